What follows belongs to an exercise in optimizing a design on an open flow for small area, a short achievable clock period and few clock cycles; a production flow would make more cautious choices. At most, simulation tests tie the RTL to the original design; equivalence was not proved. Order is by start time. A run may have started before the one above it ended, and the first run may already hold edits. Not every run is shown, and edits may drop behaviour that the tests do not exercise. For runs 9, 13, 15, 25 and 26, only the layout was checked, not whether the RTL still works.

==> flow/design.v <==
module trpx_prolix_dec (
    input  wire        clk,
    input  wire        rst,
    input  wire        start,
    output wire        start_ready,
    input  wire [6:0]  cfg_block,      
    input  wire        cfg_signed,     
    input  wire [6:0]  cfg_pb,         
    input  wire [15:0] cfg_n,          
    input  wire [1:0]  cfg_dwc,        
    input  wire        cfg_dsigned,    
    input  wire        cfg_clamp_en,   
    input  wire [21:0] cfg_limit,      
    input  wire        in_valid,
    output wire        in_ready,
    input  wire [31:0] in_data,
    output wire        out_valid,
    input  wire        out_ready,
    output wire [63:0] out_data,
    output reg         done,
    output reg  [2:0]  done_err,       
    output reg  [21:0] done_bits       
);
    localparam S_IDLE  = 3'd0;
    localparam S_HT    = 3'd1;    
    localparam S_HB3   = 3'd2;    
    localparam S_HB2   = 3'd3;    
    localparam S_HB6   = 3'd4;    
    localparam S_BODY  = 3'd5;
    localparam S_DRAIN = 3'd6;
    localparam S_DONE  = 3'd7;
    reg [2:0]   state;
    reg [5:0]   blk;
    reg         sgn;
    reg [1:0]   dwc;
    reg         dsgn;
    reg [21:0]  limit;
    reg [16:0]  rem;           
    reg [17:0]  words_left;    
    reg [5:0]   nblk;          
    reg [5:0]   idx;
    reg [6:0]   s;
    reg [6:0]   prev_s;
    reg [21:0]  pos;           
    reg [21:0]  blk_start;     
    reg [2:0]   err;
    reg [127:0] bb;
    reg [7:0]   bb_cnt;
    reg [6:0] need;
    always @(*) begin
        case (state)
            S_HT:    need = 7'd1;
            S_HB3:   need = 7'd3;
            S_HB2:   need = 7'd2;
            S_HB6:   need = 7'd6;
            S_BODY:  need = s;
            default: need = 7'd0;
        endcase
    end
    wire        reading  = (state == S_HT) || (state == S_HB3) || (state == S_HB2) ||
                           (state == S_HB6) || (state == S_BODY);
    wire        trunc    = ({1'b0, pos} + {16'd0, need}) > {1'b0, limit};
    wire        have     = bb_cnt >= {1'b0, need};
    wire [63:0] need_mask = (need == 7'd64) ? {64{1'b1}} : ((64'd1 << need) - 64'd1);
    wire [63:0] field    = bb[63:0] & need_mask;
    wire [5:0]  s_m1     = s[5:0] - 6'd1;    
    wire        f_neg    = sgn && field[s_m1];
    wire [64:0] v        = f_neg ? ({1'b1, field} | ~{1'b0, need_mask}) : {1'b0, field};
    reg  [64:0] dmin, dmax;
    always @(*) begin
        case (dwc)
            2'd0: begin dmax = dsgn ? 65'h7F               : 65'hFF;               end
            2'd1: begin dmax = dsgn ? 65'h7FFF             : 65'hFFFF;             end
            2'd2: begin dmax = dsgn ? 65'h7FFF_FFFF        : 65'hFFFF_FFFF;        end
            default: begin dmax = dsgn ? 65'h7FFF_FFFF_FFFF_FFFF : 65'hFFFF_FFFF_FFFF_FFFF; end
        endcase
        if (!dsgn) dmin = 65'd0;
        else dmin = ~dmax;    
    end
    wire        lt_min  = $signed(v) < $signed(dmin);
    wire        gt_max  = $signed(v) > $signed(dmax);
    wire [64:0] y       = lt_min ? dmin : gt_max ? dmax : v;
    reg  [63:0] y_out;
    always @(*) begin
        case (dwc)
            2'd0:    y_out = dsgn ? {{56{y[7]}},  y[7:0]}  : {56'd0, y[7:0]};
            2'd1:    y_out = dsgn ? {{48{y[15]}}, y[15:0]} : {48'd0, y[15:0]};
            2'd2:    y_out = dsgn ? {{32{y[31]}}, y[31:0]} : {32'd0, y[31:0]};
            default: y_out = y[63:0];
        endcase
    end
    wire        body_zero = (s == 7'd0);
    wire [12:0] body_bits = nblk * s;
    wire        body_err  = (state == S_BODY) && (idx == 6'd0) && !body_zero &&
                            ({10'd0, body_bits} + {1'b0, pos}) > {1'b0, limit};
    assign out_valid = (state == S_BODY) && !body_err && (body_zero || have);
    assign out_data  = body_zero ? 64'd0 : y_out;
    wire   out_fire  = out_valid && out_ready;
    wire        hdr_take = reading && (state != S_BODY) && !trunc && have;
    wire        body_take = (state == S_BODY) && !body_zero && out_fire;
    wire        take     = hdr_take || body_take;
    assign start_ready = (state == S_IDLE);
    wire [7:0] cnt_after = take ? (bb_cnt - {1'b0, need}) : bb_cnt;
    assign in_ready = (state != S_IDLE) && (state != S_DONE) && (words_left != 18'd0) &&
                      (state == S_DRAIN || bb_cnt <= 8'd96);
    wire   in_fire  = in_valid && in_ready;
    wire [127:0] bb_shift = take ? (bb >> need) : bb;
    wire [127:0] bb_next  = in_fire ? (bb_shift | ({96'd0, in_data} << cnt_after)) : bb_shift;
    wire [7:0]   cnt_next = in_fire ? (cnt_after + 8'd32) : cnt_after;
    wire [16:0] blk17 = {11'd0, blk};
    always @(posedge clk) begin
        if (rst) begin
            state      <= S_IDLE;
            blk        <= 6'd12;
            sgn        <= 1'b0;
            dwc        <= 2'd3;
            dsgn       <= 1'b0;
            limit      <= 22'd0;
            rem        <= 17'd0;
            words_left <= 18'd0;
            nblk       <= 6'd0;
            idx        <= 6'd0;
            s          <= 7'd0;
            prev_s     <= 7'd0;
            pos        <= 22'd0;
            blk_start  <= 22'd0;
            err        <= 3'd0;
            bb         <= 128'd0;
            bb_cnt     <= 8'd0;
            done       <= 1'b0;
            done_err   <= 3'd0;
            done_bits  <= 22'd0;
        end else begin
            done <= 1'b0;
            if (state == S_DRAIN) begin
                bb     <= 128'd0;
                bb_cnt <= 8'd0;
            end else begin
                bb     <= bb_next;
                bb_cnt <= cnt_next;
            end
            if (in_fire)
                words_left <= words_left - 18'd1;
            if (take)
                pos <= pos + {15'd0, need};
            case (state)
                S_IDLE: begin
                    if (start) begin
                        blk       <= cfg_block[5:0];
                        sgn       <= cfg_signed;
                        dwc       <= cfg_dwc;
                        dsgn      <= cfg_dsigned;
                        limit     <= cfg_limit;
                        rem       <= {1'b0, cfg_n};
                        pos       <= 22'd0;
                        blk_start <= 22'd0;
                        prev_s    <= 7'd0;
                        bb        <= 128'd0;
                        bb_cnt    <= 8'd0;
                        if (cfg_block == 7'd0 || cfg_block > 7'd32) begin
                            err <= 3'd1; state <= S_DONE;
                        end else if (cfg_pb == 7'd0 || cfg_pb > 7'd32) begin
                            err <= 3'd2; state <= S_DONE;
                        end else if (cfg_signed && !cfg_dsigned) begin
                            err <= 3'd3; state <= S_DONE;
                        end else if (({3'd0, cfg_dwc} == 5'd0 && cfg_pb > 7'd8  && !cfg_clamp_en) ||
                                     ({3'd0, cfg_dwc} == 5'd1 && cfg_pb > 7'd16 && !cfg_clamp_en)) begin
                            err <= 3'd4; state <= S_DONE;
                        end else begin
                            err        <= 3'd0;
                            words_left <= {1'b0, cfg_limit[21:5]} + {17'd0, (cfg_limit[4:0] != 5'd0)};
                            nblk       <= (cfg_n < {10'd0, cfg_block[5:0]}) ? cfg_n[5:0] : cfg_block[5:0];
                            idx        <= 6'd0;
                            state      <= (cfg_n == 16'd0) ? S_DRAIN : S_HT;
                        end
                    end
                end
                S_HT: begin
                    if (trunc) begin
                        err <= 3'd5; state <= S_DRAIN;
                    end else if (have) begin
                        if (field[0]) begin
                            s     <= prev_s;
                            state <= S_BODY;
                        end else begin
                            state <= S_HB3;
                        end
                    end
                end
                S_HB3: begin
                    if (trunc) begin
                        err <= 3'd5; state <= S_DRAIN;
                    end else if (have) begin
                        s     <= {4'd0, field[2:0]};
                        state <= (field[2:0] == 3'd7) ? S_HB2 : S_BODY;
                    end
                end
                S_HB2: begin
                    if (trunc) begin
                        err <= 3'd5; state <= S_DRAIN;
                    end else if (have) begin
                        s     <= 7'd7 + {5'd0, field[1:0]};
                        state <= (field[1:0] == 2'd3) ? S_HB6 : S_BODY;
                    end
                end
                S_HB6: begin
                    if (trunc) begin
                        err <= 3'd5; state <= S_DRAIN;
                    end else if (have) begin
                        if (field[5:0] >= 6'd55) begin
                            err <= 3'd6; state <= S_DRAIN;
                        end else begin
                            s     <= 7'd10 + {1'b0, field[5:0]};
                            state <= S_BODY;
                        end
                    end
                end
                S_BODY: begin
                    if (body_err) begin
                        err   <= 3'd5;
                        state <= S_DRAIN;
                    end else if (out_fire) begin
                        if (idx + 6'd1 == nblk) begin
                            idx       <= 6'd0;
                            prev_s    <= s;
                            rem       <= rem - {11'd0, nblk};
                            nblk      <= ((rem - {11'd0, nblk}) < blk17) ? rem[5:0] - nblk : blk;
                            blk_start <= pos + (body_zero ? 22'd0 : {15'd0, s});
                            state     <= (rem == {11'd0, nblk}) ? S_DRAIN : S_HT;
                        end else begin
                            idx <= idx + 6'd1;
                        end
                    end
                end
                S_DRAIN: begin
                    if (words_left == 18'd0 || (words_left == 18'd1 && in_fire))
                        state <= S_DONE;
                end
                S_DONE: begin
                    done      <= 1'b1;
                    done_err  <= err;
                    done_bits <= (err == 3'd0) ? pos : blk_start;
                    state     <= S_IDLE;
                end
                default: state <= S_IDLE;
            endcase
        end
    end
endmodule
==> flow/run.sh <==
#!/bin/bash
# synth_recipe.tcl (not shown) runs the flow's synth.tcl, then flattens the netlist and writes it again
# the make line also repeats each setting of config.mk as NAME=value (left out here)
make -C /OpenROAD-flow-scripts/flow DESIGN_CONFIG=/design/flow/config.mk WORK_HOME=/design/flow/orfs CLKGATE_MAP_FILE= SYNTH_SCRIPT=/design/flow/synth_recipe.tcl finish
==> flow/config.mk <==
export PLATFORM = sky130hd
export DESIGN_NAME = trpx_prolix_dec
export DESIGN_NICKNAME = trpx_prolix_dec
export VERILOG_FILES = /design/flow/design.v
export SDC_FILE = /design/flow/constraint.sdc
export NUM_CORES = 4
export LEC_CHECK = 0
export CAP_MARGIN = 20
export CORE_MARGIN = 5
export CORE_UTILIZATION = 25
export PLACE_DENSITY = 0.45
export SLEW_MARGIN = 20
==> flow/constraint.sdc <==
create_clock -name core_clock -period 13.0 [get_ports {clk}]
set_input_delay 2.6000 -clock core_clock [delete_from_list [all_inputs] [get_ports {clk}]]
set_output_delay 2.6000 -clock core_clock [all_outputs]
set_load 0.01 [all_outputs]
==> key figures, run 1 <==
Die
  • Starting Density: 0.251
  • FP Rows: 142
  • Core ar.: 150000 µm²
  • Total die area: 158000 µm²
  • I/O pin count: 187
  • Die Ht: 398 µm
  • Die W: 398 µm

Clock tree
  • Clk sinks: 305
  • CTS Hold Bufs: 0
  • Reg clk slew, reported paths: 0.06 ns
  • CTS tree: done
  • CTS H-tree depth: 2
  • CTS root buf: clkbuf_16
  • Clock buffer count from CTS: 43
  • Clock buffer depth: 3
  • Worst-skew pair later-pin latency: 0.61 ns

Place
  • Port-buffer cells: 186
  • Final HPWL DP: 152 mm
  • Placement Setup Slack: 0.394 ns
  • Placer congestion estimate: 1.01
  • Cell Count Post-Placement: 7053

STA
  • FMAX: 79.9 MHz
  • Final Cycle Share: 0.963
  • Worst Tran Pin Value: 1.30 ns
  • Clk_skew: 0.0195 ns
  • Final setup violation count: 0
  • Setup TNS Final: 0 ns
  • Final WS setup: 0.484 ns
  • Minimum clock period: 12.52 ns
  • Slew Viols, Final: 0
  • Final hold vios: 0
  • Worst rel slew slack: 0.132

Setup path
  • Crit-path max cell delay: 0.58 ns
  • Critical Path RT: 10.40 ns
  • CP Launch Type: flop
  • Crit path DAT: 9.92 ns
  • Setup CP Type: flop to primary output
  • Slowest cell on crit path: clkdlybuf4s50_1
  • Critical Path Sink Type: primary output
  • Crit-path most repeated cell: buf_4
  • Crit-path max FO: 32

Synth
  • Synth Flop Type: dfxtp_1
  • Syn Inst Count: 5048
  • Count of cell types in the netlist: 96
  • Seq/Total Area, Yosys: 0.162
  • Ys async rst share: 0
  • EDFF count, synth: 0
  • Post-Syn Nets: 5423
  • Synthesized area: 37600 µm²
  • Average size of a mapped cell: 7.44 µm²
  • Register bit total from synthesis: 305
  • Synth warn: 1

Layout
  • Commonest non-fill, non-tap cell in the layout: mux2i_1
  • Post-Layout Cell Count: 7143
  • Share of cells above drive strength 1: 0.0835
  • Final net count: 5469
  • Most frequent cells in the layout: mux2i_1, nand2_1, a21oi_1
  • P&R area growth vs syn: 16.5%

Routing
  • Vias: 41200
  • Routed wire length: 196 mm
  • Routed WL per cell: 27.4 µm
  • DRC errors left: 0
  • Vias/cell: 5.77
  • Initial DRC count: 4621
  • Routed Antenna Nets: 0
  • Detailed Routing Iterations Pass 1: 8

Global routing
  • Vias in the first global route: 39000
  • First-pass GRT wire length: 281 mm
  • Largest net degree at the start of global routing: 109
  • Gr ovfl total: 0
  • Gr usage total: 0.236
  • Initial antenna violation count: 8

Run
  • Maxcap violations: 0

Worst hold path
  • Worst min path class: flop to flop

Run status
  • Run status: finished clean
-- repair_timing --
action	4_1_cts	5_1_grt
hold endpoints to repair	0	0
resized for setup	5	29
endpoints found under the setup margin	47	65
pin swaps	2	5
setup buffers	4	8
-- sequential cells by signal, summed over array words and instances, names as in the netlist, 6 cells and up --
| register | flops |
|---|---|
| rem | 17 |
| limit | 22 |
| bb | 128 |
| words_left | 18 |
| idx | 6 |
| blk_start | 22 |
| done_bits | 22 |
| s | 7 |
| pos | 22 |
| prev_s | 7 |
| nblk | 6 |
| bb_cnt | 8 |
| blk | 6 |
-- kinds of logic after synthesis --
logic type / share of synthesized area
fa+ha+maj: 0.101
compound gates: 0.240
simple gates: 0.203
buf+inv: 0.0564
flops: 0.162
xor+xnor: 0.0324
mux: 0.205
-- stage by stage --
stage,util,hold slack [ns],area (µm²)
final,0.293,0.449,43800
after global routing,0.293,0.464,43800
after CTS,0.291,0.450,43600
after detailed placement,0.282,0.442,42100
after global placement,0.282,0.437,42100
after floorplan,-,0.431,37600
-- final cells by class --
| class | count | area, µm² |
|---|---|---|
| Fill cell | 16300 | 106000 |
| Sequential cell | 305 | 6110 |
| Timing Repair Buffer | 391 | 3410 |
| Inverter | 164 | 618 |
| Multi-Input combinational cell | 4189 | 29700 |
| Clock inverter | 17 | 251 |
| Antenna cell | 3 | 7.51 |
| Clock buffer | 58 | 1180 |
| Tap cell | 2016 | 2520 |
-- worst max-delay path, delay by kind of cell, from the launching register on --
| kind | cells | cell delay, ns |
|---|---|---|
| DFF | 1 | 0.43 |
| muxes | 2 | 0.71 |
| and+or+nand+nor | 8 | 1.88 |
| buffers and inverters | 10 | 2.33 |
| xor gates and xnor gates | 1 | 0.28 |
| AOI/OAI and AO/OA | 17 | 3.01 |
| adders and majority gates | 2 | 0.63 |
-- per-layer routing --
metal	wire, µm	vias up	track usage
met4	9420	0	0.0979
met3	16500	410	0.0475
met5	0	-	0
met1	88300	20000	0.330
met2	81400	1959	0.352
li1	-	18800	-
-- Yosys cell counts (all sizes together), types with 14 or more instances --
cell type | count | area [µm²]
a2111oi | 15 | 156
o21ai | 218 | 1090
and3 | 62 | 388
a211oi | 92 | 703
a221oi | 52 | 497
o221ai | 16 | 140
a311oi | 21 | 196
xnor2 | 79 | 711
a22oi | 43 | 323
nand3 | 155 | 776
o311ai | 18 | 165
mux2i | 704 | 7050
dfxtp | 305 | 6110
o211ai | 40 | 300
nor3 | 144 | 721
nand2b | 55 | 344
fa | 35 | 701
and4 | 16 | 140
or3 | 29 | 181
nor2 | 403 | 1520
inv | 158 | 596
a21oi | 399 | 2000
a32oi | 25 | 226
xor2 | 58 | 508
nand4 | 83 | 526
nand2 | 562 | 2110
mux2 | 57 | 646
o22ai | 69 | 432
ha | 246 | 3080
o31ai | 36 | 270
and2 | 33 | 206
nor4 | 41 | 263
a21o | 110 | 826
a21boi | 14 | 105
a31oi | 45 | 282
nor2b | 34 | 215
clkbuf | 294 | 1100
buf | 96 | 399
o21a | 18 | 135
-- path summary, 6_finish.rpt --
path,cells after the start,slack (ns),startpoint,to
worst max-delay path,40,0.48,state[1],out_data[32]
worst min-delay path,2,0.45,blk_start[15],blk_start[15]
worst max register to register,39,1.71,s[3],bb[126]
worst min register to register,2,0.45,blk_start[15],blk_start[15]
Testbench counts, summed over its fixed seeds: cycles 11,393.
Power of run 1 is not shown: the default activity estimate is doubtful for this run.
==> inputs of run 2 (changes only) <==
==> flow/design.v (replaced) <==
module trpx_prolix_dec (
    input  wire        clk,
    input  wire        rst,
    input  wire        start,
    output wire        start_ready,
    input  wire [6:0]  cfg_block,      
    input  wire        cfg_signed,     
    input  wire [6:0]  cfg_pb,         
    input  wire [15:0] cfg_n,          
    input  wire [1:0]  cfg_dwc,        
    input  wire        cfg_dsigned,    
    input  wire        cfg_clamp_en,   
    input  wire [21:0] cfg_limit,      
    input  wire        in_valid,
    output wire        in_ready,
    input  wire [31:0] in_data,
    output wire        out_valid,
    input  wire        out_ready,
    output wire [63:0] out_data,
    output reg         done,
    output reg  [2:0]  done_err,       
    output reg  [21:0] done_bits       
);
    localparam S_HDR   = 2'd0;
    localparam S_BODY  = 2'd1;
    localparam S_DRAIN = 2'd2;
    localparam S_FIN   = 2'd3;
    reg         idle;
    reg  [1:0]  st;
    reg  [5:0]  blk;
    reg         sgn;
    reg  [1:0]  dwc;
    reg         dsgn;
    reg  [15:0] rem;           
    reg  [5:0]  bl;            
    reg         first;         
    reg         hi;            
    reg  [6:0]  s;             
    reg  [3:0]  hlen;          
    reg  [22:0] avail;         
    reg         in_rdy;
    reg  [31:0] q0, q1, q2;
    reg  [1:0]  nw;            
    reg  [4:0]  ptr;           
    reg         ffirst;
    reg  [12:0] prod;          
    reg         fv;
    reg  [63:0] fd;
    reg  [6:0]  fs;
    reg         ov;
    reg  [63:0] od;
    assign start_ready = idle;
    assign in_ready    = in_rdy;
    assign out_valid   = ov;
    assign out_data    = od;
    wire [63:0] pair = {q1, q0};
    wire [31:0] win  = pair >> ptr;
    wire [6:0]  bufbits = {nw, 5'd0} - {2'd0, ptr};
    wire        more    = !avail[22] && (avail[21:0] > {15'd0, bufbits});            
    wire        more1   = !avail[22] && (avail[21:0] > {15'd0, bufbits} + 22'd32);   
    wire        a_ge1  = (avail != 22'd0);
    wire        a_ge4  = (avail[21:2] != 20'd0);
    wire        a_ge6  = (avail[21:3] != 19'd0) || (avail[2:0] >= 3'd6);
    wire        a_ge12 = (avail[21:4] != 18'd0) || (avail[3:0] >= 4'd12);
    reg         h_trunc, h_err6;
    reg  [6:0]  h_s;
    reg  [3:0]  h_len;
    always @(*) begin
        h_trunc = 1'b0;
        h_err6  = 1'b0;
        h_s     = s;
        h_len   = 4'd1;
        if (!a_ge1) begin
            h_trunc = 1'b1;
        end else if (win[0]) begin
            h_s   = s;
            h_len = 4'd1;
        end else if (!a_ge4) begin
            h_trunc = 1'b1;
        end else if (win[3:1] != 3'd7) begin
            h_s   = {4'd0, win[3:1]};
            h_len = 4'd4;
        end else if (!a_ge6) begin
            h_trunc = 1'b1;
        end else if (win[5:4] != 2'd3) begin
            h_s   = 7'd7 + {5'd0, win[5:4]};
            h_len = 4'd6;
        end else if (!a_ge12) begin
            h_trunc = 1'b1;
        end else begin
            h_s    = 7'd10 + {1'b0, win[11:6]};
            h_len  = 4'd12;
            h_err6 = (win[11:6] >= 6'd55);
        end
    end
    wire [5:0]  nb = (rem < {10'd0, blk}) ? rem[5:0] : blk;
    wire        big  = (s > 7'd32);
    wire [5:0]  need = big ? (hi ? {1'b0, s[5:0] - 6'd32} : 6'd32) : s[5:0];
    wire [31:0] nmask = ~({32{1'b1}} << need);
    wire [31:0] fpart = win & nmask;
    wire [5:0]  fneed = (fs > 7'd32) ? 6'd32 : fs[5:0];    
    wire [12:0] rest  = (bl * s) - {7'd0, need};
    wire        kill  = ffirst && (avail[22] ||
                                  ((avail[21:12] == 10'd0) && (prod > {1'b0, avail[11:0]})));
    wire        out_ld   = !ov || out_ready;
    wire        ds_ready = !fv || out_ld;
    wire        hdr_go  = (st == S_HDR) && !idle && !kill && ((bufbits >= 7'd12) || !more);
    wire        body_go = (st == S_BODY) && !idle && !kill && ds_ready &&
                          ((bufbits >= {1'b0, need}) || !more);
    wire        hdr_ok  = hdr_go && !h_trunc && !h_err6;
    wire        body_end = body_go && !(big && !hi);    
    wire        in_fire = in_valid && in_rdy;
    wire        draining = (st == S_DRAIN);
    wire [5:0]  psum_h = {1'b0, ptr} + {2'd0, h_len};
    wire [5:0]  psum_b = {1'b0, ptr} + need;
    wire        drop = hdr_ok ? psum_h[5] : (body_go && psum_b[5]);
    wire [63:0] m    = ~({64{1'b1}} << fs);            
    wire        neg  = sgn && ((fd & ~(m >> 1)) != 64'd0);
    wire [63:0] ext  = fd | ({64{neg}} & ~m);
    wire [63:0] zin  = ~fd & m;                       
    reg         hor_u, hor_s, und;
    reg  [63:0] dmask;                                
    always @(*) begin
        case (dwc)
            2'd0: begin hor_u = |fd[63:8];  hor_s = |fd[63:7];  und = |zin[63:7];  dmask = 64'h0000_0000_0000_00FF; end
            2'd1: begin hor_u = |fd[63:16]; hor_s = |fd[63:15]; und = |zin[63:15]; dmask = 64'h0000_0000_0000_FFFF; end
            2'd2: begin hor_u = |fd[63:32]; hor_s = |fd[63:31]; und = |zin[63:31]; dmask = 64'h0000_0000_FFFF_FFFF; end
            default: begin hor_u = 1'b0;    hor_s = fd[63];     und = 1'b0;        dmask = 64'hFFFF_FFFF_FFFF_FFFF; end
        endcase
    end
    wire        sat  = dsgn ? (neg ? und : hor_s) : hor_u;
    wire [63:0] satv = dsgn ? (neg ? ~(dmask >> 1) : (dmask >> 1)) : dmask;
    wire [63:0] y    = sat ? satv : ext;
    reg  [2:0]  cerr;
    always @(*) begin
        if (cfg_block == 7'd0 || cfg_block > 7'd32)                 cerr = 3'd1;
        else if (cfg_pb == 7'd0 || cfg_pb > 7'd32)                  cerr = 3'd2;
        else if (cfg_signed && !cfg_dsigned)                        cerr = 3'd3;
        else if (!cfg_clamp_en && ((cfg_dwc == 2'd0 && cfg_pb > 7'd8) ||
                                   (cfg_dwc == 2'd1 && cfg_pb > 7'd16))) cerr = 3'd4;
        else                                                        cerr = 3'd0;
    end
    wire        drain_n = draining || kill || (hdr_go && !hdr_ok) ||
                          (body_end && bl == 6'd1 && rem == 16'd0);
    wire [1:0]  nw_keep = nw - {1'b0, drop};
    wire        room0 = (nw_keep != 2'd3);      
    wire        room1 = (nw_keep[1] == 1'b0);   
    wire        rdy0  = more  && (drain_n || room0);
    wire        rdy1  = more1 && (drain_n || room1);
    always @(posedge clk) begin
        if (rst) begin
            idle   <= 1'b1;
            st     <= S_FIN;
            in_rdy <= 1'b0;
            fv     <= 1'b0;
            ov     <= 1'b0;
            ffirst <= 1'b0;
            done   <= 1'b0;
        end else begin
            done   <= 1'b0;
            ffirst <= body_go && first && !hi;
            if (out_ld) begin
                ov <= fv && !kill;
                od <= y;
            end
            if (body_go) begin
                if (big && !hi) begin
                    fd[31:0] <= win;
                    fv       <= 1'b0;
                end else if (big) begin
                    fd[63:32] <= fpart;
                    fv        <= 1'b1;
                end else begin
                    fd <= {32'd0, fpart};
                    fv <= 1'b1;
                end
                fs <= s;
            end else if (kill || out_ld) begin
                fv <= 1'b0;
            end
            if (idle) begin
                blk   <= cfg_block[5:0];
                sgn   <= cfg_signed;
                dwc   <= cfg_dwc;
                dsgn  <= cfg_dsigned;
                rem   <= cfg_n;
                avail <= {1'b0, cfg_limit};
                s     <= 7'd0;
                done_bits <= 22'd0;
                nw    <= 2'd0;
                ptr   <= 5'd0;
                done_err <= cerr;
                in_rdy <= start && (cerr == 3'd0) && (cfg_limit != 22'd0);
                if (start) begin
                    idle <= 1'b0;
                    st   <= (cerr != 3'd0) ? S_FIN : (cfg_n == 16'd0) ? S_DRAIN : S_HDR;
                end
            end else begin
                in_rdy <= in_fire ? rdy1 : rdy0;
                if (draining) begin
                    if (in_fire)
                        avail <= (avail > 23'd32) ? avail - 23'd32 : 23'd0;
                end else begin
                    if (hdr_ok)       ptr <= psum_h[4:0];
                    else if (body_go) ptr <= psum_b[4:0];
                    nw  <= nw_keep + {1'b0, in_fire};
                    if (in_fire && (drop ? nw == 2'd1 : nw == 2'd0)) q0 <= in_data;
                    else if (drop)                                   q0 <= q1;
                    if (in_fire && (drop ? nw == 2'd2 : nw == 2'd1)) q1 <= in_data;
                    else if (drop)                                   q1 <= q2;
                    if (in_fire && (drop ? nw == 2'd3 : nw == 2'd2)) q2 <= in_data;
                end
                if (hdr_go) begin
                    if (h_trunc) begin
                        done_err <= 3'd5;
                        st       <= S_DRAIN;
                    end else if (h_err6) begin
                        done_err <= 3'd6;
                        st       <= S_DRAIN;
                    end else begin
                        s         <= h_s;
                        hlen      <= h_len;
                        avail     <= avail - {19'd0, h_len};
                        done_bits <= done_bits + {18'd0, h_len};
                        first     <= 1'b1;
                        hi        <= 1'b0;
                        bl        <= nb;
                        rem       <= rem - {10'd0, nb};
                        st        <= S_BODY;
                    end
                end
                if (body_go) begin
                    avail     <= avail - {17'd0, need};
                    done_bits <= done_bits + {16'd0, need};
                    if (big && !hi) begin
                        hi <= 1'b1;
                    end else begin
                        hi    <= 1'b0;
                        first <= 1'b0;
                        bl    <= bl - 6'd1;
                        if (bl == 6'd1)
                            st <= (rem == 16'd0) ? S_DRAIN : S_HDR;
                    end
                end
                if (kill) begin
                    done_err  <= 3'd5;
                    done_bits <= done_bits - {18'd0, hlen} - {16'd0, fneed};
                    st        <= S_DRAIN;
                end
                if (draining && !more)
                    st <= S_FIN;
                if (st == S_FIN && !fv && (!ov || out_ready)) begin
                    done <= 1'b1;
                    idle <= 1'b1;
                end
            end
        end
    end
    always @(posedge clk)
        prod <= rest;
endmodule
==> run 2 against run 1 <==
  * Still clean on timing, DRC and antenna
  * Synthesized cell count down 47%
  * Global-route usage down 7.4 points
  * Critical path depth down 14
  * Synthesized area down 31%
  * Non-clock buffer count down 158
  * First-iteration DRC count down 55%
  * Count of clock-buffer cells in the layout up 2
==> key figures, run 2 <==
Layout
  • Design Area, Final: 31100 µm²
  • Most frequent cells in the layout: edfxtp_1, nand2_1, nor2_1
  • Share of cells above drive strength 1: 0.106
  • Final net count: 3030
  • P&R area growth vs syn: 19.4%
  • Fillers: 10800
  • Multi-input logic area: 14500 µm²
  • Commonest non-fill, non-tap cell in the layout: edfxtp_1
  • FF+latch area: 10400 µm²
  • Top flop regs: fd (64), od (64)

Routing
  • Detailed Routing Iterations Pass 1: 5
  • Routed WL per cell: 22.4 µm
  • Initial DRC count: 2076
  • Vias: 21900
  • Vias/cell: 5.21
  • Routed wire length: 94.0 mm
  • DRC errors left: 0
  • Routed Antenna Nets: 0

Synth
  • Seq/Total Area, Yosys: 0.397
  • Post-synth top cells: edfxtp_1, nand2_1, nor2_1
  • Count of cell types in the netlist: 86
  • Cell taking the most area after synthesis: edfxtp_1
  • Synthesized area: 26100 µm²
  • Area share of the largest cell type after synthesis: 0.381
  • Synth area leaders: edfxtp_1, ha_1, mux2_2
  • Register bit total from synthesis: 352
  • Average size of a mapped cell: 9.79 µm²
  • Ys async rst share: 0
  • Count leader, synth: edfxtp_1
  • EDFF count, synth: 331
  • Post-Syn Nets: 2914
  • Syn Inst Count: 2664
  • Synth Flop Type: edfxtp_1
  • Synth warn: 1

Global routing
  • Initial antenna violation count: 1
  • Largest net degree at the start of global routing: 86
  • Gr ovfl total: 0
  • First-pass GRT wire length: 141 mm
  • Vias in the first global route: 21400
  • Gr usage total: 0.162

Setup path
  • Critical Path RT: 13.33 ns
  • Setup CP Type: flop to flop
  • Crit-path max cell delay: 0.63 ns
  • Reg2reg setup slack: 5.68 ns
  • CP Buf/Inv Count: 1
  • Crit path DAT: 7.65 ns
  • Crit path launch: s[2]
  • R2r endpoint: done_bits[19]
  • Slowest cell on crit path: edfxtp_1
  • Worst path depth: 26
  • Crit-path max FO: 30
  • Critical R2R Launch: s[2]
  • CP Launch Type: flop
  • Worst R2R Path Depth: 26
  • Setup crit end: done_bits[19]
  • Delay-heaviest family, CP: compound AO/OA/AOI/OAI gates
  • Critical Path Sink Type: flop

STA
  • FMAX: 137 MHz
  • Worst rel slew slack: 0.253
  • Final setup violation count: 0
  • Final hold vios: 0
  • Worst Tran Pin Value: 1.11 ns
  • Clk_skew: 0.0321 ns
  • Setup TNS Final: 0 ns
  • Minimum clock period: 7.32 ns
  • Unrepaired setup endpoints after global routing: no
  • Final Cycle Share: 0.563
  • Slew Viols, Final: 0

Die
  • I/O pin count: 187
  • Core ar.: 103000 µm²
  • Die Ht: 333 µm
  • FP Rows: 118
  • Die W: 333 µm
  • Total die area: 111000 µm²
  • Starting Density: 0.252

Clock tree
  • CTS Hold Bufs: 0
  • Worst-skew pair later-pin latency: 0.62 ns
  • Clk sinks: 352
  • CTS H-tree depth: 2
  • Clock buffer count from CTS: 47
  • CTS tree: done
  • Setup Fix Bufs, Post-CTS: 0
  • Reg clk slew, reported paths: 0.06 ns
  • CTS root buf: clkbuf_16
  • Clock buffer depth: 3
  • Post-CTS resize count: 0

Worst hold path
  • Hold path cells: 1
  • Worst min path class: flop to flop

Place
  • Placer congestion estimate: 0.947
  • Port-buffer cells: 186
  • Final HPWL DP: 71.2 mm
  • Area after DPL: 29400 µm²

Run
  • Maxcap violations: 0

Run status
  • Run status: finished clean
run 2: area by class of cell:
| cell class | instances | share of cell area |
|---|---|---|
| repair buffers | 233 | 0.0724 |
| flip-flops and latches | 352 | 0.333 |
| inverters | 147 | 0.0177 |
| clock inverters | 25 | 0.0129 |
| clock buffers | 60 | 0.0416 |
| well taps | 1380 | 0.0555 |
| multi-input cells | 1999 | 0.467 |
| diodes | 1 | 0.0000804 |
run 2: stage by stage:
| stage | worst slack [ns] | util | instances | hold WS (ns) |
|---|---|---|---|---|
| 2_1_floorplan | 5.48 | - | 2664 | 0.424 |
| 3_3_place_gp | 5.90 | 0.284 | 4109 | 0.528 |
| 3_5_place_dp | 5.72 | 0.284 | 4109 | 0.531 |
| 4_1_cts | 5.66 | 0.300 | 4194 | 0.527 |
| 5_1_grt | 5.07 | 0.301 | 4196 | 0.550 |
| 6_report | 5.68 | 0.301 | 4197 | 0.525 |
run 2: cell families after synthesis:
| kind of cell | share of synthesized area |
|---|---|
| and+or+nand+nor | 0.146 |
| xor gates and xnor gates | 0.0323 |
| DFF | 0.397 |
| adders and majority gates | 0.0866 |
| AOI/OAI and AO/OA | 0.180 |
| buffers and inverters | 0.0485 |
| muxes | 0.109 |
run 2: worst min path at each step:
stage	start	end	slack (ns)
2_1_floorplan	s[2]	fs[2]	0.42
3_3_place_gp	q2[0]	q1[0]	0.53
3_5_place_dp	fv	ov	0.53
4_1_cts	q2[1]	q1[1]	0.53
5_1_grt	first	ffirst	0.55
6_report	q2[1]	q1[1]	0.52
run 2: metal layers:
metal,vias to the layer above,track usage,wire length (µm)
li1,10200,-,-
met1,10700,0.231,43100
met2,779,0.257,42800
met3,154,0.0232,5360
met4,0,0.0484,2760
met5,-,0,0
Testbench counts for the RTL of run 2, summed over its fixed seeds: cycles 10,172.
Power of run 2 is not shown: the default activity estimate is doubtful for this run.
==> inputs of run 3 (changes only) <==
==> flow/design.v (replaced) <==
module trpx_prolix_dec (
    input  wire        clk,
    input  wire        rst,
    input  wire        start,
    output wire        start_ready,
    input  wire [6:0]  cfg_block,      
    input  wire        cfg_signed,     
    input  wire [6:0]  cfg_pb,         
    input  wire [15:0] cfg_n,          
    input  wire [1:0]  cfg_dwc,        
    input  wire        cfg_dsigned,    
    input  wire        cfg_clamp_en,   
    input  wire [21:0] cfg_limit,      
    input  wire        in_valid,
    output wire        in_ready,
    input  wire [31:0] in_data,
    output wire        out_valid,
    input  wire        out_ready,
    output wire [63:0] out_data,
    output reg         done,
    output reg  [2:0]  done_err,       
    output reg  [21:0] done_bits       
);
    reg         idle;
    reg         st_hdr, st_body, st_drain, st_fin;
    reg  [5:0]  blk;
    reg         sgn;
    reg  [1:0]  dwc;
    reg         dsgn;
    reg  [15:0] rem;           
    reg  [5:0]  bl;            
    reg         first;         
    reg         big;           
    reg         hi;            
    reg  [6:0]  s;             
    reg  [5:0]  need;          
    reg  [3:0]  hlen;          
    reg  [21:0] avail_r;       
    reg  [5:0]  take_r;        
    reg  [16:0] wl_hi;         
    reg         wl_lo;
    reg         in_rdy;
    reg  [31:0] q0, q1, q2;
    reg  [1:0]  nw;            
    reg  [4:0]  ptr;           
    reg         ffirst;
    reg  [11:0] prod;          
    reg         fv;
    reg  [63:0] fd;
    reg         ov;
    reg  [63:0] od;
    assign start_ready = idle;
    assign in_ready    = in_rdy;
    assign out_valid   = ov;
    assign out_data    = od;
    wire        more  = (wl_hi != 17'd0) || wl_lo;    
    wire [21:0] avail = avail_r - {16'd0, take_r};    
    wire [63:0] pair = {q1, q0};
    wire [31:0] win  = pair >> ptr;
    wire        a_big  = (avail_r[21:7] != 15'd0);
    wire [6:0]  a_lo   = avail_r[6:0] - {1'b0, take_r};
    wire        a_ge1  = a_big || (a_lo != 7'd0);
    wire        a_ge4  = a_big || (a_lo >= 7'd4);
    wire        a_ge6  = a_big || (a_lo >= 7'd6);
    wire        a_ge12 = a_big || (a_lo >= 7'd12);
    wire        h_t1  = win[0];
    wire        h_b3  = (win[3:1] != 3'd7);
    wire        h_b2  = (win[5:4] != 2'd3);
    wire [3:0]  h_len = h_t1 ? 4'd1 : h_b3 ? 4'd4 : h_b2 ? 4'd6 : 4'd12;
    wire [6:0]  h_s   = h_t1 ? s : h_b3 ? {4'd0, win[3:1]} :
                        h_b2 ? 7'd7 + {5'd0, win[5:4]} : 7'd10 + {1'b0, win[11:6]};
    wire        h_trunc = !a_ge1 || (!h_t1 && (!a_ge4 || (!h_b3 && (!a_ge6 || (!h_b2 && !a_ge12)))));
    wire        h_err6  = !h_t1 && !h_b3 && !h_b2 && (win[11:6] >= 6'd55);
    wire [5:0]  nb = (rem < {10'd0, blk}) ? rem[5:0] : blk;
    wire [31:0] nmask = ~({32{1'b1}} << need);
    wire [31:0] fpart = win & nmask;
    wire        fneg  = sgn && ((fpart & ~(nmask >> 1)) != 32'd0);
    wire [31:0] fext  = fpart | ({32{fneg}} & ~nmask);
    wire        kill  = ffirst && (avail_r[21:12] == 10'd0) && (prod > avail_r[11:0]);
    wire        out_ld   = !ov || out_ready;
    wire        ds_ready = !fv || out_ld;
    wire [5:0]  psum_b = {1'b0, ptr} + need;
    wire [5:0]  psum_h = {1'b0, ptr} + {2'd0, h_len};
    wire        carry_h = h_t1 ? (ptr == 5'd31) : h_b3 ? (ptr >= 5'd28) :
                          h_b2 ? (ptr >= 5'd26) : (ptr >= 5'd20);
    wire        have_b = nw[1] || (nw[0] && psum_b <= 6'd32) || (psum_b == 6'd0);
    wire        have_h = nw[1] || (nw[0] && ptr <= 5'd20);
    wire        hdr_go  = st_hdr && !kill && (have_h || !more);
    wire        body_go = st_body && !kill && ds_ready && (have_b || !more);
    wire        hdr_ok  = hdr_go && !h_trunc && !h_err6;
    wire        part_lo = big && !hi;                   
    wire        in_fire = in_valid && in_rdy;
    wire        drop = hdr_go ? carry_h : (body_go && psum_b[5]);
    wire [64:0] e = {sgn && fd[63], fd};
    reg         ones, zeros, hor;
    reg  [63:0] dmask;                                
    always @(*) begin
        case (dwc)
            2'd0: begin ones = &e[64:7];  zeros = ~|e[64:7];  hor = |e[63:8];  dmask = 64'h0000_0000_0000_00FF; end
            2'd1: begin ones = &e[64:15]; zeros = ~|e[64:15]; hor = |e[63:16]; dmask = 64'h0000_0000_0000_FFFF; end
            2'd2: begin ones = &e[64:31]; zeros = ~|e[64:31]; hor = |e[63:32]; dmask = 64'h0000_0000_FFFF_FFFF; end
            default: begin ones = &e[64:63]; zeros = ~|e[64:63]; hor = 1'b0; dmask = 64'hFFFF_FFFF_FFFF_FFFF; end
        endcase
    end
    wire        sat  = dsgn ? !(ones || zeros) : hor;
    wire [63:0] satv = dsgn ? (e[64] ? ~(dmask >> 1) : (dmask >> 1)) : dmask;
    wire [63:0] y    = sat ? satv : fd;
    reg  [2:0]  cerr;
    always @(*) begin
        if (cfg_block == 7'd0 || cfg_block > 7'd32)                 cerr = 3'd1;
        else if (cfg_pb == 7'd0 || cfg_pb > 7'd32)                  cerr = 3'd2;
        else if (cfg_signed && !cfg_dsigned)                        cerr = 3'd3;
        else if (!cfg_clamp_en && ((cfg_dwc == 2'd0 && cfg_pb > 7'd8) ||
                                   (cfg_dwc == 2'd1 && cfg_pb > 7'd16))) cerr = 3'd4;
        else                                                        cerr = 3'd0;
    end
    wire        more1 = wl_lo ? (wl_hi != 17'd0) : (wl_hi > 17'd1);
    wire [1:0]  nw_keep = nw - {1'b0, drop};
    wire        rdy0  = more  && (st_drain || nw_keep != 2'd3);
    wire        rdy1  = more1 && (st_drain || !nw_keep[1]);
    always @(posedge clk) begin
        if (rst) begin
            idle     <= 1'b1;
            st_hdr   <= 1'b0;
            st_body  <= 1'b0;
            st_drain <= 1'b0;
            st_fin   <= 1'b0;
            in_rdy   <= 1'b0;
            fv       <= 1'b0;
            ov       <= 1'b0;
            ffirst   <= 1'b0;
            done     <= 1'b0;
        end else begin
            done   <= 1'b0;
            ffirst <= body_go && first && !hi;
            if (out_ld) begin
                ov <= fv && !kill;
                od <= y;
            end
            if (body_go) begin
                if (part_lo) begin
                    fd[31:0] <= win;
                    fv       <= 1'b0;
                end else if (big) begin
                    fd[63:32] <= fext;
                    fv        <= 1'b1;
                end else begin
                    fd <= {{32{fneg}}, fext};
                    fv <= 1'b1;
                end
            end else if (kill || out_ld) begin
                fv <= 1'b0;
            end
            if (in_fire) begin
                if (wl_lo) wl_lo <= 1'b0;
                else       wl_hi <= wl_hi - 17'd1;
            end
            if (idle) begin
                blk     <= cfg_block[5:0];
                sgn     <= cfg_signed;
                dwc     <= cfg_dwc;
                dsgn    <= cfg_dsigned;
                rem     <= cfg_n;
                avail_r <= cfg_limit;
                take_r  <= 6'd0;
                wl_hi   <= cfg_limit[21:5];
                wl_lo   <= (cfg_limit[4:0] != 5'd0);
                s       <= 7'd0;
                done_bits <= 22'd0;
                nw      <= 2'd0;
                ptr     <= 5'd0;
                done_err <= cerr;
                in_rdy  <= start && (cerr == 3'd0) && (cfg_limit != 22'd0);
                if (start) begin
                    idle     <= 1'b0;
                    st_fin   <= (cerr != 3'd0);
                    st_drain <= (cerr == 3'd0) && (cfg_n == 16'd0);
                    st_hdr   <= (cerr == 3'd0) && (cfg_n != 16'd0);
                end
            end else begin
                in_rdy    <= in_fire ? rdy1 : rdy0;
                avail_r   <= avail;
                done_bits <= done_bits + {16'd0, take_r};
                take_r    <= hdr_ok ? {2'd0, h_len} : body_go ? need : 6'd0;
                if (hdr_go)       ptr <= psum_h[4:0];
                else if (body_go) ptr <= psum_b[4:0];
                nw <= nw_keep + {1'b0, in_fire};
                if (in_fire && (drop ? nw == 2'd1 : nw == 2'd0)) q0 <= in_data;
                else if (drop)                                   q0 <= q1;
                if (in_fire && (drop ? nw == 2'd2 : nw == 2'd1)) q1 <= in_data;
                else if (drop)                                   q1 <= q2;
                if (in_fire && (drop ? nw == 2'd3 : nw == 2'd2)) q2 <= in_data;
                if (hdr_go) begin
                    if (h_trunc) begin
                        done_err <= 3'd5;
                        st_hdr   <= 1'b0;
                        st_drain <= 1'b1;
                    end else if (h_err6) begin
                        done_err <= 3'd6;
                        st_hdr   <= 1'b0;
                        st_drain <= 1'b1;
                    end else begin
                        s       <= h_s;
                        big     <= (h_s > 7'd32);
                        need    <= (h_s > 7'd32) ? 6'd32 : h_s[5:0];
                        hlen    <= h_len;
                        first   <= 1'b1;
                        hi      <= 1'b0;
                        bl      <= nb;
                        rem     <= rem - {10'd0, nb};
                        st_hdr  <= 1'b0;
                        st_body <= 1'b1;
                    end
                end
                if (body_go) begin
                    if (part_lo) begin
                        hi   <= 1'b1;
                        need <= s[5:0] - 6'd32;
                    end else begin
                        hi    <= 1'b0;
                        first <= 1'b0;
                        if (big) need <= 6'd32;
                        bl    <= bl - 6'd1;
                        if (bl == 6'd1) begin
                            st_body  <= 1'b0;
                            st_hdr   <= (rem != 16'd0);
                            st_drain <= (rem == 16'd0);
                        end
                    end
                end
                if (kill) begin
                    done_err  <= 3'd5;
                    done_bits <= done_bits - {18'd0, hlen};
                    st_hdr    <= 1'b0;
                    st_body   <= 1'b0;
                    st_drain  <= 1'b1;
                end
                if (st_drain && !more) begin
                    st_drain <= 1'b0;
                    st_fin   <= 1'b1;
                end
                if (st_fin && !fv && (!ov || out_ready)) begin
                    st_fin <= 1'b0;
                    done   <= 1'b1;
                    idle   <= 1'b1;
                end
            end
        end
    end
    always @(posedge clk)
        prod <= bl * s;
endmodule
==> run 3 against run 2 <==
  * Still clean on timing, DRC and antenna
  * Flip-flop and latch count is 24 higher
  * First-iteration DRC count is 18% lower
  * Register-to-register slack better by 1.2 ns
  * Setup slack better by 1.2 ns
  * Synthesized cell count is 12% lower
  * Non-clock buffer count is 16 lower
  * Worst hold slack worse by 0.031 ns
==> key figures, run 3 <==
Clock tree
  • CTS root buf: clkbuf_16
  • Clock buffer count from CTS: 46
  • Setup Fix Bufs, Post-CTS: 0
  • Worst-skew pair later-pin latency: 0.61 ns
  • CTS Hold Bufs: 0
  • Post-CTS resize count: 0
  • Clock buffer depth: 3
  • Clk sinks: 376
  • CTS H-tree depth: 2
  • CTS tree: done
  • Reg clk slew, reported paths: 0.06 ns

Synth
  • Count leader, synth: edfxtp_1
  • Area share of the largest cell type after synthesis: 0.429
  • Post-synthesis xor/xnor area fraction: 0.0314
  • Syn Inst Count: 2341
  • Cell taking the most area after synthesis: edfxtp_1
  • Synth Flop Type: edfxtp_1
  • Post-Syn Nets: 2548
  • Mux contribution to synthesized area: 0.149
  • Seq/Total Area, Yosys: 0.446
  • Adder-cell share of the synthesized area: 0.0650
  • Post-synth top cells: edfxtp_1, nand2_1, nor2_1
  • Synth warn: 1
  • Post-synthesis compound-gate area fraction: 0.120
  • Average size of a mapped cell: 10.6 µm²
  • Synth area leaders: edfxtp_1, mux2_2, mux4_2
  • Largest family of logic cells by synthesized area: multiplexers
  • Register bit total from synthesis: 376
  • Ys async rst share: 0
  • Count of cell types in the netlist: 80
  • Synthesized area: 24800 µm²
  • Post-synthesis simple-gate area fraction: 0.147
  • EDFF count, synth: 354

Routing
  • Routed WL per cell: 20.8 µm
  • Vias: 19200
  • Routed Antenna Nets: 0
  • Vias/cell: 5.05
  • Initial DRC count: 1702
  • Detailed Routing Iterations Pass 1: 5
  • DRC errors left: 0
  • Routed wire length: 79.2 mm

STA
  • Final Cycle Share: 0.468
  • Minimum clock period: 6.08 ns
  • Final hold vios: 0
  • Worst Tran Pin Value: 1.10 ns
  • Worst rel slew slack: 0.262
  • Clk_skew: 0.0354 ns
  • Slew Viols, Final: 0
  • FMAX: 164 MHz
  • Unrepaired setup endpoints after global routing: no
  • Setup TNS Final: 0 ns
  • Final setup violation count: 0

Place
  • Port-buffer cells: 186
  • Placer congestion estimate: 0.883
  • Area after DPL: 28000 µm²
  • Final HPWL DP: 60.7 mm

Die
  • I/O pin count: 187
  • Core ar.: 98400 µm²
  • Starting Density: 0.252
  • Total die area: 106000 µm²
  • Die W: 325 µm
  • FP Rows: 115
  • Die Ht: 325 µm

Global routing
  • Vias in the first global route: 19300
  • Initial antenna violation count: 1
  • First-pass GRT wire length: 121 mm
  • Largest net degree at the start of global routing: 95
  • Gr usage total: 0.145
  • Gr ovfl total: 0

Setup path
  • Crit path DAT: 6.35 ns
  • CP Launch Type: flop
  • Crit-path max FO: 61
  • Crit-path max cell delay: 0.72 ns
  • CP Cell Sequence: buf_4 > buf_4 > mux2i_1 > o22ai_1 > o21a_1 > or4_1 > clkinv_1 > a41oi_1 > nor3_1 > o2111ai_1 > nand2_1 > a21oi_2 > buf_4
  • Critical Path Sink Type: flop
  • Setup CP Type: flop to flop
  • Crit-path most repeated cell: buf_4
  • Slowest cell on crit path: a21oi_2
  • Critical Path RT: 13.27 ns

Layout
  • Final net count: 2688
  • Commonest non-fill, non-tap cell in the layout: edfxtp_1
  • Top flop regs: fd (64), od (64)
  • Design Area, Final: 29500 µm²
  • Most frequent cells in the layout: edfxtp_1, nand2_1, nor2_1
  • Share of cells above drive strength 1: 0.123
  • P&R area growth vs syn: 19.1%

Run status
  • Run status: finished clean

Run
  • Maxcap violations: 0

Worst hold path
  • Worst min path class: flop to flop
run 3: layout make-up:
| cell class | instances | area [µm²] |
|---|---|---|
| fill | 10100 | 68900 |
| tap | 1287 | 1610 |
| multi-input combinational | 1733 | 12800 |
| sequential | 376 | 11100 |
| inverter | 107 | 402 |
| clock inverter | 34 | 367 |
| antenna | 1 | 2.50 |
| timing repair buffer | 217 | 2110 |
| clock buffer | 52 | 1170 |
run 3: final timing paths:
check / start / slack, ns / end / cells after the start
max reg2reg: ptr[0] / 6.92 / rem[11] / 13
min: st_drain / 0.49 / st_drain / 2
min reg2reg: st_drain / 0.49 / st_drain / 2
max: ptr[0] / 6.92 / rem[11] / 13
run 3: per-layer routing:
layer | GRT usage | up-vias | routed length (µm)
met5 | 0 | - | 0
met1 | 0.200 | 9548 | 35900
met2 | 0.237 | 571 | 37100
met4 | 0.0379 | 0 | 1810
li1 | - | 9005 | -
met3 | 0.0230 | 108 | 4450
run 3: per-stage QoR:
step	worst slack, ns	cells	util	hold WS, ns
finish	6.92	3807	0.300	0.493
global route	6.41	3806	0.300	0.529
CTS	6.96	3805	0.300	0.493
detailed placement	6.98	3719	0.284	0.484
global placement	7.10	3719	0.284	0.484
floorplan	6.24	2341	-	0.446
run 3: cells by family (layout without fill, tap and decap cells):
kind of cell,after synthesis,count (layout)
compound gates,451,451
buf+inv,232,410
fa+ha+maj,114,114
flops,376,376
mux,289,289
simple gates,790,790
other cells,0,1
xor+xnor,89,89
run 3: worst max-delay path: cells and delay by family (launching register included):
family	cells	cell delay, ns
buffers and inverters	4	2.21
AOI/OAI and AO/OA	5	1.69
and+or+nand+nor	3	1.17
DFF	1	0.32
muxes	1	0.28
Testbench counts for the RTL of run 3, summed over its fixed seeds: cycles 10,172.
Power of run 3 is not shown: the default activity estimate is doubtful for this run.
==> inputs of run 4 (changes only) <==
==> flow/flow/run.sh (new file) <==
#!/bin/bash
# Standard layout (standard.sh) with port buffers of buf_1 and repair_timing
# asked for extra setup slack.
cp standard.sh standard_sh.txt
export SETUP_SLACK_MARGIN=8
export BUFFER_PORTS_ARGS="-buffer_cell sky130_fd_sc_hd__buf_1"
bash standard.sh > standard.log 2>&1
==> flow/standard.sh (new file) <==
#!/bin/bash
# synth_recipe.tcl (not shown) runs the flow's synth.tcl, then flattens the netlist and writes it again
# the make line also repeats each setting of config.mk as NAME=value (left out here)
make -C /OpenROAD-flow-scripts/flow DESIGN_CONFIG=/design/flow/config.mk WORK_HOME=/design/flow/orfs CLKGATE_MAP_FILE= SYNTH_SCRIPT=/design/flow/synth_recipe.tcl "${@:-finish}"
--- a/flow/config.mk
+++ b/flow/config.mk
@@ -9,4 +9,4 @@
 export CORE_MARGIN = 5
-export CORE_UTILIZATION = 25
-export PLACE_DENSITY = 0.45
+export CORE_UTILIZATION = 50
+export PLACE_DENSITY = 0.65
 export SLEW_MARGIN = 20
removed: flow/run.sh
==> run 4 against run 3 <==
  * Count of clock-buffer cells in the layout is 3 higher
  * Via count rose by 1.2%
  * Routed wire length down 11%
  * Fmax grew 26%
  * Utilization up 26 points
  * Synthesized cell count is the same
  * First-iteration DRC count increased by 20%
  * Sequential share of layout area is 2.6 points higher
  * Clock skew shrank 0.013 ns
  * Cell count is 17% lower
==> key figures, run 4 <==
Run status
  • Run status: finished clean

Worst hold path
  • Worst min path class: flop to flop

Synth
  • Post-Syn Nets: 2548
  • Post-synth top cells: edfxtp_1, nand2_1, nor2_1
  • Synth area leaders: edfxtp_1, mux2_2, mux4_2
  • Area share of the largest cell type after synthesis: 0.429
  • Syn Inst Count: 2341
  • Synth warn: 1
  • Register bit total from synthesis: 376
  • EDFF count, synth: 354
  • Count of cell types in the netlist: 80
  • Cell taking the most area after synthesis: edfxtp_1
  • Seq/Total Area, Yosys: 0.446
  • Average size of a mapped cell: 10.6 µm²
  • Count leader, synth: edfxtp_1
  • Synth Flop Type: edfxtp_1
  • Ys async rst share: 0
  • Synthesized area: 24800 µm²

Clock tree
  • Worst-skew pair later-pin latency: 0.57 ns
  • Clock buffer count from CTS: 42
  • CTS Hold Bufs: 0
  • CTS H-tree depth: 2
  • Clock buffer depth: 3
  • CTS tree: done
  • Reg clk slew, reported paths: 0.06 ns
  • CTS root buf: clkbuf_16
  • Clk sinks: 376

Die
  • Total die area: 54200 µm²
  • Core ar.: 49100 µm²
  • Die W: 233 µm
  • Die Ht: 233 µm
  • Starting Density: 0.506
  • FP Rows: 81
  • I/O pin count: 187

STA
  • Worst rel slew slack: 0.260
  • Setup TNS Final: 0 ns
  • Clk_skew: 0.0219 ns
  • Unrepaired setup endpoints after global routing: yes
  • Final setup violation count: 0
  • FMAX: 208 MHz
  • Final hold vios: 0
  • Worst Tran Pin Value: 1.11 ns
  • Final Cycle Share: 0.370
  • Slew Viols, Final: 0
  • Minimum clock period: 4.81 ns

Global routing
  • First-pass GRT wire length: 108 mm
  • Initial antenna violation count: 1
  • Gr ovfl total: 0
  • Largest net degree at the start of global routing: 89
  • Vias in the first global route: 18800
  • Gr usage total: 0.253

Routing
  • Initial DRC count: 2049
  • Routed Antenna Nets: 0
  • Detailed Routing Iterations Pass 1: 5
  • DRC errors left: 0
  • Vias: 19500
  • Vias/cell: 6.13
  • Routed wire length: 70.4 mm
  • Routed WL per cell: 22.2 µm

Layout
  • FF+latch area: 11100 µm²
  • Inserted Diodes: 0
  • Share of cells above drive strength 1: 0.128
  • Fillers: 4281
  • P&R area growth vs syn: 11.3%
  • Commonest non-fill, non-tap cell in the layout: edfxtp_1
  • Most frequent cells in the layout: edfxtp_1, nand2_1, nor2_1
  • Top flop regs: fd (64), od (64)
  • Multi-input logic area: 12900 µm²
  • Final net count: 2685

Setup path
  • Critical Path RT: 13.28 ns
  • Crit path DAT: 5.10 ns
  • Crit-path max cell delay: 0.77 ns
  • Setup CP Type: flop to flop
  • Critical Path Sink Type: flop
  • CP Cell Sequence: buf_6 > mux4_2 > a22oi_1 > o21ai_1 > nor3_1 > o32ai_1 > nor3_1 > nand4_1 > o41ai_4 > buf_6 > mux2i_1
  • CP Buf/Inv Count: 2
  • Delay-heaviest family, CP: compound AO/OA/AOI/OAI gates
  • CP Launch Type: flop
  • Crit-path max FO: 66
  • Slowest cell on crit path: o41ai_4

Place
  • Port-buffer cells: 186
  • Placer congestion estimate: 0.996
  • Final HPWL DP: 51.7 mm

Run
  • Maxcap violations: 0
-- run 4: cell counts after synthesis --
No cell type changed its count.
-- run 4: routing by layer --
layer	GRT usage	routed length, µm
met5	0	13
met2	0.390	31900
met4	0.0775	2040
met3	0.0545	6170
met1	0.360	30300
-- run 4: worst register-to-register path: cells and delay by family, from the launching register on --
kind | cells | cell delay [ns]
flip-flops | 1 | 0.33
AND/OR/NAND/NOR | 3 | 0.96
buffers and inverters | 2 | 0.86
multiplexers | 2 | 0.85
AO/OA/AOI/OAI | 4 | 1.51
-- run 4: timing repair --
| item | in CTS | in global routing |
|---|---|---|
| cloned | 0 | 1 |
| pin swaps | 1 | 0 |
| gates resized for setup | 19 | 20 |
| endpoints found under the setup margin | 287 | 177 |
| setup buffers | 2 | 0 |
-- run 4: cell type report --
type	instances	area share
timing repair buffer	218	0.0374
clock inverter	21	0.00884
multi-input combinational	1733	0.467
clock buffer	55	0.0410
tap	664	0.0301
sequential	376	0.401
inverter	107	0.0147
-- run 4: final timing paths --
kind / startpoint / to / slack [ns] / cells after the start
setup / recovery: ptr[1] / fd[20] / 8.19 / 11
hold / removal: st_drain / st_drain / 0.50 / 2
setup reg to reg: ptr[1] / fd[20] / 8.19 / 11
hold reg to reg: st_drain / st_drain / 0.50 / 2
-- run 4: logic make-up after synthesis --
family | Yosys count | synth area share
xor gates and xnor gates | 89 | 0.0314
buffers and inverters | 232 | 0.0408
muxes | 289 | 0.149
AOI/OAI and AO/OA | 451 | 0.120
and+or+nand+nor | 790 | 0.147
adders and majority gates | 114 | 0.0650
DFF | 376 | 0.446
-- run 4: stage by stage --
step / instances / area (µm²) / utilization / worst slack, ns / hold slack, ns
CTS: 3172 / 27500 / 0.560 / 8.01 / 0.490
detailed placement: 3094 / 26000 / 0.530 / 7.06 / 0.482
global route: 3174 / 27600 / 0.563 / 7.92 / 0.512
finish: 3174 / 27600 / 0.563 / 8.19 / 0.501
global placement: 3094 / 26000 / 0.530 / 7.17 / 0.465
floorplan: 2341 / 24800 / - / 8.00 / 0.446
Power of run 4 is not shown: the default activity estimate is doubtful for this run.
==> inputs of run 5 (changes only) <==
--- a/flow/config.mk
+++ b/flow/config.mk
@@ -9,4 +9,4 @@
 export CORE_MARGIN = 5
-export CORE_UTILIZATION = 50
-export PLACE_DENSITY = 0.65
+export CORE_UTILIZATION = 25
+export PLACE_DENSITY = 0.45
 export SLEW_MARGIN = 20
==> run 5 against run 4 <==
  * Die area up 95%
  * Clock skew fell by 0.0013 ns
  * Still clean on timing, DRC and antenna
  * Sequential share of layout area fell by 1.7 points
  * Worst hold slack got worse by 0.0083 ns
  * Synthesized area unchanged
  * Flip-flop and latch count unchanged
  * Fmax fell by 0.52%
  * Setup slack got worse by 0.025 ns
  * Global-route usage fell by 11 points
  * Non-clock buffer count rose by 8
  * Via count decreased by 0.61%
  * Cell count rose by 20%
==> key figures, run 5 <==
Synth
  • Syn Inst Count: 2341
  • Ys async rst share: 0
  • Synth area leaders: edfxtp_1, mux2_2, mux4_2
  • Seq/Total Area, Yosys: 0.446
  • Post-synth top cells: edfxtp_1, nand2_1, nor2_1
  • Count of cell types in the netlist: 80
  • Cell taking the most area after synthesis: edfxtp_1
  • Area share of the largest cell type after synthesis: 0.429
  • Count leader, synth: edfxtp_1
  • Average size of a mapped cell: 10.6 µm²
  • Register bit total from synthesis: 376
  • Post-Syn Nets: 2548
  • EDFF count, synth: 354
  • Synth warn: 1
  • Synthesized area: 24800 µm²
  • Synth Flop Type: edfxtp_1

Global routing
  • Largest net degree at the start of global routing: 86
  • Gr usage total: 0.146
  • Vias in the first global route: 19600
  • First-pass GRT wire length: 123 mm
  • Gr ovfl total: 0
  • Initial antenna violation count: 0

STA
  • Clk_skew: 0.0206 ns
  • Final Cycle Share: 0.372
  • Worst rel slew slack: 0.300
  • Slew Viols, Final: 0
  • FMAX: 207 MHz
  • Final setup violation count: 0
  • Final hold vios: 0
  • Worst Tran Pin Value: 1.05 ns
  • Unrepaired setup endpoints after global routing: no
  • Setup TNS Final: 0 ns
  • Minimum clock period: 4.84 ns

Routing
  • Routed WL per cell: 21.2 µm
  • Routed wire length: 80.8 mm
  • DRC errors left: 0
  • Vias: 19400
  • Detailed Routing Iterations Pass 1: 5
  • Routed Antenna Nets: 0
  • Vias/cell: 5.07
  • Initial DRC count: 1477

Layout
  • Inserted Diodes: 0
  • P&R area growth vs syn: 16.1%
  • Final net count: 2698
  • Top flop regs: fd (64), od (64)
  • Final core occ: 0.293
  • Share of cells above drive strength 1: 0.133
  • Most frequent cells in the layout: edfxtp_1, nand2_1, nor2_1
  • Design Area, Final: 28800 µm²
  • Commonest non-fill, non-tap cell in the layout: edfxtp_1

Die
  • Die Ht: 325 µm
  • Core ar.: 98400 µm²
  • Total die area: 106000 µm²
  • I/O pin count: 187
  • Starting Density: 0.252
  • FP Rows: 115
  • Die W: 325 µm

Worst hold path
  • Hold path cells: 2
  • Worst min path class: flop to flop
  • Min-delay src: st_drain
  • WHS Endpoint: st_drain

Place
  • Area after DPL: 26800 µm²
  • Final HPWL DP: 60.7 mm
  • Placer congestion estimate: 0.867
  • Port-buffer cells: 186

Clock tree
  • CTS tree: done
  • Clk sinks: 376
  • CTS root buf: clkbuf_16
  • Worst-skew pair later-pin latency: 0.60 ns
  • CTS H-tree depth: 2
  • Clock buffer depth: 3
  • Clock buffer count from CTS: 47
  • Reg clk slew, reported paths: 0.06 ns

Setup path
  • Crit-path max FO: 32
  • Critical Path RT: 13.27 ns
  • Reg2reg setup slack: 8.16 ns
  • Worst R2R Path Depth: 13
  • CP Launch Type: flop
  • Critical R2R Launch: ptr[3]
  • Critical Path Sink Type: flop
  • Crit path DAT: 5.11 ns
  • R2r endpoint: rem[12]
  • Setup CP Type: flop to flop

Run
  • Maxcap violations: 0

Run status
  • Run status: finished clean
## run 5: changes by cell type in the layout (fill, tap and decap cells not counted), moves of 3 or more
| cell | change |
|---|---|
| clkbuf_16 | +6 |
| buf_4 | +4 |
| bufinv_16 | +4 |
| a21oi_2 | -3 |
| buf_6 | +3 |
| mux2i_1 | -3 |
| mux2i_2 | +3 |
## run 5: how the worst max path moves through the flow
| stage | from | endpoint | slack (ns) | cells after the start |
|---|---|---|---|---|
| after floorplan | out_ready | fd[32] | 8.00 | 8 |
| after global placement | ptr[0] | rem[12] | 7.16 | 12 |
| after detailed placement | ptr[0] | rem[11] | 7.09 | 12 |
| after CTS | cfg_pb[1] | st_drain | 8.01 | 10 |
| after global routing | ptr[4] | q0[21] | 8.00 | 15 |
| final | ptr[3] | rem[12] | 8.16 | 13 |
## run 5: critical path, cell delays in order, from the launching register on
cell,delay [ns]
edfxtp_1,0.38
buf_4,0.28
nor2_1,0.61
o21ai_0,0.23
nor3_1,0.35
or4_1,0.17
buf_4,0.24
clkinv_1,0.38
a41oi_1,0.30
nor3_1,0.09
o2111ai_1,0.24
nand2_2,0.41
a21oi_4,0.44
buf_4,0.34
## run 5: layout make-up
| type | count | area (µm²) |
|---|---|---|
| clock buffers | 61 | 1270 |
| well taps | 1287 | 1610 |
| multi-input cells | 1733 | 12900 |
| inverters | 107 | 409 |
| fillers | 10300 | 69600 |
| flip-flops and latches | 376 | 11100 |
| repair buffers | 226 | 1130 |
| clock inverters | 25 | 370 |
## run 5: what timing repair did
item | in CTS | in global routing
hold buffers | 0 | 0
gates cloned | 0 | 2
setup buffers | 0 | 6
gates resized for setup | 20 | 28
endpoints found under the hold margin | 0 | 0
pin swaps | 0 | 2
endpoints found under the setup margin | 288 | 260
## run 5: per-stage QoR
step | hold WS [ns] | instances | setup WS [ns]
floorplan | 0.446 | 2341 | 8.00
global placement | 0.478 | 3719 | 7.16
detailed placement | 0.471 | 3720 | 7.09
CTS | 0.484 | 3806 | 8.01
global route | 0.519 | 3815 | 8.00
finish | 0.493 | 3815 | 8.16
## run 5: cell families (layout without fill, tap and decap cells)
kind of cell               count (synthesis)  in the layout  share of synthesized area
AOI/OAI and AO/OA                        451            451                      0.120
xor gates and xnor gates                  89             89                     0.0314
adders and majority gates                114            114                     0.0650
buffers and inverters                    232            419                     0.0408
DFF                                      376            376                      0.446
muxes                                    289            289                      0.149
and+or+nand+nor                          790            790                      0.147
## run 5: per-layer routing
metal	up-vias	GRT usage	routed length [µm]
met5	-	0	0
met3	127	0.0245	4420
met4	0	0.0394	2150
met1	9618	0.202	36900
met2	589	0.239	37400
li1	9019	-	-
Power of run 5 is not shown: the default activity estimate is doubtful for this run.
==> inputs of run 6 (changes only) <==
--- a/flow/design.v
+++ b/flow/design.v
@@ -107,11 +107,8 @@
     wire [63:0] y    = sat ? satv : fd;
-    reg  [2:0]  cerr;
-    always @(*) begin
-        if (cfg_block == 7'd0 || cfg_block > 7'd32)                 cerr = 3'd1;
-        else if (cfg_pb == 7'd0 || cfg_pb > 7'd32)                  cerr = 3'd2;
-        else if (cfg_signed && !cfg_dsigned)                        cerr = 3'd3;
-        else if (!cfg_clamp_en && ((cfg_dwc == 2'd0 && cfg_pb > 7'd8) ||
-                                   (cfg_dwc == 2'd1 && cfg_pb > 7'd16))) cerr = 3'd4;
-        else                                                        cerr = 3'd0;
-    end
+    wire        ce1  = (cfg_block == 7'd0) || (cfg_block > 7'd32);
+    wire        ce2  = (cfg_pb == 7'd0) || (cfg_pb > 7'd32);
+    wire        ce3  = cfg_signed && !cfg_dsigned;
+    wire        ce4  = !cfg_clamp_en && !cfg_dwc[1] && (cfg_dwc[0] ? (cfg_pb > 7'd16) : (cfg_pb > 7'd8));
+    wire        cbad = ce1 || ce2 || ce3 || ce4;
+    wire [2:0]  cerr = ce1 ? 3'd1 : ce2 ? 3'd2 : ce3 ? 3'd3 : ce4 ? 3'd4 : 3'd0;
     wire        more1 = wl_lo ? (wl_hi != 17'd0) : (wl_hi > 17'd1);
@@ -172,8 +169,8 @@
                 done_err <= cerr;
-                in_rdy  <= start && (cerr == 3'd0) && (cfg_limit != 22'd0);
+                in_rdy  <= start && !cbad && (cfg_limit != 22'd0);
                 if (start) begin
                     idle     <= 1'b0;
-                    st_fin   <= (cerr != 3'd0);
-                    st_drain <= (cerr == 3'd0) && (cfg_n == 16'd0);
-                    st_hdr   <= (cerr == 3'd0) && (cfg_n != 16'd0);
+                    st_fin   <= cbad;
+                    st_drain <= !cbad && (cfg_n == 16'd0);
+                    st_hdr   <= !cbad && (cfg_n != 16'd0);
                 end
@@ -187,28 +184,21 @@
                 nw <= nw_keep + {1'b0, in_fire};
-                if (in_fire && (drop ? nw == 2'd1 : nw == 2'd0)) q0 <= in_data;
-                else if (drop)                                   q0 <= q1;
-                if (in_fire && (drop ? nw == 2'd2 : nw == 2'd1)) q1 <= in_data;
-                else if (drop)                                   q1 <= q2;
-                if (in_fire && (drop ? nw == 2'd3 : nw == 2'd2)) q2 <= in_data;
+                if (in_rdy && (drop ? nw == 2'd1 : nw == 2'd0)) q0 <= in_data;
+                else if (drop)                                  q0 <= q1;
+                if (in_rdy && (drop ? nw == 2'd2 : nw == 2'd1)) q1 <= in_data;
+                else if (drop)                                  q1 <= q2;
+                if (in_rdy && (drop ? nw == 2'd3 : nw == 2'd2)) q2 <= in_data;
                 if (hdr_go) begin
-                    if (h_trunc) begin
-                        done_err <= 3'd5;
-                        st_hdr   <= 1'b0;
-                        st_drain <= 1'b1;
-                    end else if (h_err6) begin
-                        done_err <= 3'd6;
-                        st_hdr   <= 1'b0;
-                        st_drain <= 1'b1;
-                    end else begin
-                        s       <= h_s;
-                        big     <= (h_s > 7'd32);
-                        need    <= (h_s > 7'd32) ? 6'd32 : h_s[5:0];
-                        hlen    <= h_len;
-                        first   <= 1'b1;
-                        hi      <= 1'b0;
-                        bl      <= nb;
-                        rem     <= rem - {10'd0, nb};
-                        st_hdr  <= 1'b0;
-                        st_body <= 1'b1;
-                    end
+                    s        <= h_s;
+                    big      <= (h_s > 7'd32);
+                    need     <= (h_s > 7'd32) ? 6'd32 : h_s[5:0];
+                    hlen     <= h_len;
+                    first    <= 1'b1;
+                    hi       <= 1'b0;
+                    bl       <= nb;
+                    rem      <= rem - {10'd0, nb};
+                    st_hdr   <= 1'b0;
+                    st_body  <= !h_trunc && !h_err6;
+                    st_drain <= h_trunc || h_err6;
+                    if (h_trunc)     done_err <= 3'd5;
+                    else if (h_err6) done_err <= 3'd6;
                 end
--- a/flow/config.mk
+++ b/flow/config.mk
@@ -9,4 +9,4 @@
 export CORE_MARGIN = 5
-export CORE_UTILIZATION = 25
-export PLACE_DENSITY = 0.45
+export CORE_UTILIZATION = 50
+export PLACE_DENSITY = 0.65
 export SLEW_MARGIN = 20
==> run 6 against run 5 <==
  * Still clean
  * Register-to-register slack better by 0.07 ns
  * Fmax is 1.5% higher
  * Via count fell by 5.1%
  * Synthesized area shrank 2.2%
  * Cell count fell by 22%
  * Die area down 50%
  * Critical path type unchanged
  * Highest routed layer unchanged
==> key figures, run 6 <==
Synth
  • Post-synthesis compound-gate area fraction: 0.125
  • Post-synth top cells: edfxtp_1, nand2_1, nor2_1
  • Syn Inst Count: 2162
  • Synthesized area: 24300 µm²
  • Post-Syn Nets: 2369
  • Register bit total from synthesis: 376
  • Count of cell types in the netlist: 91
  • Ys async rst share: 0
  • Mux contribution to synthesized area: 0.151
  • EDFF count, synth: 354
  • Seq/Total Area, Yosys: 0.456
  • Synth Flop Type: edfxtp_1
  • Count leader, synth: edfxtp_1
  • Post-synthesis simple-gate area fraction: 0.135
  • Largest family of logic cells by synthesized area: multiplexers
  • Cell taking the most area after synthesis: edfxtp_1
  • Adder-cell share of the synthesized area: 0.0660
  • Average size of a mapped cell: 11.2 µm²
  • Area share of the largest cell type after synthesis: 0.438
  • Post-synthesis xor/xnor area fraction: 0.0296
  • Synth area leaders: edfxtp_1, mux4_2, ha_1
  • Synth warn: 1

Clock tree
  • Clk sinks: 376
  • Clock buffer count from CTS: 42
  • CTS root buf: clkbuf_16
  • CTS tree: done
  • CTS Hold Bufs: 0
  • Worst-skew pair later-pin latency: 0.57 ns
  • Clock buffer depth: 3
  • CTS H-tree depth: 2
  • Reg clk slew, reported paths: 0.06 ns

Worst hold path
  • Worst min path class: flop to flop

Global routing
  • Vias in the first global route: 17800
  • Initial antenna violation count: 0
  • Largest net degree at the start of global routing: 69
  • First-pass GRT wire length: 101 mm
  • Gr ovfl total: 0
  • Gr usage total: 0.236

Routing
  • Vias/cell: 6.19
  • Vias: 18400
  • Routed Antenna Nets: 0
  • Routed WL per cell: 21.7 µm
  • Detailed Routing Iterations Pass 1: 5
  • Routed wire length: 64.3 mm
  • DRC errors left: 0
  • Initial DRC count: 1746

STA
  • Final Cycle Share: 0.366
  • Clk_skew: 0.0221 ns
  • Setup TNS Final: 0 ns
  • Worst rel slew slack: 0.286
  • Final hold vios: 0
  • FMAX: 210 MHz
  • Slew Viols, Final: 0
  • Final WS setup: 8.24 ns
  • Minimum clock period: 4.76 ns
  • Worst Tran Pin Value: 1.07 ns
  • Unrepaired setup endpoints after global routing: yes
  • Final setup violation count: 0

Setup path
  • Crit path DAT: 5.04 ns
  • Worst R2R Path Depth: 18
  • Crit path launch: rem[1]
  • Setup CP Type: flop to flop
  • CP Launch Type: flop
  • Setup crit end: rem[14]
  • Critical R2R Launch: rem[1]
  • Crit-path max FO: 5
  • Critical Path RT: 13.28 ns
  • Critical Path Sink Type: flop
  • Reg2reg setup slack: 8.24 ns
  • R2r endpoint: rem[14]

Layout
  • Inserted Diodes: 0
  • Top flop regs: fd (64), od (64)
  • Most frequent cells in the layout: edfxtp_1, nand2_1, buf_1
  • Commonest non-fill, non-tap cell in the layout: edfxtp_1
  • Final net count: 2525
  • Final core occ: 0.567
  • P&R area growth vs syn: 11.7%
  • Share of cells above drive strength 1: 0.128

Place
  • Placer congestion estimate: 0.930
  • Final HPWL DP: 47.0 mm
  • Port-buffer cells: 186
  • Placement Setup Slack: 7.54 ns

Die
  • Starting Density: 0.507
  • Core ar.: 47800 µm²
  • I/O pin count: 187
  • Die Ht: 230 µm
  • FP Rows: 80
  • Die W: 230 µm
  • Total die area: 53000 µm²

Run
  • Maxcap violations: 0

Run status
  • Run status: finished clean
==> run 6: cell count changes in the layout (fill, tap and decap cells not counted), sizes merged, moves of 11 or more <==
cell	previous run	this run
mux2	120	97
xnor2	59	48
mux4	52	69
a21oi	127	112
a21o	23	76
nand2	280	188
o21a	25	11
mux2i	117	88
nor2	205	169
inv	104	93
==> run 6: worst min path at each step <==
stage               cells after the start       to     from  slack [ns]
floorplan                               1  st_body  st_body        0.46
global route                            2       fv       fv        0.52
detailed placement                      1  st_body  st_body        0.49
CTS                                     1  st_body  st_body        0.50
global placement                        1  st_body  st_body        0.49
finish                                  2       fv       fv        0.50
==> run 6: through the flow <==
step,instance area (µm²),cells,hold slack [ns]
finish,27100,2966,0.504
global route,27100,2966,0.521
CTS,27000,2960,0.504
detailed placement,25500,2878,0.487
global placement,25500,2878,0.487
floorplan,24300,2162,0.464
==> run 6: metal layers <==
| metal | track usage | wire length, µm | vias to the layer above |
|---|---|---|---|
| li1 | - | - | 8507 |
| met1 | 0.344 | 28300 | 8947 |
| met2 | 0.368 | 29300 | 792 |
| met3 | 0.0413 | 5150 | 123 |
| met4 | 0.0607 | 1580 | 0 |
| met5 | 0 | 0 | - |
==> run 6: timing repair <==
action / 4_1_cts / 5_1_grt
pin swaps: 4 / 2
setup endpoints to repair: 144 / 123
setup buffers: 3 / 5
resized for setup: 13 / 24
cloned: 2 / 0
==> run 6: kinds of logic (layout without fill, tap and decap cells) <==
| group | after synthesis | in the layout |
|---|---|---|
| and+or+nand+nor | 668 | 668 |
| AOI/OAI and AO/OA | 460 | 462 |
| DFF | 376 | 376 |
| muxes | 254 | 254 |
| buffers and inverters | 209 | 396 |
| adders and majority gates | 113 | 113 |
| xor gates and xnor gates | 82 | 82 |
==> run 6: layout make-up <==
class,instances,area (µm²)
inverters,96,375
repair buffers,223,1040
clock inverters,25,225
clock buffers,52,1130
fillers,4088,20700
flip-flops and latches,376,11100
well taps,615,769
multi-input cells,1579,12500
==> run 6: critical path: stages (launching register included) <==
cell	delay [ns]
edfxtp_1	0.44
ha_1	0.31
a21o_1	0.16
a21o_1	0.17
a21o_1	0.17
a21o_1	0.20
a21oi_4	0.27
mux2_2	0.26
ha_1	0.19
fa_1	0.22
nor2b_1	0.06
o21ai_1	0.17
a21boi_0	0.14
o21ai_1	0.18
or4b_2	0.65
or4_1	0.47
nor4_2	0.19
xnor2_1	0.16
o21ai_0	0.09
Testbench counts for the RTL of run 6, summed over its fixed seeds: cycles 10,172.
Power of run 6 is not shown: the default activity estimate is doubtful for this run.
==> inputs of run 7 (changes only) <==
--- a/flow/flow/run.sh
+++ b/flow/flow/run.sh
@@ -4,3 +4,3 @@
 cp standard.sh standard_sh.txt
-export SETUP_SLACK_MARGIN=8
+export SETUP_SLACK_MARGIN=9
 export BUFFER_PORTS_ARGS="-buffer_cell sky130_fd_sc_hd__buf_1"
==> run 7 against run 6 <==
  * Final area increased by 12%
  * Synthesized cell count unchanged
  * Setup slack improved by 0.28 ns
  * Fmax increased by 6.3%
  * Worst hold slack improved by 0.022 ns
  * Via count increased by 6.8%
  * Cell count increased by 5.9%
  * Flip-flop and latch count unchanged
  * Register-to-register slack improved by 0.28 ns
  * Routed wire length increased by 12%
  * Count of clock-buffer cells in the layout increased by 1
  * Largest cell class unchanged
==> key figures, run 7 <==
Routing
  • Initial DRC count: 2178
  • Vias: 19600
  • Routed wire length: 72.0 mm
  • Routed Antenna Nets: 0
  • Routed WL per cell: 22.9 µm
  • DRC errors left: 0
  • Vias/cell: 6.24
  • Detailed Routing Iterations Pass 1: 8

Setup path
  • Setup CP Type: flop to flop
  • Critical Path Sink Type: flop
  • Crit path DAT: 4.93 ns
  • Critical Path RT: 13.45 ns
  • CP Launch Type: flop
  • CP Cell Sequence: or4_4 > nor4b_4 > o311ai_2 > a21oi_2 > buf_12 > buf_8 > mux2i_4 > fa_2 > a21o_1 > a22o_1 > o211ai_1 > a21oi_2 > a31oi_2 > a21oi_2 > a41oi_2 > or4b_4 > nand3_2
  • Crit-path max FO: 3
  • Slowest cell on crit path: or4_4
  • Crit-path most repeated cell: a21oi_2
  • Reg2reg setup slack: 8.52 ns
  • Crit-path max cell delay: 0.59 ns
  • Delay-heaviest family, CP: compound AO/OA/AOI/OAI gates
  • CP Buf/Inv Count: 2

Clock tree
  • Clock buffer depth: 3
  • Clk sinks: 376
  • Reg clk slew, reported paths: 0.06 ns
  • CTS tree: done
  • Worst-skew pair later-pin latency: 0.59 ns
  • Clock buffer count from CTS: 43
  • CTS H-tree depth: 2
  • CTS root buf: clkbuf_16

Layout
  • Most frequent cells in the layout: edfxtp_1, buf_1, nand2_1
  • Top flop regs: fd (64), od (64)
  • Fillers: 3700
  • P&R area growth vs syn: 25.5%
  • Inserted Diodes: 0
  • Commonest non-fill, non-tap cell in the layout: edfxtp_1
  • Final net count: 2703
  • Share of cells above drive strength 1: 0.263

Global routing
  • Initial antenna violation count: 0
  • Gr ovfl total: 0
  • Largest net degree at the start of global routing: 65
  • First-pass GRT wire length: 107 mm
  • Gr usage total: 0.252
  • Vias in the first global route: 18700

Synth
  • Synth warn: 1
  • Ys async rst share: 0
  • EDFF count, synth: 354
  • Synth Flop Type: edfxtp_1
  • Average size of a mapped cell: 11.2 µm²
  • Seq/Total Area, Yosys: 0.456
  • Register bit total from synthesis: 376
  • Post-synth top cells: edfxtp_1, nand2_1, nor2_1
  • Cell taking the most area after synthesis: edfxtp_1
  • Synthesized area: 24300 µm²
  • Count of cell types in the netlist: 91
  • Synth area leaders: edfxtp_1, mux4_2, ha_1
  • Count leader, synth: edfxtp_1
  • Area share of the largest cell type after synthesis: 0.438
  • Syn Inst Count: 2162
  • Post-Syn Nets: 2369

STA
  • Final setup violation count: 0
  • Final hold vios: 0
  • Slew Viols, Final: 0
  • Worst rel slew slack: 0.271
  • Final Cycle Share: 0.345
  • Minimum clock period: 4.48 ns
  • Setup TNS Final: 0 ns
  • Worst Tran Pin Value: 1.09 ns
  • Unrepaired setup endpoints after global routing: yes
  • Clk_skew: 0.0200 ns
  • FMAX: 223 MHz

Worst hold path
  • Worst min path class: flop to flop

Run status
  • Run status: finished clean

Die
  • FP Rows: 80
  • Die W: 230 µm
  • Total die area: 53000 µm²
  • I/O pin count: 187
  • Core ar.: 47800 µm²
  • Die Ht: 230 µm
  • Starting Density: 0.507

Run
  • Maxcap violations: 0

Place
  • Final HPWL DP: 47.3 mm
  • Port-buffer cells: 186
  • Placer congestion estimate: 0.928
[run 7: cell count changes in the layout (fill, tap and decap cells not counted), moves of 8 or more]
| cell | change |
|---|---|
| buf_4 | +107 |
| mux2_4 | +36 |
| mux2_1 | -30 |
| a21oi_1 | -26 |
| buf_6 | +23 |
| a21oi_2 | +21 |
| o21ai_0 | -20 |
| buf_12 | +19 |
| o21ai_2 | +19 |
| mux2i_1 | -16 |
| buf_16 | +9 |
| mux2i_4 | +9 |
| inv_1 | -8 |
[run 7: per-stage QoR]
stage / setup WS [ns] / cell area (µm²) / utilization / cells / hold WS, ns
floorplan: 8.15 / 24800 / - / 2162 / 0.481
global placement: 7.51 / 25900 / 0.540 / 2877 / 0.518
detailed placement: 7.43 / 25900 / 0.540 / 2877 / 0.515
CTS: 8.56 / 29100 / 0.607 / 3062 / 0.530
global route: 8.38 / 30400 / 0.636 / 3142 / 0.555
finish: 8.52 / 30400 / 0.636 / 3142 / 0.527
[run 7: worst paths after layout]
kind,startpoint,to,depth (start not counted)
worst max-delay path,avail_r[17],done_bits[20],17
worst min-delay path,fd[6],od[6],2
worst max register to register,avail_r[17],done_bits[20],17
worst min register to register,fd[6],od[6],2
[run 7: timing repair]
item,CTS,global route
hold buffers,0,0
resized for setup,152,138
gates cloned,16,11
pin swaps,56,64
setup buffers,93,69
setup endpoints to repair,368,338
[run 7: worst register-to-register path, cell delays in order (launching register included)]
cell      delay, ns
edfxtp_1       0.40
or4_4          0.59
nor4b_4        0.35
o311ai_2       0.18
a21oi_2        0.18
buf_12         0.14
buf_8          0.11
mux2i_4        0.26
fa_2           0.24
a21o_1         0.16
a22o_1         0.17
o211ai_1       0.16
a21oi_2        0.23
a31oi_2        0.14
a21oi_2        0.24
a41oi_2        0.18
or4b_4         0.55
nand3_2        0.07
[run 7: cells by family (layout without fill, tap and decap cells)]
kind of cell	after synthesis	after routing	synth area share
and+or+nand+nor	668	670	0.135
DFF	376	376	0.456
muxes	254	254	0.151
xor gates and xnor gates	82	82	0.0296
AOI/OAI and AO/OA	460	463	0.125
adders and majority gates	113	113	0.0660
buffers and inverters	209	569	0.0374
[run 7: final cells by class]
class                      instances  area, µm²  area share
clock buffer                      53       1150      0.0379
timing repair buffer             395       3060       0.100
inverter                          96        384      0.0126
tap                              615        769      0.0253
multi-input combinational       1582      13800       0.453
sequential                       376      11100       0.364
timing repair inverter             2       10.0    0.000329
clock inverter                    23        204     0.00670
[run 7: routing by layer]
metal	share of wire	routed length (µm)	up-vias	global-route usage
met3	0.085	6150	190	0.0419
met5	0	0	-	0
met4	0.030	2190	0	0.0699
met1	0.42	30100	9558	0.359
li1	-	-	8869	-
met2	0.47	33600	1003	0.405
Power of run 7 is not shown: the default activity estimate is doubtful for this run.
==> inputs of run 8 (changes only) <==
--- a/flow/flow/run.sh
+++ b/flow/flow/run.sh
@@ -4,3 +4,3 @@
 cp standard.sh standard_sh.txt
-export SETUP_SLACK_MARGIN=9
+export SETUP_SLACK_MARGIN=9.5
 export BUFFER_PORTS_ARGS="-buffer_cell sky130_fd_sc_hd__buf_1"
==> run 8 against run 7 <==
  * Clock skew about the same
  * Fmax up 2.4%
  * Worst hold slack better by 0.0026 ns
  * Setup slack better by 0.11 ns
  * Cell count up 2.9%
  * Sequential share of layout area down 2.1 points
  * Highest routed layer unchanged
==> key figures, run 8 <==
Setup path
  • Critical R2R Launch: avail_r[19]
  • Setup CP Type: flop to flop
  • Critical Path Sink Type: flop
  • Crit-path max FO: 5
  • Crit path DAT: 4.80 ns
  • Worst R2R Path Depth: 18
  • Reg2reg setup slack: 8.63 ns
  • Crit path launch: avail_r[19]
  • CP Launch Type: flop
  • Critical Path RT: 13.43 ns
  • R2r endpoint: done_bits[20]

Synth
  • Post-Syn Nets: 2369
  • Area share of the largest cell type after synthesis: 0.438
  • Cell taking the most area after synthesis: edfxtp_1
  • Synthesized area: 24300 µm²
  • Post-synth top cells: edfxtp_1, nand2_1, nor2_1
  • Ys async rst share: 0
  • Register bit total from synthesis: 376
  • Synth warn: 1
  • Synth Flop Type: edfxtp_1
  • Syn Inst Count: 2162
  • Average size of a mapped cell: 11.2 µm²
  • Synth area leaders: edfxtp_1, mux4_2, ha_1
  • Count of cell types in the netlist: 91
  • Count leader, synth: edfxtp_1
  • Seq/Total Area, Yosys: 0.456
  • EDFF count, synth: 354

Global routing
  • Vias in the first global route: 19500
  • First-pass GRT wire length: 113 mm
  • Largest net degree at the start of global routing: 65
  • Gr usage total: 0.269
  • Gr ovfl total: 0
  • Initial antenna violation count: 0

Layout
  • Share of cells above drive strength 1: 0.351
  • Top flop regs: fd (64), od (64)
  • Commonest non-fill, non-tap cell in the layout: edfxtp_1
  • Final net count: 2794
  • P&R area growth vs syn: 33.3%
  • Inserted Diodes: 0
  • Most frequent cells in the layout: edfxtp_1, buf_4, nand2_1
  • Fillers: 3403

Place
  • Placement Setup Slack: 7.63 ns
  • Final HPWL DP: 48.7 mm
  • Placer congestion estimate: 0.909
  • Port-buffer cells: 186

Clock tree
  • CTS root buf: clkbuf_16
  • Clock buffer count from CTS: 42
  • Clk sinks: 376
  • CTS H-tree depth: 2
  • Clock buffer depth: 3
  • Reg clk slew, reported paths: 0.06 ns
  • CTS tree: done
  • Worst-skew pair later-pin latency: 0.57 ns

STA
  • Unrepaired setup endpoints after global routing: yes
  • Final Cycle Share: 0.336
  • Worst rel slew slack: 0.330
  • Slew Viols, Final: 0
  • Worst Tran Pin Value: 1.00 ns
  • Final hold vios: 0
  • Final WS setup: 8.63 ns
  • FMAX: 229 MHz
  • Minimum clock period: 4.37 ns
  • Clk_skew: 0.0199 ns
  • Setup TNS Final: 0 ns
  • Final setup violation count: 0

Routing
  • Met3 Wirelength: 6.07 mm
  • Routed Antenna Nets: 0
  • Initial DRC count: 1980
  • Top Metal Used: met4
  • Post-Route M1 WL: 30.8 mm
  • Routed wire length: 74.6 mm
  • Vias: 20000
  • Vias/cell: 6.20
  • DRC errors left: 0
  • Met2 routed WL: 35.6 mm
  • Detailed Routing Iterations Pass 1: 7
  • Routed WL per cell: 23.1 µm

Run status
  • Run status: finished clean

Die
  • Core ar.: 47800 µm²
  • Starting Density: 0.507
  • Die W: 230 µm
  • FP Rows: 80
  • Die Ht: 230 µm
  • I/O pin count: 187
  • Total die area: 53000 µm²

Worst hold path
  • WHS Endpoint: od[1]
  • Hold path cells: 2
  • Min-delay src: fd[1]
  • Worst min path class: flop to flop

Run
  • Maxcap violations: 0
==> run 8: cell count changes in the layout (fill, tap and decap cells not counted), moves of 7 or more <==
cell,before,now
buf_6,25,69
o21ai_0,63,55
a21oi_1,77,63
a21oi_4,12,25
nor3_2,1,8
clkbuf_2,0,78
nor3_1,44,37
buf_4,138,185
buf_1,185,97
buf_16,9,21
mux2i_4,10,26
mux2i_1,66,51
==> run 8: logic make-up after synthesis <==
family | synth area share
buffers and inverters | 0.0374
flip-flops | 0.456
AO/OA/AOI/OAI | 0.125
AND/OR/NAND/NOR | 0.135
adder cells (fa/ha/maj) | 0.0660
XOR/XNOR | 0.0296
multiplexers | 0.151
==> run 8: worst max-delay path: stages, from the launching register on <==
cell      delay [ns]
edfxtp_1        0.39
or4_4           0.57
nor4b_4         0.21
buf_4           0.17
o311ai_4        0.12
a21oi_2         0.16
buf_8           0.15
mux2i_4         0.24
buf_4           0.14
fa_2            0.21
a21o_1          0.13
a22o_1          0.17
o211ai_1        0.14
a21oi_2         0.25
a31oi_4         0.13
a21oi_2         0.24
a41oi_2         0.18
or4b_4          0.53
nand3_1         0.09
==> run 8: worst max-delay path by stage <==
stage | end | slack [ns] | cells past startpoint
after floorplan | q2[0] | 8.15 | 6
after global placement | q0[10] | 7.75 | 11
after detailed placement | q0[10] | 7.63 | 11
after CTS | done_bits[21] | 8.67 | 16
after global routing | rem[11] | 8.46 | 23
final | done_bits[20] | 8.63 | 18
==> run 8: area by class of cell <==
| type | count | area [µm²] | area share |
|---|---|---|---|
| Sequential cell | 376 | 11100 | 0.342 |
| Clock buffer | 59 | 1190 | 0.0367 |
| Tap cell | 615 | 769 | 0.0238 |
| Clock inverter | 16 | 151 | 0.00468 |
| Inverter | 96 | 390 | 0.0121 |
| Timing Repair Buffer | 488 | 4220 | 0.131 |
| Multi-Input combinational cell | 1583 | 14600 | 0.450 |
==> run 8: repair_timing <==
item	in CTS	in global routing
hold buffers	0	0
endpoints found under the setup margin	604	560
endpoints found under the hold margin	0	0
pin swaps	95	71
gates resized for setup	294	224
gates cloned	29	2
setup buffers	193	53
==> run 8: stage by stage <==
stage	cells	util	instance area, µm²	hold WS, ns
finish	3233	0.676	32400	0.529
global route	3233	0.676	32400	0.551
CTS	3178	0.649	31000	0.527
detailed placement	2881	0.546	26100	0.511
global placement	2881	0.546	26100	0.523
floorplan	2162	-	25100	0.481
==> run 8: layer usage <==
metal	global-route usage	up-vias
met2	0.440	1041
met4	0.0721	0
met5	0	-
met1	0.380	9763
li1	-	9059
met3	0.0371	183
Power of run 8 is not shown: the default activity estimate is doubtful for this run.
==> inputs of run 9 (changes only) <==
--- a/flow/design.v
+++ b/flow/design.v
@@ -38,3 +38,3 @@
     reg  [21:0] avail_r;       
-    reg  [5:0]  take_r;        
+    reg  [6:0]  take_r;        
     reg  [16:0] wl_hi;         
@@ -48,3 +48,6 @@
     reg         fv;
-    reg  [63:0] fd;
+    reg  [63:0] fd;            
+    reg         fneg;          
+    reg         fbig;          
+    reg  [5:0]  fw;            
     reg         ov;
@@ -56,3 +59,3 @@
     wire        more  = (wl_hi != 17'd0) || wl_lo;    
-    wire [21:0] avail = avail_r - {16'd0, take_r};    
+    wire [21:0] avail = avail_r - {{15{take_r[6]}}, take_r};    
     wire [63:0] pair = {q1, q0};
@@ -60,3 +63,3 @@
     wire        a_big  = (avail_r[21:7] != 15'd0);
-    wire [6:0]  a_lo   = avail_r[6:0] - {1'b0, take_r};
+    wire [6:0]  a_lo   = avail_r[6:0] - take_r;
     wire        a_ge1  = a_big || (a_lo != 7'd0);
@@ -73,7 +76,9 @@
     wire        h_err6  = !h_t1 && !h_b3 && !h_b2 && (win[11:6] >= 6'd55);
-    wire [5:0]  nb = (rem < {10'd0, blk}) ? rem[5:0] : blk;
+    wire [16:0] rem_d = {1'b0, rem} - {11'd0, blk};
+    wire        rem_lt = rem_d[16];                        
+    wire [5:0]  nb = rem_lt ? rem[5:0] : blk;
+    wire [15:0] rem_n = rem_lt ? 16'd0 : rem_d[15:0];
     wire [31:0] nmask = ~({32{1'b1}} << need);
     wire [31:0] fpart = win & nmask;
-    wire        fneg  = sgn && ((fpart & ~(nmask >> 1)) != 32'd0);
-    wire [31:0] fext  = fpart | ({32{fneg}} & ~nmask);
+    wire        pneg  = sgn && ((fpart & ~(nmask >> 1)) != 32'd0);
     wire        kill  = ffirst && (avail_r[21:12] == 10'd0) && (prod > avail_r[11:0]);
@@ -93,3 +98,6 @@
     wire        drop = hdr_go ? carry_h : (body_go && psum_b[5]);
-    wire [64:0] e = {sgn && fd[63], fd};
+    wire [31:0] wm  = ~({32{1'b1}} << fw);            
+    wire [31:0] ehi = fbig ? (fd[63:32] | ({32{fneg}} & ~wm)) : {32{fneg}};
+    wire [31:0] elo = fbig ? fd[31:0] : (fd[31:0] | ({32{fneg}} & ~wm));
+    wire [64:0] e   = {fneg, ehi, elo};               
     reg         ones, zeros, hor;
@@ -106,3 +114,3 @@
     wire [63:0] satv = dsgn ? (e[64] ? ~(dmask >> 1) : (dmask >> 1)) : dmask;
-    wire [63:0] y    = sat ? satv : fd;
+    wire [63:0] y    = sat ? satv : e[63:0];
     wire        ce1  = (cfg_block == 7'd0) || (cfg_block > 7'd32);
@@ -141,8 +149,11 @@
                 end else if (big) begin
-                    fd[63:32] <= fext;
+                    fd[63:32] <= fpart;
                     fv        <= 1'b1;
                 end else begin
-                    fd <= {{32{fneg}}, fext};
-                    fv <= 1'b1;
-                end
+                    fd[31:0] <= fpart;
+                    fv       <= 1'b1;
+                end
+                fneg <= pneg;
+                fbig <= big;
+                fw   <= need;
             end else if (kill || out_ld) begin
@@ -161,3 +172,3 @@
                 avail_r <= cfg_limit;
-                take_r  <= 6'd0;
+                take_r  <= 7'd0;
                 wl_hi   <= cfg_limit[21:5];
@@ -179,4 +190,5 @@
                 avail_r   <= avail;
-                done_bits <= done_bits + {16'd0, take_r};
-                take_r    <= hdr_ok ? {2'd0, h_len} : body_go ? need : 6'd0;
+                done_bits <= done_bits + {{15{take_r[6]}}, take_r};
+                take_r    <= kill ? 7'd0 - {3'd0, hlen} - take_r :
+                             hdr_ok ? {3'd0, h_len} : body_go ? {1'b0, need} : 7'd0;
                 if (hdr_go)       ptr <= psum_h[4:0];
@@ -197,3 +209,3 @@
                     bl       <= nb;
-                    rem      <= rem - {10'd0, nb};
+                    rem      <= rem_n;
                     st_hdr   <= 1'b0;
@@ -222,3 +234,2 @@
                     done_err  <= 3'd5;
-                    done_bits <= done_bits - {18'd0, hlen};
                     st_hdr    <= 1'b0;
--- a/flow/flow/run.sh
+++ b/flow/flow/run.sh
@@ -4,3 +4,3 @@
 cp standard.sh standard_sh.txt
-export SETUP_SLACK_MARGIN=9.5
+export SETUP_SLACK_MARGIN=8.5
 export BUFFER_PORTS_ARGS="-buffer_cell sky130_fd_sc_hd__buf_1"
==> run 9 against run 8 <==
  * First-iteration DRC count grew 7.0%
  * Clock skew grew 0.0090 ns
  * Worst hold slack lost 0.028 ns
  * Synthesized cell count grew 15%
  * Global-route usage grew 0.34 points
  * Die area grew 7.4%
  * Count of clock-buffer cells in the layout shrank 3
  * Critical path depth shrank 5
  * Routed wire length grew 9.2%
  * Synthesized area grew 7.7%
  * Register-to-register slack is essentially flat
  * Critical endpoint is now q0[31]
==> key figures, run 9 <==
Synth
  • Post-synth top cells: edfxtp_1, nor2_1, nand2_1
  • EDFF count, synth: 363
  • Post-Syn Nets: 2702
  • Average size of a mapped cell: 10.5 µm²
  • Syn Inst Count: 2479
  • Ys async rst share: 0
  • Cell taking the most area after synthesis: edfxtp_1
  • Synth Flop Type: edfxtp_1
  • Synth area leaders: edfxtp_1, ha_1, mux4_2
  • Area share of the largest cell type after synthesis: 0.417
  • Synth warn: 1
  • Synthesized area: 26100 µm²
  • Count leader, synth: edfxtp_1
  • Seq/Total Area, Yosys: 0.434
  • Count of cell types in the netlist: 97
  • Register bit total from synthesis: 385

Layout
  • Share of cells above drive strength 1: 0.139
  • Top flop regs: fd (64), od (64)
  • P&R area growth vs syn: 12.9%
  • Commonest non-fill, non-tap cell in the layout: edfxtp_1
  • Final net count: 2868
  • Most frequent cells in the layout: edfxtp_1, nor2_1, nand2_1

Die
  • FP Rows: 83
  • Die Ht: 239 µm
  • I/O pin count: 187
  • Core ar.: 51500 µm²
  • Total die area: 57000 µm²
  • Die W: 239 µm
  • Starting Density: 0.508

Routing
  • Routed WL per cell: 24.2 µm
  • Detailed Routing Iterations Pass 1: 6
  • Vias/cell: 6.29
  • Routed Antenna Nets: 0
  • Vias: 21100
  • Routed wire length: 81.4 mm
  • DRC errors left: 0
  • Initial DRC count: 2118

Global routing
  • Gr usage total: 0.272
  • Gr ovfl total: 0
  • Largest net degree at the start of global routing: 87
  • Vias in the first global route: 20600
  • Initial antenna violation count: 0
  • First-pass GRT wire length: 122 mm

Clock tree
  • Clk sinks: 385
  • Reg clk slew, reported paths: 0.06 ns
  • Clock buffer count from CTS: 44
  • CTS Hold Bufs: 0
  • CTS root buf: clkbuf_16
  • CTS H-tree depth: 2
  • Worst-skew pair later-pin latency: 0.59 ns
  • CTS tree: done
  • Clock buffer depth: 3

STA
  • Worst Tran Pin Value: 0.926 ns
  • Setup TNS Final: 0 ns
  • Slew Viols, Final: 0
  • Minimum clock period: 4.45 ns
  • FMAX: 225 MHz
  • Unrepaired setup endpoints after global routing: yes
  • Final hold vios: 0
  • Final WS setup: 8.55 ns
  • Final Cycle Share: 0.342
  • Clk_skew: 0.0289 ns
  • Worst rel slew slack: 0.378
  • Final setup violation count: 0

Setup path
  • Crit-path max FO: 8
  • Crit path DAT: 4.77 ns
  • Setup CP Type: primary input to flop
  • Critical Path RT: 13.32 ns
  • Critical Path Sink Type: flop
  • CP Launch Type: primary input

Run status
  • Run status: finished clean

Worst hold path
  • Worst min path class: flop to flop

Place
  • Port-buffer cells: 186
  • Placement Setup Slack: 7.16 ns
  • Final HPWL DP: 59.0 mm
  • Placer congestion estimate: 1.01

Run
  • Maxcap violations: 0
==> run 9: cell count changes in the layout (fill, tap and decap cells not counted), sizes merged, moves of 14 or more <==
cell / delta
a21oi: +80
o21ai: +62
ha: +15
mux2: +20
nor2: +36
a21o: -44
mux4: -21
a211oi: +25
nand2: +14
inv: +20
clkbuf: -79
nor3: +21
buf: -162
==> run 9: worst paths after layout <==
check	startpoint	endpoint	slack, ns	cells past startpoint
worst max-delay path	out_ready	q0[31]	8.55	13
worst min-delay path	st_body	st_body	0.50	2
worst max register to register	ptr[2]	need[2]	8.62	13
worst min register to register	st_body	st_body	0.50	2
==> run 9: final cells by class <==
cell class / instances / area [µm²]
clock inverters: 25 / 323
inverters: 111 / 438
repair inverters: 1 / 5.00
flip-flops and latches: 385 / 11300
repair buffers: 249 / 1340
well taps: 680 / 851
multi-input cells: 1853 / 14000
fillers: 4510 / 22000
clock buffers: 56 / 1220
diodes: 1 / 2.50
==> run 9: metal layers <==
| metal | routed length, µm | up-vias | track usage |
|---|---|---|---|
| met5 | 0 | - | 0 |
| met4 | 3250 | 0 | 0.100 |
| met3 | 6390 | 214 | 0.0452 |
| met2 | 37500 | 992 | 0.433 |
| met1 | 34300 | 10200 | 0.379 |
| li1 | - | 9703 | - |
==> run 9: kinds of logic after synthesis <==
group	Yosys count	synth area share
xor+xnor	91	0.0305
buf+inv	245	0.0413
compound gates	639	0.156
mux	243	0.131
fa+ha+maj	130	0.0696
flops	385	0.434
simple gates	746	0.138
==> run 9: critical path, stage by stage <==
cell and delay, ns:
clkbuf_2 0.10, nor2b_4 0.06, nand2_2 0.07, nand2_1 0.05
a31o_2 0.21, a21o_1 0.19, nor2_4 0.16, a21oi_4 0.09
a31oi_4 0.29, mux2i_4 0.30, buf_12 0.16, buf_12 0.15
mux2_2 0.34
==> run 9: through the flow <==
| stage | area, µm² | hold slack [ns] | utilization | cells |
|---|---|---|---|---|
| floorplan | 26300 | 0.450 | - | 2479 |
| global placement | 27400 | 0.458 | 0.531 | 3240 |
| detailed placement | 27400 | 0.483 | 0.531 | 3240 |
| CTS | 29200 | 0.494 | 0.568 | 3345 |
| global route | 29500 | 0.525 | 0.573 | 3360 |
| finish | 29500 | 0.501 | 0.573 | 3361 |
==> run 9: what timing repair did <==
item,CTS,global route
cloned,3,7
setup buffers,21,8
pin swaps,2,5
setup endpoints to repair,318,234
gates resized for setup,31,16
Power of run 9 is not shown: the default activity estimate is doubtful for this run.
==> inputs of run 10 (changes only) <==
==> flow/design.v: back to that of run 6 <==
==> run 10 against run 9 <==
  * Still clean on timing, DRC and antenna
  * Critical path depth rose by 4
  * Sequential share of layout area rose by 0.86 points
  * Register-to-register slack got worse by 0.06 ns
  * Flip-flop and latch count fell by 9
  * Synthesized area fell by 7.2%
  * Setup slack improved by 0.0072 ns
  * Fmax rose by 0.16%
  * Count of clock-buffer cells in the layout fell by 1
  * Worst hold slack improved by 0.0036 ns
  * Cell count fell by 10%
  * Final area fell by 4.5%
==> key figures, run 10 <==
Clock tree
  • CTS tree: done
  • Worst-skew pair later-pin latency: 0.57 ns
  • Reg clk slew, reported paths: 0.06 ns
  • CTS H-tree depth: 2
  • CTS Hold Bufs: 0
  • Clk sinks: 376
  • Clock buffer count from CTS: 43
  • Clock buffer depth: 3
  • CTS root buf: clkbuf_16

Routing
  • Detailed Routing Iterations Pass 1: 6
  • Vias/cell: 6.27
  • Routed Antenna Nets: 0
  • Routed WL per cell: 22.9 µm
  • Routed wire length: 69.0 mm
  • Vias: 19000
  • Initial DRC count: 1952
  • DRC errors left: 0

Synth
  • Synth Flop Type: edfxtp_1
  • Largest family of logic cells by synthesized area: multiplexers
  • Post-Syn Nets: 2369
  • Seq/Total Area, Yosys: 0.456
  • Count of cell types in the netlist: 91
  • Post-synthesis simple-gate area fraction: 0.135
  • Synth warn: 1
  • EDFF count, synth: 354
  • Post-synthesis compound-gate area fraction: 0.125
  • Average size of a mapped cell: 11.2 µm²
  • Count leader, synth: edfxtp_1
  • Adder-cell share of the synthesized area: 0.0660
  • Cell taking the most area after synthesis: edfxtp_1
  • Post-synthesis xor/xnor area fraction: 0.0296
  • Syn Inst Count: 2162
  • Area share of the largest cell type after synthesis: 0.438
  • Post-synth top cells: edfxtp_1, nand2_1, nor2_1
  • Register bit total from synthesis: 376
  • Synth area leaders: edfxtp_1, mux4_2, ha_1
  • Mux contribution to synthesized area: 0.151
  • Ys async rst share: 0
  • Synthesized area: 24300 µm²

STA
  • FMAX: 225 MHz
  • Worst Tran Pin Value: 1.04 ns
  • Final Cycle Share: 0.342
  • Clk_skew: 0.0159 ns
  • Setup TNS Final: 0 ns
  • Final WS setup: 8.56 ns
  • Minimum clock period: 4.44 ns
  • Slew Viols, Final: 0
  • Worst rel slew slack: 0.300
  • Final setup violation count: 0
  • Final hold vios: 0
  • Unrepaired setup endpoints after global routing: yes

Setup path
  • Crit-path max FO: 4
  • Delay-heaviest family, CP: compound AO/OA/AOI/OAI gates
  • Setup CP Type: flop to flop
  • Crit path DAT: 4.74 ns
  • Crit-path most repeated cell: a21o_1
  • CP Cell Sequence: ha_1 > a21o_1 > a21o_1 > a21o_1 > a21o_1 > a21oi_4 > buf_12 > mux2i_2 > ha_1 > o21ai_2 > a21boi_2 > o21ai_2 > or4b_4 > or4_4 > nor4_4 > xnor2_1 > o21ai_1
  • Critical Path RT: 13.30 ns
  • Crit-path max cell delay: 0.57 ns
  • CP Launch Type: flop
  • Critical Path Sink Type: flop
  • CP Buf/Inv Count: 1
  • Slowest cell on crit path: or4_4

Die
  • Starting Density: 0.507
  • Core ar.: 47800 µm²
  • Total die area: 53000 µm²
  • Die Ht: 230 µm
  • FP Rows: 80
  • I/O pin count: 187
  • Die W: 230 µm

Layout
  • Final net count: 2580
  • Commonest non-fill, non-tap cell in the layout: edfxtp_1
  • Share of cells above drive strength 1: 0.172
  • P&R area growth vs syn: 16.1%
  • Design Area, Final: 28200 µm²
  • Most frequent cells in the layout: edfxtp_1, buf_1, nand2_1
  • Inserted Diodes: 0
  • Top flop regs: fd (64), od (64)

Global routing
  • Largest net degree at the start of global routing: 65
  • Vias in the first global route: 18400
  • First-pass GRT wire length: 107 mm
  • Gr usage total: 0.252
  • Gr ovfl total: 0
  • Initial antenna violation count: 0

Place
  • Area after DPL: 25500 µm²
  • Final HPWL DP: 48.2 mm
  • Placer congestion estimate: 0.960
  • Port-buffer cells: 186
  • Placement Setup Slack: 7.27 ns

Worst hold path
  • Worst min path class: flop to flop

Run
  • Maxcap violations: 0

Run status
  • Run status: finished clean
[run 10: cell types whose count changed after synthesis, sizes merged, moves of 16 or more]
cell / previous run / this run
inv: 110 / 93
mux4: 48 / 69
nor3: 71 / 50
a211oi: 39 / 14
a21oi: 192 / 110
o21ai: 164 / 102
buf: 57 / 41
nor2: 206 / 169
mux2: 117 / 97
a21o: 33 / 76
[run 10: tightest hold or removal path, stage by stage (launching register included)]
cell and delay [ns]:
dfxtp_1 0.33, nand3_1 0.07, a21oi_1 0.06
[run 10: worst paths after layout]
path	startpoint	to	slack, ns	depth (start not counted)
worst max-delay path	rem[1]	rem[14]	8.56	17
worst min-delay path	fv	fv	0.50	2
worst max register to register	rem[1]	rem[14]	8.56	17
worst min register to register	fv	fv	0.50	2
[run 10: final cells by class]
| class | instances | area, µm² |
|---|---|---|
| Tap cell | 615 | 769 |
| Sequential cell | 376 | 11100 |
| Timing Repair inverter | 1 | 5.00 |
| Inverter | 96 | 382 |
| Timing Repair Buffer | 271 | 1490 |
| Fill cell | 3986 | 19700 |
| Multi-Input combinational cell | 1584 | 13000 |
| Clock buffer | 55 | 1180 |
| Clock inverter | 23 | 236 |
[run 10: layer usage]
metal,global-route usage,vias to the layer above,wire length [µm]
li1,-,8621,-
met1,0.359,9250,29300
met2,0.397,932,31500
met3,0.0465,151,6110
met4,0.0764,0,2050
met5,0,-,0
[run 10: through the flow]
stage / util / hold WS [ns] / instances
after global placement: 0.534 / 0.481 / 2877
after floorplan: - / 0.464 / 2162
after global routing: 0.589 / 0.533 / 3021
after detailed placement: 0.534 / 0.497 / 2877
after CTS: 0.580 / 0.505 / 2998
final: 0.589 / 0.504 / 3021
[run 10: logic make-up after synthesis]
family,after synthesis
flip-flops,376
AO/OA/AOI/OAI,460
AND/OR/NAND/NOR,668
multiplexers,254
XOR/XNOR,82
buffers and inverters,209
adder cells (fa/ha/maj),113
[run 10: timing repair]
| action | in CTS | in global routing |
|---|---|---|
| cloned | 9 | 1 |
| pin swaps | 27 | 42 |
| setup buffers | 34 | 21 |
| setup endpoints to repair | 303 | 194 |
| endpoints found under the hold margin | 0 | 0 |
| resized for setup | 81 | 54 |
Testbench counts for the RTL of run 10, summed over its fixed seeds: cycles 10,172.
Power of run 10 is not shown: the default activity estimate is doubtful for this run.
==> inputs of run 11 (changes only) <==
--- a/flow/config.mk
+++ b/flow/config.mk
@@ -9,4 +9,4 @@
 export CORE_MARGIN = 5
-export CORE_UTILIZATION = 50
-export PLACE_DENSITY = 0.65
+export CORE_UTILIZATION = 65
+export PLACE_DENSITY = 0.8
 export SLEW_MARGIN = 20
==> run 11 against run 10 <==
  * Final area decreased by 1.6%
  * First-iteration DRC count increased by 14%
  * Register-to-register slack worse by 0.12 ns
  * Synthesized cell count unchanged
  * Die area decreased by 22%
  * Fmax is 2.7% lower
  * Cell count decreased by 5.2%
  * Global-route usage rose by 5.3 points
  * Critical path depth grew 7
  * Sequential share of layout area is 0.63 points higher
  * Synthesized area unchanged
  * Critical path type unchanged
  * Critical endpoint is now done_bits[10]
==> key figures, run 11 <==
Run status
  • Run status: finished clean

Die
  • Die W: 203 µm
  • Die Ht: 203 µm
  • FP Rows: 70
  • Core ar.: 36700 µm²
  • I/O pin count: 187
  • Total die area: 41300 µm²
  • Starting Density: 0.661

Clock tree
  • Worst-skew pair later-pin latency: 0.57 ns
  • Clk sinks: 376
  • Clock buffer depth: 3
  • Clock buffer count from CTS: 41
  • CTS tree: done
  • CTS H-tree depth: 2
  • CTS root buf: clkbuf_16
  • Reg clk slew, reported paths: 0.06 ns

Layout
  • Most frequent cells in the layout: edfxtp_1, buf_1, nand2_1
  • Top flop regs: fd (64), od (64)
  • Inserted Diodes: 0
  • Post-Layout Cell Count: 2864
  • Commonest non-fill, non-tap cell in the layout: edfxtp_1
  • P&R area growth vs syn: 14.2%
  • Final net count: 2574
  • Share of cells above drive strength 1: 0.166
  • Fillers: 2407

Routing
  • Initial DRC count: 2234
  • Met3 Wirelength: 6.96 mm
  • Top Metal Used: met4
  • Routed WL per cell: 22.9 µm
  • Post-Route M1 WL: 26.3 mm
  • DRC errors left: 0
  • Vias: 19100
  • Routed wire length: 65.6 mm
  • Routed Antenna Nets: 0
  • Met2 routed WL: 30.3 mm
  • Vias/cell: 6.69
  • Detailed Routing Iterations Pass 1: 6

Global routing
  • Gr usage total: 0.305
  • First-pass GRT wire length: 101 mm
  • Largest net degree at the start of global routing: 72
  • Initial antenna violation count: 0
  • Gr ovfl total: 0
  • Vias in the first global route: 18400

Synth
  • Post-synthesis simple-gate area fraction: 0.135
  • Post-synthesis compound-gate area fraction: 0.125
  • Count leader, synth: edfxtp_1
  • Mux contribution to synthesized area: 0.151
  • Cell taking the most area after synthesis: edfxtp_1
  • Synth Flop Type: edfxtp_1
  • Synth warn: 1
  • Post-Syn Nets: 2369
  • Average size of a mapped cell: 11.2 µm²
  • Adder-cell share of the synthesized area: 0.0660
  • Syn Inst Count: 2162
  • Count of cell types in the netlist: 91
  • Ys async rst share: 0
  • Post-synthesis xor/xnor area fraction: 0.0296
  • Seq/Total Area, Yosys: 0.456
  • Largest family of logic cells by synthesized area: multiplexers
  • EDFF count, synth: 354
  • Area share of the largest cell type after synthesis: 0.438
  • Register bit total from synthesis: 376
  • Post-synth top cells: edfxtp_1, nand2_1, nor2_1
  • Synth area leaders: edfxtp_1, mux4_2, ha_1
  • Synthesized area: 24300 µm²

Place
  • Final HPWL DP: 45.9 mm
  • Placement Setup Slack: 7.47 ns
  • Cell Count Post-Placement: 2731
  • Port-buffer cells: 186
  • Placer congestion estimate: 0.958

STA
  • Worst Tran Pin Value: 1.03 ns
  • Worst rel slew slack: 0.305
  • FMAX: 219 MHz
  • Final hold vios: 0
  • Clk_skew: 0.0200 ns
  • Minimum clock period: 4.56 ns
  • Final setup violation count: 0
  • Final WS setup: 8.44 ns
  • Slew Viols, Final: 0
  • Unrepaired setup endpoints after global routing: yes
  • Setup TNS Final: 0 ns
  • Final Cycle Share: 0.351

Run
  • Maxcap violations: 0

Setup path
  • Setup CP Type: flop to flop
  • Critical Path Sink Type: flop
  • Crit-path max FO: 5
  • Critical Path RT: 13.29 ns
  • CP Launch Type: flop
  • Crit path DAT: 4.85 ns

Worst hold path
  • Worst min path class: flop to flop
## run 11: worst paths after layout
kind	start	endpoint	slack (ns)	depth (start not counted)
max	avail_r[17]	done_bits[10]	8.44	24
max reg2reg	avail_r[17]	done_bits[10]	8.44	24
min reg2reg	fd[5]	od[5]	0.51	2
min	fd[5]	od[5]	0.51	2
## run 11: repair_timing
item                                    in CTS  in global routing
cloned                                       5                  1
pin swaps                                   18                 36
setup buffers                               28                 27
endpoints found under the setup margin     294                286
hold buffers                                 0                  0
resized for setup                           70                 54
## run 11: critical path, stage by stage (launching register included)
cell and delay [ns]:
edfxtp_1 0.41, or4_4 0.59, nor4b_4 0.21, buf_4 0.19, o311ai_4 0.11, a21oi_2 0.15, buf_6 0.16, nand2_4 0.05
o21ai_2 0.06, ha_2 0.22, inv_2 0.05, fa_2 0.35, a21o_1 0.20, a22o_1 0.25, o211ai_1 0.30, buf_4 0.16
buf_4 0.09, buf_4 0.09, buf_4 0.09, buf_4 0.09, buf_6 0.09, nand2b_4 0.05, a21oi_4 0.12, xor2_1 0.15
nor2_1 0.06
## run 11: kinds of logic (layout without fill, tap and decap cells)
kind of cell | after synthesis | count (layout)
AO/OA/AOI/OAI | 460 | 463
XOR/XNOR | 82 | 82
adder cells (fa/ha/maj) | 113 | 113
buffers and inverters | 209 | 439
flip-flops | 376 | 376
multiplexers | 254 | 254
AND/OR/NAND/NOR | 668 | 669
## run 11: final cells by class
type                       count  area (µm²)  share of cell area
sequential                   376       11100               0.399
clock inverter                21         211             0.00763
timing repair buffer         271        1480              0.0532
inverter                      96         374              0.0135
multi-input combinational   1581       12900               0.465
clock buffer                  51        1110              0.0399
tap                          468         586              0.0211
## run 11: layer usage
metal / GRT usage / up-vias
li1: - / 8611
met2: 0.481 / 1163
met5: 0 / -
met4: 0.104 / 0
met1: 0.433 / 9198
met3: 0.0574 / 175
## run 11: through the flow
stage / util / hold slack (ns) / instance area, µm²
after floorplan: - / 0.464 / 24400
after global placement: 0.691 / 0.480 / 25400
after detailed placement: 0.691 / 0.494 / 25400
after CTS: 0.743 / 0.509 / 27300
after global routing: 0.756 / 0.534 / 27700
final: 0.756 / 0.514 / 27700
Power of run 11 is not shown: the default activity estimate is doubtful for this run.
==> inputs of run 12 (changes only) <==
--- a/flow/config.mk
+++ b/flow/config.mk
@@ -7,6 +7,7 @@
 export LEC_CHECK = 0
+export ABC_AREA = 1
 export CAP_MARGIN = 20
 export CORE_MARGIN = 5
-export CORE_UTILIZATION = 65
-export PLACE_DENSITY = 0.8
+export CORE_UTILIZATION = 50
+export PLACE_DENSITY = 0.65
 export SLEW_MARGIN = 20
==> run 12 against run 11 <==
  * Utilization down 19 points
  * Clock skew is 0.0061 ns higher
  * Setup slack gained 0.20 ns
  * Synthesized cell count is 46% higher
  * First-iteration DRC count down 11%
  * Critical path depth is 22 lower
  * Routed wire length increased by 9.2%
  * Global-route usage fell by 5.0 points
  * Sequential share of layout area up 0.18 points
  * Final area fell by 0.44%
  * Via count increased by 17%
  * Critical path type is now flop to primary output
  * Critical endpoint is now start_ready
  * Highest routed layer unchanged
==> key figures, run 12 <==
Routing
  • Routed wire length: 71.7 mm
  • DRC errors left: 0
  • Vias: 22400
  • Routed WL per cell: 18.0 µm
  • Initial DRC count: 1990
  • Detailed Routing Iterations Pass 1: 6
  • Routed Antenna Nets: 0
  • Vias/cell: 5.61

Setup path
  • Critical Path RT: 10.40 ns
  • Worst R2R Path Depth: 21
  • Crit path launch: idle
  • Setup crit end: start_ready
  • R2r endpoint: done_bits[19]
  • Crit path DAT: 1.77 ns
  • CP Launch Type: flop
  • Reg2reg setup slack: 8.73 ns
  • Critical R2R Launch: avail_r[10]
  • Critical Path Sink Type: primary output
  • Crit-path max FO: 76
  • Setup CP Type: flop to primary output

Die
  • Die W: 233 µm
  • Starting Density: 0.508
  • Die Ht: 233 µm
  • FP Rows: 81
  • Core ar.: 49200 µm²
  • Total die area: 54500 µm²
  • I/O pin count: 187

STA
  • Unrepaired setup endpoints after global routing: no
  • Final setup violation count: 0
  • Worst Tran Pin Value: 1.03 ns
  • Slew Viols, Final: 0
  • Clk_skew: 0.0261 ns
  • Final WS setup: 8.63 ns
  • Worst rel slew slack: 0.307
  • Minimum clock period: 4.37 ns
  • Setup TNS Final: 0 ns
  • Final hold vios: 0
  • FMAX: 229 MHz
  • Final Cycle Share: 0.336

Layout
  • Post-Layout Cell Count: 3987
  • Final net count: 3496
  • Share of cells above drive strength 1: 0.0608
  • Most frequent cells in the layout: nand2_1, edfxtp_1, nand3_1
  • Top flop regs: fd (64), od (64)
  • P&R area growth vs syn: 10.6%
  • Commonest non-fill, non-tap cell in the layout: nand2_1
  • Design Area, Final: 27600 µm²

Clock tree
  • CTS tree: done
  • Worst-skew pair later-pin latency: 0.58 ns
  • CTS root buf: clkbuf_16
  • Reg clk slew, reported paths: 0.06 ns
  • Clock buffer count from CTS: 43
  • CTS H-tree depth: 2
  • Clock buffer depth: 3
  • Clk sinks: 376

Global routing
  • Gr usage total: 0.255
  • First-pass GRT wire length: 111 mm
  • Initial antenna violation count: 0
  • Gr ovfl total: 0
  • Largest net degree at the start of global routing: 77
  • Vias in the first global route: 20900

Synth
  • Ys async rst share: 0
  • Synth Flop Type: edfxtp_1
  • Synth area leaders: edfxtp_1, nand2_1, nand3_1
  • Average size of a mapped cell: 7.89 µm²
  • Post-synth top cells: nand2_1, edfxtp_1, nand3_1
  • Cell taking the most area after synthesis: edfxtp_1
  • Area share of the largest cell type after synthesis: 0.426
  • Post-Syn Nets: 3371
  • Synthesized area: 25000 µm²
  • Seq/Total Area, Yosys: 0.443
  • Count of cell types in the netlist: 50
  • Syn Inst Count: 3164
  • Register bit total from synthesis: 376
  • Count leader, synth: nand2_1
  • EDFF count, synth: 354
  • Synth warn: 1

Place
  • Cell Count Post-Placement: 3890
  • Port-buffer cells: 186
  • Area after DPL: 26000 µm²
  • Placer congestion estimate: 0.931
  • Final HPWL DP: 53.1 mm
  • Placement Setup Slack: 7.55 ns

Run status
  • Run status: finished clean

Worst hold path
  • Worst min path class: flop to flop

Run
  • Maxcap violations: 0
run 12: cell type report:
class | count | area [µm²]
inverter | 304 | 1160
multi-input combinational | 2341 | 12100
sequential | 376 | 11100
antenna | 1 | 2.50
timing repair inverter | 2 | 15.0
clock buffer | 49 | 1110
tap | 664 | 831
timing repair buffer | 221 | 1040
fill | 4636 | 21500
clock inverter | 29 | 229
run 12: timing repair:
action,in CTS,in global routing
pin swaps,1,7
cloned,3,4
endpoints found under the setup margin,164,234
gates resized for setup,9,29
setup buffers,2,8
hold buffers,0,0
run 12: through the flow:
stage	hold slack, ns	util
floorplan	0.441	-
global placement	0.464	0.528
detailed placement	0.465	0.528
CTS	0.480	0.557
global route	0.506	0.562
finish	0.476	0.562
run 12: how the worst min path moves through the flow:
stage / from / cells past startpoint / to
global route: fv / 2 / ov
finish: fv / 2 / ov
CTS: fv / 2 / ov
detailed placement: fv / 2 / ov
floorplan: fv / 2 / ov
global placement: fv / 2 / ov
run 12: cells by family (layout without fill, tap and decap cells):
| logic type | after synthesis | after routing | share of synthesized area |
|---|---|---|---|
| and+or+nand+nor | 1795 | 1799 | 0.315 |
| DFF | 376 | 376 | 0.443 |
| AOI/OAI and AO/OA | 376 | 377 | 0.0813 |
| buffers and inverters | 452 | 605 | 0.0778 |
| adders and majority gates | 113 | 113 | 0.0641 |
| muxes | 1 | 1 | 0.000401 |
| xor gates and xnor gates | 51 | 51 | 0.0179 |
| other | 0 | 1 | 0 |
run 12: worst max-delay path, stage by stage, from the launching register on:
cell,delay (ns)
dfxtp_2,0.31
buf_4,0.64
buf_1,0.22
run 12: layer usage:
layer	up-vias	part of all wire	GRT usage
met5	-	0	0
met2	851	0.45	0.403
met1	10400	0.45	0.366
li1	11000	-	-
met4	0	0.030	0.0763
met3	143	0.075	0.0405
Power of run 12 is not shown: the default activity estimate is doubtful for this run.
==> inputs of run 13 (changes only) <==
--- a/flow/design.v
+++ b/flow/design.v
@@ -46,2 +46,3 @@
     reg         ffirst;
+    reg         undo;          
     reg  [11:0] prod;          
@@ -73,3 +74,3 @@
     wire        h_err6  = !h_t1 && !h_b3 && !h_b2 && (win[11:6] >= 6'd55);
-    wire [5:0]  nb = (rem < {10'd0, blk}) ? rem[5:0] : blk;
+    wire [5:0]  nb = ((rem[15:6] == 10'd0) && (rem[5:0] < blk)) ? rem[5:0] : blk;
     wire [31:0] nmask = ~({32{1'b1}} << need);
@@ -128,2 +129,3 @@
             ffirst   <= 1'b0;
+            undo     <= 1'b0;
             done     <= 1'b0;
@@ -132,2 +134,3 @@
             ffirst <= body_go && first && !hi;
+            undo   <= kill;
             if (out_ld) begin
@@ -197,3 +200,2 @@
                     bl       <= nb;
-                    rem      <= rem - {10'd0, nb};
                     st_hdr   <= 1'b0;
@@ -213,6 +215,7 @@
                         bl    <= bl - 6'd1;
+                        rem   <= rem - 16'd1;
                         if (bl == 6'd1) begin
                             st_body  <= 1'b0;
-                            st_hdr   <= (rem != 16'd0);
-                            st_drain <= (rem == 16'd0);
+                            st_hdr   <= (rem != 16'd1);
+                            st_drain <= (rem == 16'd1);
                         end
@@ -220,5 +223,6 @@
                 end
+                if (undo)
+                    done_bits <= done_bits - {18'd0, hlen} - (hi ? 22'd32 : {16'd0, need});
                 if (kill) begin
                     done_err  <= 3'd5;
-                    done_bits <= done_bits - {18'd0, hlen};
                     st_hdr    <= 1'b0;
==> run 13 against run 12 <==
  * Synthesized area is 0.16% higher
  * Setup slack worse by 0.086 ns
  * Via count is 0.64% higher
  * Critical path depth is 11 higher
  * Flip-flop and latch count is 1 higher
  * Count of clock-buffer cells in the layout is 1 higher
  * Die area is 0.15% higher
  * Cell count is 0.70% higher
==> key figures, run 13 <==
Routing
  • DRC errors left: 0
  • Routed WL per cell: 18.3 µm
  • Vias: 22500
  • Routed Antenna Nets: 0
  • Initial DRC count: 2025
  • Detailed Routing Iterations Pass 1: 6
  • Vias/cell: 5.60
  • Routed wire length: 73.3 mm

Setup path
  • Setup crit end: q1[26]
  • Crit path launch: out_ready
  • Crit path DAT: 4.67 ns
  • CP Cell Sequence: buf_1 > nor2_2 > inv_1 > nor2_2 > nor3_2 > nand3_1 > nand2_2 > nand3_1 > nand3_2 > buf_12 > nand2_1 > nand2_2 > clkinvlp_4
  • Setup CP Type: primary input to flop
  • CP Launch Type: primary input
  • Reg2reg setup slack: 8.71 ns
  • CP Buf/Inv Count: 4
  • Crit-path max cell delay: 0.33 ns
  • Worst R2R Path Depth: 20
  • Critical Path RT: 13.22 ns
  • Crit-path max FO: 65
  • Delay-heaviest family, CP: simple AND/OR/NAND/NOR gates
  • Critical R2R Launch: ptr[3]
  • Slowest cell on crit path: clkinvlp_4
  • Worst path depth: 13
  • R2r endpoint: q1[26]
  • Critical Path Sink Type: flop

STA
  • Clk_skew: 0.0234 ns
  • Worst Tran Pin Value: 1.06 ns
  • FMAX: 225 MHz
  • Minimum clock period: 4.45 ns
  • Final Cycle Share: 0.342
  • Setup TNS Final: 0 ns
  • Unrepaired setup endpoints after global routing: yes
  • Final hold vios: 0
  • Slew Viols, Final: 0
  • Worst rel slew slack: 0.289
  • Final WS setup: 8.55 ns
  • Final setup violation count: 0

Synth
  • Area share of the largest cell type after synthesis: 0.425
  • Average size of a mapped cell: 7.85 µm²
  • Count of cell types in the netlist: 52
  • Ys async rst share: 0
  • EDFF count, synth: 354
  • Largest family of logic cells by synthesized area: simple AND/OR/NAND/NOR gates
  • Post-synthesis xor/xnor area fraction: 0.0189
  • Synth warn: 1
  • Mux contribution to synthesized area: 0
  • Post-synth top cells: nand2_1, nand3_1, edfxtp_1
  • Syn Inst Count: 3187
  • Post-synthesis simple-gate area fraction: 0.303
  • Count leader, synth: nand2_1
  • Post-synthesis compound-gate area fraction: 0.0888
  • Register bit total from synthesis: 377
  • Synth Flop Type: edfxtp_1
  • Cell taking the most area after synthesis: edfxtp_1
  • Seq/Total Area, Yosys: 0.443
  • Synth area leaders: edfxtp_1, nand2_1, nand3_1
  • Post-Syn Nets: 3387
  • Synthesized area: 25000 µm²
  • Adder-cell share of the synthesized area: 0.0614

Place
  • Placement Setup Slack: 7.31 ns
  • Placer congestion estimate: 0.952
  • Port-buffer cells: 186
  • Final HPWL DP: 54.8 mm

Global routing
  • Largest net degree at the start of global routing: 82
  • First-pass GRT wire length: 113 mm
  • Initial antenna violation count: 0
  • Gr ovfl total: 0
  • Gr usage total: 0.260
  • Vias in the first global route: 20700

Clock tree
  • CTS Hold Bufs: 0
  • Clock buffer depth: 3
  • CTS H-tree depth: 2
  • Reg clk slew, reported paths: 0.06 ns
  • CTS tree: done
  • Clock buffer count from CTS: 43
  • Worst-skew pair later-pin latency: 0.57 ns
  • Clk sinks: 377
  • CTS root buf: clkbuf_16

Layout
  • Most frequent cells in the layout: nand2_1, nand3_1, edfxtp_1
  • Final core occ: 0.559
  • Multi-input logic area: 12000 µm²
  • Commonest non-fill, non-tap cell in the layout: nand2_1
  • Fillers: 4784
  • FF+latch area: 11100 µm²
  • Top flop regs: fd (64), od (64)
  • Final net count: 3510
  • Share of cells above drive strength 1: 0.0658
  • P&R area growth vs syn: 11.5%
  • Inserted Diodes: 0

Worst hold path
  • Worst min path class: flop to flop

Die
  • FP Rows: 82
  • I/O pin count: 187
  • Die W: 234 µm
  • Starting Density: 0.502
  • Core ar.: 49900 µm²
  • Total die area: 54600 µm²
  • Die Ht: 234 µm

Run status
  • Run status: finished clean

Run
  • Maxcap violations: 0
==> run 13: how the worst min path moves through the flow <==
stage          from  slack, ns  cells after the start  endpoint
2_1_floorplan    fv       0.44                      2        ov
3_3_place_gp     fv       0.47                      2        ov
3_5_place_dp     fv       0.48                      2        ov
4_1_cts          fv       0.48                      2        ov
5_1_grt          fv       0.50                      2        ov
6_report         fv       0.48                      2        ov
==> run 13: logic make-up (layout without fill, tap and decap cells) <==
| logic type | Yosys count | count (layout) |
|---|---|---|
| fa+ha+maj | 106 | 106 |
| xor+xnor | 54 | 54 |
| simple gates | 1742 | 1745 |
| buf+inv | 503 | 655 |
| flops | 377 | 377 |
| compound gates | 405 | 406 |
==> run 13: layout make-up <==
type / instances / area share
clock buffer: 50 / 0.0406
clock inverter: 28 / 0.0147
inverter: 359 / 0.0492
multi-input combinational: 2311 / 0.430
sequential: 377 / 0.398
tap: 672 / 0.0302
timing repair buffer: 217 / 0.0376
timing repair inverter: 1 / 0.000269
==> run 13: what timing repair did <==
action,4_1_cts,5_1_grt
pin swaps,0,6
setup buffers,1,5
gates cloned,1,4
setup endpoints to repair,208,210
hold endpoints to repair,0,0
resized for setup,10,12
==> run 13: worst min-delay path, stage by stage (launching register included) <==
cell and delay, ns:
dfxtp_1 0.32, nand2_1 0.06, a21oi_1 0.05
==> run 13: metrics by stage <==
stage               instance area, µm²  hold WS [ns]  instances
finish                           27900         0.484       4015
CTS                              27700         0.484       4005
floorplan                        25100         0.441       3187
global route                     27900         0.499       4015
detailed placement               26100         0.475       3925
global placement                 26000         0.475       3923
==> run 13: per-layer routing <==
metal,vias up,share of wire,global-route usage
met5,-,0,0
met4,0,0.022,0.0595
met3,113,0.070,0.0355
met2,818,0.46,0.416
met1,10600,0.45,0.377
li1,11000,-,-
Power of run 13 is not shown: the default activity estimate is doubtful for this run.
==> inputs of run 14 (changes only) <==
--- a/flow/design.v
+++ b/flow/design.v
@@ -46,3 +46,2 @@
     reg         ffirst;
-    reg         undo;          
     reg  [11:0] prod;          
@@ -74,3 +73,3 @@
     wire        h_err6  = !h_t1 && !h_b3 && !h_b2 && (win[11:6] >= 6'd55);
-    wire [5:0]  nb = ((rem[15:6] == 10'd0) && (rem[5:0] < blk)) ? rem[5:0] : blk;
+    wire [5:0]  nb = (rem < {10'd0, blk}) ? rem[5:0] : blk;
     wire [31:0] nmask = ~({32{1'b1}} << need);
@@ -129,3 +128,2 @@
             ffirst   <= 1'b0;
-            undo     <= 1'b0;
             done     <= 1'b0;
@@ -134,3 +132,2 @@
             ffirst <= body_go && first && !hi;
-            undo   <= kill;
             if (out_ld) begin
@@ -200,2 +197,3 @@
                     bl       <= nb;
+                    rem      <= rem - {10'd0, nb};
                     st_hdr   <= 1'b0;
@@ -215,7 +213,6 @@
                         bl    <= bl - 6'd1;
-                        rem   <= rem - 16'd1;
                         if (bl == 6'd1) begin
                             st_body  <= 1'b0;
-                            st_hdr   <= (rem != 16'd1);
-                            st_drain <= (rem == 16'd1);
+                            st_hdr   <= (rem != 16'd0);
+                            st_drain <= (rem == 16'd0);
                         end
@@ -223,6 +220,5 @@
                 end
-                if (undo)
-                    done_bits <= done_bits - {18'd0, hlen} - (hi ? 22'd32 : {16'd0, need});
                 if (kill) begin
                     done_err  <= 3'd5;
+                    done_bits <= done_bits - {18'd0, hlen};
                     st_hdr    <= 1'b0;
--- a/flow/flow/run.sh
+++ b/flow/flow/run.sh
@@ -4,3 +4,3 @@
 cp standard.sh standard_sh.txt
-export SETUP_SLACK_MARGIN=8.5
+export SETUP_SLACK_MARGIN=8
 export BUFFER_PORTS_ARGS="-buffer_cell sky130_fd_sc_hd__buf_1"
==> run 14 against run 13 <==
  * Routed wire length down 4.1%
  * Critical path depth up 2
  * Flip-flop and latch count down 1
  * Worst hold slack worse by 0.012 ns
  * First-iteration DRC count up 6.4%
  * Critical path type is now flop to flop
==> key figures, run 14 <==
Synth
  • Post-Syn Nets: 3371
  • EDFF count, synth: 354
  • Count of cell types in the netlist: 50
  • Cell taking the most area after synthesis: edfxtp_1
  • Synthesized area: 25000 µm²
  • Synth area leaders: edfxtp_1, nand2_1, nand3_1
  • Count leader, synth: nand2_1
  • Ys async rst share: 0
  • Area share of the largest cell type after synthesis: 0.426
  • Average size of a mapped cell: 7.89 µm²
  • Synth Flop Type: edfxtp_1
  • Register bit total from synthesis: 376
  • Syn Inst Count: 3164
  • Post-synth top cells: nand2_1, edfxtp_1, nand3_1
  • Seq/Total Area, Yosys: 0.443
  • Synth warn: 1

Clock tree
  • Reg clk slew, reported paths: 0.06 ns
  • Worst-skew pair later-pin latency: 0.57 ns
  • CTS tree: done
  • CTS Hold Bufs: 0
  • CTS H-tree depth: 2
  • Clock buffer count from CTS: 44
  • Post-CTS resize count: 1
  • CTS root buf: clkbuf_16
  • Setup Fix Bufs, Post-CTS: 0
  • Clock buffer depth: 3
  • Clk sinks: 376

STA
  • Worst Tran Pin Value: 0.973 ns
  • Worst rel slew slack: 0.347
  • Final Cycle Share: 0.362
  • Final setup violation count: 0
  • Slew Viols, Final: 0
  • Setup TNS Final: 0 ns
  • FMAX: 212 MHz
  • Minimum clock period: 4.71 ns
  • Unrepaired setup endpoints after global routing: yes
  • Clk_skew: 0.0157 ns
  • Final WS setup: 8.29 ns
  • Final hold vios: 0
  • Hold WS: 0.472 ns

Global routing
  • Met3 usage: 0.0300
  • GRT met1 Usage: 0.364
  • Vias in the first global route: 20900
  • Top Usage Layer GRT: met2
  • GRT met2 Usage: 0.402
  • First-pass GRT wire length: 111 mm
  • Initial antenna violation count: 0
  • Gr ovfl total: 0
  • Gr usage total: 0.253
  • Largest net degree at the start of global routing: 80

Routing
  • Initial DRC count: 2155
  • Routed Antenna Nets: 0
  • Vias: 22200
  • DRC errors left: 0
  • Routed WL per cell: 17.7 µm
  • Vias/cell: 5.59
  • Routed wire length: 70.3 mm
  • Detailed Routing Iterations Pass 1: 6

Die
  • Starting Density: 0.508
  • Die W: 233 µm
  • I/O pin count: 187
  • Die Ht: 233 µm
  • Total die area: 54500 µm²
  • Core ar.: 49200 µm²
  • FP Rows: 81

Layout
  • Fillers: 4641
  • Top flop regs: fd (64), od (64)
  • Share of cells above drive strength 1: 0.0574
  • P&R area growth vs syn: 10.6%
  • Most frequent cells in the layout: nand2_1, edfxtp_1, nand3_1
  • Inserted Diodes: 0
  • FF+latch area: 11100 µm²
  • Final net count: 3485
  • Commonest non-fill, non-tap cell in the layout: nand2_1
  • Multi-input logic area: 12000 µm²
  • Post-Layout Cell Count: 3975

Setup path
  • Critical Path Sink Type: flop
  • Setup CP Type: flop to flop
  • Crit path launch: ptr[2]
  • Critical Path RT: 13.32 ns
  • Critical R2R Launch: ptr[2]
  • Crit path DAT: 5.03 ns
  • Crit-path max FO: 55
  • CP Launch Type: flop

Run
  • Maxcap violations: 0

Run status
  • Run status: finished clean

Place
  • Final HPWL DP: 53.1 mm
  • Cell Count Post-Placement: 3894
  • Placer congestion estimate: 0.937
  • Port-buffer cells: 186
  • Placement Setup Slack: 7.24 ns

Worst hold path
  • Worst min path class: flop to flop
  • Min-delay src: fv
run 14: cell types whose count changed after synthesis, sizes merged, moves of 5 or more:
cell,before,now
a21oi,122,115
ha,78,88
inv,355,303
nand2,952,1033
nand3,418,378
nand4,68,97
nor2,217,194
nor4,22,32
o21a,4,9
o21ai,234,205
run 14: kinds of logic (layout without fill, tap and decap cells):
logic type / count (synthesis) / in the layout / synth area share
xor gates and xnor gates: 51 / 51 / 0.0179
AOI/OAI and AO/OA: 376 / 376 / 0.0813
muxes: 1 / 1 / 0.000401
adders and majority gates: 113 / 113 / 0.0641
DFF: 376 / 376 / 0.443
and+or+nand+nor: 1795 / 1795 / 0.315
buffers and inverters: 452 / 599 / 0.0778
run 14: routing by layer:
layer | share of wire | up-vias | wire length (µm)
met5 | 0 | - | 0
met4 | 0.030 | 0 | 2110
met3 | 0.069 | 127 | 4880
met2 | 0.45 | 812 | 31800
met1 | 0.45 | 10400 | 31600
li1 | - | 10900 | -
run 14: path summary, 6_finish.rpt:
kind         slack, ns      to  depth (start not counted)
max               8.29  q1[12]                         15
max reg2reg       8.29  q1[12]                         15
min               0.47      ov                          2
min reg2reg       0.47      ov                          2
run 14: through the flow:
step / area [µm²] / util
final: 27600 / 0.562
after global routing: 27600 / 0.562
after CTS: 27500 / 0.560
after detailed placement: 25900 / 0.528
after global placement: 25900 / 0.528
after floorplan: 25000 / -
run 14: area by class of cell:
class,count,area share
repair buffers,216,0.0344
flip-flops and latches,376,0.401
clock inverters,25,0.0150
inverters,304,0.0417
multi-input cells,2336,0.435
well taps,664,0.0301
clock buffers,54,0.0424
run 14: critical path: stages, from the launching register on:
cell      delay [ns]
edfxtp_1        0.39
buf_4           0.33
inv_2           0.69
nand3_1         0.37
nand3_1         0.21
nand3_1         0.09
nand2_1         0.21
nand3_1         0.34
a21oi_1         0.21
o21ai_1         0.09
nand3_2         0.12
nand2_2         0.12
nand2_2         0.50
nand3_4         0.47
nand2_1         0.19
nand2_1         0.07
Testbench counts for the RTL of run 14, summed over its fixed seeds: cycles 10,172.
Power of run 14 is not shown: the default activity estimate is doubtful for this run.
==> inputs of run 15 (changes only) <==
--- a/flow/design.v
+++ b/flow/design.v
@@ -24,2 +24,3 @@
     reg         idle;
+    reg         busy;          
     reg         st_hdr, st_body, st_drain, st_fin;
@@ -42,2 +43,3 @@
     reg         in_rdy;
+    reg         nrdy;          
     reg  [31:0] q0, q1, q2;
@@ -50,2 +52,3 @@
     reg         ov;
+    reg         oempty;        
     reg  [63:0] od;
@@ -79,3 +82,3 @@
     wire        kill  = ffirst && (avail_r[21:12] == 10'd0) && (prod > avail_r[11:0]);
-    wire        out_ld   = !ov || out_ready;
+    wire        out_ld   = oempty || out_ready;
     wire        ds_ready = !fv || out_ld;
@@ -91,3 +94,3 @@
     wire        part_lo = big && !hi;                   
-    wire        in_fire = in_valid && in_rdy;
+    wire        in_fire = in_valid && !nrdy;
     wire        drop = hdr_go ? carry_h : (body_go && psum_b[5]);
@@ -120,2 +123,3 @@
             idle     <= 1'b1;
+            busy     <= 1'b0;
             st_hdr   <= 1'b0;
@@ -125,4 +129,6 @@
             in_rdy   <= 1'b0;
+            nrdy     <= 1'b1;
             fv       <= 1'b0;
             ov       <= 1'b0;
+            oempty   <= 1'b1;
             ffirst   <= 1'b0;
@@ -133,3 +139,4 @@
             if (out_ld) begin
-                ov <= fv && !kill;
+                ov     <= fv && !kill;
+                oempty <= !(fv && !kill);
                 od <= y;
@@ -154,3 +161,3 @@
             end
-            if (idle) begin
+            if (!busy) begin
                 blk     <= cfg_block[5:0];
@@ -170,4 +177,6 @@
                 in_rdy  <= start && !cbad && (cfg_limit != 22'd0);
+                nrdy    <= !(start && !cbad && (cfg_limit != 22'd0));
                 if (start) begin
                     idle     <= 1'b0;
+                    busy     <= 1'b1;
                     st_fin   <= cbad;
@@ -178,2 +187,3 @@
                 in_rdy    <= in_fire ? rdy1 : rdy0;
+                nrdy      <= !(in_fire ? rdy1 : rdy0);
                 avail_r   <= avail;
@@ -184,7 +194,7 @@
                 nw <= nw_keep + {1'b0, in_fire};
-                if (in_rdy && (drop ? nw == 2'd1 : nw == 2'd0)) q0 <= in_data;
+                if (!nrdy && (drop ? nw == 2'd1 : nw == 2'd0)) q0 <= in_data;
                 else if (drop)                                  q0 <= q1;
-                if (in_rdy && (drop ? nw == 2'd2 : nw == 2'd1)) q1 <= in_data;
+                if (!nrdy && (drop ? nw == 2'd2 : nw == 2'd1)) q1 <= in_data;
                 else if (drop)                                  q1 <= q2;
-                if (in_rdy && (drop ? nw == 2'd3 : nw == 2'd2)) q2 <= in_data;
+                if (!nrdy && (drop ? nw == 2'd3 : nw == 2'd2)) q2 <= in_data;
                 if (hdr_go) begin
@@ -231,3 +241,3 @@
                 end
-                if (st_fin && !fv && (!ov || out_ready)) begin
+                if (st_fin && !fv && (oempty || out_ready)) begin
                     st_fin <= 1'b0;
@@ -235,2 +245,3 @@
                     idle   <= 1'b1;
+                    busy   <= 1'b0;
                 end
--- a/flow/flow/run.sh
+++ b/flow/flow/run.sh
@@ -4,3 +4,3 @@
 cp standard.sh standard_sh.txt
-export SETUP_SLACK_MARGIN=8
+export SETUP_SLACK_MARGIN=8.5
 export BUFFER_PORTS_ARGS="-buffer_cell sky130_fd_sc_hd__buf_1"
==> run 15 against run 14 <==
  * Flip-flop and latch count is 3 higher
  * Die area is 0.76% lower
  * Still clean on timing, DRC and antenna
  * Worst hold slack better by 0.035 ns
  * Largest cell class unchanged
==> key figures, run 15 <==
Synth
  • Seq/Total Area, Yosys: 0.449
  • Post-synthesis compound-gate area fraction: 0.105
  • Synth area leaders: edfxtp_1, nand2_1, nand3_1
  • Post-synthesis xor/xnor area fraction: 0.0202
  • EDFF count, synth: 354
  • Cell taking the most area after synthesis: edfxtp_1
  • Synth warn: 1
  • Largest family of logic cells by synthesized area: simple AND/OR/NAND/NOR gates
  • Mux contribution to synthesized area: 0.00323
  • Synth Flop Type: edfxtp_1
  • Average size of a mapped cell: 8.01 µm²
  • Area share of the largest cell type after synthesis: 0.429
  • Adder-cell share of the synthesized area: 0.0646
  • Ys async rst share: 0
  • Count of cell types in the netlist: 58
  • Count leader, synth: nand2_1
  • Post-synthesis simple-gate area fraction: 0.275
  • Post-synth top cells: nand2_1, edfxtp_1, nand3_1
  • Syn Inst Count: 3093
  • Post-Syn Nets: 3300
  • Register bit total from synthesis: 379
  • Synthesized area: 24800 µm²

Die
  • I/O pin count: 187
  • FP Rows: 81
  • Total die area: 54100 µm²
  • Core ar.: 49000 µm²
  • Starting Density: 0.506
  • Die Ht: 233 µm
  • Die W: 233 µm

Clock tree
  • Clk sinks: 379
  • Clock buffer depth: 3
  • Reg clk slew, reported paths: 0.06 ns
  • CTS H-tree depth: 2
  • Clock buffer count from CTS: 44
  • CTS root buf: clkbuf_16
  • CTS Hold Bufs: 0
  • CTS tree: done
  • Worst-skew pair later-pin latency: 0.57 ns

Setup path
  • Delay-heaviest family, CP: simple AND/OR/NAND/NOR gates
  • Worst R2R Path Depth: 19
  • Setup crit end: q1[3]
  • CP Cell Sequence: buf_1 > nor2_4 > inv_2 > nor2_2 > nor3_2 > nand2_2 > o21ai_4 > nand2_4 > nand2_2 > nand3_4 > buf_12 > nand2_2 > nand2_2 > clkinvlp_4 > buf_4
  • Worst path depth: 15
  • Reg2reg setup slack: 8.78 ns
  • Crit path launch: out_ready
  • Crit-path max FO: 17
  • Setup CP Type: primary input to flop
  • Critical R2R Launch: avail_r[11]
  • Slowest cell on crit path: nor3_2
  • Critical Path Sink Type: flop
  • R2r endpoint: done_bits[21]
  • Crit-path max cell delay: 0.22 ns
  • CP Launch Type: primary input
  • Crit path DAT: 4.63 ns
  • Critical Path RT: 13.26 ns
  • CP Buf/Inv Count: 5
  • Crit-path most repeated cell: nand2_2

STA
  • Hold WS: 0.507 ns
  • Setup TNS Final: 0 ns
  • FMAX: 229 MHz
  • Worst rel slew slack: 0.150
  • Clk_skew: 0.0192 ns
  • Unrepaired setup endpoints after global routing: yes
  • Final Cycle Share: 0.336
  • Worst Tran Pin Value: 1.26 ns
  • Final hold vios: 0
  • Slew Viols, Final: 0
  • Minimum clock period: 4.36 ns
  • Final WS setup: 8.64 ns
  • Final setup violation count: 0

Place
  • Port-buffer cells: 186
  • Area after DPL: 25900 µm²
  • Final HPWL DP: 51.8 mm
  • Placement Setup Slack: 6.94 ns
  • Placer congestion estimate: 0.973

Layout
  • Design Area, Final: 27700 µm²
  • Share of cells above drive strength 1: 0.0696
  • P&R area growth vs syn: 11.9%
  • Commonest non-fill, non-tap cell in the layout: nand2_1
  • Most frequent cells in the layout: nand2_1, edfxtp_1, nand3_1
  • Inserted Diodes: 0
  • Top flop regs: fd (64), od (64)
  • Final net count: 3437

Routing
  • DRC errors left: 0
  • Vias: 22000
  • Detailed Routing Iterations Pass 1: 7
  • Routed Antenna Nets: 0
  • Routed WL per cell: 17.9 µm
  • Vias/cell: 5.60
  • Routed wire length: 70.1 mm
  • Initial DRC count: 2064

Run
  • Maxcap violations: 0

Worst hold path
  • Worst min path class: flop to flop

Global routing
  • Initial antenna violation count: 0
  • Gr ovfl total: 0
  • Gr usage total: 0.251
  • First-pass GRT wire length: 110 mm
  • Vias in the first global route: 20600
  • Largest net degree at the start of global routing: 81

Run status
  • Run status: finished clean
-- run 15: changes by cell type after synthesis, sizes merged, moves of 8 or more --
cell,delta
nand2,-142
o21ai,+55
inv,+47
nand4,-38
nand3,-26
a21oi,+15
nor3,-14
o22ai,+8
xor2,+8
-- run 15: kinds of logic (layout without fill, tap and decap cells) --
group / count (synthesis) / after routing
adders and majority gates: 113 / 113
DFF: 379 / 379
xor gates and xnor gates: 57 / 57
buffers and inverters: 495 / 663
and+or+nand+nor: 1581 / 1583
AOI/OAI and AO/OA: 460 / 460
muxes: 8 / 8
-- run 15: worst register-to-register path, stage by stage (launching register included) --
cell and delay (ns):
edfxtp_1 0.44, inv_1 0.07, ha_1 0.36, nand2_1 0.14, nor3_2 0.24, nand2_1 0.13, o2111ai_4 0.14, nand2_2 0.17
o21ai_0 0.25, ha_1 0.32, a21oi_1 0.16, nand2_1 0.11, a31oi_2 0.25, nor2_1 0.10, a211oi_2 0.30, o21bai_1 0.15
a31oi_1 0.23, o21ai_0 0.15, o21ai_0 0.20, a21oi_1 0.06
-- run 15: through the flow --
step                utilization  instances
floorplan                     -       3093
global route              0.567       3927
global placement          0.528       3829
CTS                       0.561       3915
detailed placement        0.528       3829
finish                    0.567       3927
-- run 15: what timing repair did --
item	in CTS	in global routing
resized for setup	10	36
setup buffers	5	8
hold endpoints to repair	0	0
endpoints found under the setup margin	205	179
pin swaps	0	8
gates cloned	2	4
-- run 15: worst min path at each step --
stage,start,to,slack [ns],cells past startpoint
finish,st_fin,st_fin,0.51,2
global route,q2[8],q1[8],0.54,2
CTS,st_fin,st_fin,0.51,2
detailed placement,st_fin,st_fin,0.50,2
global placement,st_fin,st_fin,0.49,2
floorplan,hi,ffirst,0.46,1
-- run 15: cell type report --
cell class | instances | area, µm²
clock inverter | 30 | 357
clock buffer | 49 | 1140
tap | 664 | 831
inverter | 354 | 1350
timing repair buffer | 228 | 1080
timing repair inverter | 2 | 12.5
fill | 4561 | 21200
sequential | 379 | 11100
multi-input combinational | 2221 | 11800
-- run 15: metal layers --
| metal | vias to the layer above | track usage | routed length, µm |
|---|---|---|---|
| met5 | - | 0 | 0 |
| met4 | 0 | 0.0720 | 1860 |
| met3 | 123 | 0.0337 | 4910 |
| met2 | 841 | 0.395 | 31700 |
| met1 | 10300 | 0.367 | 31700 |
| li1 | 10700 | - | - |
Power of run 15 is not shown: the default activity estimate is doubtful for this run.
==> inputs of run 16 (changes only) <==
==> flow/design.v: back to that of run 6 <==
--- a/flow/flow/run.sh
+++ b/flow/flow/run.sh
@@ -4,3 +4,3 @@
 cp standard.sh standard_sh.txt
-export SETUP_SLACK_MARGIN=8.5
+export SETUP_SLACK_MARGIN=9.5
 export BUFFER_PORTS_ARGS="-buffer_cell sky130_fd_sc_hd__buf_1"
==> run 16 against run 15 <==
  * Die area increased by 0.76%
  * Sequential share of layout area decreased by 5.8 points
  * Via count rose by 12%
  * Still clean
==> key figures, run 16 <==
Setup path
  • Setup CP Type: flop to flop
  • Critical Path Sink Type: flop
  • Slowest cell on crit path: edfxtp_1
  • Crit-path most repeated cell: inv_2
  • Crit path DAT: 4.46 ns
  • Reg2reg setup slack: 8.98 ns
  • CP Launch Type: flop
  • Crit-path max cell delay: 0.42 ns
  • Critical Path RT: 13.44 ns
  • Critical R2R Launch: avail_r[2]
  • Crit-path max FO: 4
  • R2r endpoint: done_bits[16]
  • Worst R2R Path Depth: 27

Synth
  • Count of cell types in the netlist: 50
  • Post-synthesis xor/xnor area fraction: 0.0179
  • Syn Inst Count: 3164
  • Synthesized area: 25000 µm²
  • Post-Syn Nets: 3371
  • Register bit total from synthesis: 376
  • Synth Flop Type: edfxtp_1
  • Mux contribution to synthesized area: 0.000401
  • Average size of a mapped cell: 7.89 µm²
  • Largest family of logic cells by synthesized area: simple AND/OR/NAND/NOR gates
  • Cell taking the most area after synthesis: edfxtp_1
  • Post-synthesis compound-gate area fraction: 0.0813
  • Ys async rst share: 0
  • Count leader, synth: nand2_1
  • Post-synthesis simple-gate area fraction: 0.315
  • Synth warn: 1
  • Post-synth top cells: nand2_1, edfxtp_1, nand3_1
  • EDFF count, synth: 354
  • Area share of the largest cell type after synthesis: 0.426
  • Seq/Total Area, Yosys: 0.443
  • Adder-cell share of the synthesized area: 0.0641
  • Synth area leaders: edfxtp_1, nand2_1, nand3_1

STA
  • Worst rel slew slack: 0.380
  • Setup TNS Final: 0 ns
  • Final Cycle Share: 0.310
  • Unrepaired setup endpoints after global routing: yes
  • Final hold vios: 0
  • Slew Viols, Final: 0
  • Final setup violation count: 0
  • Worst Tran Pin Value: 0.930 ns
  • Clk_skew: 0.0261 ns
  • FMAX: 249 MHz
  • Minimum clock period: 4.02 ns

Die
  • Die W: 233 µm
  • Die Ht: 233 µm
  • Starting Density: 0.508
  • I/O pin count: 187
  • Total die area: 54500 µm²
  • FP Rows: 81
  • Core ar.: 49200 µm²

Routing
  • Vias/cell: 5.82
  • Detailed Routing Iterations Pass 1: 7
  • Routed wire length: 86.2 mm
  • Vias: 24700
  • Routed Antenna Nets: 0
  • Initial DRC count: 2452
  • DRC errors left: 0
  • Routed WL per cell: 20.3 µm

Place
  • Port-buffer cells: 186
  • Placer congestion estimate: 1.00
  • Final HPWL DP: 52.9 mm

Clock tree
  • CTS tree: done
  • Clock buffer depth: 3
  • Worst-skew pair later-pin latency: 0.58 ns
  • CTS root buf: clkbuf_16
  • CTS H-tree depth: 2
  • Clock buffer count from CTS: 43
  • Clk sinks: 376
  • Reg clk slew, reported paths: 0.06 ns

Layout
  • Multi-input logic area: 14000 µm²
  • Inserted Diodes: 0
  • Most frequent cells in the layout: nand2_1, edfxtp_1, nand3_1
  • Share of cells above drive strength 1: 0.231
  • Commonest non-fill, non-tap cell in the layout: nand2_1
  • Top flop regs: fd (64), od (64)
  • P&R area growth vs syn: 29.2%
  • Fillers: 3960
  • Final net count: 3759
  • FF+latch area: 11100 µm²

Run status
  • Run status: finished clean

Global routing
  • Gr usage total: 0.290
  • Initial antenna violation count: 0
  • Largest net degree at the start of global routing: 79
  • First-pass GRT wire length: 126 mm
  • Gr ovfl total: 0
  • Vias in the first global route: 23000

Worst hold path
  • Hold path cells: 2
  • WHS Endpoint: q1[3]
  • Worst min path class: flop to flop
  • Min-delay src: q2[3]

Run
  • Maxcap violations: 0
run 16: cell type report:
cell class,instances,share of cell area
clock buffers,55,0.0357
clock inverters,22,0.00655
inverters,304,0.0373
multi-input cells,2353,0.434
flip-flops and latches,376,0.343
well taps,664,0.0257
repair buffers,470,0.116
repair inverters,4,0.00101
run 16: routing by layer:
metal | up-vias | GRT usage | share of wire
li1 | 11600 | - | -
met4 | 0 | 0.103 | 0.044
met3 | 274 | 0.0376 | 0.081
met1 | 11600 | 0.399 | 0.40
met2 | 1268 | 0.476 | 0.47
met5 | - | 0 | 0
run 16: metrics by stage:
stage | hold WS, ns | area, µm² | utilization | std cells | setup slack (ns)
2_1_floorplan | 0.439 | 25300 | - | 3164 | 8.70
3_3_place_gp | 0.468 | 26100 | 0.532 | 3886 | 7.95
3_5_place_dp | 0.467 | 26100 | 0.532 | 3886 | 7.88
4_1_cts | 0.475 | 30400 | 0.618 | 4151 | 9.19
5_1_grt | 0.529 | 32300 | 0.656 | 4248 | 8.81
6_report | 0.516 | 32300 | 0.656 | 4248 | 8.98
run 16: cell families after synthesis:
logic type,count (synthesis)
AOI/OAI and AO/OA,376
xor gates and xnor gates,51
adders and majority gates,113
buffers and inverters,452
DFF,376
muxes,1
and+or+nand+nor,1795
run 16: worst max path at each step:
stage	start	end	slack, ns
after floorplan	rst	fd[0]	8.70
after global placement	out_ready	q1[18]	7.95
after detailed placement	out_ready	q1[22]	7.88
after CTS	done_bits[16]	done_bits[16]	9.19
after global routing	avail_r[2]	done_bits[9]	8.81
final	avail_r[2]	done_bits[16]	8.98
run 16: worst max-delay path, delay by kind of cell, from the launching register on:
family / cells / cell delay, ns
adders and majority gates: 3 / 0.88
AOI/OAI and AO/OA: 8 / 1.09
and+or+nand+nor: 10 / 0.97
DFF: 1 / 0.42
buffers and inverters: 6 / 0.53
run 16: what timing repair did:
action	4_1_cts	5_1_grt
pin swaps	92	104
hold buffers	0	0
setup endpoints to repair	589	478
gates cloned	32	8
gates resized for setup	238	334
setup buffers	156	88
Testbench counts for the RTL of run 16, summed over its fixed seeds: cycles 10,172.
Power of run 16 is not shown: the default activity estimate is doubtful for this run.
==> inputs of run 17 (changes only) <==
==> flow/design.v (replaced) <==
module trpx_prolix_dec (
    input  wire        clk,
    input  wire        rst,
    input  wire        start,
    output wire        start_ready,
    input  wire [6:0]  cfg_block,      
    input  wire        cfg_signed,     
    input  wire [6:0]  cfg_pb,         
    input  wire [15:0] cfg_n,          
    input  wire [1:0]  cfg_dwc,        
    input  wire        cfg_dsigned,    
    input  wire        cfg_clamp_en,   
    input  wire [21:0] cfg_limit,      
    input  wire        in_valid,
    output wire        in_ready,
    input  wire [31:0] in_data,
    output wire        out_valid,
    input  wire        out_ready,
    output wire [63:0] out_data,
    output reg         done,
    output reg  [2:0]  done_err,       
    output reg  [21:0] done_bits       
);
    reg         idle;
    reg         busy;          
    reg         st_hdr, st_body, st_drain, st_fin;
    reg  [5:0]  blk;
    reg         sgn;
    reg  [1:0]  dwc;
    reg         dsgn;
    reg  [15:0] rem;           
    reg  [5:0]  bl;            
    reg         first;         
    reg         big;           
    reg         hi;            
    reg  [6:0]  s;             
    reg  [5:0]  need;          
    reg  [3:0]  hlen;          
    reg  [21:0] avail_r;       
    reg  [5:0]  take_r;        
    reg  [16:0] wl_hi;         
    reg         wl_lo;
    reg         in_rdy;
    reg         nrdy;          
    reg  [31:0] q0, q1, q2;
    reg  [1:0]  nw;            
    reg  [4:0]  ptr;           
    reg         ffirst;
    reg         undo;          
    reg  [11:0] prod;          
    reg         fv;
    reg  [63:0] fd;
    reg         ov;
    reg         oempty;        
    reg  [63:0] od;
    assign start_ready = idle;
    assign in_ready    = in_rdy;
    assign out_valid   = ov;
    assign out_data    = od;
    wire        more  = (wl_hi != 17'd0) || wl_lo;    
    wire [21:0] avail = avail_r - {16'd0, take_r};    
    wire [63:0] pair = {q1, q0};
    wire [31:0] win  = pair >> ptr;
    wire        a_big  = (avail_r[21:7] != 15'd0);
    wire [6:0]  a_lo   = avail_r[6:0] - {1'b0, take_r};
    wire        a_ge1  = a_big || (a_lo != 7'd0);
    wire        a_ge4  = a_big || (a_lo >= 7'd4);
    wire        a_ge6  = a_big || (a_lo >= 7'd6);
    wire        a_ge12 = a_big || (a_lo >= 7'd12);
    wire        h_t1  = win[0];
    wire        h_b3  = (win[3:1] != 3'd7);
    wire        h_b2  = (win[5:4] != 2'd3);
    wire [3:0]  h_len = h_t1 ? 4'd1 : h_b3 ? 4'd4 : h_b2 ? 4'd6 : 4'd12;
    wire [6:0]  h_s   = h_t1 ? s : h_b3 ? {4'd0, win[3:1]} :
                        h_b2 ? 7'd7 + {5'd0, win[5:4]} : 7'd10 + {1'b0, win[11:6]};
    wire        h_trunc = !a_ge1 || (!h_t1 && (!a_ge4 || (!h_b3 && (!a_ge6 || (!h_b2 && !a_ge12)))));
    wire        h_err6  = !h_t1 && !h_b3 && !h_b2 && (win[11:6] >= 6'd55);
    wire [5:0]  nb = ((rem[15:6] == 10'd0) && (rem[5:0] < blk)) ? rem[5:0] : blk;
    wire [31:0] nmask = ~({32{1'b1}} << need);
    wire [31:0] fpart = win & nmask;
    wire        fneg  = sgn && ((fpart & ~(nmask >> 1)) != 32'd0);
    wire [31:0] fext  = fpart | ({32{fneg}} & ~nmask);
    wire        kill  = ffirst && (avail_r[21:12] == 10'd0) && (prod > avail_r[11:0]);
    wire        out_ld   = oempty || out_ready;
    wire        ds_ready = !fv || out_ld;
    wire [5:0]  psum_b = {1'b0, ptr} + need;
    wire [5:0]  psum_h = {1'b0, ptr} + {2'd0, h_len};
    wire        carry_h = h_t1 ? (ptr == 5'd31) : h_b3 ? (ptr >= 5'd28) :
                          h_b2 ? (ptr >= 5'd26) : (ptr >= 5'd20);
    wire        have_b = nw[1] || (nw[0] && psum_b <= 6'd32) || (psum_b == 6'd0);
    wire        have_h = nw[1] || (nw[0] && ptr <= 5'd20);
    wire        hdr_go  = st_hdr && !kill && (have_h || !more);
    wire        body_go = st_body && !kill && ds_ready && (have_b || !more);
    wire        hdr_ok  = hdr_go && !h_trunc && !h_err6;
    wire        part_lo = big && !hi;                   
    wire        in_fire = in_valid && !nrdy;
    wire        drop = hdr_go ? carry_h : (body_go && psum_b[5]);
    wire [64:0] e = {sgn && fd[63], fd};
    reg         ones, zeros, hor;
    reg  [63:0] dmask;                                
    always @(*) begin
        case (dwc)
            2'd0: begin ones = &e[64:7];  zeros = ~|e[64:7];  hor = |e[63:8];  dmask = 64'h0000_0000_0000_00FF; end
            2'd1: begin ones = &e[64:15]; zeros = ~|e[64:15]; hor = |e[63:16]; dmask = 64'h0000_0000_0000_FFFF; end
            2'd2: begin ones = &e[64:31]; zeros = ~|e[64:31]; hor = |e[63:32]; dmask = 64'h0000_0000_FFFF_FFFF; end
            default: begin ones = &e[64:63]; zeros = ~|e[64:63]; hor = 1'b0; dmask = 64'hFFFF_FFFF_FFFF_FFFF; end
        endcase
    end
    wire        sat  = dsgn ? !(ones || zeros) : hor;
    wire [63:0] satv = dsgn ? (e[64] ? ~(dmask >> 1) : (dmask >> 1)) : dmask;
    wire [63:0] y    = sat ? satv : fd;
    wire        ce1  = (cfg_block == 7'd0) || (cfg_block > 7'd32);
    wire        ce2  = (cfg_pb == 7'd0) || (cfg_pb > 7'd32);
    wire        ce3  = cfg_signed && !cfg_dsigned;
    wire        ce4  = !cfg_clamp_en && !cfg_dwc[1] && (cfg_dwc[0] ? (cfg_pb > 7'd16) : (cfg_pb > 7'd8));
    wire        cbad = ce1 || ce2 || ce3 || ce4;
    wire [2:0]  cerr = ce1 ? 3'd1 : ce2 ? 3'd2 : ce3 ? 3'd3 : ce4 ? 3'd4 : 3'd0;
    wire        more1 = wl_lo ? (wl_hi != 17'd0) : (wl_hi > 17'd1);
    wire [1:0]  nw_keep = nw - {1'b0, drop};
    wire        rdy0  = more  && (st_drain || nw_keep != 2'd3);
    wire        rdy1  = more1 && (st_drain || !nw_keep[1]);
    always @(posedge clk) begin
        done   <= 1'b0;
        ffirst <= body_go && first && !hi;
        undo   <= kill;
        if (out_ld) begin
            ov     <= fv && !kill;
            oempty <= !(fv && !kill);
            od <= y;
        end
        if (body_go) begin
            if (part_lo) begin
                fd[31:0] <= win;
                fv       <= 1'b0;
            end else if (big) begin
                fd[63:32] <= fext;
                fv        <= 1'b1;
            end else begin
                fd <= {{32{fneg}}, fext};
                fv <= 1'b1;
            end
        end else if (kill || out_ld) begin
            fv <= 1'b0;
        end
        if (in_fire) begin
            if (wl_lo) wl_lo <= 1'b0;
            else       wl_hi <= wl_hi - 17'd1;
        end
        if (!busy) begin
            blk     <= cfg_block[5:0];
            sgn     <= cfg_signed;
            dwc     <= cfg_dwc;
            dsgn    <= cfg_dsigned;
            rem     <= cfg_n;
            avail_r <= cfg_limit;
            take_r  <= 6'd0;
            wl_hi   <= cfg_limit[21:5];
            wl_lo   <= (cfg_limit[4:0] != 5'd0);
            s       <= 7'd0;
            done_bits <= 22'd0;
            nw      <= 2'd0;
            ptr     <= 5'd0;
            done_err <= cerr;
            in_rdy  <= start && !cbad && (cfg_limit != 22'd0);
            nrdy    <= !(start && !cbad && (cfg_limit != 22'd0));
            if (start) begin
                idle     <= 1'b0;
                busy     <= 1'b1;
                st_fin   <= cbad;
                st_drain <= !cbad && (cfg_n == 16'd0);
                st_hdr   <= !cbad && (cfg_n != 16'd0);
            end
        end else begin
            in_rdy    <= in_fire ? rdy1 : rdy0;
            nrdy      <= !(in_fire ? rdy1 : rdy0);
            avail_r   <= avail;
            done_bits <= done_bits + {16'd0, take_r};
            take_r    <= hdr_ok ? {2'd0, h_len} : body_go ? need : 6'd0;
            if (hdr_go)       ptr <= psum_h[4:0];
            else if (body_go) ptr <= psum_b[4:0];
            nw <= nw_keep + {1'b0, in_fire};
            if (!nrdy && (drop ? nw == 2'd1 : nw == 2'd0)) q0 <= in_data;
            else if (drop)                                  q0 <= q1;
            if (!nrdy && (drop ? nw == 2'd2 : nw == 2'd1)) q1 <= in_data;
            else if (drop)                                  q1 <= q2;
            if (!nrdy && (drop ? nw == 2'd3 : nw == 2'd2)) q2 <= in_data;
            if (hdr_go) begin
                s        <= h_s;
                big      <= (h_s > 7'd32);
                need     <= (h_s > 7'd32) ? 6'd32 : h_s[5:0];
                hlen     <= h_len;
                first    <= 1'b1;
                hi       <= 1'b0;
                bl       <= nb;
                st_hdr   <= 1'b0;
                st_body  <= !h_trunc && !h_err6;
                st_drain <= h_trunc || h_err6;
                if (h_trunc)     done_err <= 3'd5;
                else if (h_err6) done_err <= 3'd6;
            end
            if (body_go) begin
                if (part_lo) begin
                    hi   <= 1'b1;
                    need <= s[5:0] - 6'd32;
                end else begin
                    hi    <= 1'b0;
                    first <= 1'b0;
                    if (big) need <= 6'd32;
                    bl    <= bl - 6'd1;
                    rem   <= rem - 16'd1;
                    if (bl == 6'd1) begin
                        st_body  <= 1'b0;
                        st_hdr   <= (rem != 16'd1);
                        st_drain <= (rem == 16'd1);
                    end
                end
            end
            if (undo)
                done_bits <= done_bits - {18'd0, hlen} - (hi ? 22'd32 : {16'd0, need});
            if (kill) begin
                done_err  <= 3'd5;
                st_hdr    <= 1'b0;
                st_body   <= 1'b0;
                st_drain  <= 1'b1;
            end
            if (st_drain && !more) begin
                st_drain <= 1'b0;
                st_fin   <= 1'b1;
            end
            if (st_fin && !fv && (oempty || out_ready)) begin
                st_fin <= 1'b0;
                done   <= 1'b1;
                idle   <= 1'b1;
                busy   <= 1'b0;
            end
        end
        if (rst) begin
            idle     <= 1'b1;
            busy     <= 1'b0;
            st_hdr   <= 1'b0;
            st_body  <= 1'b0;
            st_drain <= 1'b0;
            st_fin   <= 1'b0;
            in_rdy   <= 1'b0;
            nrdy     <= 1'b1;
            fv       <= 1'b0;
            ov       <= 1'b0;
            oempty   <= 1'b1;
            ffirst   <= 1'b0;
            undo     <= 1'b0;
            done     <= 1'b0;
        end
    end
    always @(posedge clk)
        prod <= bl * s;
endmodule
--- a/flow/flow/run.sh
+++ b/flow/flow/run.sh
@@ -4,3 +4,3 @@
 cp standard.sh standard_sh.txt
-export SETUP_SLACK_MARGIN=9.5
+export SETUP_SLACK_MARGIN=9
 export BUFFER_PORTS_ARGS="-buffer_cell sky130_fd_sc_hd__buf_1"
==> run 17 against run 16 <==
  * Setup slack improved by 0.0068 ns
  * Critical path type is now primary input to flop
  * Largest cell class unchanged
  * Cell count decreased by 5.2%
  * Worst hold slack got worse by 0.054 ns
  * Die area decreased by 2.2%
  * Global-route usage decreased by 2.6 points
  * Clock skew decreased by 0.00091 ns
  * Critical endpoint is now q2[4]
  * Routed wire length decreased by 14%
  * Synthesized cell count increased by 1.4%
  * Flip-flop and latch count increased by 4
  * Via count decreased by 8.7%
  * Critical path depth decreased by 13
  * Non-clock buffer count decreased by 210
==> key figures, run 17 <==
Run status
  • Run status: finished clean

STA
  • FMAX: 249 MHz
  • Final setup violation count: 0
  • Minimum clock period: 4.02 ns
  • Clk_skew: 0.0252 ns
  • Final Cycle Share: 0.309
  • Final hold vios: 0
  • Worst Tran Pin Value: 0.939 ns
  • Unrepaired setup endpoints after global routing: yes
  • Slew Viols, Final: 0
  • Setup TNS Final: 0 ns
  • Worst rel slew slack: 0.374

Place
  • Placer congestion estimate: 0.942
  • Port-buffer cells: 186
  • Final HPWL DP: 52.9 mm

Global routing
  • Gr ovfl total: 0
  • Largest net degree at the start of global routing: 79
  • First-pass GRT wire length: 113 mm
  • Vias in the first global route: 21000
  • Gr usage total: 0.264
  • Initial antenna violation count: 0

Synth
  • Synth area leaders: edfxtp_1, nand2_1, nand3_1
  • Synthesized area: 24400 µm²
  • Seq/Total Area, Yosys: 0.431
  • Register bit total from synthesis: 380
  • Count leader, synth: nand2_1
  • Count of cell types in the netlist: 56
  • Post-synth top cells: nand2_1, nand3_1, inv_1
  • Post-Syn Nets: 3407
  • Synth Flop Type: edfxtp_1
  • Syn Inst Count: 3207
  • Average size of a mapped cell: 7.61 µm²
  • Ys async rst share: 0
  • Cell taking the most area after synthesis: edfxtp_1
  • EDFF count, synth: 290
  • Area share of the largest cell type after synthesis: 0.357
  • Synth warn: 1

Setup path
  • Setup CP Type: primary input to flop
  • Crit-path max FO: 8
  • Critical Path Sink Type: flop
  • CP Launch Type: primary input
  • Critical Path RT: 13.28 ns
  • Crit path DAT: 4.30 ns

Routing
  • Initial DRC count: 2189
  • Detailed Routing Iterations Pass 1: 6
  • Vias/cell: 5.61
  • Routed Antenna Nets: 0
  • Vias: 22600
  • Routed wire length: 74.2 mm
  • Routed WL per cell: 18.4 µm
  • DRC errors left: 0

Clock tree
  • Clock buffer count from CTS: 42
  • CTS root buf: clkbuf_16
  • Clock buffer depth: 3
  • Reg clk slew, reported paths: 0.06 ns
  • CTS H-tree depth: 2
  • Clk sinks: 380
  • CTS tree: done
  • Worst-skew pair later-pin latency: 0.58 ns
  • CTS Hold Bufs: 0

Layout
  • Top flop regs: fd (64), od (64)
  • Final net count: 3574
  • Commonest non-fill, non-tap cell in the layout: nand2_1
  • P&R area growth vs syn: 14.3%
  • Inserted Diodes: 0
  • Share of cells above drive strength 1: 0.0714
  • Most frequent cells in the layout: nand2_1, nand3_1, inv_1

Worst hold path
  • Worst min path class: flop to flop

Die
  • Core ar.: 48600 µm²
  • Die W: 231 µm
  • Die Ht: 231 µm
  • I/O pin count: 187
  • Starting Density: 0.502
  • Total die area: 53300 µm²
  • FP Rows: 81

Run
  • Maxcap violations: 0
[run 17: through the flow]
stage	utilization	setup slack, ns	cell area [µm²]	hold slack (ns)	std cells
floorplan	-	7.62	24500	0.439	3207
global placement	0.521	7.09	25400	0.440	3883
detailed placement	0.521	6.99	25400	0.454	3884
CTS	0.561	8.97	27300	0.465	3986
global route	0.574	8.92	27900	0.489	4025
finish	0.574	8.98	27900	0.462	4025
[run 17: path summary, 6_finish.rpt]
check                              startpoint       endpoint  slack, ns  cells after the start
worst max-delay path                out_ready          q2[4]       8.98                     14
worst min-delay path            done_bits[21]  done_bits[21]       0.46                      1
worst max register to register         ptr[2]          q2[4]       9.11                     20
worst min register to register  done_bits[21]  done_bits[21]       0.46                      1
[run 17: logic make-up (layout without fill, tap and decap cells)]
group | Yosys count | count (layout) | synth area share
and+or+nand+nor | 1826 | 1836 | 0.324
buffers and inverters | 481 | 666 | 0.0835
DFF | 380 | 380 | 0.431
AOI/OAI and AO/OA | 358 | 359 | 0.0788
adders and majority gates | 106 | 106 | 0.0629
xor gates and xnor gates | 52 | 52 | 0.0187
muxes | 4 | 4 | 0.00169
[run 17: repair_timing]
action                                  CTS  global route
endpoints found under the setup margin  337           288
gates resized for setup                  44            59
gates cloned                             11             7
setup buffers                            18            31
pin swaps                                11            14
[run 17: final cells by class]
cell class                 instances  area [µm²]
clock buffer                      54        1120
clock inverter                    19         250
fill                            4525       20700
inverter                         330        1300
multi-input combinational       2357       12400
sequential                       380       10500
tap                              622         778
timing repair buffer             260        1560
timing repair inverter             3        22.5
[run 17: critical path: stages]
cell	delay, ns
buf_6	0.10
nor2_4	0.10
clkinvlp_4	0.12
clkbuf_16	0.16
nor2_4	0.14
nor3_4	0.06
nand2_4	0.09
nand2_8	0.07
nand3_4	0.12
buf_6	0.12
buf_6	0.09
nand2_4	0.06
a21oi_4	0.25
clkbuf_16	0.21
[run 17: layer usage]
layer  GRT usage  wire, µm  vias up
li1            -         -    11100
met1       0.373     32500    10500
met2       0.417     33800      821
met3      0.0460      5320      136
met4      0.0832      2570        0
met5           0         0        -
Testbench counts for the RTL of run 17, summed over its fixed seeds: cycles 10,172.
Power of run 17 is not shown: the default activity estimate is doubtful for this run.
==> inputs of run 18 (changes only) <==
==> flow/design.v: back to that of run 6 <==
==> run 18 against run 17 <==
  * Still clean
  * First-iteration DRC count decreased by 7.5%
  * Critical path depth is 12 lower
  * Register-to-register slack about the same
  * Cell count is 0.30% higher
  * Setup slack improved by 0.051 ns
  * Synthesized cell count shrank 1.3%
  * Sequential share of layout area rose by 1.1 points
  * Critical endpoint is now in_ready
==> key figures, run 18 <==
Run status
  • Run status: finished clean

Setup path
  • Critical R2R Launch: avail_r[9]
  • Crit-path max FO: 19
  • R2r endpoint: done_bits[19]
  • CP Launch Type: flop
  • Delay-heaviest family, CP: flip-flops
  • Crit-path max cell delay: 0.40 ns
  • Crit path DAT: 1.37 ns
  • Critical Path RT: 10.40 ns
  • Critical Path Sink Type: primary output
  • Slowest cell on crit path: dfxtp_4
  • CP Buf/Inv Count: 2
  • Reg2reg setup slack: 9.11 ns
  • Setup CP Type: flop to primary output
  • CP Cell Sequence: buf_12 > buf_2
  • Worst R2R Path Depth: 28

Clock tree
  • CTS tree: done
  • CTS H-tree depth: 2
  • Clock buffer count from CTS: 43
  • Clock buffer depth: 3
  • Clk sinks: 376
  • Reg clk slew, reported paths: 0.06 ns
  • Worst-skew pair later-pin latency: 0.60 ns
  • CTS root buf: clkbuf_16
  • CTS Hold Bufs: 0

Synth
  • Synthesized area: 25000 µm²
  • Post-Syn Nets: 3371
  • Adder-cell share of the synthesized area: 0.0641
  • Mux contribution to synthesized area: 0.000401
  • Post-synthesis compound-gate area fraction: 0.0813
  • Seq/Total Area, Yosys: 0.443
  • Post-synthesis simple-gate area fraction: 0.315
  • Post-synthesis xor/xnor area fraction: 0.0179
  • Largest family of logic cells by synthesized area: simple AND/OR/NAND/NOR gates
  • Synth area leaders: edfxtp_1, nand2_1, nand3_1
  • Average size of a mapped cell: 7.89 µm²
  • Post-synth top cells: nand2_1, edfxtp_1, nand3_1
  • Ys async rst share: 0
  • Synth Flop Type: edfxtp_1
  • Synth warn: 1
  • EDFF count, synth: 354
  • Count leader, synth: nand2_1
  • Count of cell types in the netlist: 50
  • Syn Inst Count: 3164
  • Cell taking the most area after synthesis: edfxtp_1
  • Area share of the largest cell type after synthesis: 0.426
  • Register bit total from synthesis: 376

STA
  • Slew Viols, Final: 0
  • Worst Tran Pin Value: 1.04 ns
  • Unrepaired setup endpoints after global routing: yes
  • Minimum clock period: 3.97 ns
  • Clk_skew: 0.0371 ns
  • FMAX: 252 MHz
  • Worst rel slew slack: 0.304
  • Final Cycle Share: 0.305
  • Final hold vios: 0
  • Setup TNS Final: 0 ns
  • Final setup violation count: 0

Run
  • Maxcap violations: 0

Worst hold path
  • Hold path cells: 2
  • WHS Endpoint: ov
  • Min-delay src: fv
  • Worst min path class: flop to flop

Layout
  • Post-Layout Cell Count: 4037
  • Most frequent cells in the layout: nand2_1, edfxtp_1, nand3_1
  • Inserted Diodes: 0
  • Fillers: 4497
  • Top flop regs: fd (64), od (64)
  • Commonest non-fill, non-tap cell in the layout: nand2_1
  • P&R area growth vs syn: 14.5%
  • Final net count: 3546
  • Share of cells above drive strength 1: 0.0952
  • Final core occ: 0.581

Routing
  • Vias/cell: 5.64
  • Routed Antenna Nets: 0
  • Detailed Routing Iterations Pass 1: 8
  • Routed WL per cell: 18.5 µm
  • Routed wire length: 74.7 mm
  • Vias: 22800
  • DRC errors left: 0
  • Initial DRC count: 2025

Place
  • Port-buffer cells: 186
  • Placer congestion estimate: 0.949
  • Final HPWL DP: 53.8 mm
  • Cell Count Post-Placement: 3887

Global routing
  • Initial antenna violation count: 1
  • Gr usage total: 0.264
  • First-pass GRT wire length: 115 mm
  • Vias in the first global route: 21000
  • Gr ovfl total: 0
  • Largest net degree at the start of global routing: 80

Die
  • I/O pin count: 187
  • Die W: 233 µm
  • Die Ht: 233 µm
  • Total die area: 54500 µm²
  • FP Rows: 81
  • Starting Density: 0.508
  • Core ar.: 49200 µm²
[run 18: changes by cell type after synthesis, moves of 6 or more]
| cell | change |
|---|---|
| o21ai_1 | +10 |
| o21a_1 | +7 |
| ha_1 | +10 |
| nand3_2 | +33 |
| dfxtp_1 | -68 |
| nand2_1 | -6 |
| inv_1 | -26 |
| edfxtp_1 | +64 |
| nand3_1 | -28 |
| nor2_1 | -18 |
[run 18: cells by family (layout without fill, tap and decap cells)]
| logic type | count (synthesis) | count (layout) |
|---|---|---|
| AND/OR/NAND/NOR | 1795 | 1800 |
| flip-flops | 376 | 376 |
| buffers and inverters | 452 | 655 |
| XOR/XNOR | 51 | 51 |
| multiplexers | 1 | 1 |
| adder cells (fa/ha/maj) | 113 | 113 |
| AO/OA/AOI/OAI | 376 | 377 |
[run 18: what timing repair did]
| action | in CTS | in global routing |
|---|---|---|
| gates cloned | 9 | 2 |
| endpoints found under the setup margin | 325 | 348 |
| setup buffers | 14 | 45 |
| hold endpoints to repair | 0 | 0 |
| pin swaps | 5 | 22 |
| gates resized for setup | 53 | 83 |
[run 18: how the worst max path moves through the flow]
stage	start	endpoint	slack (ns)	cells after the start
6_report	in_rdy	in_ready	9.03	2
5_1_grt	avail_r[9]	done_bits[19]	8.74	28
4_1_cts	out_ready	fd[15]	8.83	9
3_5_place_dp	out_ready	q0[8]	7.41	11
3_3_place_gp	out_ready	q0[21]	7.53	11
2_1_floorplan	rst	fd[0]	8.63	3
[run 18: tightest hold or removal path: cells and delay by family, from the launching register on]
| kind | cells | cell delay, ns |
|---|---|---|
| simple gates | 1 | 0.06 |
| flops | 1 | 0.31 |
| compound gates | 1 | 0.06 |
[run 18: cell type report]
type / count / area [µm²] / area share
clock buffer: 51 / 1110 / 0.0387
clock inverter: 28 / 250 / 0.00876
inverter: 304 / 1200 / 0.0419
multi-input combinational: 2342 / 12600 / 0.439
sequential: 376 / 11100 / 0.388
tap: 664 / 831 / 0.0291
timing repair buffer: 270 / 1550 / 0.0542
timing repair inverter: 2 / 15.0 / 0.000525
[run 18: metal layers]
metal  vias up  routed length [µm]  global-route usage
met2       886               34500               0.425
met3       142                5040              0.0294
met5         -                  13                   0
met4         2                2140              0.0802
met1     10700               33000               0.379
li1      11100                   -                   -
[run 18: stage by stage]
step	cell area, µm²	worst slack, ns	hold WS (ns)
2_1_floorplan	25100	8.63	0.438
3_3_place_gp	26000	7.53	0.468
3_5_place_dp	26000	7.41	0.470
4_1_cts	27900	8.83	0.478
5_1_grt	28600	8.74	0.507
6_report	28600	9.03	0.478
Testbench counts for the RTL of run 18, summed over its fixed seeds: cycles 10,172.
Power of run 18 is not shown: the default activity estimate is doubtful for this run.
==> inputs of run 19 (changes only) <==
==> flow/design.v: back to that of run 17 <==
--- a/flow/flow/run.sh
+++ b/flow/flow/run.sh
@@ -4,3 +4,3 @@
 cp standard.sh standard_sh.txt
-export SETUP_SLACK_MARGIN=9
+export SETUP_SLACK_MARGIN=8.75
 export BUFFER_PORTS_ARGS="-buffer_cell sky130_fd_sc_hd__buf_1"
==> run 19 against run 18 <==
  * Count of clock-buffer cells in the layout rose by 3
  * Synthesized cell count is 1.4% higher
  * Die area down 2.2%
  * Flip-flop and latch count increased by 4
  * Synthesized area is 2.2% lower
  * Utilization decreased by 2.1 points
  * Critical path depth is 12 higher
  * Sequential share of layout area fell by 0.18 points
  * Register-to-register slack worse by 0.09 ns
  * Fmax fell by 4.0%
  * Worst hold slack worse by 0.016 ns
==> key figures, run 19 <==
Die
  • Die W: 231 µm
  • Total die area: 53300 µm²
  • Core ar.: 48600 µm²
  • I/O pin count: 187
  • Starting Density: 0.502
  • FP Rows: 81
  • Die Ht: 231 µm

STA
  • Final setup violation count: 0
  • Slew Viols, Final: 0
  • Unrepaired setup endpoints after global routing: yes
  • Final WS setup: 8.87 ns
  • Hold WS: 0.462 ns
  • Final hold vios: 0
  • Clk_skew: 0.0245 ns
  • Final Cycle Share: 0.318
  • Minimum clock period: 4.13 ns
  • Worst rel slew slack: 0.409
  • Worst Tran Pin Value: 0.887 ns
  • Setup TNS Final: 0 ns
  • FMAX: 242 MHz

Synth
  • Ys async rst share: 0
  • Area share of the largest cell type after synthesis: 0.357
  • Count leader, synth: nand2_1
  • Register bit total from synthesis: 380
  • Post-synthesis simple-gate area fraction: 0.324
  • Syn Inst Count: 3207
  • Mux contribution to synthesized area: 0.00169
  • EDFF count, synth: 290
  • Cell taking the most area after synthesis: edfxtp_1
  • Synth area leaders: edfxtp_1, nand2_1, nand3_1
  • Synth warn: 1
  • Post-synthesis compound-gate area fraction: 0.0788
  • Count of cell types in the netlist: 56
  • Post-synthesis xor/xnor area fraction: 0.0187
  • Post-Syn Nets: 3407
  • Synth Flop Type: edfxtp_1
  • Post-synth top cells: nand2_1, nand3_1, inv_1
  • Seq/Total Area, Yosys: 0.431
  • Average size of a mapped cell: 7.61 µm²
  • Largest family of logic cells by synthesized area: simple AND/OR/NAND/NOR gates
  • Adder-cell share of the synthesized area: 0.0629
  • Synthesized area: 24400 µm²

Worst hold path
  • Worst min path class: flop to flop

Global routing
  • GRT met1 Usage: 0.375
  • Met3 usage: 0.0421
  • Top Usage Layer GRT: met2
  • GRT met2 Usage: 0.420
  • Initial antenna violation count: 0
  • First-pass GRT wire length: 114 mm
  • Gr ovfl total: 0
  • Gr usage total: 0.265
  • Vias in the first global route: 21000
  • Largest net degree at the start of global routing: 78

Setup path
  • Setup CP Type: primary input to flop
  • Crit path DAT: 4.45 ns
  • Crit-path max FO: 16
  • Critical Path RT: 13.31 ns
  • CP Launch Type: primary input
  • Critical Path Sink Type: flop

Layout
  • Fillers: 4618
  • Share of cells above drive strength 1: 0.0553
  • Most frequent cells in the layout: nand2_1, nand3_1, inv_1
  • Final net count: 3534
  • P&R area growth vs syn: 11.7%
  • Top flop regs: fd (64), od (64)
  • Inserted Diodes: 0
  • Final core occ: 0.561
  • Commonest non-fill, non-tap cell in the layout: nand2_1

Routing
  • Vias: 22500
  • Routed wire length: 72.7 mm
  • Routed Antenna Nets: 0
  • DRC errors left: 0
  • Detailed Routing Iterations Pass 1: 7
  • Vias/cell: 5.64
  • Routed WL per cell: 18.2 µm
  • Initial DRC count: 2107

Clock tree
  • Clk sinks: 380
  • Worst-skew pair later-pin latency: 0.58 ns
  • CTS Hold Bufs: 0
  • CTS tree: done
  • CTS H-tree depth: 2
  • CTS root buf: clkbuf_16
  • Reg clk slew, reported paths: 0.06 ns
  • Clock buffer count from CTS: 42
  • Clock buffer depth: 3

Place
  • Port-buffer cells: 186
  • Final HPWL DP: 52.9 mm
  • Placement Setup Slack: 6.99 ns
  • Placer congestion estimate: 0.942

Run
  • Maxcap violations: 0

Run status
  • Run status: finished clean
==> run 19: final cells by class <==
type	instances	area (µm²)	share of cell area
clock buffers	54	1120	0.0410
repair buffers	224	1150	0.0420
inverters	330	1270	0.0467
clock inverters	19	250	0.00918
flip-flops and latches	380	10500	0.386
well taps	622	778	0.0285
repair inverters	2	15.0	0.000551
multi-input cells	2354	12200	0.446
==> run 19: cells by family after synthesis <==
logic type,after synthesis
mux,4
compound gates,358
simple gates,1826
buf+inv,481
xor+xnor,52
fa+ha+maj,106
flops,380
==> run 19: layer usage <==
metal,vias to the layer above,part of all wire
met4,0,0.034
met2,878,0.45
li1,11000,-
met3,129,0.073
met5,-,0
met1,10500,0.44
==> run 19: worst max-delay path: stages <==
cell and delay [ns]:
buf_1 0.13, nor2_4 0.06, clkinvlp_4 0.10, buf_16 0.12, nor2_4 0.04, nor3_4 0.21
nand2_4 0.10, nand2_8 0.14, nand3_4 0.11, buf_4 0.20, nand2_8 0.09, nand3_2 0.31
nand2_1 0.17, nand2_1 0.07
==> run 19: final timing paths <==
path | slack, ns | endpoint | cells after the start | from
setup / recovery | 8.87 | q1[20] | 14 | out_ready
hold reg to reg | 0.46 | done_bits[21] | 1 | done_bits[21]
setup reg to reg | 9.02 | ptr[4] | 19 | ptr[1]
hold / removal | 0.46 | done_bits[21] | 1 | done_bits[21]
==> run 19: what timing repair did <==
item | CTS | global route
cloned | 11 | 1
endpoints found under the setup margin | 317 | 215
pin swaps | 6 | 4
setup buffers | 12 | 3
gates resized for setup | 23 | 24
==> run 19: metrics by stage <==
step | instances | area [µm²]
finish | 3985 | 27300
floorplan | 3207 | 24500
global placement | 3883 | 25400
CTS | 3980 | 27100
global route | 3985 | 27300
detailed placement | 3884 | 25400
Testbench counts for the RTL of run 19, summed over its fixed seeds: cycles 10,172.
Power of run 19 is not shown: the default activity estimate is doubtful for this run.
==> inputs of run 20 (changes only) <==
--- a/flow/flow/run.sh
+++ b/flow/flow/run.sh
@@ -4,3 +4,3 @@
 cp standard.sh standard_sh.txt
-export SETUP_SLACK_MARGIN=8.75
+export SETUP_SLACK_MARGIN=9.25
 export BUFFER_PORTS_ARGS="-buffer_cell sky130_fd_sc_hd__buf_1"
==> run 20 against run 19 <==
  * Critical path depth up 4
  * Die area unchanged
  * Fmax about the same
  * Critical path type unchanged
  * Sequential share of layout area down 2.3 points
  * Still clean
  * First-iteration DRC count up 6.4%
  * Setup slack better by 0.0022 ns
  * Critical endpoint is now in_rdy
  * Largest cell class unchanged
  * Highest routed layer is now met5
  * Synthesized cell count unchanged
==> key figures, run 20 <==
Die
  • I/O pin count: 187
  • Core ar.: 48600 µm²
  • FP Rows: 81
  • Total die area: 53300 µm²
  • Starting Density: 0.502
  • Die W: 231 µm
  • Die Ht: 231 µm

Routing
  • Initial DRC count: 2242
  • Routed wire length: 78.9 mm
  • Vias/cell: 5.70
  • Routed Antenna Nets: 0
  • Detailed Routing Iterations Pass 1: 6
  • DRC errors left: 0
  • Routed WL per cell: 19.3 µm
  • Vias: 23300

Synth
  • Synth warn: 1
  • EDFF count, synth: 290
  • Count leader, synth: nand2_1
  • Cell taking the most area after synthesis: edfxtp_1
  • Average size of a mapped cell: 7.61 µm²
  • Area share of the largest cell type after synthesis: 0.357
  • Seq/Total Area, Yosys: 0.431
  • Synthesized area: 24400 µm²
  • Post-Syn Nets: 3407
  • Count of cell types in the netlist: 56
  • Ys async rst share: 0
  • Register bit total from synthesis: 380
  • Syn Inst Count: 3207
  • Post-synth top cells: nand2_1, nand3_1, inv_1
  • Synth area leaders: edfxtp_1, nand2_1, nand3_1
  • Synth Flop Type: edfxtp_1

Place
  • Placer congestion estimate: 0.958
  • Final HPWL DP: 53.3 mm
  • Port-buffer cells: 186

Global routing
  • Top Usage Layer GRT: met2
  • Gr ovfl total: 0
  • Vias in the first global route: 21700
  • Largest net degree at the start of global routing: 69
  • Gr usage total: 0.278
  • GRT met1 Usage: 0.385
  • Initial antenna violation count: 2
  • GRT met2 Usage: 0.437
  • Met3 usage: 0.0501
  • First-pass GRT wire length: 119 mm

STA
  • Unrepaired setup endpoints after global routing: yes
  • Clk_skew: 0.0199 ns
  • Final setup violation count: 0
  • Slew Viols, Final: 0
  • Minimum clock period: 4.13 ns
  • Setup TNS Final: 0 ns
  • Worst rel slew slack: 0.311
  • Final Cycle Share: 0.318
  • Final hold vios: 0
  • Worst Tran Pin Value: 1.03 ns
  • FMAX: 242 MHz

Worst hold path
  • Worst min path class: flop to flop

Setup path
  • Crit-path most repeated cell: nor2_4
  • Critical Path RT: 13.48 ns
  • Delay-heaviest family, CP: simple AND/OR/NAND/NOR gates
  • Crit path DAT: 4.61 ns
  • CP Buf/Inv Count: 5
  • CP Launch Type: primary input
  • Setup CP Type: primary input to flop
  • Slowest cell on crit path: a21oi_1
  • CP Cell Sequence: buf_8 > nor2_4 > clkinvlp_4 > clkbuf_16 > nor2_4 > nor3_4 > nand2_4 > nand2_8 > nand3_4 > inv_4 > ha_4 > xnor2_4 > nor2_2 > a211oi_2 > a21oi_1 > nand2_1 > nand3_2 > inv_2
  • Crit-path max cell delay: 0.18 ns
  • Critical Path Sink Type: flop
  • Crit-path max FO: 4

Layout
  • Fillers: 4355
  • Final net count: 3639
  • FF+latch area: 10600 µm²
  • P&R area growth vs syn: 19.5%
  • Most frequent cells in the layout: nand2_1, nand3_1, inv_1
  • Commonest non-fill, non-tap cell in the layout: nand2_1
  • Share of cells above drive strength 1: 0.128
  • Multi-input logic area: 12700 µm²
  • Top flop regs: fd (64), od (64)

Clock tree
  • Worst-skew pair later-pin latency: 0.58 ns
  • Clock buffer depth: 3
  • Clk sinks: 380
  • CTS Hold Bufs: 0
  • CTS tree: done
  • Reg clk slew, reported paths: 0.06 ns
  • CTS root buf: clkbuf_16
  • Clock buffer count from CTS: 44
  • CTS H-tree depth: 2

Run status
  • Run status: finished clean

Run
  • Maxcap violations: 0
## run 20: worst register-to-register path: cells and delay by family, from the launching register on
kind | cells | cell delay, ns
AO/OA/AOI/OAI | 5 | 0.59
XOR/XNOR | 1 | 0.40
buffers and inverters | 6 | 1.10
flip-flops | 1 | 0.42
adder cells (fa/ha/maj) | 1 | 0.37
AND/OR/NAND/NOR | 6 | 0.76
## run 20: cells by family after synthesis
group	share of synthesized area
compound gates	0.0788
xor+xnor	0.0187
fa+ha+maj	0.0629
buf+inv	0.0835
flops	0.431
mux	0.00169
simple gates	0.324
## run 20: per-stage QoR
stage | hold slack [ns] | std cells | setup WS (ns) | utilization | area, µm²
final | 0.430 | 4094 | 8.87 | 0.600 | 29200
after detailed placement | 0.453 | 3882 | 6.99 | 0.521 | 25400
after global routing | 0.442 | 4093 | 8.82 | 0.600 | 29200
after global placement | 0.443 | 3882 | 7.10 | 0.521 | 25400
after CTS | 0.459 | 4031 | 9.02 | 0.576 | 28000
after floorplan | 0.439 | 3207 | 7.62 | - | 24500
## run 20: worst paths after layout
path             endpoint  slack (ns)  cells past startpoint    startpoint
max reg2reg         q0[8]        9.08                     19        ptr[2]
min reg2reg  done_bits[8]        0.43                      1  done_bits[8]
min          done_bits[8]        0.43                      1  done_bits[8]
max                in_rdy        8.87                     18     out_ready
## run 20: cell type report
class | instances | share of cell area
multi-input combinational | 2360 | 0.436
sequential | 380 | 0.362
timing repair buffer | 320 | 0.0807
inverter | 330 | 0.0450
clock buffer | 52 | 0.0395
tap | 622 | 0.0267
clock inverter | 26 | 0.00824
timing repair inverter | 3 | 0.000772
antenna | 1 | 0.0000858
## run 20: metal layers
layer  share of wire  wire length (µm)
met5         0.00025                20
met4           0.041              3200
met3           0.076              5990
met2            0.46             36100
met1            0.43             33500
## run 20: timing repair
item	4_1_cts	5_1_grt
resized for setup	160	147
gates cloned	17	13
setup buffers	54	49
endpoints found under the setup margin	396	373
pin swaps	18	62
Power of run 20 is not shown: the default activity estimate is doubtful for this run.
==> inputs of run 21 (changes only) <==
--- a/flow/flow/run.sh
+++ b/flow/flow/run.sh
@@ -4,3 +4,3 @@
 cp standard.sh standard_sh.txt
-export SETUP_SLACK_MARGIN=9.25
+export SETUP_SLACK_MARGIN=9
 export BUFFER_PORTS_ARGS="-buffer_cell sky130_fd_sc_hd__buf_1"
--- a/flow/config.mk
+++ b/flow/config.mk
@@ -10,4 +10,4 @@
 export CORE_MARGIN = 5
-export CORE_UTILIZATION = 50
-export PLACE_DENSITY = 0.65
+export CORE_UTILIZATION = 60
+export PLACE_DENSITY = 0.72
 export SLEW_MARGIN = 20
==> run 21 against run 20 <==
  * Routed wire length fell by 7.7%
  * Synthesized area unchanged
  * Via count shrank 0.85%
  * Flip-flop and latch count did not move
  * Worst hold slack improved by 0.025 ns
  * Utilization is 8.9 points higher
  * Setup slack lost 0.051 ns
  * First-iteration DRC count grew 15%
  * Cell count shrank 4.2%
  * Sequential share of layout area grew 1.9 points
  * Clock skew hardly changed
==> key figures, run 21 <==
Synth
  • Syn Inst Count: 3207
  • Register bit total from synthesis: 380
  • Synth Flop Type: edfxtp_1
  • Post-synth top cells: nand2_1, nand3_1, inv_1
  • Synthesized area: 24400 µm²
  • EDFF count, synth: 290
  • Area share of the largest cell type after synthesis: 0.357
  • Synth warn: 1
  • Ys async rst share: 0
  • Synth area leaders: edfxtp_1, nand2_1, nand3_1
  • Seq/Total Area, Yosys: 0.431
  • Cell taking the most area after synthesis: edfxtp_1
  • Post-Syn Nets: 3407
  • Count of cell types in the netlist: 56
  • Count leader, synth: nand2_1
  • Average size of a mapped cell: 7.61 µm²

Routing
  • Vias/cell: 5.90
  • Initial DRC count: 2571
  • Detailed Routing Iterations Pass 1: 8
  • Routed wire length: 72.8 mm
  • Vias: 23100
  • Routed WL per cell: 18.6 µm
  • Routed Antenna Nets: 0
  • DRC errors left: 0

Setup path
  • CP Launch Type: primary input
  • Slowest cell on crit path: a21oi_1
  • Crit path DAT: 4.63 ns
  • CP Cell Sequence: buf_6 > nor2_4 > clkinvlp_4 > clkbuf_16 > nor2_4 > nor3_4 > nand2_4 > nand2_8 > nand3_4 > inv_4 > ha_4 > xnor2_4 > nor2_2 > a211oi_2 > a21oi_1 > nand2_1 > nand3_2 > inv_1
  • Critical Path RT: 13.45 ns
  • Delay-heaviest family, CP: simple AND/OR/NAND/NOR gates
  • CP Buf/Inv Count: 5
  • Crit-path max cell delay: 0.19 ns
  • Crit-path max FO: 6
  • Crit-path most repeated cell: nor2_4
  • Setup CP Type: primary input to flop
  • Critical Path Sink Type: flop

STA
  • Final hold vios: 0
  • FMAX: 239 MHz
  • Clk_skew: 0.0203 ns
  • Worst Tran Pin Value: 1.05 ns
  • Final setup violation count: 0
  • Slew Viols, Final: 0
  • Worst rel slew slack: 0.299
  • Setup TNS Final: 0 ns
  • Minimum clock period: 4.18 ns
  • Unrepaired setup endpoints after global routing: yes
  • Final Cycle Share: 0.322

Layout
  • Final net count: 3567
  • Most frequent cells in the layout: nand2_1, nand3_1, inv_1
  • Share of cells above drive strength 1: 0.0742
  • P&R area growth vs syn: 12.9%
  • Commonest non-fill, non-tap cell in the layout: nand2_1
  • Inserted Diodes: 0
  • Top flop regs: fd (64), od (64)
  • Fillers: 3299

Global routing
  • First-pass GRT wire length: 112 mm
  • Initial antenna violation count: 1
  • Vias in the first global route: 21200
  • Gr ovfl total: 0
  • Gr usage total: 0.309
  • Largest net degree at the start of global routing: 97

Clock tree
  • Clock buffer depth: 3
  • Clock buffer count from CTS: 41
  • CTS Hold Bufs: 0
  • CTS tree: done
  • CTS root buf: clkbuf_16
  • Worst-skew pair later-pin latency: 0.56 ns
  • CTS H-tree depth: 2
  • Reg clk slew, reported paths: 0.06 ns
  • Clk sinks: 380

Die
  • Die Ht: 212 µm
  • I/O pin count: 187
  • Total die area: 44800 µm²
  • Die W: 212 µm
  • Core ar.: 40000 µm²
  • Starting Density: 0.610
  • FP Rows: 73

Worst hold path
  • Worst min path class: flop to flop

Place
  • Placer congestion estimate: 0.983
  • Port-buffer cells: 186
  • Final HPWL DP: 52.0 mm

Run
  • Maxcap violations: 0

Run status
  • Run status: finished clean
run 21: path summary, 6_finish.rpt:
| check | depth (start not counted) | start | slack (ns) | to |
|---|---|---|---|---|
| setup / recovery | 18 | out_ready | 8.82 | in_rdy |
| hold / removal | 1 | done_bits[21] | 0.46 | done_bits[21] |
| setup reg to reg | 25 | ptr[1] | 9.05 | in_rdy |
| hold reg to reg | 1 | done_bits[21] | 0.46 | done_bits[21] |
run 21: kinds of logic (layout without fill, tap and decap cells):
| logic type | after synthesis | after routing | synth area share |
|---|---|---|---|
| buffers and inverters | 481 | 663 | 0.0835 |
| muxes | 4 | 4 | 0.00169 |
| AOI/OAI and AO/OA | 358 | 359 | 0.0788 |
| DFF | 380 | 380 | 0.431 |
| and+or+nand+nor | 1826 | 1833 | 0.324 |
| adders and majority gates | 106 | 106 | 0.0629 |
| xor gates and xnor gates | 52 | 52 | 0.0187 |
run 21: area by class of cell:
type	instances	area (µm²)	share of cell area
Timing Repair inverter	2	15.0	0.000545
Inverter	330	1290	0.0467
Clock inverter	21	175	0.00636
Sequential cell	380	10500	0.382
Tap cell	525	657	0.0238
Clock buffer	52	1090	0.0394
Multi-Input combinational cell	2354	12300	0.447
Timing Repair Buffer	258	1500	0.0544
run 21: repair_timing:
action,4_1_cts,5_1_grt
resized for setup,37,62
pin swaps,11,6
setup buffers,21,26
gates cloned,8,6
endpoints found under the setup margin,336,266
run 21: per-stage QoR:
step | cells | util | setup slack, ns | cell area, µm² | hold WS (ns)
2_1_floorplan | 3207 | - | 7.62 | 24500 | 0.439
3_3_place_gp | 3787 | 0.631 | 7.16 | 25200 | 0.438
5_1_grt | 3922 | 0.689 | 8.74 | 27600 | 0.490
6_report | 3922 | 0.689 | 8.82 | 27600 | 0.455
4_1_cts | 3889 | 0.674 | 8.91 | 27000 | 0.460
3_5_place_dp | 3787 | 0.631 | 6.99 | 25200 | 0.450
run 21: worst reg2reg max path: cells and delay by family, from the launching register on:
| kind | cells | cell delay [ns] |
|---|---|---|
| AO/OA/AOI/OAI | 4 | 0.44 |
| XOR/XNOR | 1 | 0.08 |
| adder cells (fa/ha/maj) | 1 | 0.16 |
| buffers and inverters | 5 | 0.96 |
| flip-flops | 1 | 0.33 |
| AND/OR/NAND/NOR | 14 | 1.87 |
run 21: layer usage:
metal  part of all wire  global-route usage  vias to the layer above
met1               0.42               0.436                    10800
met4              0.033              0.0982                        0
met2               0.46               0.496                     1147
li1                   -                   -                    11100
met3              0.084              0.0471                      165
met5                  0                   0                        -
Power of run 21 is not shown: the default activity estimate is doubtful for this run.
==> inputs of run 22 (changes only) <==
--- a/flow/config.mk
+++ b/flow/config.mk
@@ -10,4 +10,4 @@
 export CORE_MARGIN = 5
-export CORE_UTILIZATION = 60
-export PLACE_DENSITY = 0.72
+export CORE_UTILIZATION = 40
+export PLACE_DENSITY = 0.55
 export SLEW_MARGIN = 20
==> run 22 against run 21 <==
  * Die area grew 47%
  * Worst hold slack gained 0.0085 ns
  * Flip-flop and latch count is the same
  * Setup slack gained 0.17 ns
  * Largest cell class unchanged
  * Count of clock-buffer cells in the layout is the same
  * Sequential share of layout area shrank 0.66 points
  * Via count shrank 2.4%
  * Clock skew grew 0.0014 ns
  * Critical path type unchanged
  * Still clean
==> key figures, run 22 <==
Setup path
  • Crit-path max FO: 8
  • Delay-heaviest family, CP: buffers and inverters
  • Crit-path max cell delay: 0.25 ns
  • Crit path DAT: 4.35 ns
  • Crit-path most repeated cell: nor2_4
  • CP Launch Type: primary input
  • Slowest cell on crit path: clkinvlp_4
  • CP Buf/Inv Count: 7
  • CP Cell Sequence: buf_6 > nor2_4 > clkinvlp_4 > clkbuf_16 > nor2_4 > nor3_4 > nand2_4 > buf_4 > buf_8 > nor2_4 > clkinvlp_4 > o221ai_1 > o21ai_1 > inv_1
  • Setup CP Type: primary input to flop
  • Critical Path Sink Type: flop
  • Critical Path RT: 13.33 ns

Run status
  • Run status: finished clean

Synth
  • Area share of the largest cell type after synthesis: 0.357
  • Average size of a mapped cell: 7.61 µm²
  • Synth Flop Type: edfxtp_1
  • EDFF count, synth: 290
  • Seq/Total Area, Yosys: 0.431
  • Register bit total from synthesis: 380
  • Count of cell types in the netlist: 56
  • Syn Inst Count: 3207
  • Synthesized area: 24400 µm²
  • Post-synth top cells: nand2_1, nand3_1, inv_1
  • Ys async rst share: 0
  • Count leader, synth: nand2_1
  • Post-Syn Nets: 3407
  • Synth warn: 1
  • Synth area leaders: edfxtp_1, nand2_1, nand3_1
  • Cell taking the most area after synthesis: edfxtp_1

Clock tree
  • CTS H-tree depth: 2
  • CTS tree: done
  • CTS Hold Bufs: 0
  • Clock buffer depth: 3
  • Clock buffer count from CTS: 44
  • CTS root buf: clkbuf_16
  • Worst-skew pair later-pin latency: 0.58 ns
  • Clk sinks: 380
  • Reg clk slew, reported paths: 0.06 ns

Layout
  • Share of cells above drive strength 1: 0.0742
  • Top flop regs: fd (64), od (64)
  • Inserted Diodes: 0
  • Final net count: 3575
  • Commonest non-fill, non-tap cell in the layout: nand2_1
  • P&R area growth vs syn: 15.0%
  • Most frequent cells in the layout: nand2_1, nand3_1, inv_1
  • Final core occ: 0.465

Run
  • Maxcap violations: 0

Routing
  • Vias: 22600
  • Detailed Routing Iterations Pass 1: 6
  • Post-Route M1 WL: 34.7 mm
  • Top Metal Used: met4
  • Met2 routed WL: 36.2 mm
  • Met3 Wirelength: 4.89 mm
  • DRC errors left: 0
  • Initial DRC count: 1963
  • Routed WL per cell: 18.5 µm
  • Routed wire length: 77.6 mm
  • Routed Antenna Nets: 0
  • Vias/cell: 5.39

Place
  • Placer congestion estimate: 0.894
  • Port-buffer cells: 186
  • Final HPWL DP: 56.0 mm
  • Placement Setup Slack: 6.90 ns

STA
  • Final WS setup: 8.99 ns
  • Worst Tran Pin Value: 0.932 ns
  • Slew Viols, Final: 0
  • Setup TNS Final: 0 ns
  • Final Cycle Share: 0.309
  • Clk_skew: 0.0217 ns
  • Unrepaired setup endpoints after global routing: yes
  • Minimum clock period: 4.01 ns
  • Final setup violation count: 0
  • FMAX: 249 MHz
  • Final hold vios: 0
  • Worst rel slew slack: 0.372

Die
  • Core ar.: 60400 µm²
  • I/O pin count: 187
  • Die Ht: 257 µm
  • Die W: 257 µm
  • Starting Density: 0.404
  • Total die area: 66100 µm²
  • FP Rows: 90

Global routing
  • Vias in the first global route: 21100
  • Gr usage total: 0.220
  • Gr ovfl total: 0
  • Largest net degree at the start of global routing: 71
  • Initial antenna violation count: 0
  • First-pass GRT wire length: 118 mm

Worst hold path
  • Worst min path class: flop to flop
## run 22: cell counts after synthesis
No cell type changed its count.
## run 22: kinds of logic (layout without fill, tap and decap cells)
family | count (synthesis) | after routing | synth area share
muxes | 4 | 4 | 0.00169
AOI/OAI and AO/OA | 358 | 359 | 0.0788
and+or+nand+nor | 1826 | 1836 | 0.324
DFF | 380 | 380 | 0.431
xor gates and xnor gates | 52 | 52 | 0.0187
buffers and inverters | 481 | 671 | 0.0835
adders and majority gates | 106 | 106 | 0.0629
## run 22: cell type report
cell class / count / area, µm²
Timing Repair Buffer: 260 / 1460
Clock buffer: 52 / 1150
Timing Repair inverter: 2 / 12.5
Sequential cell: 380 / 10500
Inverter: 330 / 1290
Clock inverter: 27 / 304
Multi-Input combinational cell: 2357 / 12300
Fill cell: 6056 / 32300
Tap cell: 782 / 978
## run 22: worst paths after layout
| path | from | end | slack [ns] | cells past startpoint |
|---|---|---|---|---|
| worst max-delay path | out_ready | bl[3] | 8.99 | 14 |
| worst min-delay path | done_bits[21] | done_bits[21] | 0.46 | 1 |
| worst max register to register | ptr[2] | bl[5] | 9.17 | 16 |
| worst min register to register | done_bits[21] | done_bits[21] | 0.46 | 1 |
## run 22: metal layers
metal,GRT usage,vias to the layer above
met1,0.311,10600
met5,0,-
met3,0.0327,110
li1,-,11100
met4,0.0507,0
met2,0.360,794
## run 22: metrics by stage
stage                     instances  hold WS, ns  instance area (µm²)
after global routing           4190        0.492                28100
final                          4190        0.464                28100
after detailed placement       4046        0.459                25600
after floorplan                3207        0.439                24500
after global placement         4045        0.447                25600
after CTS                      4155        0.473                27600
## run 22: repair_timing
action	4_1_cts	5_1_grt
endpoints found under the setup margin	338	273
gates cloned	10	6
setup buffers	20	29
gates resized for setup	51	47
pin swaps	15	14
Power of run 22 is not shown: the default activity estimate is doubtful for this run.
==> inputs of run 23 (changes only) <==
--- a/flow/config.mk
+++ b/flow/config.mk
@@ -11,2 +11,3 @@
 export CORE_UTILIZATION = 40
+export CTS_BUF_LIST = sky130_fd_sc_hd__clkbuf_4 sky130_fd_sc_hd__clkbuf_8
 export PLACE_DENSITY = 0.55
==> run 23 against run 22 <==
  * Still clean
  * Worst hold slack got worse by 0.0013 ns
  * Non-clock buffer count shrank 7
  * Synthesized cell count is the same
  * Cell count up 0.98%
  * Setup slack improved by 0.061 ns
  * Register-to-register slack worse by 0.05 ns
  * Routed wire length grew 0.44%
  * Die area unchanged
  * Utilization down 0.13 points
  * Synthesized area did not move
  * Via count grew 0.12%
  * Highest routed layer unchanged
==> key figures, run 23 <==
Setup path
  • Setup CP Type: primary input to flop
  • Critical R2R Launch: ptr[2]
  • Crit-path max cell delay: 0.16 ns
  • Crit path launch: out_ready
  • Critical Path Sink Type: flop
  • Crit-path max FO: 5
  • Crit-path most repeated cell: nor2_4
  • CP Cell Sequence: buf_6 > nor2_4 > clkinvlp_4 > clkbuf_16 > nor2_4 > nor3_4 > nand2_4 > nand2_8 > nand3_4 > inv_4 > ha_4 > xnor2_2 > nor2_2 > a211oi_2 > a21oi_1 > nand2_1 > nand3_2 > inv_1
  • Reg2reg setup slack: 9.12 ns
  • R2r endpoint: q1[31]
  • Delay-heaviest family, CP: simple AND/OR/NAND/NOR gates
  • Slowest cell on crit path: clkbuf_16
  • Worst R2R Path Depth: 20
  • CP Launch Type: primary input
  • Critical Path RT: 13.54 ns
  • Crit path DAT: 4.49 ns
  • CP Buf/Inv Count: 5
  • Worst path depth: 18

Clock tree
  • CTS root buf: clkbuf_8
  • CTS tree: done
  • CTS Hold Bufs: 0
  • CTS H-tree depth: 3
  • Clk sinks: 380
  • Worst-skew pair later-pin latency: 0.65 ns
  • Clock buffer depth: 3
  • Reg clk slew, reported paths: 0.06 ns
  • Clock buffer count from CTS: 71

Run status
  • Run status: finished clean

STA
  • Clk_skew: 0.0378 ns
  • Slew Viols, Final: 0
  • Setup TNS Final: 0 ns
  • Hold WS: 0.462 ns
  • Worst rel slew slack: 0.376
  • Final Cycle Share: 0.304
  • FMAX: 253 MHz
  • Final setup violation count: 0
  • Unrepaired setup endpoints after global routing: yes
  • Minimum clock period: 3.95 ns
  • Final hold vios: 0
  • Worst Tran Pin Value: 0.934 ns

Place
  • Port-buffer cells: 186
  • Placer congestion estimate: 0.894
  • Cell Count Post-Placement: 4046
  • Final HPWL DP: 56.0 mm

Global routing
  • Initial antenna violation count: 1
  • Gr usage total: 0.222
  • First-pass GRT wire length: 118 mm
  • Gr ovfl total: 0
  • Largest net degree at the start of global routing: 71
  • Vias in the first global route: 21300

Synth
  • Synth area leaders: edfxtp_1, nand2_1, nand3_1
  • Post-synth top cells: nand2_1, nand3_1, inv_1
  • Register bit total from synthesis: 380
  • Synth warn: 1
  • Ys async rst share: 0
  • Post-Syn Nets: 3407
  • EDFF count, synth: 290
  • Count leader, synth: nand2_1
  • Synth Flop Type: edfxtp_1
  • Average size of a mapped cell: 7.61 µm²
  • Synthesized area: 24400 µm²
  • Count of cell types in the netlist: 56
  • Seq/Total Area, Yosys: 0.431
  • Syn Inst Count: 3207
  • Area share of the largest cell type after synthesis: 0.357
  • Cell taking the most area after synthesis: edfxtp_1

Layout
  • P&R area growth vs syn: 14.7%
  • Top flop regs: fd (64), od (64)
  • Share of cells above drive strength 1: 0.0853
  • Multi-input logic area: 12300 µm²
  • FF+latch area: 10500 µm²
  • Final net count: 3593
  • Fillers: 6118
  • Commonest non-fill, non-tap cell in the layout: nand2_1
  • Post-Layout Cell Count: 4231
  • Most frequent cells in the layout: nand2_1, nand3_1, inv_1

Worst hold path
  • WHS Endpoint: done_bits[21]
  • Worst min path class: flop to flop
  • Hold path cells: 1
  • Min-delay src: done_bits[21]

Run
  • Maxcap violations: 0

Routing
  • Routed wire length: 78.0 mm
  • Vias: 22600
  • Detailed Routing Iterations Pass 1: 8
  • Met2 routed WL: 36.3 mm
  • Vias/cell: 5.35
  • Top Metal Used: met4
  • Routed Antenna Nets: 0
  • DRC errors left: 0
  • Routed WL per cell: 18.4 µm
  • Met3 Wirelength: 4.57 mm
  • Initial DRC count: 1882
  • Post-Route M1 WL: 35.3 mm

Die
  • Total die area: 66100 µm²
  • Die W: 257 µm
  • Core ar.: 60400 µm²
  • I/O pin count: 187
  • FP Rows: 90
  • Die Ht: 257 µm
  • Starting Density: 0.404
==> run 23: cell counts after synthesis <==
No cell type changed its count.
==> run 23: final cells by class <==
| cell class | count | share of cell area |
|---|---|---|
| Inverter | 330 | 0.0461 |
| Timing Repair Buffer | 253 | 0.0509 |
| Clock buffer | 102 | 0.0448 |
| Antenna cell | 1 | 0.0000894 |
| Sequential cell | 380 | 0.376 |
| Tap cell | 782 | 0.0350 |
| Clock inverter | 26 | 0.00805 |
| Multi-Input combinational cell | 2355 | 0.439 |
| Timing Repair inverter | 2 | 0.000447 |
==> run 23: kinds of logic (layout without fill, tap and decap cells) <==
kind of cell,after synthesis,count (layout),share of synthesized area
AND/OR/NAND/NOR,1826,1834,0.324
buffers and inverters,481,713,0.0835
flip-flops,380,380,0.431
AO/OA/AOI/OAI,358,359,0.0788
adder cells (fa/ha/maj),106,106,0.0629
XOR/XNOR,52,52,0.0187
multiplexers,4,4,0.00169
other,0,1,0
==> run 23: how the worst max path moves through the flow <==
stage / endpoint / slack [ns]
finish: in_rdy / 9.05
global route: q1[31] / 8.95
CTS: ptr[4] / 9.01
detailed placement: rem[9] / 6.90
global placement: rem[10] / 7.03
floorplan: q2[0] / 7.62
==> run 23: what timing repair did <==
item,4_1_cts,5_1_grt
endpoints found under the hold margin,0,0
gates resized for setup,39,46
pin swaps,10,12
endpoints found under the setup margin,339,315
cloned,8,7
setup buffers,16,25
==> run 23: worst reg2reg max path, stage by stage, from the launching register on <==
cell and delay [ns]:
dfxtp_1 0.34, clkbuf_8 0.29, nor2_2 0.40, nand3_1 0.14
nand2_1 0.08, nor2_1 0.04, nand2_1 0.07, nand3_1 0.16
nand2_1 0.30, inv_2 0.10, nor2_4 0.12, nand2_2 0.15
a21oi_1 0.16, o21ai_1 0.10, nand2_2 0.21, nand3_4 0.17
buf_12 0.17, nand2_8 0.20, nand3_4 0.21, nand2_1 0.13
nand2_1 0.07
==> run 23: stage by stage <==
step	util	area, µm²	worst slack, ns
2_1_floorplan	-	24500	7.62
3_3_place_gp	0.424	25600	7.03
3_5_place_dp	0.424	25600	6.90
4_1_cts	0.456	27500	9.01
5_1_grt	0.464	28000	8.95
6_report	0.464	28000	9.05
==> run 23: per-layer routing <==
| metal | track usage | vias to the layer above |
|---|---|---|
| met1 | 0.312 | 10600 |
| met5 | 0 | - |
| li1 | - | 11100 |
| met2 | 0.358 | 764 |
| met3 | 0.0326 | 114 |
| met4 | 0.0656 | 0 |
Power of run 23 is not shown: the default activity estimate is doubtful for this run.
==> inputs of run 24 (changes only) <==
--- a/flow/config.mk
+++ b/flow/config.mk
@@ -11,3 +11,3 @@
 export CORE_UTILIZATION = 40
-export CTS_BUF_LIST = sky130_fd_sc_hd__clkbuf_4 sky130_fd_sc_hd__clkbuf_8
+export CTS_BUF_LIST = sky130_fd_sc_hd__clkbuf_2 sky130_fd_sc_hd__clkbuf_4
 export PLACE_DENSITY = 0.55
==> run 24 against run 23 <==
  * Worst hold slack lost 0.015 ns
  * Routed wire length increased by 0.13%
  * Via count grew 1.2%
  * Count of clock-buffer cells in the layout grew 53
  * Fmax decreased by 1.2%
  * Critical path type is now flop to primary output
  * Highest routed layer unchanged
==> key figures, run 24 <==
Run status
  • Run status: finished clean

Layout
  • Most frequent cells in the layout: nand2_1, nand3_1, inv_1
  • Share of cells above drive strength 1: 0.130
  • Final net count: 3642
  • Commonest non-fill, non-tap cell in the layout: nand2_1
  • P&R area growth vs syn: 15.6%
  • Top flop regs: fd (64), od (64)

Routing
  • Initial DRC count: 1863
  • Routed wire length: 78.1 mm
  • Post-Route M1 WL: 34.6 mm
  • Vias: 22900
  • Met3 Wirelength: 5.41 mm
  • Top Metal Used: met4
  • Met2 routed WL: 36.2 mm
  • Routed WL per cell: 18.1 µm
  • Vias/cell: 5.31
  • DRC errors left: 0
  • Detailed Routing Iterations Pass 1: 5
  • Routed Antenna Nets: 0

STA
  • Minimum clock period: 4.00 ns
  • Final setup violation count: 0
  • FMAX: 250 MHz
  • Unrepaired setup endpoints after global routing: yes
  • Setup TNS Final: 0 ns
  • Clk_skew: 0.0727 ns
  • Worst rel slew slack: 0.437
  • Final Cycle Share: 0.308
  • Final hold vios: 0
  • Worst Tran Pin Value: 0.842 ns
  • Slew Viols, Final: 0

Die
  • Starting Density: 0.404
  • FP Rows: 90
  • Total die area: 66100 µm²
  • Core ar.: 60400 µm²
  • Die Ht: 257 µm
  • Die W: 257 µm
  • I/O pin count: 187

Synth
  • Synth warn: 1
  • Post-synth top cells: nand2_1, nand3_1, inv_1
  • Synth Flop Type: edfxtp_1
  • Ys async rst share: 0
  • Synth area leaders: edfxtp_1, nand2_1, nand3_1
  • Synthesized area: 24400 µm²
  • Register bit total from synthesis: 380
  • Post-Syn Nets: 3407
  • Area share of the largest cell type after synthesis: 0.357
  • Seq/Total Area, Yosys: 0.431
  • Cell taking the most area after synthesis: edfxtp_1
  • Average size of a mapped cell: 7.61 µm²
  • EDFF count, synth: 290
  • Count of cell types in the netlist: 56
  • Syn Inst Count: 3207
  • Count leader, synth: nand2_1

Clock tree
  • CTS H-tree depth: 3
  • Clock buffer depth: 3
  • Reg clk slew, reported paths: 0.07 ns
  • Worst-skew pair later-pin latency: 0.85 ns
  • CTS Hold Bufs: 0
  • CTS root buf: clkbuf_4
  • Clock buffer count from CTS: 103
  • CTS tree: done
  • Clk sinks: 380

Setup path
  • Critical R2R Launch: ptr[0]
  • Crit path DAT: 1.40 ns
  • Delay-heaviest family, CP: flip-flops
  • Slowest cell on crit path: edfxtp_1
  • Critical Path RT: 10.40 ns
  • Reg2reg setup slack: 9.22 ns
  • Setup CP Type: flop to primary output
  • CP Launch Type: flop
  • Crit-path max cell delay: 0.42 ns
  • CP Cell Sequence: clkbuf_2
  • R2r endpoint: q1[31]
  • CP Buf/Inv Count: 1
  • Worst R2R Path Depth: 20
  • Crit-path max FO: 1
  • Critical Path Sink Type: primary output

Run
  • Maxcap violations: 0

Global routing
  • Vias in the first global route: 21700
  • First-pass GRT wire length: 119 mm
  • Initial antenna violation count: 1
  • Gr usage total: 0.223
  • Gr ovfl total: 0
  • Largest net degree at the start of global routing: 70

Place
  • Placer congestion estimate: 0.894
  • Final HPWL DP: 56.0 mm
  • Port-buffer cells: 186

Worst hold path
  • Worst min path class: flop to flop
  • WHS Endpoint: q1[27]
  • Min-delay src: q2[27]
  • Hold path cells: 2
run 24: cell counts after synthesis:
No cell type changed its count.
run 24: kinds of logic (layout without fill, tap and decap cells):
kind of cell | after synthesis | in the layout | share of synthesized area
other cells | 0 | 1 | 0
xor+xnor | 52 | 52 | 0.0187
simple gates | 1826 | 1831 | 0.324
compound gates | 358 | 359 | 0.0788
buf+inv | 481 | 791 | 0.0835
flops | 380 | 380 | 0.431
fa+ha+maj | 106 | 106 | 0.0629
mux | 4 | 4 | 0.00169
run 24: worst max path at each step:
stage / start / end / slack [ns] / cells after the start
2_1_floorplan: out_ready / q2[0] / 7.62 / 9
3_3_place_gp: out_ready / rem[10] / 7.03 / 10
3_5_place_dp: out_ready / rem[9] / 6.90 / 10
4_1_cts: done_err[2] / done_err[2] / 8.88 / 1
5_1_grt: done_err[0] / done_err[0] / 8.89 / 1
6_report: done_err[2] / done_err[2] / 9.00 / 1
run 24: area by class of cell:
cell class	instances	area, µm²
well taps	782	978
clock inverters	31	213
diodes	1	2.50
inverters	330	1290
fillers	6144	32100
repair buffers	273	1790
multi-input cells	2352	12200
repair inverters	2	12.5
clock buffers	155	1160
flip-flops and latches	380	10600
run 24: what timing repair did:
item / 4_1_cts / 5_1_grt
pin swaps: 5 / 3
cloned: 7 / 5
endpoints found under the setup margin: 419 / 375
setup buffers: 37 / 24
resized for setup: 122 / 88
run 24: stage by stage:
step                      std cells  area (µm²)   util  hold slack [ns]  setup WS [ns]
after floorplan                3207       24500      -            0.439           7.62
after global placement         4045       25600  0.424            0.447           7.03
after detailed placement       4046       25600  0.424            0.459           6.90
after CTS                      4276       27800  0.460            0.450           8.88
after global routing           4306       28200  0.468            0.481           8.89
final                          4306       28200  0.468            0.448           9.00
run 24: routing by layer:
layer / track usage / up-vias
met1: 0.310 / 10700
li1: - / 11300
met5: 0 / -
met4: 0.0704 / 0
met3: 0.0352 / 108
met2: 0.361 / 785
Power of run 24 is not shown: the default activity estimate is doubtful for this run.
==> inputs of run 25 (changes only) <==
--- a/flow/design.v
+++ b/flow/design.v
@@ -47,7 +47,7 @@
     reg  [4:0]  ptr;           
-    reg         ffirst;
+    reg         safe;          
+    reg         chk;           
+    reg         hold;          
     reg         undo;          
     reg  [11:0] prod;          
-    reg         fv;
-    reg  [63:0] fd;
     reg         ov;
@@ -78,2 +78,17 @@
     wire [5:0]  nb = ((rem[15:6] == 10'd0) && (rem[5:0] < blk)) ? rem[5:0] : blk;
+    wire [2:0]  sk = (s <= 7'd1) ? 3'd0 : (s <= 7'd2) ? 3'd1 : (s <= 7'd4) ? 3'd2 :
+                     (s <= 7'd8) ? 3'd3 : (s <= 7'd16) ? 3'd4 : (s <= 7'd32) ? 3'd5 : 3'd6;
+    wire [11:0] bnd_t1 = ({6'd0, nb} << sk) + 12'd1;
+    wire [11:0] bnd_b3 = {3'd0, nb, 3'd0} + 12'd4;
+    wire [11:0] bnd_b2 = {3'd0, nb, 3'd0} + {6'd0, nb} + 12'd6;
+    wire [11:0] bnd_32 = {1'b0, nb, 5'd0} + 12'd12;
+    wire [11:0] bnd_64 = {nb, 6'd0} + 12'd12;
+    wire        a_far  = (avail[21:12] != 10'd0);
+    wire        sf_t1  = (s == 7'd0) || a_far || (avail[11:0] >= bnd_t1);
+    wire        sf_b3  = a_far || (avail[11:0] >= bnd_b3);
+    wire        sf_b2  = a_far || (avail[11:0] >= bnd_b2);
+    wire        sf_32  = a_far || (avail[11:0] >= bnd_32);
+    wire        sf_64  = a_far || (avail[11:0] >= bnd_64);
+    wire        h_safe = h_t1 ? sf_t1 : h_b3 ? ((win[3:1] == 3'd0) || sf_b3) : h_b2 ? sf_b2 :
+                         (win[11:6] <= 6'd22) ? sf_32 : sf_64;
     wire [31:0] nmask = ~({32{1'b1}} << need);
@@ -82,5 +97,31 @@
     wire [31:0] fext  = fpart | ({32{fneg}} & ~nmask);
-    wire        kill  = ffirst && (avail_r[21:12] == 10'd0) && (prod > avail_r[11:0]);
+    wire [31:0] lo = od[31:0];
+    reg  [31:0] hm_s, hm_u, lm_s, lm_u;
+    reg  [63:0] dmask;                                
+    always @(*) begin
+        case (dwc)
+            2'd0:    begin lm_s = 32'hFFFF_FF80; lm_u = 32'hFFFF_FF00; dmask = 64'h0000_0000_0000_00FF; end
+            2'd1:    begin lm_s = 32'hFFFF_8000; lm_u = 32'hFFFF_0000; dmask = 64'h0000_0000_0000_FFFF; end
+            2'd2:    begin lm_s = 32'h8000_0000; lm_u = 32'h0000_0000; dmask = 64'h0000_0000_FFFF_FFFF; end
+            default: begin lm_s = 32'h0000_0000; lm_u = 32'h0000_0000; dmask = 64'hFFFF_FFFF_FFFF_FFFF; end
+        endcase
+        if (big) begin
+            hm_s = (dwc == 2'd3) ? 32'h8000_0000 : 32'hFFFF_FFFF;
+            hm_u = (dwc == 2'd3) ? 32'h0000_0000 : 32'hFFFF_FFFF;
+        end else begin
+            hm_s = lm_s;
+            hm_u = lm_u;
+            lm_s = 32'd0;
+            lm_u = 32'd0;
+        end
+    end
+    wire        o_s  = ((fpart & hm_s) != 32'd0) || ((lo & lm_s) != 32'd0);    
+    wire        z_s  = ((~fpart & nmask & hm_s) != 32'd0) || ((~lo & lm_s) != 32'd0);    
+    wire        o_u  = ((fpart & hm_u) != 32'd0) || ((lo & lm_u) != 32'd0);
+    wire        sat  = dsgn ? (fneg ? z_s : o_s) : o_u;
+    wire [63:0] satv = dsgn ? (fneg ? ~(dmask >> 1) : (dmask >> 1)) : dmask;
+    wire [63:0] y    = sat ? satv : big ? {fext, lo} : {{32{fneg}}, fext};
+    wire        kill  = chk && (avail_r[21:12] == 10'd0) && (prod > avail_r[11:0]);
     wire        out_ld   = oempty || out_ready;
-    wire        ds_ready = !fv || out_ld;
+    wire        ds_ready = !hold && out_ld;
     wire [5:0]  psum_b = {1'b0, ptr} + need;
@@ -97,16 +138,2 @@
     wire        drop = hdr_go ? carry_h : (body_go && psum_b[5]);
-    wire [64:0] e = {sgn && fd[63], fd};
-    reg         ones, zeros, hor;
-    reg  [63:0] dmask;                                
-    always @(*) begin
-        case (dwc)
-            2'd0: begin ones = &e[64:7];  zeros = ~|e[64:7];  hor = |e[63:8];  dmask = 64'h0000_0000_0000_00FF; end
-            2'd1: begin ones = &e[64:15]; zeros = ~|e[64:15]; hor = |e[63:16]; dmask = 64'h0000_0000_0000_FFFF; end
-            2'd2: begin ones = &e[64:31]; zeros = ~|e[64:31]; hor = |e[63:32]; dmask = 64'h0000_0000_FFFF_FFFF; end
-            default: begin ones = &e[64:63]; zeros = ~|e[64:63]; hor = 1'b0; dmask = 64'hFFFF_FFFF_FFFF_FFFF; end
-        endcase
-    end
-    wire        sat  = dsgn ? !(ones || zeros) : hor;
-    wire [63:0] satv = dsgn ? (e[64] ? ~(dmask >> 1) : (dmask >> 1)) : dmask;
-    wire [63:0] y    = sat ? satv : fd;
     wire        ce1  = (cfg_block == 7'd0) || (cfg_block > 7'd32);
@@ -123,22 +150,16 @@
         done   <= 1'b0;
-        ffirst <= body_go && first && !hi;
+        chk    <= body_go && first && !hi && !safe;
+        hold   <= body_go && first && !big && !safe;
         undo   <= kill;
-        if (out_ld) begin
-            ov     <= fv && !kill;
-            oempty <= !(fv && !kill);
-            od <= y;
-        end
         if (body_go) begin
-            if (part_lo) begin
-                fd[31:0] <= win;
-                fv       <= 1'b0;
-            end else if (big) begin
-                fd[63:32] <= fext;
-                fv        <= 1'b1;
-            end else begin
-                fd <= {{32{fneg}}, fext};
-                fv <= 1'b1;
-            end
-        end else if (kill || out_ld) begin
-            fv <= 1'b0;
+            if (part_lo) od[31:0] <= win;
+            else         od       <= y;
+            ov     <= !part_lo && !(first && !big && !safe);
+            oempty <=   part_lo ||  (first && !big && !safe);
+        end else if (hold) begin
+            ov     <= !kill;
+            oempty <= kill;
+        end else if (out_ready) begin
+            ov     <= 1'b0;
+            oempty <= 1'b1;
         end
@@ -192,2 +213,3 @@
                 first    <= 1'b1;
+                safe     <= h_safe;
                 hi       <= 1'b0;
@@ -229,3 +251,3 @@
             end
-            if (st_fin && !fv && (oempty || out_ready)) begin
+            if (st_fin && !hold && (oempty || out_ready)) begin
                 st_fin <= 1'b0;
@@ -245,6 +267,6 @@
             nrdy     <= 1'b1;
-            fv       <= 1'b0;
+            hold     <= 1'b0;
             ov       <= 1'b0;
             oempty   <= 1'b1;
-            ffirst   <= 1'b0;
+            chk      <= 1'b0;
             undo     <= 1'b0;
--- a/flow/config.mk
+++ b/flow/config.mk
@@ -11,3 +11,2 @@
 export CORE_UTILIZATION = 40
-export CTS_BUF_LIST = sky130_fd_sc_hd__clkbuf_2 sky130_fd_sc_hd__clkbuf_4
 export PLACE_DENSITY = 0.55
==> run 25 against run 24 <==
  * Clock skew down 0.044 ns
  * Via count grew 5.5%
  * First-iteration DRC count grew 35%
  * Non-clock buffer count up 44
  * Critical endpoint is now safe
  * Die area shrank 1.0%
  * Critical path depth is 24 higher
  * Synthesized cell count increased by 6.5%
  * Flip-flop and latch count shrank 63
  * Setup slack worse by 0.14 ns
  * Routed wire length up 7.3%
==> key figures, run 25 <==
Routing
  • DRC errors left: 0
  • Detailed Routing Iterations Pass 1: 6
  • Vias: 24100
  • Routed WL per cell: 18.8 µm
  • Initial DRC count: 2510
  • Routed Antenna Nets: 0
  • Vias/cell: 5.41
  • Routed wire length: 83.8 mm

Clock tree
  • CTS H-tree depth: 2
  • Clk sinks: 317
  • Worst-skew pair later-pin latency: 0.58 ns
  • CTS tree: done
  • CTS root buf: clkbuf_16
  • Reg clk slew, reported paths: 0.06 ns
  • CTS Hold Bufs: 0
  • Clock buffer depth: 3
  • Clock buffer count from CTS: 40

Setup path
  • Crit-path max cell delay: 0.48 ns
  • Slowest cell on crit path: edfxtp_1
  • R2r endpoint: safe
  • Setup CP Type: flop to flop
  • Critical R2R Launch: rem[4]
  • CP Buf/Inv Count: 2
  • Crit-path most repeated cell: nand2_1
  • Delay-heaviest family, CP: simple AND/OR/NAND/NOR gates
  • Crit path DAT: 4.44 ns
  • Critical Path RT: 13.31 ns
  • Critical Path Sink Type: flop
  • Crit-path max FO: 5
  • CP Launch Type: flop
  • Reg2reg setup slack: 8.86 ns
  • Worst R2R Path Depth: 25

Run status
  • Run status: finished clean

Die
  • FP Rows: 90
  • Starting Density: 0.402
  • Die Ht: 256 µm
  • Die W: 256 µm
  • I/O pin count: 187
  • Core ar.: 60000 µm²
  • Total die area: 65400 µm²

Worst hold path
  • Min-delay src: done_bits[21]
  • Worst min path class: flop to flop
  • Hold path cells: 1
  • WHS Endpoint: done_bits[21]

STA
  • Final hold vios: 0
  • FMAX: 242 MHz
  • Worst Tran Pin Value: 0.858 ns
  • Minimum clock period: 4.14 ns
  • Worst rel slew slack: 0.425
  • Final setup violation count: 0
  • Final Cycle Share: 0.318
  • Slew Viols, Final: 0
  • Unrepaired setup endpoints after global routing: yes
  • Setup TNS Final: 0 ns
  • Clk_skew: 0.0288 ns

Synth
  • Post-synth top cells: nand2_1, nand3_1, inv_1
  • Area share of the largest cell type after synthesis: 0.282
  • Post-synthesis compound-gate area fraction: 0.118
  • Post-Syn Nets: 3654
  • Post-synthesis simple-gate area fraction: 0.325
  • Count of cell types in the netlist: 59
  • Largest family of logic cells by synthesized area: simple AND/OR/NAND/NOR gates
  • Average size of a mapped cell: 7.07 µm²
  • Seq/Total Area, Yosys: 0.357
  • Synthesized area: 24100 µm²
  • EDFF count, synth: 227
  • Adder-cell share of the synthesized area: 0.0828
  • Synth Flop Type: edfxtp_1
  • Syn Inst Count: 3417
  • Synth area leaders: edfxtp_1, nand2_1, nand3_1
  • Mux contribution to synthesized area: 0.000415
  • Post-synthesis xor/xnor area fraction: 0.0261
  • Synth warn: 1
  • Count leader, synth: nand2_1
  • Ys async rst share: 0
  • Cell taking the most area after synthesis: edfxtp_1
  • Register bit total from synthesis: 317

Place
  • Final HPWL DP: 60.2 mm
  • Placer congestion estimate: 0.982
  • Cell Count Post-Placement: 4262
  • Port-buffer cells: 186

Global routing
  • Largest net degree at the start of global routing: 67
  • Initial antenna violation count: 2
  • Gr usage total: 0.242
  • Vias in the first global route: 22300
  • First-pass GRT wire length: 128 mm
  • Gr ovfl total: 0

Layout
  • P&R area growth vs syn: 18.3%
  • Number of flip-flops in the largest register: 64
  • Post-Layout Cell Count: 4463
  • Final net count: 3886
  • Commonest non-fill, non-tap cell in the layout: nand2_1
  • Top reg by flops: od
  • Most frequent cells in the layout: nand2_1, nand3_1, inv_1
  • Share of cells above drive strength 1: 0.103
  • Final core occ: 0.476

Run
  • Maxcap violations: 0
## run 25: stage by stage
| step | instance area (µm²) | hold slack, ns | worst slack [ns] |
|---|---|---|---|
| 6_report | 28600 | 0.465 | 8.86 |
| 3_3_place_gp | 25300 | 0.443 | 6.98 |
| 5_1_grt | 28600 | 0.489 | 8.62 |
| 4_1_cts | 27700 | 0.459 | 8.90 |
| 2_1_floorplan | 24300 | 0.418 | 8.31 |
| 3_5_place_dp | 25300 | 0.449 | 6.86 |
## run 25: repair_timing
item,4_1_cts,5_1_grt
setup endpoints to repair,310,289
gates cloned,13,8
resized for setup,121,94
setup buffers,58,48
pin swaps,32,36
## run 25: worst max path at each step
| stage | slack (ns) | cells after the start | startpoint | to |
|---|---|---|---|---|
| after global placement | 6.98 | 19 | ptr[1] | od[20] |
| after detailed placement | 6.86 | 21 | ptr[1] | od[20] |
| after floorplan | 8.31 | 8 | out_ready | q2[0] |
| after global routing | 8.62 | 25 | rem[4] | safe |
| final | 8.86 | 25 | rem[4] | safe |
| after CTS | 8.90 | 24 | rem[4] | safe |
## run 25: routing by layer
layer  up-vias  GRT usage  share of wire
met4         2     0.0667          0.027
met2       899      0.374           0.44
li1      12000          -              -
met5         -          0        0.00016
met3       126     0.0427          0.072
met1     11200      0.350           0.46
## run 25: cells by family after synthesis
kind of cell	after synthesis
AO/OA/AOI/OAI	531
buffers and inverters	514
XOR/XNOR	72
AND/OR/NAND/NOR	1839
multiplexers	1
adder cells (fa/ha/maj)	143
flip-flops	317
## run 25: cell type report
| type | count | area (µm²) |
|---|---|---|
| tap | 782 | 978 |
| clock buffer | 52 | 1080 |
| timing repair inverter | 4 | 30.0 |
| fill | 6248 | 31500 |
| multi-input combinational | 2597 | 14100 |
| antenna | 1 | 2.50 |
| sequential | 317 | 8640 |
| clock inverter | 21 | 249 |
| timing repair buffer | 317 | 2000 |
| inverter | 372 | 1460 |
Power of run 25 is not shown: the default activity estimate is doubtful for this run.
==> inputs of run 26 (changes only) <==
--- a/flow/design.v
+++ b/flow/design.v
@@ -78,17 +78,8 @@
     wire [5:0]  nb = ((rem[15:6] == 10'd0) && (rem[5:0] < blk)) ? rem[5:0] : blk;
-    wire [2:0]  sk = (s <= 7'd1) ? 3'd0 : (s <= 7'd2) ? 3'd1 : (s <= 7'd4) ? 3'd2 :
-                     (s <= 7'd8) ? 3'd3 : (s <= 7'd16) ? 3'd4 : (s <= 7'd32) ? 3'd5 : 3'd6;
-    wire [11:0] bnd_t1 = ({6'd0, nb} << sk) + 12'd1;
-    wire [11:0] bnd_b3 = {3'd0, nb, 3'd0} + 12'd4;
-    wire [11:0] bnd_b2 = {3'd0, nb, 3'd0} + {6'd0, nb} + 12'd6;
-    wire [11:0] bnd_32 = {1'b0, nb, 5'd0} + 12'd12;
-    wire [11:0] bnd_64 = {nb, 6'd0} + 12'd12;
-    wire        a_far  = (avail[21:12] != 10'd0);
-    wire        sf_t1  = (s == 7'd0) || a_far || (avail[11:0] >= bnd_t1);
-    wire        sf_b3  = a_far || (avail[11:0] >= bnd_b3);
-    wire        sf_b2  = a_far || (avail[11:0] >= bnd_b2);
-    wire        sf_32  = a_far || (avail[11:0] >= bnd_32);
-    wire        sf_64  = a_far || (avail[11:0] >= bnd_64);
-    wire        h_safe = h_t1 ? sf_t1 : h_b3 ? ((win[3:1] == 3'd0) || sf_b3) : h_b2 ? sf_b2 :
-                         (win[11:6] <= 6'd22) ? sf_32 : sf_64;
+    wire [6:0]  nb2    = {1'b0, nb} + 7'd2;
+    wire        a_far  = (avail_r[21:12] != 10'd0);
+    wire        sf_16  = a_far || (avail_r[11:0] >= {1'b0, nb2, 4'd12});
+    wire        sf_64  = a_far || (avail_r[11:0] >= {nb, 6'd44});
+    wire        h_le16 = h_t1 ? (s <= 7'd16) : (h_b3 || h_b2 || (win[11:6] <= 6'd6));
+    wire        h_safe = (h_le16 && sf_16) || sf_64 || (h_t1 && (s == 7'd0));
     wire [31:0] nmask = ~({32{1'b1}} << need);
==> run 26 against run 25 <==
  * Via count fell by 1.5%
  * Register-to-register slack improved by 0.15 ns
  * Synthesized area down 3.8%
  * Sequential share of layout area grew 0.65 points
  * Die area down 3.6%
  * Clock skew decreased by 0.011 ns
  * Setup slack gained 0.053 ns
  * Fmax grew 1.3%
  * First-iteration DRC count fell by 13%
  * Critical endpoint is now q2[0]
==> key figures, run 26 <==
Routing
  • Vias: 23800
  • Detailed Routing Iterations Pass 1: 6
  • DRC errors left: 0
  • Routed wire length: 87.8 mm
  • Vias/cell: 5.56
  • Initial DRC count: 2180
  • Routed Antenna Nets: 0
  • Routed WL per cell: 20.5 µm

Layout
  • Post-Layout Cell Count: 4277
  • Commonest non-fill, non-tap cell in the layout: nand2_1
  • Number of flip-flops in the largest register: 64
  • Most frequent cells in the layout: nand2_1, nand3_1, inv_1
  • Inserted Diodes: 0
  • Final core occ: 0.485
  • Top reg by flops: od
  • Final net count: 3694
  • P&R area growth vs syn: 20.3%
  • Share of cells above drive strength 1: 0.119
  • Design Area, Final: 27900 µm²

STA
  • Final hold vios: 0
  • FMAX: 245 MHz
  • Final setup violation count: 0
  • Minimum clock period: 4.08 ns
  • Unrepaired setup endpoints after global routing: yes
  • Clk_skew: 0.0176 ns
  • Setup TNS Final: 0 ns
  • Final Cycle Share: 0.314
  • Worst Tran Pin Value: 1.01 ns
  • Slew Viols, Final: 0
  • Worst rel slew slack: 0.330

Setup path
  • CP Launch Type: primary input
  • Crit-path most repeated cell: buf_6
  • Reg2reg setup slack: 9.01 ns
  • Setup CP Type: primary input to flop
  • Worst R2R Path Depth: 21
  • Crit-path max FO: 16
  • Critical Path Sink Type: flop
  • R2r endpoint: q2[0]
  • CP Cell Sequence: buf_6 > o21bai_1 > inv_1 > nand2_1 > nor2_2 > nand2_2 > clkinv_4 > nand3b_1 > nand2_4 > buf_6 > nand2_8 > buf_4 > a21oi_4 > buf_12
  • Critical R2R Launch: ptr[1]
  • Slowest cell on crit path: nand3b_1
  • Crit path DAT: 4.36 ns
  • Crit-path max cell delay: 0.22 ns
  • Critical Path RT: 13.27 ns

Place
  • Cell Count Post-Placement: 4081
  • Area after DPL: 24400 µm²
  • Final HPWL DP: 60.9 mm
  • Placer congestion estimate: 0.963
  • Port-buffer cells: 186

Clock tree
  • Clock buffer depth: 3
  • Worst-skew pair later-pin latency: 0.58 ns
  • Clk sinks: 317
  • Clock buffer count from CTS: 40
  • CTS Hold Bufs: 0
  • CTS tree: done
  • CTS root buf: clkbuf_16
  • CTS H-tree depth: 2
  • Reg clk slew, reported paths: 0.06 ns

Worst hold path
  • WHS Endpoint: chk
  • Hold path cells: 1
  • Min-delay src: safe
  • Worst min path class: flop to flop

Die
  • Starting Density: 0.403
  • FP Rows: 88
  • Die Ht: 251 µm
  • Die W: 251 µm
  • I/O pin count: 187
  • Core ar.: 57600 µm²
  • Total die area: 63000 µm²

Synth
  • Average size of a mapped cell: 7.12 µm²
  • Synth area leaders: edfxtp_1, nand2_1, nand3_1
  • Seq/Total Area, Yosys: 0.371
  • Post-synth top cells: nand2_1, nand3_1, inv_1
  • Cell taking the most area after synthesis: edfxtp_1
  • Synth Flop Type: edfxtp_1
  • Count leader, synth: nand2_1
  • Synthesized area: 23200 µm²
  • Count of cell types in the netlist: 60
  • Syn Inst Count: 3263
  • Area share of the largest cell type after synthesis: 0.293
  • Synth warn: 1
  • Register bit total from synthesis: 317
  • Post-Syn Nets: 3477
  • EDFF count, synth: 227
  • Ys async rst share: 0

Global routing
  • Vias in the first global route: 21800
  • Gr ovfl total: 0
  • Largest net degree at the start of global routing: 90
  • Initial antenna violation count: 0
  • First-pass GRT wire length: 129 mm
  • Gr usage total: 0.255

Run status
  • Run status: finished clean

Run
  • Maxcap violations: 0
-- run 26: layout make-up --
class,instances,area [µm²]
multi-input cells,2485,13500
clock buffers,46,1040
repair inverters,7,51.3
clock inverters,28,294
well taps,765,957
flip-flops and latches,317,8640
fillers,5827,29600
repair buffers,315,2230
inverters,314,1260
-- run 26: worst max-delay path, delay by kind of cell --
kind            cells  cell delay [ns]
compound gates      2             0.20
buf+inv             6             0.71
simple gates        6             0.81
-- run 26: kinds of logic after synthesis --
kind of cell               after synthesis  share of synthesized area
and+or+nand+nor                       1873                      0.349
AOI/OAI and AO/OA                      417                     0.0974
adders and majority gates              120                     0.0737
DFF                                    317                      0.371
buffers and inverters                  471                     0.0847
xor gates and xnor gates                65                     0.0245
-- run 26: how the worst max path moves through the flow --
stage,from,endpoint,slack (ns),cells after the start
final,out_ready,q2[0],8.92,14
after CTS,out_ready,in_rdy,8.99,17
after global placement,ptr[0],od[24],6.88,24
after floorplan,out_ready,q2[0],8.59,10
after detailed placement,ptr[0],od[25],6.71,24
after global routing,out_ready,q2[1],8.80,14
-- run 26: per-stage QoR --
step                hold slack [ns]  setup slack, ns
global placement              0.448             6.88
finish                        0.453             8.92
CTS                           0.457             8.99
global route                  0.480             8.80
detailed placement            0.433             6.71
floorplan                     0.417             8.59
-- run 26: routing by layer --
metal / part of all wire / global-route usage / vias to the layer above
li1: - / - / 11400
met1: 0.46 / 0.383 / 11200
met2: 0.44 / 0.387 / 983
met3: 0.077 / 0.0430 / 148
met4: 0.025 / 0.0572 / 0
met5: 0 / 0 / -
-- run 26: timing repair --
action | 4_1_cts | 5_1_grt
cloned | 14 | 14
gates resized for setup | 83 | 165
pin swaps | 12 | 24
setup buffers | 30 | 64
endpoints found under the setup margin | 304 | 300
Power of run 26 is not shown: the default activity estimate is doubtful for this run.
==> inputs of run 27 (changes only) <==
--- a/flow/design.v
+++ b/flow/design.v
@@ -78,6 +78,5 @@
     wire [5:0]  nb = ((rem[15:6] == 10'd0) && (rem[5:0] < blk)) ? rem[5:0] : blk;
-    wire [6:0]  nb2    = {1'b0, nb} + 7'd2;
-    wire        a_far  = (avail_r[21:12] != 10'd0);
-    wire        sf_16  = a_far || (avail_r[11:0] >= {1'b0, nb2, 4'd12});
-    wire        sf_64  = a_far || (avail_r[11:0] >= {nb, 6'd44});
+    wire        a_far  = (avail[21:12] != 10'd0);
+    wire        sf_16  = a_far || (avail[11:0] >= {2'd0, nb, 4'd12});
+    wire        sf_64  = a_far || (avail[11:0] >= {nb, 6'd12});
     wire        h_le16 = h_t1 ? (s <= 7'd16) : (h_b3 || h_b2 || (win[11:6] <= 6'd6));
==> run 27 against run 26 <==
  * Utilization shrank 1.8 points
  * Sequential share of layout area grew 1.0 points
  * Die area grew 0.86%
  * Global-route usage shrank 0.94 points
  * Routed wire length shrank 5.7%
  * Still clean
  * Synthesized cell count grew 0.12%
  * Worst hold slack gained 0.017 ns
  * First-iteration DRC count shrank 8.8%
  * Clock skew grew 0.011 ns
==> key figures, run 27 <==
Run status
  • Run status: finished clean

Synth
  • Register bit total from synthesis: 317
  • Syn Inst Count: 3267
  • Count leader, synth: nand2_1
  • Synth Flop Type: edfxtp_1
  • EDFF count, synth: 227
  • Post-Syn Nets: 3478
  • Synth warn: 1
  • Ys async rst share: 0
  • Area share of the largest cell type after synthesis: 0.291
  • Cell taking the most area after synthesis: edfxtp_1
  • Average size of a mapped cell: 7.17 µm²
  • Count of cell types in the netlist: 58
  • Seq/Total Area, Yosys: 0.368
  • Synth area leaders: edfxtp_1, nand2_1, nand3_1
  • Synthesized area: 23400 µm²
  • Post-synth top cells: nand2_1, nand3_1, inv_1

Setup path
  • Crit path DAT: 4.26 ns
  • Reg2reg setup slack: 9.13 ns
  • R2r endpoint: od[18]
  • Critical Path Sink Type: flop
  • Setup crit end: q1[10]
  • Critical Path RT: 13.27 ns
  • Worst R2R Path Depth: 20
  • Crit-path max FO: 8
  • Critical R2R Launch: ptr[2]
  • Crit path launch: out_ready
  • Setup CP Type: primary input to flop
  • CP Launch Type: primary input

Routing
  • Detailed Routing Iterations Pass 1: 6
  • DRC errors left: 0
  • Routed Antenna Nets: 0
  • Routed WL per cell: 19.6 µm
  • Initial DRC count: 1988
  • Vias: 23000
  • Routed wire length: 82.8 mm
  • Vias/cell: 5.44

Clock tree
  • Clk sinks: 317
  • Worst-skew pair later-pin latency: 0.57 ns
  • CTS Hold Bufs: 0
  • Reg clk slew, reported paths: 0.05 ns
  • Clock buffer depth: 3
  • CTS root buf: clkbuf_16
  • CTS tree: done
  • CTS H-tree depth: 2
  • Clock buffer count from CTS: 39

Die
  • Core ar.: 57900 µm²
  • Starting Density: 0.405
  • Die Ht: 252 µm
  • Total die area: 63500 µm²
  • I/O pin count: 187
  • FP Rows: 88
  • Die W: 252 µm

Layout
  • Final net count: 3639
  • Most frequent cells in the layout: nand2_1, nand3_1, inv_1
  • Top reg by flops: od
  • Number of flip-flops in the largest register: 64
  • Inserted Diodes: 0
  • P&R area growth vs syn: 15.3%
  • Share of cells above drive strength 1: 0.0975
  • Fillers: 5982
  • Commonest non-fill, non-tap cell in the layout: nand2_1

Global routing
  • First-pass GRT wire length: 125 mm
  • Gr ovfl total: 0
  • Gr usage total: 0.246
  • Initial antenna violation count: 0
  • Vias in the first global route: 21400
  • Largest net degree at the start of global routing: 67

STA
  • Setup TNS Final: 0 ns
  • Final hold vios: 0
  • Worst rel slew slack: 0.416
  • Slew Viols, Final: 0
  • Hold WS: 0.471 ns
  • Clk_skew: 0.0288 ns
  • Worst Tran Pin Value: 0.873 ns
  • Final setup violation count: 0
  • Unrepaired setup endpoints after global routing: yes
  • Final Cycle Share: 0.307
  • Minimum clock period: 3.99 ns
  • FMAX: 250 MHz

Place
  • Final HPWL DP: 61.2 mm
  • Placer congestion estimate: 0.982
  • Port-buffer cells: 186

Worst hold path
  • Worst min path class: flop to flop

Run
  • Maxcap violations: 0
run 27: repair_timing:
action / CTS / global route
endpoints found under the hold margin: 0 / 0
pin swaps: 6 / 14
resized for setup: 69 / 67
cloned: 7 / 9
setup buffers: 26 / 27
endpoints found under the setup margin: 303 / 230
run 27: worst max-delay path, stage by stage:
cell and delay [ns]:
buf_4 0.10, o21bai_1 0.07, inv_2 0.07, nand2_1 0.05, nor2_1 0.11, nand2_2 0.07
o21ai_2 0.18, nand2_2 0.14, nand2_2 0.12, nand3_4 0.09, buf_12 0.13, nand2_2 0.08
nand2_4 0.09, clkinvlp_4 0.19, clkbuf_16 0.18
run 27: worst min-delay path by stage:
stage / from / to / depth (start not counted) / slack [ns]
detailed placement: idle / idle / 1 / 0.45
CTS: idle / idle / 1 / 0.47
finish: idle / idle / 1 / 0.47
floorplan: safe / chk / 1 / 0.42
global route: done_bits[21] / done_bits[21] / 1 / 0.49
global placement: idle / idle / 1 / 0.45
run 27: area by class of cell:
class,instances,area [µm²],share of cell area
sequential,317,8640,0.319
inverter,347,1360,0.0501
tap,765,957,0.0354
multi-input combinational,2456,13200,0.489
clock inverter,17,155,0.00574
timing repair buffer,264,1580,0.0585
timing repair inverter,3,22.5,0.000833
clock buffer,53,1110,0.0411
run 27: per-layer routing:
layer  GRT usage  part of all wire
met1       0.367              0.47
met2       0.388              0.45
met3      0.0278             0.059
met4      0.0492             0.021
met5           0                 0
run 27: logic make-up after synthesis:
kind of cell | count (synthesis) | synth area share
AO/OA/AOI/OAI | 449 | 0.107
XOR/XNOR | 63 | 0.0235
adder cells (fa/ha/maj) | 117 | 0.0714
buffers and inverters | 501 | 0.0899
flip-flops | 317 | 0.368
multiplexers | 2 | 0.000961
AND/OR/NAND/NOR | 1818 | 0.339
run 27: through the flow:
| step | worst slack (ns) | utilization | cell area [µm²] | cells |
|---|---|---|---|---|
| 6_report | 9.01 | 0.467 | 27000 | 4222 |
| 3_5_place_dp | 7.07 | 0.424 | 24600 | 4083 |
| 5_1_grt | 8.91 | 0.467 | 27000 | 4222 |
| 3_3_place_gp | 7.25 | 0.424 | 24600 | 4083 |
| 4_1_cts | 8.95 | 0.456 | 26400 | 4186 |
| 2_1_floorplan | 8.42 | - | 23600 | 3267 |
Testbench counts for the RTL of run 27, summed over its fixed seeds: cycles 10,227.
Power of run 27 is not shown: the default activity estimate is doubtful for this run.
==> inputs of run 28 (changes only) <==
--- a/flow/flow/run.sh
+++ b/flow/flow/run.sh
@@ -4,3 +4,3 @@
 cp standard.sh standard_sh.txt
-export SETUP_SLACK_MARGIN=9
+export SETUP_SLACK_MARGIN=8.75
 export BUFFER_PORTS_ARGS="-buffer_cell sky130_fd_sc_hd__buf_1"
==> run 28 against run 27 <==
  * Still clean on timing, DRC and antenna
  * Count of clock-buffer cells in the layout down 9
  * Synthesized cell count unchanged
  * Final area down 2.3%
  * First-iteration DRC count up 8.7%
  * Clock skew about the same
  * Cell count down 0.71%
  * Synthesized area unchanged
  * Non-clock buffer count down 25
  * Register-to-register slack worse by 0.24 ns
  * Setup slack worse by 0.22 ns
  * Flip-flop and latch count unchanged
  * Sequential share of layout area up 0.73 points
  * Highest routed layer unchanged
==> key figures, run 28 <==
Run status
  • Run status: finished clean

Synth
  • Post-synth top cells: nand2_1, nand3_1, inv_1
  • Synth warn: 1
  • Synth area leaders: edfxtp_1, nand2_1, nand3_1
  • Synth Flop Type: edfxtp_1
  • Average size of a mapped cell: 7.17 µm²
  • Area share of the largest cell type after synthesis: 0.291
  • Count of cell types in the netlist: 58
  • Count leader, synth: nand2_1
  • Ys async rst share: 0
  • Cell taking the most area after synthesis: edfxtp_1
  • Syn Inst Count: 3267
  • EDFF count, synth: 227
  • Seq/Total Area, Yosys: 0.368
  • Synthesized area: 23400 µm²
  • Post-Syn Nets: 3478
  • Register bit total from synthesis: 317

STA
  • Worst rel slew slack: 0.383
  • Slew Viols, Final: 0
  • Setup TNS Final: 0 ns
  • Final setup violation count: 0
  • Final Cycle Share: 0.324
  • Minimum clock period: 4.21 ns
  • FMAX: 238 MHz
  • Clk_skew: 0.0284 ns
  • Unrepaired setup endpoints after global routing: yes
  • Final hold vios: 0
  • Worst Tran Pin Value: 0.919 ns

Clock tree
  • CTS root buf: clkbuf_16
  • Clock buffer count from CTS: 39
  • CTS tree: done
  • Clk sinks: 317
  • Worst-skew pair later-pin latency: 0.58 ns
  • Reg clk slew, reported paths: 0.06 ns
  • Clock buffer depth: 3
  • CTS H-tree depth: 2
  • CTS Hold Bufs: 0

Layout
  • Top reg by flops: od
  • Multi-input logic area: 12900 µm²
  • Final core occ: 0.456
  • Final net count: 3608
  • Commonest non-fill, non-tap cell in the layout: nand2_1
  • P&R area growth vs syn: 12.6%
  • FF+latch area: 8630 µm²
  • Number of flip-flops in the largest register: 64
  • Most frequent cells in the layout: nand2_1, nand3_1, inv_1
  • Share of cells above drive strength 1: 0.0753
  • Fillers: 6058

Die
  • Die Ht: 252 µm
  • Die W: 252 µm
  • Core ar.: 57900 µm²
  • I/O pin count: 187
  • Total die area: 63500 µm²
  • FP Rows: 88
  • Starting Density: 0.405

Setup path
  • CP Launch Type: primary input
  • CP Cell Sequence: buf_2 > o21bai_1 > inv_1 > nand2_1 > nor2_1 > nand2_2 > buf_4 > inv_1 > nand2_1 > o211ai_1 > o21ai_0
  • Crit path DAT: 4.50 ns
  • Slowest cell on crit path: inv_1
  • Setup CP Type: primary input to flop
  • Crit-path max FO: 12
  • Critical Path Sink Type: flop
  • Critical Path RT: 13.29 ns
  • Crit-path max cell delay: 0.46 ns

Routing
  • Vias/cell: 5.48
  • Routed wire length: 80.7 mm
  • DRC errors left: 0
  • Vias: 23000
  • Detailed Routing Iterations Pass 1: 6
  • Routed Antenna Nets: 0
  • Initial DRC count: 2160
  • Routed WL per cell: 19.3 µm

Global routing
  • Vias in the first global route: 21600
  • First-pass GRT wire length: 125 mm
  • Gr usage total: 0.245
  • Initial antenna violation count: 1
  • Largest net degree at the start of global routing: 93
  • Gr ovfl total: 0

Place
  • Port-buffer cells: 186
  • Final HPWL DP: 61.1 mm
  • Placer congestion estimate: 0.987

Run
  • Maxcap violations: 0

Worst hold path
  • Worst min path class: flop to flop
==> run 28: cell counts after synthesis <==
No cell type changed its count.
==> run 28: critical path: cells and delay by family <==
kind / cells / cell delay, ns
buffers and inverters: 4 / 0.83
AND/OR/NAND/NOR: 4 / 0.62
AO/OA/AOI/OAI: 3 / 0.43
==> run 28: final timing paths <==
| path | cells after the start | to | slack (ns) | from |
|---|---|---|---|---|
| max reg2reg | 19 | od[22] | 8.89 | need[4] |
| min reg2reg | 1 | done_bits[21] | 0.44 | done_bits[21] |
| min | 1 | done_bits[21] | 0.44 | done_bits[21] |
| max | 11 | need[1] | 8.79 | out_ready |
==> run 28: cells by family after synthesis <==
group           count (synthesis)  share of synthesized area
flops                         317                      0.368
xor+xnor                       63                     0.0235
mux                             2                   0.000961
buf+inv                       501                     0.0899
simple gates                 1818                      0.339
fa+ha+maj                     117                     0.0714
compound gates                449                      0.107
==> run 28: stage by stage <==
stage               hold slack, ns  cells  setup WS (ns)  area [µm²]
floorplan                    0.418   3267           8.42       23500
global placement             0.435   4084           7.45       24500
detailed placement           0.443   4084           7.43       24500
CTS                          0.452   4175           8.74       26100
global route                 0.485   4191           8.74       26400
finish                       0.444   4192           8.79       26400
==> run 28: routing by layer <==
metal  part of all wire  wire length [µm]  track usage  vias up
li1                   -                 -            -    11200
met1               0.48             38600        0.370    10700
met2               0.43             35000        0.376      876
met3              0.065              5240       0.0311      126
met4              0.022              1820       0.0543        0
met5                  0                 0            0        -
==> run 28: what timing repair did <==
| action | 4_1_cts | 5_1_grt |
|---|---|---|
| gates resized for setup | 35 | 27 |
| setup buffers | 17 | 14 |
| hold endpoints to repair | 0 | 0 |
| endpoints found under the setup margin | 290 | 204 |
| pin swaps | 2 | 1 |
| cloned | 4 | 1 |
==> run 28: area by class of cell <==
class | instances | area share
Multi-Input combinational cell | 2451 | 0.490
Sequential cell | 317 | 0.327
Inverter | 347 | 0.0509
Timing Repair Buffer | 239 | 0.0473
Clock buffer | 44 | 0.0381
Tap cell | 765 | 0.0363
Clock inverter | 26 | 0.0103
Timing Repair inverter | 2 | 0.000569
Antenna cell | 1 | 0.0000948
Power of run 28 is not shown: the default activity estimate is doubtful for this run.
==> inputs of run 29 (changes only) <==
--- a/flow/flow/run.sh
+++ b/flow/flow/run.sh
@@ -4,3 +4,3 @@
 cp standard.sh standard_sh.txt
-export SETUP_SLACK_MARGIN=8.75
+export SETUP_SLACK_MARGIN=9
 export BUFFER_PORTS_ARGS="-buffer_cell sky130_fd_sc_hd__buf_1"
--- a/flow/config.mk
+++ b/flow/config.mk
@@ -10,4 +10,4 @@
 export CORE_MARGIN = 5
-export CORE_UTILIZATION = 40
-export PLACE_DENSITY = 0.55
+export CORE_UTILIZATION = 50
+export PLACE_DENSITY = 0.65
 export SLEW_MARGIN = 20
==> run 29 against run 28 <==
  * Still clean on timing, DRC and antenna
  * Via count is 2.9% higher
  * Non-clock buffer count is 29 higher
  * Sequential share of layout area is 0.67 points lower
  * Clock skew is 0.010 ns higher
  * First-iteration DRC count is 29% higher
  * Worst hold slack better by 0.012 ns
  * Fmax is 6.5% higher
  * Flip-flop and latch count stayed put
  * Routed wire length is 2.8% lower
  * Die area is 19% lower
  * Critical path type unchanged
  * Highest routed layer unchanged
==> key figures, run 29 <==
Run status
  • Run status: finished clean

Synth
  • Post-synthesis xor/xnor area fraction: 0.0235
  • Ys async rst share: 0
  • Count of cell types in the netlist: 58
  • Adder-cell share of the synthesized area: 0.0714
  • Post-synth top cells: nand2_1, nand3_1, inv_1
  • Synth warn: 1
  • Synth Flop Type: edfxtp_1
  • Average size of a mapped cell: 7.17 µm²
  • Synthesized area: 23400 µm²
  • EDFF count, synth: 227
  • Post-synthesis compound-gate area fraction: 0.107
  • Synth area leaders: edfxtp_1, nand2_1, nand3_1
  • Mux contribution to synthesized area: 0.000961
  • Cell taking the most area after synthesis: edfxtp_1
  • Largest family of logic cells by synthesized area: simple AND/OR/NAND/NOR gates
  • Post-synthesis simple-gate area fraction: 0.339
  • Count leader, synth: nand2_1
  • Register bit total from synthesis: 317
  • Syn Inst Count: 3267
  • Area share of the largest cell type after synthesis: 0.291
  • Seq/Total Area, Yosys: 0.368
  • Post-Syn Nets: 3478

STA
  • Final hold vios: 0
  • Unrepaired setup endpoints after global routing: no
  • Clk_skew: 0.0388 ns
  • Final setup violation count: 0
  • Minimum clock period: 3.95 ns
  • Slew Viols, Final: 0
  • Worst Tran Pin Value: 0.760 ns
  • FMAX: 253 MHz
  • Worst rel slew slack: 0.492
  • Setup TNS Final: 0 ns
  • Final Cycle Share: 0.304

Setup path
  • Crit path DAT: 4.25 ns
  • CP Buf/Inv Count: 5
  • Slowest cell on crit path: o21ai_4
  • Critical Path RT: 13.30 ns
  • Crit-path max FO: 16
  • Delay-heaviest family, CP: simple AND/OR/NAND/NOR gates
  • CP Cell Sequence: buf_4 > o21bai_4 > inv_1 > nand2_1 > nor2_2 > nand2_2 > o21ai_4 > buf_4 > nand3_4 > nand3_4 > nand2_1 > nand2_4 > clkinvlp_4 > buf_12
  • CP Launch Type: primary input
  • Setup CP Type: primary input to flop
  • Crit-path max cell delay: 0.21 ns
  • Critical Path Sink Type: flop

Die
  • Core ar.: 46500 µm²
  • FP Rows: 79
  • Starting Density: 0.505
  • I/O pin count: 187
  • Die Ht: 227 µm
  • Total die area: 51300 µm²
  • Die W: 227 µm

Global routing
  • First-pass GRT wire length: 120 mm
  • Largest net degree at the start of global routing: 66
  • Vias in the first global route: 21500
  • Gr ovfl total: 0
  • Gr usage total: 0.294
  • Initial antenna violation count: 1

Layout
  • Number of flip-flops in the largest register: 64
  • Fillers: 4411
  • Inserted Diodes: 0
  • Share of cells above drive strength 1: 0.103
  • Most frequent cells in the layout: nand2_1, nand3_1, inv_1
  • Post-Layout Cell Count: 4067
  • Commonest non-fill, non-tap cell in the layout: nand2_1
  • Final net count: 3642
  • P&R area growth vs syn: 15.1%
  • Top reg by flops: od
  • Final core occ: 0.581

Routing
  • Vias: 23600
  • DRC errors left: 0
  • Initial DRC count: 2789
  • Routed wire length: 78.4 mm
  • Vias/cell: 5.81
  • Routed WL per cell: 19.3 µm
  • Detailed Routing Iterations Pass 1: 7
  • Routed Antenna Nets: 0

Place
  • Port-buffer cells: 186
  • Cell Count Post-Placement: 3926
  • Final HPWL DP: 57.1 mm
  • Placer congestion estimate: 1.00

Clock tree
  • CTS H-tree depth: 2
  • CTS root buf: clkbuf_16
  • Worst-skew pair later-pin latency: 0.58 ns
  • Reg clk slew, reported paths: 0.06 ns
  • Clock buffer count from CTS: 37
  • CTS Hold Bufs: 0
  • Clk sinks: 317
  • Clock buffer depth: 3
  • CTS tree: done

Run
  • Maxcap violations: 0

Worst hold path
  • Worst min path class: flop to flop
[run 29: cell types whose count changed in the layout (fill, tap and decap cells not counted), moves of 10 or more]
cell,change
nand3_1,-24
nand2_1,-11
nand3_2,+21
o21ai_0,-10
buf_4,+23
[run 29: routing by layer]
layer | global-route usage | up-vias | part of all wire
met5 | 0 | - | 0
met4 | 0.0831 | 0 | 0.030
met3 | 0.0572 | 154 | 0.090
met2 | 0.447 | 1104 | 0.44
met1 | 0.429 | 11100 | 0.44
li1 | - | 11300 | -
[run 29: kinds of logic after synthesis]
family                   Yosys count
adder cells (fa/ha/maj)          117
buffers and inverters            501
flip-flops                       317
XOR/XNOR                          63
multiplexers                       2
AO/OA/AOI/OAI                    449
AND/OR/NAND/NOR                 1818
[run 29: what timing repair did]
item	in CTS	in global routing
setup buffers	17	40
pin swaps	3	17
gates resized for setup	61	103
setup endpoints to repair	295	271
cloned	11	5
[run 29: final timing paths]
check / cells after the start / endpoint / start / slack (ns)
worst max-delay path: 14 / q1[11] / out_ready / 9.05
worst max register to register: 17 / prod[11] / bl[2] / 9.16
worst min-delay path: 1 / done_bits[21] / done_bits[21] / 0.46
worst min register to register: 1 / done_bits[21] / done_bits[21] / 0.46
[run 29: layout make-up]
class,count,area [µm²],share of cell area
Timing Repair Buffer,268,1580,0.0587
Clock inverter,23,233,0.00863
Multi-Input combinational cell,2457,13400,0.497
Timing Repair inverter,3,22.5,0.000835
Tap cell,607,759,0.0282
Inverter,347,1350,0.0500
Clock buffer,45,997,0.0370
Sequential cell,317,8630,0.320
[run 29: metrics by stage]
| step | cell area, µm² | setup slack, ns | hold slack [ns] |
|---|---|---|---|
| after floorplan | 23600 | 8.42 | 0.417 |
| after global placement | 24400 | 7.01 | 0.434 |
| after detailed placement | 24400 | 6.89 | 0.442 |
| after CTS | 26200 | 8.98 | 0.458 |
| after global routing | 27000 | 8.92 | 0.489 |
| final | 27000 | 9.05 | 0.457 |
Power of run 29 is not shown: the default activity estimate is doubtful for this run.
==> inputs of run 30 (changes only) <==
--- a/flow/config.mk
+++ b/flow/config.mk
@@ -10,4 +10,5 @@
 export CORE_MARGIN = 5
-export CORE_UTILIZATION = 50
-export PLACE_DENSITY = 0.65
+export CORE_UTILIZATION = 40
+export CTS_BUF_LIST = sky130_fd_sc_hd__clkbuf_4 sky130_fd_sc_hd__clkbuf_8
+export PLACE_DENSITY = 0.55
 export SLEW_MARGIN = 20
==> run 30 against run 29 <==
  * Non-clock buffer count rose by 2
  * Routed wire length rose by 6.8%
  * Setup slack improved by 0.016 ns
  * Critical path type is now flop to primary output
  * Synthesized cell count did not move
==> key figures, run 30 <==
Run
  • Maxcap violations: 0

Global routing
  • Largest net degree at the start of global routing: 67
  • Initial antenna violation count: 1
  • Gr ovfl total: 0
  • Gr usage total: 0.247
  • First-pass GRT wire length: 126 mm
  • Vias in the first global route: 21600

Place
  • Final HPWL DP: 61.2 mm
  • Port-buffer cells: 186
  • Placer congestion estimate: 0.982

Layout
  • Share of cells above drive strength 1: 0.113
  • Commonest non-fill, non-tap cell in the layout: nand2_1
  • Number of flip-flops in the largest register: 64
  • Final net count: 3662
  • Top reg by flops: od
  • Most frequent cells in the layout: nand2_1, nand3_1, inv_1
  • P&R area growth vs syn: 15.4%

STA
  • Clk_skew: 0.0406 ns
  • Worst rel slew slack: 0.391
  • Slew Viols, Final: 0
  • FMAX: 254 MHz
  • Worst Tran Pin Value: 0.910 ns
  • Final Cycle Share: 0.303
  • Setup TNS Final: 0 ns
  • Unrepaired setup endpoints after global routing: yes
  • Final setup violation count: 0
  • Minimum clock period: 3.94 ns
  • Final hold vios: 0

Setup path
  • Crit-path max cell delay: 0.43 ns
  • Setup CP Type: flop to primary output
  • CP Buf/Inv Count: 1
  • Critical Path Sink Type: primary output
  • Critical Path RT: 10.40 ns
  • Crit path DAT: 1.34 ns
  • Critical R2R Launch: ptr[0]
  • Crit-path max FO: 8
  • CP Cell Sequence: buf_1
  • Worst R2R Path Depth: 22
  • R2r endpoint: od[14]
  • Delay-heaviest family, CP: flip-flops
  • CP Launch Type: flop
  • Reg2reg setup slack: 9.11 ns
  • Slowest cell on crit path: dfxtp_2

Worst hold path
  • Worst min path class: flop to flop
  • Min-delay src: idle
  • WHS Endpoint: idle
  • Hold path cells: 1

Synth
  • Post-synth top cells: nand2_1, nand3_1, inv_1
  • Synthesized area: 23400 µm²
  • Synth warn: 1
  • Area share of the largest cell type after synthesis: 0.291
  • Seq/Total Area, Yosys: 0.368
  • Average size of a mapped cell: 7.17 µm²
  • Cell taking the most area after synthesis: edfxtp_1
  • Post-Syn Nets: 3478
  • Post-synthesis simple-gate area fraction: 0.339
  • Synth area leaders: edfxtp_1, nand2_1, nand3_1
  • Syn Inst Count: 3267
  • Adder-cell share of the synthesized area: 0.0714
  • EDFF count, synth: 227
  • Synth Flop Type: edfxtp_1
  • Ys async rst share: 0
  • Largest family of logic cells by synthesized area: simple AND/OR/NAND/NOR gates
  • Count of cell types in the netlist: 58
  • Register bit total from synthesis: 317
  • Mux contribution to synthesized area: 0.000961
  • Post-synthesis xor/xnor area fraction: 0.0235
  • Count leader, synth: nand2_1
  • Post-synthesis compound-gate area fraction: 0.107

Die
  • Total die area: 63500 µm²
  • I/O pin count: 187
  • Core ar.: 57900 µm²
  • Die W: 252 µm
  • FP Rows: 88
  • Starting Density: 0.405
  • Die Ht: 252 µm

Clock tree
  • Worst-skew pair later-pin latency: 0.69 ns
  • CTS root buf: clkbuf_8
  • CTS Hold Bufs: 0
  • Reg clk slew, reported paths: 0.06 ns
  • CTS tree: done
  • Clock buffer depth: 3
  • CTS H-tree depth: 2
  • Clock buffer count from CTS: 58
  • Clk sinks: 317

Routing
  • Vias: 23300
  • Routed WL per cell: 19.6 µm
  • Routed wire length: 83.7 mm
  • Vias/cell: 5.46
  • Detailed Routing Iterations Pass 1: 7
  • DRC errors left: 0
  • Routed Antenna Nets: 0
  • Initial DRC count: 1804

Run status
  • Run status: finished clean
## run 30: final cells by class
| cell class | instances | area, µm² |
|---|---|---|
| Antenna cell | 1 | 2.50 |
| Clock buffer | 90 | 1080 |
| Clock inverter | 17 | 126 |
| Fill cell | 5992 | 30900 |
| Inverter | 347 | 1350 |
| Multi-Input combinational cell | 2454 | 13200 |
| Sequential cell | 317 | 8640 |
| Tap cell | 765 | 957 |
| Timing Repair Buffer | 270 | 1650 |
| Timing Repair inverter | 3 | 22.5 |
## run 30: worst max path at each step
stage / startpoint / end / slack, ns / depth (start not counted)
5_1_grt: ptr[0] / od[14] / 8.94 / 22
3_3_place_gp: ptr[4] / q1[18] / 7.25 / 15
2_1_floorplan: out_ready / q2[0] / 8.42 / 10
6_report: done_bits[13] / done_bits[13] / 9.06 / 1
4_1_cts: ptr[3] / od[14] / 9.00 / 19
3_5_place_dp: ptr[4] / q1[16] / 7.07 / 15
## run 30: kinds of logic after synthesis
kind of cell / count (synthesis)
AND/OR/NAND/NOR: 1818
buffers and inverters: 501
flip-flops: 317
multiplexers: 2
XOR/XNOR: 63
AO/OA/AOI/OAI: 449
adder cells (fa/ha/maj): 117
## run 30: per-stage QoR
| step | hold WS (ns) | setup WS [ns] | util | instances | area, µm² |
|---|---|---|---|---|---|
| after global routing | 0.495 | 8.94 | 0.467 | 4264 | 27000 |
| after global placement | 0.448 | 7.25 | 0.424 | 4083 | 24600 |
| after floorplan | 0.417 | 8.42 | - | 3267 | 23600 |
| after CTS | 0.471 | 9.00 | 0.455 | 4221 | 26300 |
| final | 0.472 | 9.06 | 0.467 | 4264 | 27000 |
| after detailed placement | 0.450 | 7.07 | 0.424 | 4083 | 24600 |
## run 30: repair_timing
item | CTS | global route
cloned | 7 | 8
pin swaps | 5 | 15
hold endpoints to repair | 0 | 0
gates resized for setup | 70 | 77
setup endpoints to repair | 311 | 237
setup buffers | 24 | 34
## run 30: metal layers
metal / GRT usage / wire length [µm] / vias up
met2: 0.388 / 37500 / 827
met4: 0.0538 / 2010 / 0
met1: 0.369 / 39400 / 10900
li1: - / - / 11400
met5: 0 / 0 / -
met3: 0.0296 / 4880 / 140
Power of run 30 is not shown: the default activity estimate is doubtful for this run.
==> inputs of run 31 (changes only) <==
--- a/flow/config.mk
+++ b/flow/config.mk
@@ -11,3 +11,4 @@
 export CORE_UTILIZATION = 40
-export CTS_BUF_LIST = sky130_fd_sc_hd__clkbuf_4 sky130_fd_sc_hd__clkbuf_8
+export CTS_CLUSTER_DIAMETER = 80
+export CTS_CLUSTER_SIZE = 40
 export PLACE_DENSITY = 0.55
==> run 31 against run 30 <==
  * Still clean on timing, DRC and antenna
  * Global-route usage down 0.29 points
  * Final area is 0.56% lower
  * First-iteration DRC count rose by 11%
  * Routed wire length fell by 1.1%
  * Cell count decreased by 1.5%
  * Non-clock buffer count is 4 higher
  * Fmax is 1.8% lower
  * Register-to-register slack about the same
  * Synthesized area stayed put
  * Via count decreased by 1.6%
  * Setup slack worse by 0.074 ns
  * Largest cell class unchanged
  * Highest routed layer unchanged
==> key figures, run 31 <==
Run status
  • Run status: finished clean

Synth
  • Synthesized area: 23400 µm²
  • EDFF count, synth: 227
  • Cell taking the most area after synthesis: edfxtp_1
  • Mux contribution to synthesized area: 0.000961
  • Synth warn: 1
  • Area share of the largest cell type after synthesis: 0.291
  • Post-synth top cells: nand2_1, nand3_1, inv_1
  • Register bit total from synthesis: 317
  • Count leader, synth: nand2_1
  • Post-synthesis simple-gate area fraction: 0.339
  • Syn Inst Count: 3267
  • Synth area leaders: edfxtp_1, nand2_1, nand3_1
  • Post-synthesis xor/xnor area fraction: 0.0235
  • Post-synthesis compound-gate area fraction: 0.107
  • Seq/Total Area, Yosys: 0.368
  • Post-Syn Nets: 3478
  • Average size of a mapped cell: 7.17 µm²
  • Count of cell types in the netlist: 58
  • Synth Flop Type: edfxtp_1
  • Ys async rst share: 0
  • Adder-cell share of the synthesized area: 0.0714
  • Largest family of logic cells by synthesized area: simple AND/OR/NAND/NOR gates

Global routing
  • Largest net degree at the start of global routing: 67
  • Vias in the first global route: 21400
  • First-pass GRT wire length: 125 mm
  • Initial antenna violation count: 0
  • Gr ovfl total: 0
  • Gr usage total: 0.244

Layout
  • FF+latch area: 8640 µm²
  • Share of cells above drive strength 1: 0.100
  • Fillers: 5981
  • Commonest non-fill, non-tap cell in the layout: nand2_1
  • Number of flip-flops in the largest register: 64
  • Top reg by flops: od
  • Final net count: 3630
  • Most frequent cells in the layout: nand2_1, nand3_1, inv_1
  • Multi-input logic area: 13300 µm²
  • P&R area growth vs syn: 14.7%
  • Inserted Diodes: 0

Routing
  • Initial DRC count: 2006
  • Routed wire length: 82.8 mm
  • Vias: 22900
  • DRC errors left: 0
  • Routed WL per cell: 19.7 µm
  • Vias/cell: 5.45
  • Detailed Routing Iterations Pass 1: 8
  • Routed Antenna Nets: 0

STA
  • FMAX: 249 MHz
  • Worst Tran Pin Value: 0.861 ns
  • Final setup violation count: 0
  • Clk_skew: 0.0399 ns
  • Worst rel slew slack: 0.424
  • Final hold vios: 0
  • Unrepaired setup endpoints after global routing: yes
  • Setup TNS Final: 0 ns
  • Final Cycle Share: 0.309
  • Minimum clock period: 4.01 ns
  • Slew Viols, Final: 0

Setup path
  • CP Buf/Inv Count: 4
  • Slowest cell on crit path: nor2_1
  • CP Launch Type: primary input
  • Crit-path max cell delay: 0.55 ns
  • Delay-heaviest family, CP: simple AND/OR/NAND/NOR gates
  • Crit path DAT: 4.43 ns
  • Critical Path RT: 13.41 ns
  • CP Cell Sequence: buf_2 > o21bai_1 > inv_2 > nand2_1 > nor2_1 > nand2_2 > buf_4 > inv_1 > nor2_1 > a21oi_1 > o21ai_0 > a21oi_1
  • Critical Path Sink Type: flop
  • Setup CP Type: primary input to flop
  • Crit-path max FO: 12

Place
  • Placer congestion estimate: 0.982
  • Final HPWL DP: 61.2 mm
  • Port-buffer cells: 186

Clock tree
  • Clock buffer depth: 3
  • Reg clk slew, reported paths: 0.09 ns
  • Clk sinks: 317
  • Clock buffer count from CTS: 23
  • CTS H-tree depth: 1
  • Worst-skew pair later-pin latency: 0.60 ns
  • CTS tree: done
  • CTS root buf: clkbuf_16

Die
  • Starting Density: 0.405
  • Core ar.: 57900 µm²
  • FP Rows: 88
  • Die W: 252 µm
  • I/O pin count: 187
  • Die Ht: 252 µm
  • Total die area: 63500 µm²

Run
  • Maxcap violations: 0

Worst hold path
  • Worst min path class: flop to flop
==> run 31: worst register-to-register path, stage by stage (launching register included) <==
cell and delay, ns:
edfxtp_1 0.52, buf_4 0.21, buf_4 0.18, ha_1 0.36, a21oi_1 0.17, nand2_1 0.10, a21oi_1 0.14, o21bai_1 0.08
xor2_1 0.36, o21ai_0 0.16, nand3_1 0.11, nand2_2 0.08, buf_4 0.17, inv_1 0.41, nor2_1 0.29, a21oi_1 0.20
o21ai_0 0.13, a21oi_1 0.15
==> run 31: path summary, 6_finish.rpt <==
kind              cells after the start       from      to  slack (ns)
setup / recovery                     12  out_ready  ptr[2]        8.99
hold / removal                        1       idle    idle        0.48
setup reg to reg                     17    need[2]  ptr[2]        9.11
hold reg to reg                       1       idle    idle        0.48
==> run 31: cell type report <==
class                           instances  share of cell area
Timing Repair Buffer                  274              0.0624
Sequential cell                       317               0.321
Timing Repair inverter                  3            0.000837
Tap cell                              765              0.0356
Multi-Input combinational cell       2453               0.493
Clock buffer                           23              0.0214
Clock inverter                         19              0.0148
Inverter                              347              0.0503
==> run 31: repair_timing <==
item,4_1_cts,5_1_grt
setup buffers,31,30
endpoints found under the setup margin,303,236
pin swaps,7,19
cloned,8,7
resized for setup,70,86
hold buffers,0,0
hold endpoints to repair,0,0
==> run 31: per-stage QoR <==
stage | setup WS (ns) | util | cells | cell area, µm² | hold slack [ns]
detailed placement | 7.07 | 0.424 | 4083 | 24600 | 0.450
CTS | 9.01 | 0.452 | 4164 | 26200 | 0.481
global placement | 7.25 | 0.424 | 4083 | 24600 | 0.448
finish | 8.99 | 0.464 | 4201 | 26900 | 0.481
global route | 8.93 | 0.464 | 4201 | 26900 | 0.499
floorplan | 8.42 | - | 3267 | 23600 | 0.417
==> run 31: layer usage <==
layer	vias to the layer above	wire, µm	global-route usage
met2	720	37800	0.391
met5	-	0	0
met4	0	1550	0.0386
met1	10800	39000	0.368
met3	94	4490	0.0230
li1	11300	-	-
==> run 31: cells by family (layout without fill, tap and decap cells) <==
group           after synthesis  in the layout
flops                       317            317
simple gates               1818           1822
compound gates              449            449
xor+xnor                     63             63
fa+ha+maj                   117            117
mux                           2              2
buf+inv                     501            666
Power of run 31 is not shown: the default activity estimate is doubtful for this run.

[separate check: timing with driven ports]
In the flow no input, the clock included, has a driving cell. The finished layouts below were timed again as built, in two steps.
Step 1 (the two cells are an assumption about what drives the block):
set clk [get_ports {clk}]
set_driving_cell -lib_cell sky130_fd_sc_hd__clkbuf_16 $clk
set_driving_cell -lib_cell sky130_fd_sc_hd__buf_2 [delete_from_list [all_inputs] $clk]
Step 2, shift: input delay + t, output delay - t, t = (earliest + latest rising clock arrival at the registers) / 2. This alone moves slack from input paths to output paths.
a / b / c = ideal ports / drivers / drivers and shift; a / b = the first two.
| run | t (ns) | setup WS [ns] | latest minus earliest clock arrival (ns) | slew at the worst register clock pin (ns) |
|---|---|---|---|---|
| run 1 | 0.668 | 0.484 / 0.421 / 1.089 | 0.019 / 0.020 | 0.07 / 0.07 |
| run 2 | 0.671 | 5.680 / 5.680 / 5.680 | 0.032 / 0.032 | 0.06 / 0.06 |
| run 3 | 0.659 | 6.920 / 6.920 / 6.920 | 0.035 / 0.035 | 0.07 / 0.07 |
| run 4 | 0.623 | 8.189 / 8.189 / 7.686 | 0.022 / 0.022 | 0.07 / 0.07 |
| run 5 | 0.655 | 8.164 / 8.164 / 7.596 | 0.020 / 0.020 | 0.06 / 0.06 |
| run 6 | 0.620 | 8.237 / 8.237 / 7.763 | 0.022 / 0.022 | 0.06 / 0.06 |
| run 7 | 0.633 | 8.519 / 8.519 / 8.217 | 0.020 / 0.020 | 0.06 / 0.06 |
| run 8 | 0.615 | 8.626 / 8.626 / 8.304 | 0.021 / 0.022 | 0.06 / 0.06 |
| run 9 | 0.635 | 8.553 / 8.586 / 7.951 | 0.030 / 0.030 | 0.06 / 0.06 |
| run 10 | 0.623 | 8.560 / 8.560 / 8.166 | 0.015 / 0.016 | 0.06 / 0.06 |
| run 11 | 0.614 | 8.436 / 8.436 / 7.957 | 0.020 / 0.020 | 0.07 / 0.07 |
| run 12 | 0.631 | 8.635 / 8.572 / 8.155 | 0.027 / 0.026 | 0.07 / 0.07 |
| run 13 | 0.624 | 8.549 / 8.579 / 7.955 | 0.023 / 0.024 | 0.06 / 0.06 |
| run 14 | 0.627 | 8.288 / 8.288 / 7.825 | 0.016 / 0.016 | 0.06 / 0.06 |
| run 15 | 0.618 | 8.637 / 8.672 / 8.054 | 0.020 / 0.020 | 0.06 / 0.06 |
| run 16 | 0.627 | 8.976 / 8.976 / 8.495 | 0.027 / 0.027 | 0.07 / 0.07 |
| run 17 | 0.625 | 8.983 / 9.008 / 8.383 | 0.025 / 0.025 | 0.07 / 0.07 |
| run 18 | 0.643 | 9.034 / 8.971 / 8.454 | 0.037 / 0.037 | 0.07 / 0.07 |
| run 19 | 0.626 | 8.869 / 8.903 / 8.277 | 0.025 / 0.024 | 0.07 / 0.07 |
| run 20 | 0.635 | 8.871 / 8.895 / 8.259 | 0.020 / 0.021 | 0.07 / 0.07 |
| run 21 | 0.609 | 8.820 / 8.847 / 8.238 | 0.020 / 0.021 | 0.07 / 0.07 |
| run 22 | 0.620 | 8.989 / 9.004 / 8.384 | 0.022 / 0.022 | 0.07 / 0.07 |
| run 23 | 0.683 | 9.050 / 9.054 / 8.387 | 0.038 / 0.038 | 0.08 / 0.08 |
| run 24 | 0.865 | 9.002 / 8.952 / 8.201 | 0.073 / 0.073 | 0.08 / 0.08 |
| run 25 | 0.633 | 8.864 / 8.864 / 8.267 | 0.029 / 0.029 | 0.07 / 0.07 |
| run 26 | 0.631 | 8.917 / 8.908 / 8.276 | 0.018 / 0.017 | 0.07 / 0.07 |
| run 27 | 0.621 | 9.008 / 9.002 / 8.417 | 0.029 / 0.029 | 0.07 / 0.07 |
| run 28 | 0.623 | 8.790 / 8.826 / 8.203 | 0.028 / 0.028 | 0.06 / 0.06 |
| run 29 | 0.617 | 9.047 / 9.040 / 8.462 | 0.039 / 0.039 | 0.07 / 0.07 |
| run 30 | 0.723 | 9.063 / 9.009 / 8.371 | 0.040 / 0.040 | 0.08 / 0.08 |
| run 31 | 0.641 | 8.989 / 9.023 / 8.383 | 0.040 / 0.040 | 0.12 / 0.12 |
After both steps setup and hold are still met in every run listed. For run 24, which loses most, drivers alone change the setup slack by -0.050 ns; drivers and shift together by -0.801 ns.
